Context: an optimization exercise on an open-source flow, tuned for small area, a short achievable clock period and few clock cycles. The choices shown serve that exercise and are no tape-out recipe. RTL that was checked went through simulation tests only; none was proved equivalent to the original. Runs are listed by start time; runs that overlapped did not see each other's results, and the first one shown may already differ from the original design. Some runs may be left out. An edit can pass the tests and still lose a function that they never use. Only the layout flow was run in runs 3 to 7, 11, 14 and 24; the RTL was not checked for function there.

==> flow/design.v <==
module fb_codec (
    input  wire        clk,
    input  wire        rst,           
    input  wire        cmd_valid,
    output wire        cmd_ready,
    input  wire [7:0]  cmd_op,
    input  wire [15:0] cmd_len,
    input  wire [31:0] cmd_arg,
    input  wire [6:0]  req_flags,
    input  wire [63:0] req_addr,
    input  wire [15:0] req_rcount,
    input  wire [15:0] req_cid,
    input  wire [31:0] req_delay,
    input  wire        in_valid,
    output wire        in_ready,
    input  wire [7:0]  in_data,
    output wire        out_valid,
    input  wire        out_ready,
    output wire [7:0]  out_data,
    output wire        res_valid,
    input  wire        res_ready,
    output wire [7:0]  res_code,
    output wire [31:0] res_data
);
    localparam [7:0] OP_NOP    = 8'h00,
                     OP_PACK   = 8'h01,
                     OP_UNPACK = 8'h02,
                     OP_TO14   = 8'h03,
                     OP_FROM14 = 8'h04,
                     OP_TO21   = 8'h05,
                     OP_CRC8   = 8'h08,
                     OP_CHECK  = 8'h09,
                     OP_ENCODE = 8'h10;
    localparam [7:0] ERR_NONE    = 8'h00,
                     ERR_ILLEGAL = 8'h01,
                     ERR_ARG     = 8'h03,
                     ERR_CRC     = 8'h04;
    localparam [1:0] S_IDLE  = 2'd0,
                     S_RUN   = 2'd1,
                     S_FLUSH = 2'd2,
                     S_RES   = 2'd3;
    localparam [1:0] M_PACK   = 2'd0,
                     M_UNPACK = 2'd1,
                     M_CRC    = 2'd2;
    reg [1:0]   state;
    reg [1:0]   mode;
    reg         is_check;
    reg [15:0]  in_rem;         
    reg [127:0] hdr_sr;         
    reg [4:0]   hdr_rem;        
    reg [13:0]  acc;            
    reg [3:0]   acc_n;          
    reg [16:0]  out_cnt;        
    reg [7:0]   crc;
    reg [7:0]   last_byte;      
    reg         out_valid_r;
    reg [7:0]   out_data_r;
    reg [7:0]   res_code_r;
    reg [31:0]  res_data_r;
    reg [127:0] hdr_new;
    reg [4:0]   hdr_len;
    always @* begin
        hdr_new = 128'd0;
        hdr_len = 5'd0;
        if (req_flags[2]) begin                           
            hdr_new = hdr_new | ({64'd0, req_addr} << (hdr_len * 8));
            hdr_len = hdr_len + 5'd8;
        end
        if (req_flags[3]) begin                           
            hdr_new = hdr_new | ({96'd0, req_cid, req_rcount} << (hdr_len * 8));
            hdr_len = hdr_len + 5'd4;
        end
        if (req_flags[4]) begin                           
            hdr_new = hdr_new | ({96'd0, req_delay} << (hdr_len * 8));
            hdr_len = hdr_len + 5'd4;
        end
    end
    reg [7:0] crc_next;
    integer   t;
    always @* begin
        crc_next = crc;
        for (t = 0; t < 8; t = t + 1) begin
            if (crc_next[0] ^ in_data[t])
                crc_next = (crc_next >> 1) ^ 8'h8C;
            else
                crc_next = crc_next >> 1;
        end
    end
    wire        out_free = !out_valid_r || out_ready;
    wire        from_hdr = (hdr_rem != 5'd0);
    wire        src_ok   = from_hdr || ((in_rem != 16'd0) && in_valid);
    wire [7:0]  src_byte = from_hdr ? hdr_sr[7:0] : in_data;
    reg         emit;
    reg [7:0]   emit_byte;
    reg         take;
    reg [13:0]  acc_next;
    reg [3:0]   acc_n_next;
    reg [13:0]  a1;
    reg [3:0]   n1;
    always @* begin
        emit       = 1'b0;
        emit_byte  = 8'd0;
        take       = 1'b0;
        a1         = acc;
        n1         = acc_n;
        acc_next   = acc;
        acc_n_next = acc_n;
        case (mode)
            M_PACK: begin
                if (acc_n >= 4'd7 && out_free) begin
                    emit      = 1'b1;
                    emit_byte = {1'b0, acc[6:0]};
                    a1        = acc >> 7;
                    n1        = acc_n - 4'd7;
                end
                take       = src_ok && (n1 <= 4'd6);
                acc_next   = take ? (a1 | ({6'd0, src_byte} << n1)) : a1;
                acc_n_next = take ? (n1 + 4'd8) : n1;
            end
            M_UNPACK: begin
                if (acc_n >= 4'd8 && out_free) begin
                    emit      = 1'b1;
                    emit_byte = acc[7:0];
                    a1        = acc >> 8;
                    n1        = acc_n - 4'd8;
                end
                take       = (in_rem != 16'd0) && in_valid && (n1 <= 4'd7);
                acc_next   = take ? (a1 | ({7'd0, in_data[6:0]} << n1)) : a1;
                acc_n_next = take ? (n1 + 4'd7) : n1;
            end
            default: begin
                take = (in_rem != 16'd0) && in_valid;
            end
        endcase
    end
    wire run_emit = (state == S_RUN) && emit;
    assign cmd_ready = (state == S_IDLE);
    assign in_ready  = (state == S_RUN) && !from_hdr && (in_rem != 16'd0) &&
                       ((mode == M_CRC) ||
                        (mode == M_PACK   && n1 <= 4'd6) ||
                        (mode == M_UNPACK && n1 <= 4'd7));
    assign out_valid = out_valid_r;
    assign out_data  = out_data_r;
    assign res_valid = (state == S_RES);
    assign res_code  = res_code_r;
    assign res_data  = res_data_r;
    wire flush_emit = (state == S_FLUSH) && (mode == M_PACK) &&
                      (acc_n != 4'd0) && out_free;
    always @(posedge clk) begin
        if (rst) begin
            state       <= S_IDLE;
            mode        <= M_PACK;
            is_check    <= 1'b0;
            in_rem      <= 16'd0;
            hdr_sr      <= 128'd0;
            hdr_rem     <= 5'd0;
            acc         <= 14'd0;
            acc_n       <= 4'd0;
            out_cnt     <= 17'd0;
            crc         <= 8'd0;
            last_byte   <= 8'd0;
            out_valid_r <= 1'b0;
            out_data_r  <= 8'd0;
            res_code_r  <= 8'd0;
            res_data_r  <= 32'd0;
        end else begin
            if (run_emit) begin
                out_valid_r <= 1'b1;
                out_data_r  <= emit_byte;
            end else if (flush_emit) begin
                out_valid_r <= 1'b1;
                out_data_r  <= {1'b0, acc[6:0]};
            end else if (out_ready) begin
                out_valid_r <= 1'b0;
            end
            case (state)
                S_IDLE: begin
                    if (cmd_valid) begin
                        acc       <= 14'd0;
                        acc_n     <= 4'd0;
                        out_cnt   <= 17'd0;
                        crc       <= 8'd0;
                        last_byte <= 8'd0;
                        hdr_sr    <= 128'd0;
                        hdr_rem   <= 5'd0;
                        in_rem    <= cmd_len;
                        is_check  <= (cmd_op == OP_CHECK);
                        res_code_r <= ERR_NONE;
                        res_data_r <= 32'd0;
                        case (cmd_op)
                            OP_NOP: state <= S_RES;
                            OP_PACK: begin
                                mode  <= M_PACK;
                                state <= S_RUN;
                            end
                            OP_UNPACK: begin
                                mode  <= M_UNPACK;
                                state <= S_RUN;
                            end
                            OP_TO14: begin
                                res_data_r <= {23'd0, cmd_arg[7], 1'b0, cmd_arg[6:0]};
                                state      <= S_RES;
                            end
                            OP_FROM14: begin
                                res_data_r <= {24'd0, cmd_arg[8], cmd_arg[6:0]};
                                state      <= S_RES;
                            end
                            OP_TO21: begin
                                res_data_r <= {8'd0, 1'b0, cmd_arg[20:14],
                                               1'b0, cmd_arg[13:7], 1'b0, cmd_arg[6:0]};
                                state      <= S_RES;
                            end
                            OP_CRC8: begin
                                mode  <= M_CRC;
                                state <= S_RUN;
                            end
                            OP_CHECK: begin
                                mode <= M_CRC;
                                if (cmd_len == 16'd0) begin
                                    res_code_r <= ERR_ARG;
                                    state      <= S_RES;
                                end else begin
                                    state <= S_RUN;
                                end
                            end
                            OP_ENCODE: begin
                                mode    <= M_PACK;
                                hdr_sr  <= hdr_new;
                                hdr_rem <= hdr_len;
                                in_rem  <= req_flags[5] ? cmd_len : 16'd0;
                                state   <= S_RUN;
                            end
                            default: begin
                                res_code_r <= ERR_ILLEGAL;
                                state      <= S_RES;
                            end
                        endcase
                    end
                end
                S_RUN: begin
                    if (run_emit)
                        out_cnt <= out_cnt + 17'd1;
                    if (take) begin
                        if (from_hdr) begin
                            hdr_sr  <= hdr_sr >> 8;
                            hdr_rem <= hdr_rem - 5'd1;
                        end else begin
                            in_rem <= in_rem - 16'd1;
                        end
                        if (mode == M_CRC) begin
                            if (is_check && in_rem == 16'd1)
                                last_byte <= in_data;
                            else
                                crc <= crc_next;
                        end
                    end
                    acc   <= acc_next;
                    acc_n <= acc_n_next;
                    if (!from_hdr && in_rem == 16'd0 &&
                        ((mode == M_PACK   && acc_n < 4'd7) ||
                         (mode == M_UNPACK && acc_n < 4'd8) ||
                         (mode == M_CRC)))
                        state <= S_FLUSH;
                end
                S_FLUSH: begin
                    if (flush_emit) begin
                        acc_n   <= 4'd0;
                        out_cnt <= out_cnt + 17'd1;
                    end else if (mode != M_PACK || acc_n == 4'd0) begin
                        if (!out_valid_r) begin
                            state <= S_RES;
                            case (mode)
                                M_CRC: begin
                                    if (is_check) begin
                                        res_data_r <= {15'd0, (crc == last_byte), crc, last_byte};
                                        res_code_r <= (crc == last_byte) ? ERR_NONE : ERR_CRC;
                                    end else begin
                                        res_data_r <= {24'd0, crc};
                                    end
                                end
                                default: res_data_r <= {15'd0, out_cnt};
                            endcase
                        end
                    end
                end
                S_RES: begin
                    if (res_ready)
                        state <= S_IDLE;
                end
            endcase
        end
    end
endmodule
==> flow/run.sh <==
#!/bin/bash
# synth_recipe.tcl (not shown) runs the flow's synth.tcl, then flattens the netlist and writes it again
# the make line also repeats each setting of config.mk as NAME=value (left out here)
make -C /OpenROAD-flow-scripts/flow DESIGN_CONFIG=/design/flow/config.mk WORK_HOME=/design/flow/orfs CLKGATE_MAP_FILE= SYNTH_SCRIPT=/design/flow/synth_recipe.tcl finish
==> flow/config.mk <==
export PLATFORM = sky130hd
export DESIGN_NAME = fb_codec
export DESIGN_NICKNAME = fb_codec
export VERILOG_FILES = /design/flow/design.v
export SDC_FILE = /design/flow/constraint.sdc
export NUM_CORES = 4
export LEC_CHECK = 0
export CAP_MARGIN = 20
export CORE_MARGIN = 2
export CORE_UTILIZATION = 40
export PLACE_DENSITY = 0.6
export SLEW_MARGIN = 20
==> flow/constraint.sdc <==
create_clock -name core_clock -period 5.0 [get_ports {clk}]
set_input_delay 1.0000 -clock core_clock [delete_from_list [all_inputs] [get_ports {clk}]]
set_output_delay 1.0000 -clock core_clock [all_outputs]
set_load 0.01 [all_outputs]
==> reports/results.txt, run 1 <==
status - timing/DRC/antenna clean
clk buf depth - 3
arrival time at the worst endpoint - 3580 ps
DRC viols - 0
Die Ht - 190 um
CP Launch Type - flop
GR Overflow Total - 0
final worst setup slack - 416 ps
HP Start - hdr_sr[123]
post-route antenna net violation count - 0
Hold EP - hdr_sr[123]
DR WL/cell - 20.5 um
Worst path slowest cell - dfxtp_1
CTS tree - done
Yosys top cell by area - dfxtp_1
Routability Congestion - 0.911
Resize count post-CTS - 0
R2R depth - 9
r2r endpoint - out_cnt[14]
critical path, cell by cell - inv_1 > ha_1 > and4_1 > o22ai_1 > a21oi_1 > o21ai_0 > and4_1 > clkdlybuf4s50_1
Worst Path Required - 4000 ps
P&R area growth vs syn - 24.3%
final WL - 49,100 um
RR Startpoint - acc_n[1]
Tmin final - 4580 ps
# fillers - 3,364
Crit path max-delay family - buffers and inverters
Syn Std Cell Area - 13,800 sq um
initial core utilization - 40.4%
GR Util met1 - 36.1%
Synth Warn # - 1
Most Frequent Cell on Critical Path - and4_1
largest net degree at the start of global routing - 212
Vias/cell - 5.89
share of cells above drive strength 1 - 7.00%
pre-CTS WS - 480 ps
postcts setup bufs - 0
post-synthesis async set-or-reset flop share - 0%
post-synthesis register bit count - 240
vias in the first global route - 13,400
Die W - 190 um
hold buffers post-CTS - 0
fmax - 0.218 GHz
top cell type's share of synthesized area - 34.7%
Clock transition at path regs - 60 ps
Sink Count - 240
cell depth of the worst setup path - 8
DR vias - 14,100
Synth Flop Type - dfxtp_1
R2R setup slack - 1480 ps
post-DP HPWL - 34,300 um
Cells after Synth - 1,794
sequential share of the synthesized area - 34.7%
Rows - 68
Avg Synthesized Cell Area - 7.72 sq um
number of setup violations in the final report - 0
RSZ-0062 raised after global routing - false
Slew @ Worst Pin - 1310 ps
Setup TNS - 0 ps
CP Capture Type - primary output
GRT met2 Usage - 43.1%
Max-Cap Viols - 0
busiest grt layer - met2
Setup CP Type - reg2out
H-tree depth - 1
worst skew pair latency - 550 ps
total CTS buffers - 29
hold path depth - 2
final slew viol count - 0
Setup Skew - 16.5 ps
GRT Overall Usage - 26.5%
Post-synth top cells - 240 x dfxtp_1, 237 x nor2_1, 212 x nand2_1
Final nets - 2,140
grt met3 use - 4.54%
initial antenna violation count - 1
final hold viol count - 0
first-pass GRT wire length - 76,500 um
die area - 36,100 sq um
Ports - 257
Pre-antenna DRT Iters - 6
core area - 34,300 sq um
top-count cell post-synth - dfxtp_1
n_diodes - 0
Slew HR - 12.4%
Buffers & Inverters on Critical Path - 2
CTS root buf - clkbuf_16
Min-Delay Path Class - reg2reg
Port Buf Inserts - 228
Crit Path Max Fanout - 17
Synth area leaders - dfxtp_1 35%, o21ai_0 6.9%, nor2_1 6.4%, nand2_1 5.7%, a311oi_1 3.5%
count of flip-flops with a built-in enable after synthesis - 0
fin crit share - 91.7%
CP max stage delay - 760 ps
Yosys cell types - 85
violation count after the first detailed-route iteration - 1,756
cell type report:
type	count	area, sq um	area share [%]
clock buffers	41	811	4.71
clock inverters	12	140	0.815
well taps	455	569	3.31
flip-flops and latches	240	4800	27.9
inverters	21	78.8	0.458
repair buffers	256	2530	14.7
multi-input cells	1374	8270	48.1
routing by layer:
metal  vias up  share of wire [%]
met4         0                2.5
met5         -                  0
met2       590                 46
li1       6769                  -
met1      6708                 44
met3        74                7.7
how the worst max path moves through the flow:
stage,from,endpoint,slack [ps]
final,acc_n[1],in_ready,420
after CTS,acc_n[1],in_ready,400
after global placement,out_ready,in_ready,460
after detailed placement,out_ready,in_ready,480
after global routing,acc_n[1],in_ready,190
after floorplan,out_ready,in_ready,1830
through the flow:
step                      hold slack, ps  utilization (%)  cells  instance area (sq um)
after detailed placement             442             47.4   2346                  16300
after global placement               435             47.4   2346                  16300
after floorplan                      429                -   1807                  13900
after CTS                            450             50.2   2399                  17200
after global routing                 462             50.2   2399                  17200
final                                445             50.2   2399                  17200
cells by family (layout without fill, tap and decap cells):
group | Yosys count | in the layout | synth area share [%]
flip-flops | 240 | 240 | 34.7
other | 1 | 14 | 0.0271
XOR/XNOR | 52 | 52 | 3.43
multiplexers | 49 | 49 | 4.25
adder cells (fa/ha/maj) | 14 | 14 | 1.25
AND/OR/NAND/NOR | 676 | 676 | 22.6
AO/OA/AOI/OAI | 569 | 569 | 27.4
buffers and inverters | 193 | 330 | 6.26
flip-flops by register name, indices dropped and copies added, names as in the netlist, 2 cells and up:
| signal | flops |
|---|---|
| res_code_r | 3 |
| res_data_r | 23 |
| acc | 14 |
| hdr_sr | 128 |
| out_cnt | 17 |
| state | 2 |
| mode | 2 |
| in_rem | 16 |
| crc | 8 |
| hdr_rem | 5 |
| last_byte | 8 |
| out_data_r | 8 |
| acc_n | 4 |
placed cells by master (no fill, tap or decap), types with 13 or more instances in the layout:
cell type / Yosys / final
nand4_1: 17 / 17
inv_1: 20 / 20
mux2i_1: 34 / 34
buf_4: 25 / 25
nor2_1: 237 / 235
nand2_1: 212 / 212
nand2b_1: 14 / 14
dfxtp_1: 240 / 240
a221oi_1: 19 / 19
nor3_1: 50 / 49
a21oi_1: 95 / 94
nand3b_1: 13 / 13
o21ai_0: 190 / 190
nand3_1: 44 / 44
clkbuf_16: 0 / 29
xnor2_1: 21 / 21
a22oi_1: 59 / 59
a222oi_1: 33 / 33
clkdlybuf4s50_1: 0 / 226
xor2_1: 30 / 30
conb_1: 1 / 14
a311oi_1: 56 / 56
a211oi_1: 36 / 36
worst reg2reg max path, delay by kind of cell (launching register included):
family / cells / cell delay (ps)
buf+inv: 1 / 220
simple gates: 4 / 1390
compound gates: 3 / 800
flops: 1 / 760
fa+ha+maj: 1 / 280
Testbench counts, summed over its fixed seeds: cycles 36,909.
Power of run 1 is not shown: the default activity estimate is doubtful for this run.
==> run 2: changes to the inputs <==
==> flow/design.v (replaced) <==
module fb_codec (
    input  wire        clk,
    input  wire        rst,           
    input  wire        cmd_valid,
    output wire        cmd_ready,
    input  wire [7:0]  cmd_op,
    input  wire [15:0] cmd_len,
    input  wire [31:0] cmd_arg,
    input  wire [6:0]  req_flags,
    input  wire [63:0] req_addr,
    input  wire [15:0] req_rcount,
    input  wire [15:0] req_cid,
    input  wire [31:0] req_delay,
    input  wire        in_valid,
    output wire        in_ready,
    input  wire [7:0]  in_data,
    output wire        out_valid,
    input  wire        out_ready,
    output wire [7:0]  out_data,
    output wire        res_valid,
    input  wire        res_ready,
    output wire [7:0]  res_code,
    output wire [31:0] res_data
);
    localparam [1:0] M_PACK = 2'd0, M_UNPACK = 2'd1, M_CRC = 2'd2, M_CHECK = 2'd3;
    reg        pv;
    reg        p_str, p_hdr, p_zero, p_pay, p_f3, p_f4;
    reg [1:0]  p_mode;
    reg        p_any, p_f14, p_t8, p_t21, p_ill, p_chk0;
    reg [20:0] acc;
    reg [4:0]  n;
    reg        emode;           
    reg [15:0] in_rem;          
    reg        rem0, rem1;      
    reg        ob;              
    reg [1:0]  imode, nmode;
    reg        first;           
    reg        in_rdy;
    reg        cmd_rdy;
    reg        ins_okp;         
    reg [7:0]  crc, cb;
    reg        cfin, cfin_chk;
    reg [16:0] oc;              
    reg [3:0]  hp;
    reg [7:0]  hbyte;
    reg        out_v;
    reg [7:0]  out_d;
    reg        res_pend, res_v;
    reg [2:0]  hbytes;          
    reg [22:0] rdata;
    reg [2:0]  rcode;
    function [7:0] crcf(input [7:0] c, input [7:0] b);
        integer k;
        reg [7:0] r;
        begin
            r = c;
            for (k = 0; k < 8; k = k + 1)
                r = (r[0] ^ b[k]) ? ((r >> 1) ^ 8'h8C) : (r >> 1);
            crcf = r;
        end
    endfunction
    function [7:0] rawb(input [3:0] j);
        begin
            case (j)
                4'd0:  rawb = req_addr[7:0];
                4'd1:  rawb = req_addr[15:8];
                4'd2:  rawb = req_addr[23:16];
                4'd3:  rawb = req_addr[31:24];
                4'd4:  rawb = req_addr[39:32];
                4'd5:  rawb = req_addr[47:40];
                4'd6:  rawb = req_addr[55:48];
                4'd7:  rawb = req_addr[63:56];
                4'd8:  rawb = req_rcount[7:0];
                4'd9:  rawb = req_rcount[15:8];
                4'd10: rawb = req_cid[7:0];
                4'd11: rawb = req_cid[15:8];
                4'd12: rawb = req_delay[7:0];
                4'd13: rawb = req_delay[15:8];
                4'd14: rawb = req_delay[23:16];
                default: rawb = req_delay[31:24];
            endcase
        end
    endfunction
    function [3:0] hnext(input [3:0] j, input f3, input f4);
        begin
            if (j == 4'd7)       hnext = f3 ? 4'd8 : 4'd12;
            else if (j == 4'd11) hnext = 4'd12;
            else                 hnext = j + 4'd1;
        end
    endfunction
    function hislast(input [3:0] j, input f3, input f4);
        begin
            hislast = (j == 4'd15) || (j == 4'd11 && !f4) || (j == 4'd7 && !f3 && !f4);
        end
    endfunction
    wire d_pack   = (cmd_op == 8'h01);
    wire d_unpack = (cmd_op == 8'h02);
    wire d_t14    = (cmd_op == 8'h03);
    wire d_f14    = (cmd_op == 8'h04);
    wire d_t21    = (cmd_op == 8'h05);
    wire d_crc    = (cmd_op == 8'h08);
    wire d_check  = (cmd_op == 8'h09);
    wire d_enc    = (cmd_op == 8'h10);
    wire d_nop    = (cmd_op == 8'h00);
    wire d_len0   = (cmd_len == 16'd0);
    wire d_len1   = (cmd_len == 16'd1);
    wire d_hashdr = req_flags[2] | req_flags[3] | req_flags[4];
    wire d_pay    = req_flags[5] & !d_len0;
    wire d_hdr    = d_enc & d_hashdr;
    wire d_str    = ((d_pack | d_unpack | d_crc | d_check) & !d_len0) | (d_enc & !d_hashdr & d_pay);
    wire d_zero   = !d_hdr & !d_str;
    wire [1:0] d_mode = d_unpack ? M_UNPACK : d_crc ? M_CRC : d_check ? M_CHECK : M_PACK;
    wire d_ill    = !(d_nop | d_pack | d_unpack | d_t14 | d_f14 | d_t21 | d_crc | d_check | d_enc);
    wire [3:0] d_hfirst = req_flags[2] ? 4'd0 : req_flags[3] ? 4'd8 : 4'd12;
    wire [7:0] d_hbyte  = req_flags[2] ? req_addr[7:0] : req_flags[3] ? req_rcount[7:0] : req_delay[7:0];
    wire accept   = cmd_valid & cmd_rdy;
    wire out_free = !out_v | out_ready;
    wire can_emit = emode ? (n >= 5'd8) : (n >= 5'd7);
    wire emit     = out_free & can_emit;
    wire [4:0]  n_e   = emit ? (n - (emode ? 5'd8 : 5'd7)) : n;
    wire [20:0] acc_e = emit ? (emode ? (acc >> 8) : (acc >> 7)) : acc;
    wire free   = rem0 & !ob;
    wire hdr    = pv & p_hdr & free;
    wire h_last = hislast(hp, p_f3, p_f4);
    wire h_ins  = hdr & ins_okp & (!h_last | cmd_rdy);
    wire s_take = in_valid & in_rdy;
    wire s_last = ob | rem1;
    wire s_acc  = s_take & !imode[1];
    wire ins    = h_ins | s_acc;
    wire ins_u  = !h_ins & (imode == M_UNPACK);
    wire ins_last = h_ins ? (h_last & !p_pay) : s_last;
    wire [2:0] rho = n_e[2:0];                  
    reg  [6:0] umask;
    always @* begin
        case (rho)
            3'd0: umask = 7'b0000000;
            3'd1: umask = 7'b1111111;
            3'd2: umask = 7'b0111111;
            3'd3: umask = 7'b0011111;
            3'd4: umask = 7'b0001111;
            3'd5: umask = 7'b0000111;
            3'd6: umask = 7'b0000011;
            default: umask = 7'b0000001;
        endcase
        if (!ins_last) umask = 7'b1111111;
    end
    wire [7:0]  ibyte = h_ins ? hbyte : ins_u ? {1'b0, in_data[6:0] & umask} : in_data;
    wire [20:0] acc_i = acc_e | ({13'd0, ibyte} << n_e);
    wire [4:0]  n_p   = n_e + 5'd8;
    wire [4:0]  n_pl  = (n_p <= 5'd14) ? 5'd14 : 5'd21;               
    wire [4:0]  n_ul  = (rho == 3'd0) ? n_e : {n_e[4:3], 3'b000} + 5'd8;  
    wire [4:0]  n_i   = ins_u ? (ins_last ? n_ul : n_e + 5'd7) : (ins_last ? n_pl : n_p);
    wire [1:0]  inc   = ins_u ? ((n_e == 5'd0 || n_e == 5'd8) ? 2'd0 : 2'd1)
                              : ((n_e == 5'd0 || n_e == 5'd7) ? 2'd2 : 2'd1);
    wire [16:0] oc_i  = oc + {15'd0, inc};
    wire [1:0]  nbytes = ins_u ? (n_ul[4] ? 2'd2 : n_ul[3] ? 2'd1 : 2'd0)
                               : ((n_pl == 5'd21) ? 2'd3 : 2'd2);
    wire [7:0] crc_u = crcf(crc, cb);
    wire fin_ins  = ins & ins_last;
    wire fin_zero = accept & p_zero;
    wire fin      = fin_ins | fin_zero | cfin;
    wire out_v_n = emit | (out_v & !out_ready);
    wire [4:0] n_n = ins ? n_i : n_e;
    wire emode_n = ins ? ins_u : emode;
    wire res_pend_n = fin | (res_pend & !(res_v & res_ready));
    wire acc_str  = accept & (p_str | (p_hdr & p_pay));
    wire str_now  = free | s_take;               
    reg  [15:0] in_rem_n;
    reg         rem0_n, rem1_n, ob_n;
    reg  [1:0]  imode_n, nmode_n;
    always @* begin
        in_rem_n = in_rem; rem0_n = rem0; rem1_n = rem1; ob_n = ob;
        imode_n = imode; nmode_n = nmode;
        if (acc_str) begin
            in_rem_n = cmd_len; rem0_n = 1'b0; rem1_n = d_len1;
            nmode_n  = p_mode;
            if (str_now) begin
                imode_n = p_mode; ob_n = 1'b0;
            end else begin
                ob_n = 1'b1;
            end
        end else if (s_take) begin
            if (ob) begin
                ob_n = 1'b0; imode_n = nmode;
            end else begin
                in_rem_n = in_rem - 16'd1;
                rem0_n   = rem1;
                rem1_n   = (in_rem == 16'd2);
            end
        end
    end
    wire cfin_n   = s_take & imode[1] & s_last;
    wire sf_n     = !res_pend_n;
    wire last_n   = ob_n | rem1_n;
    wire has_n    = !rem0_n | ob_n;
    wire okp_n    = (n_n <= 5'd13) & (!emode_n | (n_n == 5'd0));
    wire oku_n    = (n_n <= 5'd14) & (emode_n | (n_n == 5'd0));
    wire acc_ok_n = imode_n[1] | (imode_n[0] ? oku_n : okp_n);
    wire in_rdy_n = has_n & acc_ok_n & (!last_n | (sf_n & !cfin_n));
    wire pv_n     = cmd_valid & !accept;
    wire free_n   = rem0_n & !ob_n;
    wire hdr_n    = pv_n & d_hdr & free_n;
    wire [3:0] hp_n    = h_ins ? hnext(hp, p_f3, p_f4) : hdr ? hp : d_hfirst;
    wire [7:0] hbyte_n = h_ins ? rawb(hnext(hp, p_f3, p_f4)) : hdr ? hbyte : d_hbyte;
    wire hlast_n  = hislast(hp_n, req_flags[3], req_flags[4]);
    wire rdy_zero = free_n & !cfin_n & sf_n;
    wire rdy_str  = free_n | (rem1_n & !ob_n & in_rdy_n);
    wire rdy_hdr  = free_n & hlast_n & okp_n & (d_pay | (sf_n & !cfin_n));
    wire cmd_rdy_n = pv_n & (d_zero ? rdy_zero : d_str ? rdy_str : rdy_hdr);
    reg [22:0] rdata_n;
    reg [2:0]  rcode_n;
    reg [2:0]  hbytes_n;
    always @* begin
        rdata_n  = rdata;
        rcode_n  = rcode;
        hbytes_n = hbytes;
        if (out_v & out_ready & (hbytes != 3'd0))
            hbytes_n = hbytes - 3'd1;
        if (fin_ins) begin
            rdata_n  = {6'd0, oc_i};
            rcode_n  = 3'b000;
            hbytes_n = {1'b0, nbytes} + {2'd0, out_v_n};
        end else if (cfin) begin
            hbytes_n = 3'd0;
            if (cfin_chk) begin
                rdata_n = {6'd0, crc == cb, crc, cb};
                rcode_n = (crc == cb) ? 3'b000 : 3'b100;
            end else begin
                rdata_n = {15'd0, crc_u};
                rcode_n = 3'b000;
            end
        end else if (fin_zero) begin
            hbytes_n = 3'd0;
            rdata_n  = {p_t21 ? cmd_arg[20:14] : 7'd0, 1'b0,
                        p_t21 ? cmd_arg[13:8] : 6'd0, p_t8 & cmd_arg[7],
                        p_f14 & cmd_arg[8], p_any ? cmd_arg[6:0] : 7'd0};
            rcode_n  = p_ill ? 3'b001 : p_chk0 ? 3'b011 : 3'b000;
        end
    end
    always @(posedge clk) begin
        out_d    <= emit ? (emode ? acc[7:0] : {1'b0, acc[6:0]}) : out_d;
        rdata    <= rdata_n;
        rcode    <= rcode_n;
        hp       <= hp_n;
        hbyte    <= hbyte_n;
        in_rem   <= in_rem_n;
        nmode    <= nmode_n;
        if (s_take & imode[1]) begin
            crc <= first ? 8'd0 : crc_u;
            cb  <= in_data;
        end
        cfin_chk <= imode[0];
        p_str  <= d_str;  p_hdr <= d_hdr;  p_zero <= d_zero;  p_pay <= d_pay;
        p_f3   <= req_flags[3];  p_f4 <= req_flags[4];  p_mode <= d_mode;
        p_any  <= d_t14 | d_f14 | d_t21;  p_f14 <= d_f14;  p_t8 <= d_t14 | d_t21;
        p_t21  <= d_t21;  p_ill <= d_ill;  p_chk0 <= d_check & d_len0;
        if (rst) begin
            pv       <= 1'b0;
            acc      <= 21'd0;
            n        <= 5'd0;
            emode    <= 1'b0;
            rem0     <= 1'b1;
            rem1     <= 1'b0;
            ob       <= 1'b0;
            imode    <= M_PACK;
            first    <= 1'b1;
            in_rdy   <= 1'b0;
            cmd_rdy  <= 1'b0;
            ins_okp  <= 1'b1;
            cfin     <= 1'b0;
            oc       <= 17'd0;
            out_v    <= 1'b0;
            res_pend <= 1'b0;
            res_v    <= 1'b0;
            hbytes   <= 3'd0;
        end else begin
            pv       <= pv_n;
            acc      <= ins ? acc_i : acc_e;
            n        <= n_n;
            emode    <= emode_n;
            rem0     <= rem0_n;
            rem1     <= rem1_n;
            ob       <= ob_n;
            imode    <= imode_n;
            first    <= s_take ? s_last : first;
            in_rdy   <= in_rdy_n;
            cmd_rdy  <= cmd_rdy_n;
            ins_okp  <= okp_n;
            cfin     <= cfin_n;
            oc       <= fin_ins ? 17'd0 : ins ? oc_i : oc;
            out_v    <= out_v_n;
            res_pend <= res_pend_n;
            res_v    <= res_pend_n & (hbytes_n == 3'd0);
            hbytes   <= hbytes_n;
        end
    end
    assign cmd_ready = cmd_rdy;
    assign in_ready  = in_rdy;
    assign out_valid = out_v;
    assign out_data  = out_d;
    assign res_valid = res_v;
    assign res_code  = {5'd0, rcode};
    assign res_data  = {9'd0, rdata};
endmodule
==> run 2 against run 1 <==
Compared with the run above:
- routed wire length shrank 34%
- first-iteration DRC count decreased by 52%
- cell count fell by 28%
- sequential share of layout area is 0.53 points higher
- register-to-register slack worse by 1200 ps
- maximum frequency fell by 2.8%
- synthesized cell count decreased by 35%
- non-clock buffer count increased by 23
- die area is 28% lower
- final area decreased by 22%
- critical path type is now in2reg
==> reports/results.txt, run 2 <==
status - timing/DRC/antenna clean
Regs by FF count - rdata: 23 flops, acc: 21 flops, oc: 17 flops
Vias/cell - 5.63
Ports - 257
HP Start - imode[0]
highest routed layer - met4
number of flip-flops in the largest register - 23
number of setup violations in the final report - 0
GRT Overall Usage - 24.8%
Cells after Synth - 1,171
Synth Flop Type - dfxtp_1
Tmin final - 4710 ps
n_diodes - 0
GR Overflow Total - 0
total CTS buffers - 17
sequential share of the synthesized area - 38.1%
DR WL met3 - 2120 um
CP Capture Type - flop
Syn Std Cell Area - 9950 sq um
Synth area leaders - edfxtp_1 20%, dfxtp_1 18%, nand2_1 5.2%, a21oi_1 4.7%, o21ai_0 4.7%
Max-Cap Viols - 0
post-synthesis async set-or-reset flop share - 0%
core area - 24,400 sq um
post-route antenna net violation count - 0
Pre-antenna DRT Iters - 6
most frequent cells in the layout - 228 x clkdlybuf4s50_1, 138 x nand2_1, 108 x nor2_1
Die Ht - 162 um
Die W - 162 um
Slew HR - 42.7%
CP Launch Type - input port
first-pass GRT wire length - 51,300 um
final hold viol count - 0
largest net degree at the start of global routing - 38
post-synthesis register bit count - 156
Metal-1 WL - 13,600 um
Most flops, register - rdata
fmax - 0.212 GHz
top cell type's share of synthesized area - 20.2%
count of flip-flops with a built-in enable after synthesis - 67
Crit Path Max Fanout - 5
Routability Congestion - 0.911
initial core utilization - 40.8%
die area - 26,200 sq um
DR WL/cell - 18.7 um
vias in the first global route - 9,611
H-tree depth - 4
DRC viols - 0
postcts setup bufs - 0
Worst Path Required - 5360 ps
violation count after the first detailed-route iteration - 836
Port Buf Inserts - 228
final WL - 32,500 um
final slew viol count - 0
DR vias - 9,773
share of cells above drive strength 1 - 9.27%
met2 routed WL - 15,800 um
initial antenna violation count - 0
Avg Synthesized Cell Area - 8.50 sq um
Core Util, Final - 54.7%
clk buf depth - 2
Final nets - 1,623
Setup Skew - 12.7 ps
Clock transition at path regs - 70 ps
# fillers - 2,311
Setup TNS - 0 ps
CTS root buf - clkbuf_16
Yosys top cell by area - edfxtp_1
RR Startpoint - emode
fin crit share - 94.3%
top-count cell post-synth - nand2_1
P&R area growth vs syn - 34.0%
leading cell type in the layout, fill and taps excluded - clkdlybuf4s50_1
Slew @ Worst Pin - 856 ps
Setup CP Type - in2reg
CTS tree - done
Rows - 57
Yosys cell types - 97
post-DP HPWL - 25,200 um
Min-Delay Path Class - reg2reg
Critical path origin - out_ready
Post-synth top cells - 138 x nand2_1, 110 x nor2_1, 94 x a21oi_1, 94 x o21ai_0, 89 x dfxtp_1
worst skew pair latency - 430 ps
Sink Count - 156
arrival time at the worst endpoint - 5080 ps
Synth Warn # - 1
run 2: cell type report:
| type | instances | area, sq um | area share, % |
|---|---|---|---|
| multi-input combinational | 922 | 5780 | 43.3 |
| sequential | 156 | 3790 | 28.5 |
| timing repair buffer | 279 | 2670 | 20.0 |
| clock buffer | 17 | 425 | 3.19 |
| tap | 324 | 405 | 3.04 |
| clock inverter | 15 | 171 | 1.29 |
| inverter | 24 | 92.6 | 0.694 |
run 2: kinds of logic (layout without fill, tap and decap cells):
group,count (synthesis),count (layout),synth area share (%)
AO/OA/AOI/OAI,349,349,22.9
XOR/XNOR,66,66,5.81
flip-flops,156,156,38.1
buffers and inverters,106,335,4.90
adder cells (fa/ha/maj),19,19,2.51
other,1,14,0.0377
multiplexers,46,46,4.78
AND/OR/NAND/NOR,428,428,20.9
run 2: path summary, 6_finish.rpt:
check                   to  slack (ps)  depth (start not counted)
hold / removal    cfin_chk         420                          0
setup / recovery    oc[16]         290                         20
hold reg to reg   cfin_chk         420                          0
setup reg to reg    oc[16]         330                         20
run 2: metrics by stage:
stage / std cells / setup WS (ps) / cell area (sq um) / hold slack (ps)
2_1_floorplan: 1184 / 2.36 / 10000 / 369
3_3_place_gp: 1705 / -162 / 12700 / 414
3_5_place_dp: 1705 / -163 / 12700 / 412
4_1_cts: 1737 / 216 / 13300 / 428
5_1_grt: 1737 / -14.3 / 13300 / 435
6_report: 1737 / 285 / 13300 / 422
run 2: layer usage:
| metal | GRT usage, % | vias up |
|---|---|---|
| met5 | 0 | - |
| met2 | 43.0 | 372 |
| met4 | 8.93 | 0 |
| met3 | 5.18 | 52 |
| li1 | - | 4738 |
| met1 | 30.6 | 4611 |
run 2: critical path: stages:
cell and delay (ps):
clkdlybuf4s50_1 470, buf_4 110, nor2b_1 40, buf_4 150, o31ai_2 300, a21oi_1 160, nor4b_4 160, a21oi_1 140
ha_1 180, inv_1 50, fa_1 370, nand3b_1 200, nor2_1 200, and3_1 240, and3_1 210, and3_1 180
nand3_1 100, or2_2 340, or3_1 350, a21oi_1 130
run 2: repair_timing:
item,4_1_cts,5_1_grt
hold buffers,0,0
gates resized for setup,0,10
setup endpoints to repair,0,2
Testbench counts for the RTL of run 2, summed over its fixed seeds: cycles 30,538.
Power of run 2 is not shown: the default activity estimate is doubtful for this run.
==> run 3: changes to the inputs <==
--- a/flow/design.v
+++ b/flow/design.v
@@ -42,11 +42,13 @@
     reg        cfin, cfin_chk;
     reg [16:0] oc;              
     reg [3:0]  hp;
+    reg        hl;              
     reg [7:0]  hbyte;
     reg        out_v;
     reg [7:0]  out_d;
     reg        res_pend, res_v;
-    reg [2:0]  hbytes;          
+    reg [1:0]  hacc;            
+    reg        hout;            
     reg [22:0] rdata;
     reg [2:0]  rcode;
     function [7:0] crcf(input [7:0] c, input [7:0] b);
@@ -83,9 +85,14 @@
     endfunction
     function [3:0] hnext(input [3:0] j, input f3, input f4);
         begin
-            if (j == 4'd7)       hnext = f3 ? 4'd8 : 4'd12;
-            else if (j == 4'd11) hnext = 4'd12;
-            else                 hnext = j + 4'd1;
+            case (j)
+                4'd0: hnext = 4'd1;   4'd1: hnext = 4'd2;   4'd2: hnext = 4'd3;
+                4'd3: hnext = 4'd4;   4'd4: hnext = 4'd5;   4'd5: hnext = 4'd6;
+                4'd6: hnext = 4'd7;   4'd7: hnext = f3 ? 4'd8 : 4'd12;
+                4'd8: hnext = 4'd9;   4'd9: hnext = 4'd10;  4'd10: hnext = 4'd11;
+                4'd11: hnext = 4'd12; 4'd12: hnext = 4'd13; 4'd13: hnext = 4'd14;
+                default: hnext = 4'd15;
+            endcase
         end
     endfunction
     function hislast(input [3:0] j, input f3, input f4);
@@ -117,11 +124,10 @@
     wire out_free = !out_v | out_ready;
     wire can_emit = emode ? (n >= 5'd8) : (n >= 5'd7);
     wire emit     = out_free & can_emit;
-    wire [4:0]  n_e   = emit ? (n - (emode ? 5'd8 : 5'd7)) : n;
     wire [20:0] acc_e = emit ? (emode ? (acc >> 8) : (acc >> 7)) : acc;
     wire free   = rem0 & !ob;
     wire hdr    = pv & p_hdr & free;
-    wire h_last = hislast(hp, p_f3, p_f4);
+    wire h_last = hl;
     wire h_ins  = hdr & ins_okp & (!h_last | cmd_rdy);
     wire s_take = in_valid & in_rdy;
     wire s_last = ob | rem1;
@@ -129,7 +135,68 @@
     wire ins    = h_ins | s_acc;
     wire ins_u  = !h_ins & (imode == M_UNPACK);
     wire ins_last = h_ins ? (h_last & !p_pay) : s_last;
-    wire [2:0] rho = n_e[2:0];                  
+    function [15:0] incr(input [15:0] x);
+        integer i;
+        reg c;
+        begin
+            c = 1'b1;
+            for (i = 0; i < 16; i = i + 1) begin
+                incr[i] = x[i] ^ c;
+                c = c & x[i];
+            end
+        end
+    endfunction
+    function [15:0] decr(input [15:0] x);
+        integer i;
+        reg b;
+        begin
+            b = 1'b1;
+            for (i = 0; i < 16; i = i + 1) begin
+                decr[i] = x[i] ^ b;
+                b = b & !x[i];
+            end
+        end
+    endfunction
+    function [4:0] t_em(input [4:0] q, input u);
+        integer i;
+        begin
+            t_em = q;
+            for (i = 0; i < 22; i = i + 1)
+                if (q == i) t_em = u ? ((i >= 8) ? i - 8 : i) : ((i >= 7) ? i - 7 : i);
+        end
+    endfunction
+    function [4:0] t_ins(input [4:0] q, input u, input last);
+        integer i;
+        begin
+            t_ins = q;
+            for (i = 0; i < 22; i = i + 1)
+                if (q == i)
+                    t_ins = u ? (last ? ((i % 8 == 0) ? i : (i / 8) * 8 + 8) : i + 7)
+                              : (last ? (((i + 8 + 6) / 7) * 7) : i + 8);
+        end
+    endfunction
+    function [14:0] t_oh(input [4:0] q);
+        integer i;
+        begin
+            t_oh = 15'd0;
+            for (i = 0; i < 15; i = i + 1)
+                if (q == i) t_oh[i] = 1'b1;
+        end
+    endfunction
+    function [20:0] t_put(input [7:0] b, input [14:0] oh);
+        integer j, k;
+        begin
+            t_put = 21'd0;
+            for (j = 0; j < 21; j = j + 1)
+                for (k = 0; k < 8; k = k + 1)
+                    if (j - k >= 0 && j - k < 15)
+                        t_put[j] = t_put[j] | (b[k] & oh[j - k]);
+        end
+    endfunction
+    wire [4:0]  n_m   = t_em(n, emode);
+    wire [14:0] oh0   = t_oh(n);
+    wire [14:0] oh1   = t_oh(n_m);
+    wire [2:0] rho = n[2:0];
     reg  [6:0] umask;
     always @* begin
         case (rho)
@@ -145,22 +212,27 @@
         if (!ins_last) umask = 7'b1111111;
     end
     wire [7:0]  ibyte = h_ins ? hbyte : ins_u ? {1'b0, in_data[6:0] & umask} : in_data;
-    wire [20:0] acc_i = acc_e | ({13'd0, ibyte} << n_e);
-    wire [4:0]  n_p   = n_e + 5'd8;
-    wire [4:0]  n_pl  = (n_p <= 5'd14) ? 5'd14 : 5'd21;               
-    wire [4:0]  n_ul  = (rho == 3'd0) ? n_e : {n_e[4:3], 3'b000} + 5'd8;  
-    wire [4:0]  n_i   = ins_u ? (ins_last ? n_ul : n_e + 5'd7) : (ins_last ? n_pl : n_p);
-    wire [1:0]  inc   = ins_u ? ((n_e == 5'd0 || n_e == 5'd8) ? 2'd0 : 2'd1)
-                              : ((n_e == 5'd0 || n_e == 5'd7) ? 2'd2 : 2'd1);
-    wire [16:0] oc_i  = oc + {15'd0, inc};
-    wire [1:0]  nbytes = ins_u ? (n_ul[4] ? 2'd2 : n_ul[3] ? 2'd1 : 2'd0)
-                               : ((n_pl == 5'd21) ? 2'd3 : 2'd2);
+    wire [20:0] acc_i = acc_e | t_put(ibyte, emit ? oh1 : oh0);
+    wire [4:0]  ni0   = t_ins(n, ins_u, ins_last);
+    wire [4:0]  ni1   = t_ins(n_m, ins_u, ins_last);
+    wire [4:0]  n_i   = emit ? ni1 : ni0;
+    wire [1:0]  inc   = ins_u ? ((n == 5'd0 || n == 5'd8) ? 2'd0 : 2'd1)
+                              : ((n == 5'd0 || n == 5'd7) ? 2'd2 : 2'd1);
+    wire        oc_c1 = inc[1] | (inc[0] & oc[0]);      
+    wire [15:0] oc_hi = incr(oc[16:1]);
+    wire [16:0] oc_i  = {oc_c1 ? oc_hi : oc[16:1], oc[0] ^ inc[0]};
+    function [1:0] t_nb(input [4:0] q, input u);
+        begin
+            t_nb = u ? (q[4] ? 2'd2 : q[3] ? 2'd1 : 2'd0) : ((q == 5'd21) ? 2'd3 : 2'd2);
+        end
+    endfunction
+    wire [1:0]  nbytes = emit ? t_nb(ni1, ins_u) : t_nb(ni0, ins_u);
     wire [7:0] crc_u = crcf(crc, cb);
     wire fin_ins  = ins & ins_last;
     wire fin_zero = accept & p_zero;
     wire fin      = fin_ins | fin_zero | cfin;
     wire out_v_n = emit | (out_v & !out_ready);
-    wire [4:0] n_n = ins ? n_i : n_e;
+    wire [4:0] n_n = ins ? n_i : emit ? n_m : n;
     wire emode_n = ins ? ins_u : emode;
     wire res_pend_n = fin | (res_pend & !(res_v & res_ready));
     wire acc_str  = accept & (p_str | (p_hdr & p_pay));
@@ -183,7 +255,7 @@
             if (ob) begin
                 ob_n = 1'b0; imode_n = nmode;
             end else begin
-                in_rem_n = in_rem - 16'd1;
+                in_rem_n = decr(in_rem);
                 rem0_n   = rem1;
                 rem1_n   = (in_rem == 16'd2);
             end
@@ -202,26 +274,26 @@
     wire hdr_n    = pv_n & d_hdr & free_n;
     wire [3:0] hp_n    = h_ins ? hnext(hp, p_f3, p_f4) : hdr ? hp : d_hfirst;
     wire [7:0] hbyte_n = h_ins ? rawb(hnext(hp, p_f3, p_f4)) : hdr ? hbyte : d_hbyte;
-    wire hlast_n  = hislast(hp_n, req_flags[3], req_flags[4]);
+    wire hlast_n  = h_ins ? hislast(hnext(hp, p_f3, p_f4), p_f3, p_f4) : hdr ? hl : hislast(d_hfirst, req_flags[3], req_flags[4]);
     wire rdy_zero = free_n & !cfin_n & sf_n;
     wire rdy_str  = free_n | (rem1_n & !ob_n & in_rdy_n);
     wire rdy_hdr  = free_n & hlast_n & okp_n & (d_pay | (sf_n & !cfin_n));
     wire cmd_rdy_n = pv_n & (d_zero ? rdy_zero : d_str ? rdy_str : rdy_hdr);
     reg [22:0] rdata_n;
     reg [2:0]  rcode_n;
-    reg [2:0]  hbytes_n;
+    reg [1:0]  hacc_n;
+    reg        hout_n;
     always @* begin
         rdata_n  = rdata;
         rcode_n  = rcode;
-        hbytes_n = hbytes;
-        if (out_v & out_ready & (hbytes != 3'd0))
-            hbytes_n = hbytes - 3'd1;
+        hacc_n   = (emit & (hacc != 2'd0)) ? hacc - 2'd1 : hacc;
+        hout_n   = emit ? (hacc != 2'd0) : (hout & !out_ready);
         if (fin_ins) begin
             rdata_n  = {6'd0, oc_i};
             rcode_n  = 3'b000;
-            hbytes_n = {1'b0, nbytes} + {2'd0, out_v_n};
+            hacc_n   = nbytes;
+            hout_n   = out_v_n;
         end else if (cfin) begin
-            hbytes_n = 3'd0;
             if (cfin_chk) begin
                 rdata_n = {6'd0, crc == cb, crc, cb};
                 rcode_n = (crc == cb) ? 3'b000 : 3'b100;
@@ -230,7 +302,6 @@
                 rcode_n = 3'b000;
             end
         end else if (fin_zero) begin
-            hbytes_n = 3'd0;
             rdata_n  = {p_t21 ? cmd_arg[20:14] : 7'd0, 1'b0,
                         p_t21 ? cmd_arg[13:8] : 6'd0, p_t8 & cmd_arg[7],
                         p_f14 & cmd_arg[8], p_any ? cmd_arg[6:0] : 7'd0};
@@ -242,6 +313,7 @@
         rdata    <= rdata_n;
         rcode    <= rcode_n;
         hp       <= hp_n;
+        hl       <= hlast_n;
         hbyte    <= hbyte_n;
         in_rem   <= in_rem_n;
         nmode    <= nmode_n;
@@ -272,7 +344,8 @@
             out_v    <= 1'b0;
             res_pend <= 1'b0;
             res_v    <= 1'b0;
-            hbytes   <= 3'd0;
+            hacc     <= 2'd0;
+            hout     <= 1'b0;
         end else begin
             pv       <= pv_n;
             acc      <= ins ? acc_i : acc_e;
@@ -290,8 +363,9 @@
             oc       <= fin_ins ? 17'd0 : ins ? oc_i : oc;
             out_v    <= out_v_n;
             res_pend <= res_pend_n;
-            res_v    <= res_pend_n & (hbytes_n == 3'd0);
-            hbytes   <= hbytes_n;
+            res_v    <= res_pend_n & (hacc_n == 2'd0) & !hout_n;
+            hacc     <= hacc_n;
+            hout     <= hout_n;
         end
     end
     assign cmd_ready = cmd_rdy;
==> run 3 against run 2 <==
Compared with the run above:
- cell count grew 16%
- clock skew grew 4.4 ps
- largest cell class unchanged
- sequential share of layout area is 2.3 points lower
- via count increased by 25%
- sequential cell count up 1
- highest routed layer is now met5
- non-clock buffer count down 4
- synthesized cell count up 23%
- register-to-register slack improved by 250 ps
- critical path depth decreased by 2
- routed wire length rose by 32%
==> reports/results.txt, run 3 <==
Rows - 62
Setup Skew - 17.0 ps
arrival time at the worst endpoint - 4740 ps
CTS root buf - clkbuf_16
final hold viol count - 0
Setup TNS - 0 ps
Tmin final - 4420 ps
Synth Flop Type - dfxtp_1
P&R area growth vs syn - 26.9%
CP Launch Type - flop
GRT Overall Usage - 27.5%
multiplexer share of the synthesized area - 5.42%
Regs by FF count - rdata: 23 flops, acc: 21 flops, oc: 17 flops
Routability Congestion - 0.987
GR Util met1 - 34.7%
Cells after DPL - 1,980
Sink Count - 157
first-pass GRT wire length - 66,000 um
# fillers - 2,765
number of setup violations in the final report - 0
Cells after Synth - 1,445
sequential share of the synthesized area - 33.2%
Slew @ Worst Pin - 1070 ps
Resize count post-CTS - 0
core area - 28,600 sq um
DR WL/cell - 21.3 um
Most flops, register - rdata
post-DP HPWL - 32,600 um
clk buf depth - 2
fin crit share - 88.4%
most frequent cells in the layout - 228 x clkdlybuf4s50_1, 171 x nor2_1, 151 x nand2_1
Crit Path Max Fanout - 12
hold path depth - 0
postcts setup bufs - 0
final WL - 42,800 um
leading cell type in the layout, fill and taps excluded - clkdlybuf4s50_1
Yosys cell types - 88
final worst setup slack - 578 ps
GR Overflow Total - 0
DR vias - 12,300
die area - 30,400 sq um
Ports - 257
initial antenna violation count - 1
top-count cell post-synth - nor2_1
Clock transition at path regs - 70 ps
Synth area leaders - edfxtp_1 18%, dfxtp_1 15%, a21oi_1 5.9%, nor2_1 5.6%, nand2_1 4.9%
fmax - 0.226 GHz
R2R depth - 18
CTS tree - done
Worst Path Required - 5320 ps
count of flip-flops with a built-in enable after synthesis - 71
final slew viol count - 0
Post-synth top cells - 172 x nor2_1, 151 x nand2_1, 136 x a21oi_1
grt met3 use - 5.25%
number of flip-flops in the largest register - 23
Avg Synthesized Cell Area - 8.03 sq um
post-synthesis register bit count - 157
Yosys top cell by area - edfxtp_1
post-synthesis async set-or-reset flop share - 0%
initial core utilization - 40.5%
post-route antenna net violation count - 0
hold buffers post-CTS - 0
busiest grt layer - met2
largest net degree at the start of global routing - 46
Final nets - 1,855
Syn Std Cell Area - 11,600 sq um
Die Ht - 174 um
total CTS buffers - 17
worst skew pair latency - 440 ps
synthesized-area fraction occupied by adder cells - 3.77%
Min-Delay Path Class - reg2reg
Final Non-Filler Cells - 2,012
vias in the first global route - 11,700
Pre-antenna DRT Iters - 6
RSZ-0062 raised after global routing - false
status - timing/DRC/antenna clean
Die W - 174 um
share of cells above drive strength 1 - 6.94%
H-tree depth - 4
pre-CTS WS - 684 ps
Max-Cap Viols - 0
Setup CP Type - reg2reg
Synth Warn # - 1
post-synthesis compound-gate area fraction - 28.9%
post-synthesis xor/xnor area fraction - 2.26%
top cell type's share of synthesized area - 18.4%
GRT met2 Usage - 46.1%
violation count after the first detailed-route iteration - 1,195
n_diodes - 0
Vias/cell - 6.09
main combinational cell family by area after synthesis - compound AO/OA/AOI/OAI gates
Slew HR - 28.5%
Simple-Gate Fraction of Synth Area - 19.8%
CP Capture Type - flop
Port Buf Inserts - 228
DRC viols - 0
run 3: cell count changes after synthesis, sizes merged, moves of 15 or more:
cell | before | now
xnor2 | 43 | 27
ha | 16 | 35
xor2 | 23 | 3
mux2i | 40 | 55
clkbuf | 54 | 86
a221oi | 19 | 39
nor2 | 112 | 172
a21oi | 97 | 137
buf | 28 | 51
run 3: routing by layer:
metal | up-vias | part of all wire, %
met3 | 111 | 8.4
met4 | 2 | 4.3
li1 | 5740 | -
met5 | - | 0.030
met2 | 650 | 47
met1 | 5755 | 41
run 3: metrics by stage:
step	util (%)	area (sq um)	hold slack, ps
3_5_place_dp	49.5	14200	391
3_3_place_gp	49.5	14200	389
6_report	51.4	14700	409
4_1_cts	51.4	14700	404
5_1_grt	51.4	14700	426
2_1_floorplan	-	11600	357
run 3: cell type report:
class	instances	area [sq um]	share of cell area, %
Multi-Input combinational cell	1125	7050	47.9
Clock inverter	14	126	0.858
Sequential cell	157	3850	26.2
Inverter	39	146	0.994
Timing Repair Buffer	275	2640	17.9
Clock buffer	18	429	2.91
Tap cell	384	480	3.26
run 3: worst paths after layout:
kind	slack [ps]	end	from
max	580	in_rdy	rem0
max reg2reg	580	in_rdy	rem0
min	410	cfin_chk	imode[0]
min reg2reg	410	cfin_chk	imode[0]
run 3: cell families (layout without fill, tap and decap cells):
logic type | count (synthesis) | count (layout)
xor gates and xnor gates | 30 | 30
buffers and inverters | 176 | 346
other | 1 | 14
and+or+nand+nor | 501 | 501
muxes | 60 | 60
AOI/OAI and AO/OA | 485 | 485
adders and majority gates | 35 | 35
DFF | 157 | 157
run 3: worst max-delay path: stages (launching register included):
cell	delay, ps
dfxtp_1	420
nor2b_1	190
nand3_1	140
nor2_2	170
buf_4	220
o21a_1	230
inv_1	80
ha_1	350
inv_1	310
o32ai_1	130
a32o_1	260
a221o_1	260
o21ai_1	370
o21bai_2	100
o311ai_2	160
nand4_1	210
a21oi_1	340
a211oi_2	150
a2111oi_2	230
Power of run 3 is not shown: the default activity estimate is doubtful for this run.
==> run 4: changes to the inputs <==
--- a/flow/config.mk
+++ b/flow/config.mk
@@ -9,4 +9,5 @@
 export CORE_MARGIN = 2
 export CORE_UTILIZATION = 40
 export PLACE_DENSITY = 0.6
+export SETUP_SLACK_MARGIN = 2.5
 export SLEW_MARGIN = 20
==> run 4 against run 3 <==
Compared with the run above:
- register-to-register slack gained 890 ps
- synthesized area unchanged
- utilization is 7.9 points higher
- routed wire length rose by 3.3%
- largest cell class unchanged
- final area increased by 15%
- die area unchanged
- critical path type unchanged
- still clean on timing, DRC and antenna
==> reports/results.txt, run 4 <==
status - timing/DRC/antenna clean
post-synthesis register bit count - 157
leading cell type in the layout, fill and taps excluded - clkdlybuf4s50_1
initial core utilization - 40.5%
# fillers - 2,477
initial antenna violation count - 1
r2r endpoint - in_rdy
fmax - 0.283 GHz
total CTS buffers - 17
post-synthesis async set-or-reset flop share - 0%
largest net degree at the start of global routing - 44
Routability Congestion - 1.00
core area - 28,600 sq um
fin crit share - 70.6%
Setup Skew - 12.8 ps
top-count cell post-synth - nor2_1
Synth area leaders - edfxtp_1 18%, dfxtp_1 15%, a21oi_1 5.9%, nor2_1 5.6%, nand2_1 4.9%
share of cells above drive strength 1 - 22.0%
Port Buf Inserts - 228
Min-Delay Path Class - reg2reg
final hold viol count - 0
Slew HR - 42.3%
H-tree depth - 4
Syn Std Cell Area - 11,600 sq um
clk buf depth - 2
post-DP HPWL - 32,000 um
Yosys top cell by area - edfxtp_1
Cells after DPL - 1,973
Worst Path Required - 5310 ps
violation count after the first detailed-route iteration - 1,265
Max-Cap Viols - 0
Avg Synthesized Cell Area - 8.03 sq um
Ports - 257
number of flip-flops in the largest register - 23
Synth Warn # - 1
Most flops, register - rdata
CP Capture Type - flop
Rows - 62
Pre-antenna DRT Iters - 6
Die W - 174 um
Cells after Synth - 1,445
Setup CP Type - reg2reg
Final Non-Filler Cells - 2,097
RR Startpoint - rem0
DRC viols - 0
Tmin final - 3530 ps
CP Launch Type - flop
P&R area growth vs syn - 46.4%
sequential share of the synthesized area - 33.2%
R2R setup slack - 1470 ps
DP Area - 14,800 sq um
GR Overflow Total - 0
top cell type's share of synthesized area - 18.4%
most frequent cells in the layout - 225 x clkdlybuf4s50_1, 166 x nor2_1, 138 x nand2_1
DR WL/cell - 21.1 um
die area - 30,400 sq um
CTS root buf - clkbuf_16
Critical path origin - rem0
GRT Overall Usage - 28.3%
Final Cell Area - 17,000 sq um
Die Ht - 174 um
CTS tree - done
Crit Path Max Fanout - 6
Regs by FF count - rdata: 23 flops, acc: 21 flops, oc: 17 flops
number of setup violations in the final report - 0
DR vias - 12,800
Sink Count - 157
Post-synth top cells - 172 x nor2_1, 151 x nand2_1, 136 x a21oi_1
post-route antenna net violation count - 0
R2R depth - 20
RSZ-0062 raised after global routing - true
Synth Flop Type - dfxtp_1
Slew @ Worst Pin - 865 ps
final slew viol count - 0
Yosys cell types - 88
worst skew pair latency - 430 ps
Clock transition at path regs - 70 ps
Setup TNS - 0 ps
Vias/cell - 6.10
count of flip-flops with a built-in enable after synthesis - 71
vias in the first global route - 12,500
Final nets - 1,939
arrival time at the worst endpoint - 3840 ps
Worst Setup EP - in_rdy
first-pass GRT wire length - 68,400 um
final WL - 44,200 um
==> run 4: cell counts after synthesis <==
No cell type changed its count.
==> run 4: area by class of cell <==
cell class	instances	area [sq um]	area share [%]
tap	384	480	2.83
timing repair inverter	1	5.00	0.0295
clock inverter	14	126	0.744
multi-input combinational	1126	8390	49.4
clock buffer	18	429	2.53
inverter	39	190	1.12
sequential	157	3890	22.9
antenna	1	2.50	0.0147
timing repair buffer	357	3470	20.5
==> run 4: metal layers <==
layer  GRT usage [%]  wire length (um)
met5               0                 0
met4            13.1              1880
met1            34.8             17600
met3            5.86              3600
met2            47.4             21200
==> run 4: cells by family (layout without fill, tap and decap cells) <==
kind of cell / Yosys count / after routing / share of synthesized area [%]
adder cells (fa/ha/maj): 35 / 35 / 3.77
AND/OR/NAND/NOR: 501 / 502 / 19.8
other: 1 / 15 / 0.0323
buffers and inverters: 176 / 429 / 6.61
XOR/XNOR: 30 / 30 / 2.26
multiplexers: 60 / 60 / 5.42
flip-flops: 157 / 157 / 33.2
AO/OA/AOI/OAI: 485 / 485 / 28.9
==> run 4: worst max-delay path, cell delays in order (launching register included) <==
cell and delay, ps:
dfxtp_4 360, nor2b_4 150, nand3_2 100, nor2_4 130
buf_4 120, buf_12 90, o21a_4 180, ha_4 250
buf_4 150, nand3b_1 70, mux2i_1 80, a21oi_1 200
o22ai_1 100, o21ai_1 230, a31oi_1 110, buf_4 170
o21bai_4 200, nand4_1 180, a211oi_2 240, a211oi_2 80
a2111oi_2 230
==> run 4: worst min path at each step <==
stage / endpoint / start / cells past startpoint
3_5_place_dp: cfin_chk / imode[0] / 0
2_1_floorplan: cfin_chk / imode[0] / 0
4_1_cts: cfin_chk / imode[0] / 0
3_3_place_gp: cfin_chk / imode[0] / 0
5_1_grt: cfin_chk / imode[0] / 0
6_report: cfin_chk / imode[0] / 0
==> run 4: repair_timing <==
item / in CTS / in global routing
pin swaps: 41 / 43
setup buffers: 60 / 27
setup endpoints to repair: 114 / 94
cloned: 2 / 2
hold buffers: 0 / 0
gates resized for setup: 130 / 72
==> run 4: metrics by stage <==
stage / util [%] / hold WS, ps / worst slack (ps)
after floorplan: - / 357 / 1650
after global placement: 51.7 / 385 / 952
after detailed placement: 51.7 / 380 / 905
after CTS: 57.5 / 397 / 1480
after global routing: 59.3 / 407 / 1290
final: 59.3 / 399 / 1470
Power of run 4 is not shown: the default activity estimate is doubtful for this run.
==> run 5: changes to the inputs <==
==> flow/design.v (replaced) <==
module fb_codec (
    input  wire        clk,
    input  wire        rst,           
    input  wire        cmd_valid,
    output wire        cmd_ready,
    input  wire [7:0]  cmd_op,
    input  wire [15:0] cmd_len,
    input  wire [31:0] cmd_arg,
    input  wire [6:0]  req_flags,
    input  wire [63:0] req_addr,
    input  wire [15:0] req_rcount,
    input  wire [15:0] req_cid,
    input  wire [31:0] req_delay,
    input  wire        in_valid,
    output wire        in_ready,
    input  wire [7:0]  in_data,
    output wire        out_valid,
    input  wire        out_ready,
    output wire [7:0]  out_data,
    output wire        res_valid,
    input  wire        res_ready,
    output wire [7:0]  res_code,
    output wire [31:0] res_data
);
    localparam [1:0] M_PACK = 2'd0, M_UNPACK = 2'd1, M_CRC = 2'd2, M_CHECK = 2'd3;
    reg        pv;
    reg        p_zero, p_str, p_hdr, p_pay, p_len1, p_len2, p_f3, p_f4;
    reg [1:0]  p_mode;
    reg        p_any, p_f14, p_t8, p_t21, p_ill, p_chk0;
    reg [20:0] acc;
    reg [4:0]  n;
    reg        emode;           
    reg        okp, oku;        
    reg [15:0] in_rem;          
    reg        rem0, rem1, rem2;
    reg        ob;              
    reg [1:0]  imode, nmode;    
    reg        first;           
    reg        in_rdy, cmd_rdy;
    reg [7:0]  crc, cb;
    reg        cfin, cfin_chk;
    reg [16:0] oc;              
    reg        hdr;             
    reg [3:0]  hp;              
    reg        hl;              
    reg [7:0]  hbyte;           
    reg        out_v;
    reg [7:0]  out_d;
    reg        res_pend, res_v;
    reg [1:0]  hacc;            
    reg        hout;            
    reg [22:0] rdata;
    reg [2:0]  rcode;
    function [7:0] crcf(input [7:0] c, input [7:0] b);
        integer k;
        reg [7:0] r;
        begin
            r = c;
            for (k = 0; k < 8; k = k + 1)
                r = (r[0] ^ b[k]) ? ((r >> 1) ^ 8'h8C) : (r >> 1);
            crcf = r;
        end
    endfunction
    function [15:0] incr(input [15:0] x);
        integer i;
        reg c;
        begin
            c = 1'b1;
            for (i = 0; i < 16; i = i + 1) begin
                incr[i] = x[i] ^ c;
                c = c & x[i];
            end
        end
    endfunction
    function [15:0] decr(input [15:0] x);
        integer i;
        reg b;
        begin
            b = 1'b1;
            for (i = 0; i < 16; i = i + 1) begin
                decr[i] = x[i] ^ b;
                b = b & !x[i];
            end
        end
    endfunction
    function [7:0] rawb(input [3:0] j);
        begin
            case (j)
                4'd0:  rawb = req_addr[7:0];
                4'd1:  rawb = req_addr[15:8];
                4'd2:  rawb = req_addr[23:16];
                4'd3:  rawb = req_addr[31:24];
                4'd4:  rawb = req_addr[39:32];
                4'd5:  rawb = req_addr[47:40];
                4'd6:  rawb = req_addr[55:48];
                4'd7:  rawb = req_addr[63:56];
                4'd8:  rawb = req_rcount[7:0];
                4'd9:  rawb = req_rcount[15:8];
                4'd10: rawb = req_cid[7:0];
                4'd11: rawb = req_cid[15:8];
                4'd12: rawb = req_delay[7:0];
                4'd13: rawb = req_delay[15:8];
                4'd14: rawb = req_delay[23:16];
                default: rawb = req_delay[31:24];
            endcase
        end
    endfunction
    function [3:0] hnext(input [3:0] j, input f3);
        begin
            case (j)
                4'd0: hnext = 4'd1;   4'd1: hnext = 4'd2;   4'd2: hnext = 4'd3;
                4'd3: hnext = 4'd4;   4'd4: hnext = 4'd5;   4'd5: hnext = 4'd6;
                4'd6: hnext = 4'd7;   4'd7: hnext = f3 ? 4'd8 : 4'd12;
                4'd8: hnext = 4'd9;   4'd9: hnext = 4'd10;  4'd10: hnext = 4'd11;
                4'd11: hnext = 4'd12; 4'd12: hnext = 4'd13; 4'd13: hnext = 4'd14;
                default: hnext = 4'd15;
            endcase
        end
    endfunction
    function hislast(input [3:0] j, input f3, input f4);
        begin
            hislast = (j == 4'd15) || (j == 4'd11 && !f4) || (j == 4'd7 && !f3 && !f4);
        end
    endfunction
    function [4:0] t_em(input [4:0] q, input u);
        integer i;
        begin
            t_em = q;
            for (i = 0; i < 22; i = i + 1)
                if (q == i) t_em = u ? ((i >= 8) ? i - 8 : i) : ((i >= 7) ? i - 7 : i);
        end
    endfunction
    function [4:0] t_ins(input [4:0] q, input u, input last);
        integer i;
        begin
            t_ins = q;
            for (i = 0; i < 22; i = i + 1)
                if (q == i)
                    t_ins = u ? (last ? ((i % 8 == 0) ? i : (i / 8) * 8 + 8) : i + 7)
                              : (last ? (((i + 8 + 6) / 7) * 7) : i + 8);
        end
    endfunction
    function [14:0] t_oh(input [4:0] q);
        integer i;
        begin
            t_oh = 15'd0;
            for (i = 0; i < 15; i = i + 1)
                if (q == i) t_oh[i] = 1'b1;
        end
    endfunction
    function [20:0] t_put(input [7:0] b, input [14:0] oh);
        integer j, k;
        begin
            t_put = 21'd0;
            for (j = 0; j < 21; j = j + 1)
                for (k = 0; k < 8; k = k + 1)
                    if (j - k >= 0 && j - k < 15)
                        t_put[j] = t_put[j] | (b[k] & oh[j - k]);
        end
    endfunction
    function [1:0] t_nb(input [4:0] q, input u);
        begin
            t_nb = u ? (q[4] ? 2'd2 : q[3] ? 2'd1 : 2'd0) : ((q == 5'd21) ? 2'd3 : 2'd2);
        end
    endfunction
    wire d_pack   = (cmd_op == 8'h01);
    wire d_unpack = (cmd_op == 8'h02);
    wire d_t14    = (cmd_op == 8'h03);
    wire d_f14    = (cmd_op == 8'h04);
    wire d_t21    = (cmd_op == 8'h05);
    wire d_crc    = (cmd_op == 8'h08);
    wire d_check  = (cmd_op == 8'h09);
    wire d_enc    = (cmd_op == 8'h10);
    wire d_nop    = (cmd_op == 8'h00);
    wire d_len0   = (cmd_len == 16'd0);
    wire d_hashdr = req_flags[2] | req_flags[3] | req_flags[4];
    wire d_pay    = req_flags[5] & !d_len0;
    wire d_hdr    = d_enc & d_hashdr;
    wire d_str    = ((d_pack | d_unpack | d_crc | d_check) & !d_len0) | (d_enc & !d_hashdr & d_pay);
    wire d_zero   = !d_hdr & !d_str;
    wire [1:0] d_mode = d_unpack ? M_UNPACK : d_crc ? M_CRC : d_check ? M_CHECK : M_PACK;
    wire d_ill    = !(d_nop | d_pack | d_unpack | d_t14 | d_f14 | d_t21 | d_crc | d_check | d_enc);
    wire [3:0] d_hfirst = req_flags[2] ? 4'd0 : req_flags[3] ? 4'd8 : 4'd12;
    wire [7:0] d_hbyte  = req_flags[2] ? req_addr[7:0] : req_flags[3] ? req_rcount[7:0] : req_delay[7:0];
    wire d_hl     = hislast(d_hfirst, req_flags[3], req_flags[4]);
    wire A      = cmd_valid & cmd_rdy;
    wire T      = in_valid & in_rdy;
    wire ce     = emode ? (n >= 5'd8) : (n >= 5'd7);
    wire E      = (!out_v | out_ready) & ce;
    wire D      = res_v & res_ready;
    wire H      = hdr & ((okp & !hl) | cmd_rdy);
    wire lastb  = ob | rem1;                   
    wire m_acc  = !imode[1];                   
    wire m_u    = (imode == M_UNPACK);
    wire ins_u    = !hdr & m_u;
    wire ins_last = hdr ? !p_pay : lastb;      
    wire Ipos     = H | (in_rdy & m_acc);      
    wire I        = H | (T & m_acc);           
    wire lastpos  = hdr ? (hl & !p_pay) : lastb;
    wire [4:0]  n_m  = t_em(n, emode);
    wire [2:0]  rho  = n[2:0];                 
    reg  [6:0]  umask;
    always @* begin
        case (rho)
            3'd0: umask = 7'b0000000;
            3'd1: umask = 7'b1111111;
            3'd2: umask = 7'b0111111;
            3'd3: umask = 7'b0011111;
            3'd4: umask = 7'b0001111;
            3'd5: umask = 7'b0000111;
            3'd6: umask = 7'b0000011;
            default: umask = 7'b0000001;
        endcase
        if (!lastb) umask = 7'b1111111;
    end
    wire [7:0]  ibyte = hdr ? hbyte : m_u ? {1'b0, in_data[6:0] & umask} : in_data;
    wire [14:0] oh    = E ? t_oh(n_m) : t_oh(n);
    wire [20:0] acc_e = E ? (emode ? (acc >> 8) : (acc >> 7)) : acc;
    wire [20:0] acc_n = I ? (acc_e | t_put(ibyte, oh)) : acc_e;
    wire [4:0]  ni0   = t_ins(n, ins_u, lastpos);
    wire [4:0]  ni1   = t_ins(n_m, ins_u, lastpos);
    wire [4:0]  n_n   = I ? (E ? ni1 : ni0) : (E ? n_m : n);
    wire        emode_n = I ? ins_u : emode;
    wire [1:0]  inc   = ins_u ? ((n == 5'd0 || n == 5'd8) ? 2'd0 : 2'd1)
                              : ((n == 5'd0 || n == 5'd7) ? 2'd2 : 2'd1);
    wire        oc_c1 = inc[1] | (inc[0] & oc[0]);
    wire [15:0] oc_hi = incr(oc[16:1]);
    wire [16:0] oc_i  = {oc_c1 ? oc_hi : oc[16:1], oc[0] ^ inc[0]};
    wire [1:0]  nb    = E ? t_nb(ni1, ins_u) : t_nb(ni0, ins_u);
    wire [4:0]  ub0   = Ipos ? ni0 : n;
    wire [4:0]  ub1   = Ipos ? ni1 : n_m;
    wire        emp   = Ipos ? ins_u : emode;      
    wire        z0    = !Ipos & (n == 5'd0);
    wire        z1    = !Ipos & (n_m == 5'd0);
    wire        okp0  = (ub0 <= 5'd13) & (!emp | z0);
    wire        okp1  = (ub1 <= 5'd13) & (!emp | z1);
    wire        oku0  = (ub0 <= 5'd14) & (emp | z0);
    wire        oku1  = (ub1 <= 5'd14) & (emp | z1);
    wire        okp_n = E ? okp1 : okp0;
    wire        oku_n = E ? oku1 : oku0;
    wire [7:0] crc_u = crcf(crc, cb);
    wire fin_ins  = I & ins_last & (!hdr | hl);
    wire fin_zero = A & p_zero;
    wire fin      = fin_ins | fin_zero | cfin;
    wire acc_str = A & (p_str | p_hdr);            
    wire load    = acc_str & (p_str | p_pay);
    wire now     = !ob & (rem0 | T);               
    reg  [15:0] in_rem_n;
    reg         rem0_n, rem1_n, rem2_n, ob_n;
    reg  [1:0]  imode_n, nmode_n;
    always @* begin
        in_rem_n = in_rem; rem0_n = rem0; rem1_n = rem1; rem2_n = rem2; ob_n = ob;
        imode_n = imode; nmode_n = nmode;
        if (load) begin
            in_rem_n = cmd_len; rem0_n = 1'b0; rem1_n = p_len1; rem2_n = p_len2;
            nmode_n  = p_mode;
            if (now) imode_n = p_mode;
            else     ob_n = 1'b1;
        end else if (T) begin
            if (ob) begin
                ob_n = 1'b0; imode_n = nmode;
            end else begin
                in_rem_n = decr(in_rem);
                rem0_n   = rem1;
                rem1_n   = rem2;
                rem2_n   = (in_rem == 16'd3);
            end
        end
    end
    wire cfinpos = in_rdy & imode[1] & lastb;
    wire finpos  = (Ipos & lastpos) | cfin;
    wire slot_n  = (!res_pend | D) & !finpos & !cfinpos;
    wire x_has  = ob | !rem0 & !(rem1 & T);
    wire x_ob   = ob & !T;                       
    wire [1:0] x_mode = (ob & T) ? nmode : imode;
    wire x_last = x_ob | (ob & T ? rem1 : (T ? rem2 : rem1));
    wire x_acc  = x_mode[1] | (x_mode[0] ? oku_n : okp_n);
    wire in_x   = x_has & x_acc & (!x_last | slot_n);
    wire y_ob   = !now;
    wire [1:0] y_mode = y_ob ? imode : p_mode;
    wire y_last = y_ob | p_len1;
    wire y_acc  = y_mode[1] | (y_mode[0] ? oku_n : okp_n);
    wire in_y   = y_acc & (!y_last | slot_n);
    wire in_rdy_n = load ? in_y : (!A & in_x);
    wire pv_n    = cmd_valid & !A;
    wire free_n  = !ob & (rem0 | (rem1 & T));
    wire hdr_n   = pv_n & d_hdr & free_n;
    wire hl_n    = H ? hislast(hnext(hp, p_f3), p_f3, p_f4) : hdr ? hl : d_hl;
    wire z_zero  = !ob & rem0 & !cfin & (!res_pend | D);
    wire z_str   = !ob & (rem0 | rem1 | (rem2 & T));
    wire z_hdr   = free_n & hl_n & okp_n & (d_pay | slot_n);
    wire cmd_rdy_n = pv_n & (d_zero ? z_zero : d_str ? z_str : z_hdr);
    wire res_pend_n = fin | (res_pend & !D);
    wire res_v_n    = fin_zero | cfin | (res_v & !D) |
                      (!res_v & res_pend & (hacc == 2'd0) & (E | !hout | out_ready));
    reg [22:0] rdata_n;
    reg [2:0]  rcode_n;
    always @* begin
        rdata_n = rdata;
        rcode_n = rcode;
        if (fin_ins) begin
            rdata_n = {6'd0, oc_i};
            rcode_n = 3'b000;
        end else if (cfin) begin
            if (cfin_chk) begin
                rdata_n = {6'd0, crc == cb, crc, cb};
                rcode_n = (crc == cb) ? 3'b000 : 3'b100;
            end else begin
                rdata_n = {15'd0, crc_u};
                rcode_n = 3'b000;
            end
        end else if (fin_zero) begin
            rdata_n = {p_t21 ? cmd_arg[20:14] : 7'd0, 1'b0,
                       p_t21 ? cmd_arg[13:8] : 6'd0, p_t8 & cmd_arg[7],
                       p_f14 & cmd_arg[8], p_any ? cmd_arg[6:0] : 7'd0};
            rcode_n = p_ill ? 3'b001 : p_chk0 ? 3'b011 : 3'b000;
        end
    end
    wire [1:0] hacc_n = fin_ins ? nb : (E & (hacc != 2'd0)) ? hacc - 2'd1 : hacc;
    wire       hout_n = fin_ins ? (E | (out_v & !out_ready)) :
                        E ? (hacc != 2'd0) : (hout & !out_ready);
    always @(posedge clk) begin
        if (E) out_d <= emode ? acc[7:0] : {1'b0, acc[6:0]};
        rdata    <= rdata_n;
        rcode    <= rcode_n;
        hp       <= H ? hnext(hp, p_f3) : hdr ? hp : d_hfirst;
        hbyte    <= H ? rawb(hnext(hp, p_f3)) : hdr ? hbyte : d_hbyte;
        hl       <= hl_n;
        in_rem   <= in_rem_n;
        nmode    <= nmode_n;
        if (T & imode[1]) begin
            crc <= first ? 8'd0 : crc_u;
            cb  <= in_data;
        end
        cfin_chk <= imode[0];
        p_zero <= d_zero;  p_str <= d_str;  p_hdr <= d_hdr;  p_pay <= d_pay;
        p_len1 <= (cmd_len == 16'd1);  p_len2 <= (cmd_len == 16'd2);
        p_f3   <= req_flags[3];  p_f4 <= req_flags[4];  p_mode <= d_mode;
        p_any  <= d_t14 | d_f14 | d_t21;  p_f14 <= d_f14;  p_t8 <= d_t14 | d_t21;
        p_t21  <= d_t21;  p_ill <= d_ill;  p_chk0 <= d_check & d_len0;
        if (rst) begin
            pv       <= 1'b0;
            hdr      <= 1'b0;
            acc      <= 21'd0;
            n        <= 5'd0;
            emode    <= 1'b0;
            okp      <= 1'b1;
            oku      <= 1'b1;
            rem0     <= 1'b1;
            rem1     <= 1'b0;
            rem2     <= 1'b0;
            ob       <= 1'b0;
            imode    <= M_PACK;
            first    <= 1'b1;
            in_rdy   <= 1'b0;
            cmd_rdy  <= 1'b0;
            cfin     <= 1'b0;
            oc       <= 17'd0;
            out_v    <= 1'b0;
            res_pend <= 1'b0;
            res_v    <= 1'b0;
            hacc     <= 2'd0;
            hout     <= 1'b0;
        end else begin
            pv       <= pv_n;
            hdr      <= hdr_n;
            acc      <= acc_n;
            n        <= n_n;
            emode    <= emode_n;
            okp      <= okp_n;
            oku      <= oku_n;
            rem0     <= rem0_n;
            rem1     <= rem1_n;
            rem2     <= rem2_n;
            ob       <= ob_n;
            imode    <= imode_n;
            first    <= T ? lastb : first;
            in_rdy   <= in_rdy_n;
            cmd_rdy  <= cmd_rdy_n;
            cfin     <= T & imode[1] & lastb;
            oc       <= fin_ins ? 17'd0 : I ? oc_i : oc;
            out_v    <= E | (out_v & !out_ready);
            res_pend <= res_pend_n;
            res_v    <= res_v_n;
            hacc     <= hacc_n;
            hout     <= hout_n;
        end
    end
    assign cmd_ready = cmd_rdy;
    assign in_ready  = in_rdy;
    assign out_valid = out_v;
    assign out_data  = out_d;
    assign res_valid = res_v;
    assign res_code  = {5'd0, rcode};
    assign res_data  = {9'd0, rdata};
endmodule
==> run 5 against run 4 <==
Compared with the run above:
- critical path depth decreased by 8
- final area up 8.1%
- highest routed layer is now met5
- global-route usage is 2.4 points higher
- clock-buffer cell count is 1 higher
- sequential cell count up 3
- utilization is 2.5 points higher
- synthesized cell count rose by 4.6%
- die area increased by 4.2%
==> reports/results.txt, run 5 <==
hold buffers post-CTS - 0
vias in the first global route - 12,900
Setup TNS - 0 ps
Crit Path Max Fanout - 7
Cells after Synth - 1,511
final slew viol count - 0
CP Capture Type - flop
final hold viol count - 0
top cell type's share of synthesized area - 17.6%
largest net degree at the start of global routing - 39
share of cells above drive strength 1 - 26.6%
Setup CP Type - reg2reg
sequential share of the synthesized area - 32.3%
Slew @ Worst Pin - 1110 ps
initial antenna violation count - 1
GRT Overall Usage - 30.7%
Vias/cell - 6.23
CP max stage delay - 460 ps
Post-synth top cells - 174 x nand2_1, 158 x nor2_1, 123 x a21oi_1
Most flops, register - rdata
number of setup violations in the final report - 0
CTS tree - done
HP Start - acc[0]
violation count after the first detailed-route iteration - 1,504
final WL - 51,700 um
Syn Std Cell Area - 12,100 sq um
P&R area growth vs syn - 51.8%
post-synthesis async set-or-reset flop share - 0%
Synth Warn # - 1
Worst path slowest cell - or3b_4
most frequent cells in the layout - 223 x clkdlybuf4s50_1, 154 x nand2_1, 143 x nor2_1
Max-Cap Viols - 0
critical path, cell by cell - or3b_4 > buf_12 > ha_4 > or2_4 > a211oi_2 > o22ai_1 > o221ai_4 > nand2_2 > o311ai_2 > o211a_1 > and3_1 > o32ai_2
Yosys cell types - 100
Sink Count - 160
Setup Skew - 20.2 ps
RSZ-0062 raised after global routing - true
initial core utilization - 40.7%
Rows - 63
CP Launch Type - flop
Min-Delay Path Class - reg2reg
Regs by FF count - rdata: 23 flops, acc: 21 flops, oc: 17 flops
Port Buf Inserts - 228
Pre-antenna DRT Iters - 7
Clock transition at path regs - 70 ps
Buffers & Inverters on Critical Path - 1
R2R depth - 12
Die Ht - 178 um
DRC viols - 0
Worst Path Required - 5310 ps
Crit path max-delay family - compound AO/OA/AOI/OAI gates
fmax - 0.317 GHz
hold path depth - 0
GR Overflow Total - 0
Synth Flop Type - dfxtp_1
post-DP HPWL - 33,700 um
worst skew pair latency - 430 ps
Routability Congestion - 0.961
RR Startpoint - hdr
Core Util, Final - 61.8%
Yosys top cell by area - edfxtp_1
first-pass GRT wire length - 74,700 um
DR WL/cell - 23.2 um
die area - 31,700 sq um
r2r endpoint - in_rdy
post-route antenna net violation count - 0
number of flip-flops in the largest register - 23
top-count cell post-synth - nand2_1
Slew HR - 25.6%
count of flip-flops with a built-in enable after synthesis - 71
Ports - 257
R2R setup slack - 1850 ps
Avg Synthesized Cell Area - 8.01 sq um
DR vias - 13,900
post-synthesis register bit count - 160
arrival time at the worst endpoint - 3460 ps
total CTS buffers - 17
Synth area leaders - edfxtp_1 18%, dfxtp_1 15%, nand2_1 5.4%, a21oi_1 5.1%, nor2_1 4.9%
Hold EP - out_d[0]
Final nets - 2,059
Min Hold Slack - 439 ps
core area - 29,700 sq um
Tmin final - 3150 ps
fin crit share - 63.0%
CTS root buf - clkbuf_16
clk buf depth - 2
Die W - 178 um
leading cell type in the layout, fill and taps excluded - clkdlybuf4s50_1
H-tree depth - 4
status - timing/DRC/antenna clean
run 5: changes by cell type in the layout (fill, tap and decap cells not counted), moves of 12 or more:
| cell | change |
|---|---|
| nand2_1 | +16 |
| nor2_1 | -23 |
| buf_4 | +28 |
| buf_6 | +17 |
| mux2i_1 | -14 |
| a21oi_1 | -15 |
| o21ai_0 | +12 |
run 5: cell families after synthesis:
kind of cell	after synthesis	share of synthesized area, %
multiplexers	48	4.02
AND/OR/NAND/NOR	538	21.3
buffers and inverters	188	7.23
AO/OA/AOI/OAI	510	29.2
flip-flops	160	32.3
other	1	0.0310
adder cells (fa/ha/maj)	36	3.70
XOR/XNOR	30	2.17
run 5: layout make-up:
type / count / area [sq um]
diodes: 1 / 2.50
clock buffers: 19 / 433
clock inverters: 13 / 199
fillers: 2572 / 11400
inverters: 43 / 205
multi-input cells: 1181 / 8980
flip-flops and latches: 160 / 3960
well taps: 390 / 488
repair buffers: 414 / 4080
repair inverters: 2 / 12.5
run 5: timing repair:
item	in CTS	in global routing
setup buffers	86	63
hold endpoints to repair	0	0
gates cloned	9	2
resized for setup	175	163
pin swaps	62	80
setup endpoints to repair	142	123
run 5: how the worst max path moves through the flow:
stage / start / endpoint / slack, ps / cells after the start
floorplan: oc[1] / rdata[15] / 2020 / 16
global placement: hdr / in_rdy / 1170 / 12
detailed placement: hdr / in_rdy / 1170 / 12
CTS: imode[1] / in_rdy / 1910 / 12
global route: imode[1] / in_rdy / 1750 / 13
finish: hdr / in_rdy / 1850 / 12
run 5: metal layers:
layer,global-route usage (%),wire (um)
met2,50.6,24000
met4,14.7,2760
met5,0,13
met3,6.41,4830
met1,38.0,20100
run 5: worst reg2reg max path, cell delays in order, from the launching register on:
cell,delay [ps]
dfxtp_4,360
or3b_4,460
buf_12,170
ha_4,260
or2_4,250
a211oi_2,230
o22ai_1,130
o221ai_4,220
nand2_2,130
o311ai_2,280
o211a_1,270
and3_1,190
o32ai_2,100
run 5: through the flow:
stage / area (sq um) / worst slack (ps) / cells
finish: 18400 / 1850 / 2223
global route: 18400 / 1750 / 2222
CTS: 17100 / 1910 / 2157
detailed placement: 14900 / 1170 / 2030
global placement: 14900 / 1170 / 2030
floorplan: 12700 / 2020 / 1524
Power of run 5 is not shown: the default activity estimate is doubtful for this run.
==> run 6: changes to the inputs <==
--- a/flow/config.mk
+++ b/flow/config.mk
@@ -9,5 +9,5 @@
 export CORE_MARGIN = 2
 export CORE_UTILIZATION = 40
 export PLACE_DENSITY = 0.6
-export SETUP_SLACK_MARGIN = 2.5
+export SETUP_SLACK_MARGIN = 3.0
 export SLEW_MARGIN = 20
==> run 6 against run 5 <==
Compared with the run above:
- clock-buffer cell count shrank 1
- sequential share of layout area decreased by 1.2 points
- cell count is 2.7% higher
- sequential cell count stayed put
- maximum frequency fell by 0.74%
- non-clock buffer count increased by 57
- synthesized area is the same
- synthesized cell count stayed put
- still clean on timing, DRC and antenna
- setup slack got worse by 24 ps
- critical path type unchanged
- final area up 6.0%
- utilization is 3.7 points higher
- highest routed layer unchanged
- hold slack got worse by 3.3 ps
==> reports/results.txt, run 6 <==
count of flip-flops with a built-in enable after synthesis - 71
Rows - 63
Setup TNS - 0 ps
Core Util, Final - 65.5%
Synth Warn # - 1
Regs by FF count - rdata: 23 flops, acc: 21 flops, oc: 17 flops
Post-synth top cells - 174 x nand2_1, 158 x nor2_1, 123 x a21oi_1
share of cells above drive strength 1 - 35.8%
vias in the first global route - 13,700
Avg Synthesized Cell Area - 8.01 sq um
violation count after the first detailed-route iteration - 1,637
Pre-antenna DRT Iters - 8
initial core utilization - 40.7%
final hold viol count - 0
CP Capture Type - flop
Yosys top cell by area - edfxtp_1
hold buffers post-CTS - 0
Vias/cell - 6.33
Cells after DPL - 2,026
top-count cell post-synth - nand2_1
total CTS buffers - 17
P&R area growth vs syn - 60.9%
final WL - 54,300 um
number of setup violations in the final report - 0
Tmin final - 3170 ps
post-synthesis async set-or-reset flop share - 0%
Routability Congestion - 0.951
Slew HR - 46.3%
die area - 31,700 sq um
fmax - 0.315 GHz
Crit Path Max Fanout - 6
number of flip-flops in the largest register - 23
top cell type's share of synthesized area - 17.6%
first-pass GRT wire length - 79,300 um
sequential share of the synthesized area - 32.3%
Clock transition at path regs - 80 ps
arrival time at the worst endpoint - 3510 ps
core area - 29,700 sq um
Die W - 178 um
Yosys cell types - 100
Sink Count - 160
Setup CP Type - reg2reg
CTS tree - done
worst skew pair latency - 450 ps
post-DP HPWL - 33,900 um
Ports - 257
Setup Skew - 19.5 ps
H-tree depth - 4
Synth Flop Type - dfxtp_1
Cells after Synth - 1,511
final slew viol count - 0
status - timing/DRC/antenna clean
Synth area leaders - edfxtp_1 18%, dfxtp_1 15%, nand2_1 5.4%, a21oi_1 5.1%, nor2_1 4.9%
Die Ht - 178 um
fin crit share - 63.5%
Final nets - 2,121
DP Area - 15,100 sq um
Final Cell Area - 19,500 sq um
Most flops, register - rdata
GRT Overall Usage - 32.9%
largest net degree at the start of global routing - 33
Worst Path Required - 5330 ps
Port Buf Inserts - 228
post-route antenna net violation count - 0
n_diodes - 0
Min-Delay Path Class - reg2reg
DR WL/cell - 23.8 um
Slew @ Worst Pin - 804 ps
GR Overflow Total - 0
most frequent cells in the layout - 140 x nor2_1, 139 x buf_4, 132 x nand2_1
post-synthesis register bit count - 160
leading cell type in the layout, fill and taps excluded - nor2_1
DR vias - 14,500
CP Launch Type - flop
CTS root buf - clkbuf_16
clk buf depth - 2
RSZ-0062 raised after global routing - true
DRC viols - 0
Max-Cap Viols - 0
Syn Std Cell Area - 12,100 sq um
Final Non-Filler Cells - 2,284
initial antenna violation count - 1
==> run 6: final cells by class <==
type / instances / area, sq um
clock buffers: 18 / 429
clock inverters: 14 / 173
fillers: 2435 / 10200
inverters: 43 / 215
multi-input cells: 1185 / 9520
flip-flops and latches: 160 / 3970
well taps: 390 / 488
repair buffers: 471 / 4630
repair inverters: 3 / 36.3
==> run 6: worst paths after layout <==
| check | cells past startpoint | from | to | slack, ps |
|---|---|---|---|---|
| setup / recovery | 13 | hdr | in_rdy | 1830 |
| hold / removal | 0 | acc[0] | out_d[0] | 440 |
| setup reg to reg | 13 | hdr | in_rdy | 1830 |
| hold reg to reg | 0 | acc[0] | out_d[0] | 440 |
==> run 6: worst max-delay path: stages (launching register included) <==
cell      delay (ps)
dfxtp_4          350
or3b_4           470
clkinv_8         100
ha_4             220
a21o_1           160
and4_1           250
a221oi_4          50
buf_4            170
a221oi_4         320
nand2_2          150
o311ai_2         240
o211a_1          290
and3_1           180
o32ai_1           80
==> run 6: per-stage QoR <==
step           hold WS, ps  setup WS [ps]
2_1_floorplan          380           2020
3_3_place_gp           416           1190
3_5_place_dp           422           1120
4_1_cts                438           1930
5_1_grt                458           1750
6_report               435           1830
==> run 6: timing repair <==
| item | in CTS | in global routing |
|---|---|---|
| gates cloned | 22 | 2 |
| pin swaps | 121 | 107 |
| setup endpoints to repair | 216 | 116 |
| setup buffers | 150 | 52 |
| resized for setup | 528 | 182 |
==> run 6: logic make-up (layout without fill, tap and decap cells) <==
family / count (synthesis) / count (layout) / synth area share (%)
adder cells (fa/ha/maj): 36 / 36 / 3.70
XOR/XNOR: 30 / 30 / 2.17
other: 1 / 14 / 0.0310
flip-flops: 160 / 160 / 32.3
AND/OR/NAND/NOR: 538 / 547 / 21.3
multiplexers: 48 / 48 / 4.02
AO/OA/AOI/OAI: 510 / 510 / 29.2
buffers and inverters: 188 / 549 / 7.23
==> run 6: per-layer routing <==
metal,GRT usage (%),wire length (um)
met5,0,13
met4,18.4,3370
met3,7.99,5540
met2,53.5,25200
met1,39.6,20200
Power of run 6 is not shown: the default activity estimate is doubtful for this run.
==> run 7: changes to the inputs <==
==> flow/flow/run.sh (new file) <==
#!/bin/bash
# Own layout flow: the standard ORFS flow (standard.sh), with two changes:
#  - ports are buffered with sky130_fd_sc_hd__buf_1 instead of the default
#    delay-cell buffer (every port still gets its own buffer);
#  - yosys does not extract half/full adder cells, so ABC maps that logic too.
# Everything else (synthesis script, floorplan, power grid, taps, CTS,
# routing) is the standard flow. Each step's full log stays in orfs/logs/.
set -euo pipefail
export BUFFER_PORTS_ARGS="-buffer_cell sky130_fd_sc_hd__buf_1"
export ADDER_MAP_FILE=
bash standard.sh > flow_make.log 2>&1
==> flow/standard.sh (new file) <==
#!/bin/bash
# synth_recipe.tcl (not shown) runs the flow's synth.tcl, then flattens the netlist and writes it again
# the make line also repeats each setting of config.mk as NAME=value (left out here)
make -C /OpenROAD-flow-scripts/flow DESIGN_CONFIG=/design/flow/config.mk WORK_HOME=/design/flow/orfs CLKGATE_MAP_FILE= SYNTH_SCRIPT=/design/flow/synth_recipe.tcl "${@:-finish}"
--- a/flow/config.mk
+++ b/flow/config.mk
@@ -9,5 +9,5 @@
 export CORE_MARGIN = 2
 export CORE_UTILIZATION = 40
 export PLACE_DENSITY = 0.6
-export SETUP_SLACK_MARGIN = 3.0
+export SETUP_SLACK_MARGIN = 2.5
 export SLEW_MARGIN = 20
removed: flow/run.sh
==> run 7 against run 6 <==
Compared with the run above:
- cell count decreased by 3.5%
- critical endpoint unchanged
- register-to-register slack improved by 150 ps
- synthesized area decreased by 2.0%
- largest cell class unchanged
- still clean
- critical path type unchanged
==> reports/results.txt, run 7 <==
Cells after Synth - 1,497
DR vias - 13,900
CTS tree - done
Clock transition at path regs - 80 ps
total CTS buffers - 17
multiplexer share of the synthesized area - 4.50%
post-synthesis compound-gate area fraction - 29.0%
post-synthesis xor/xnor area fraction - 4.65%
Vias/cell - 6.29
H-tree depth - 4
Critical path origin - n[1]
Worst Setup EP - in_rdy
RR Startpoint - n[1]
core area - 29,400 sq um
Routability Congestion - 0.955
final slew viol count - 0
Most flops, register - rdata
clk buf depth - 2
Yosys top cell by area - edfxtp_1
initial core utilization - 40.3%
top-count cell post-synth - nor2_1
Syn Std Cell Area - 11,900 sq um
CP max stage delay - 540 ps
arrival time at the worst endpoint - 3350 ps
die area - 31,100 sq um
cell depth of the worst setup path - 11
Worst Path Required - 5320 ps
GR Overflow Total - 0
synthesized-area fraction occupied by adder cells - 0%
hold buffers post-CTS - 0
post-DP HPWL - 33,400 um
Crit path max-delay family - compound AO/OA/AOI/OAI gates
Min-Delay Path Class - reg2reg
post-route antenna net violation count - 0
critical path, cell by cell - buf_12 > nand3b_1 > buf_4 > o21ai_0 > o22ai_1 > a222oi_1 > o22ai_2 > a211oi_4 > o311ai_4 > a222oi_1 > o21ai_1
first-pass GRT wire length - 75,400 um
Die W - 176 um
main combinational cell family by area after synthesis - compound AO/OA/AOI/OAI gates
Most Frequent Cell on Critical Path - a222oi_1
top cell type's share of synthesized area - 18.0%
violation count after the first detailed-route iteration - 1,520
r2r endpoint - in_rdy
Synth Warn # - 1
Crit Path Max Fanout - 11
initial antenna violation count - 2
P&R area growth vs syn - 34.9%
Synth Flop Type - dfxtp_1
largest net degree at the start of global routing - 41
fmax - 0.331 GHz
count of flip-flops with a built-in enable after synthesis - 71
leading cell type in the layout, fill and taps excluded - buf_1
Slew HR - 32.1%
final hold viol count - 0
Yosys cell types - 86
fin crit share - 60.4%
Port Buf Inserts - 228
sequential share of the synthesized area - 33.0%
vias in the first global route - 13,200
Final nets - 2,003
Synth area leaders - edfxtp_1 18%, dfxtp_1 15%, nor2_1 5.4%, nand2_1 5.3%, a21oi_1 4.6%
Setup TNS - 0 ps
Sink Count - 160
most frequent cells in the layout - 227 x buf_1, 163 x nor2_1, 153 x nand2_1
Worst path slowest cell - a222oi_1
Pre-antenna DRT Iters - 9
Simple-Gate Fraction of Synth Area - 23.2%
pre-CTS WS - 1370 ps
DRC viols - 0
R2R depth - 11
Tmin final - 3020 ps
final worst setup slack - 1980 ps
Avg Synthesized Cell Area - 7.92 sq um
status - timing/DRC/antenna clean
Regs by FF count - rdata: 23 flops, acc: 21 flops, oc: 17 flops
Rows - 63
GRT Overall Usage - 31.4%
DR WL/cell - 22.8 um
worst skew pair latency - 440 ps
number of setup violations in the final report - 0
Max-Cap Viols - 0
Ports - 257
Setup Skew - 10.1 ps
share of cells above drive strength 1 - 21.3%
Die Ht - 176 um
post-synthesis async set-or-reset flop share - 0%
CTS root buf - clkbuf_16
Setup CP Type - reg2reg
Buffers & Inverters on Critical Path - 2
post-synthesis register bit count - 160
R2R setup slack - 1980 ps
final WL - 50,100 um
CP Capture Type - flop
Slew @ Worst Pin - 1020 ps
CP Launch Type - flop
number of flip-flops in the largest register - 23
Post-synth top cells - 172 x nor2_1, 166 x nand2_1, 108 x a21oi_1
RSZ-0062 raised after global routing - true
==> run 7: changes by cell type in the layout (fill, tap and decap cells not counted), moves of 21 or more <==
cell | before | now
buf_6 | 67 | 19
buf_1 | 0 | 227
o21ai_0 | 50 | 83
a21oi_2 | 28 | 5
xor2_1 | 3 | 25
ha_4 | 32 | 0
nand2_1 | 132 | 153
buf_2 | 42 | 2
dlygate4sd2_1 | 42 | 0
nor2_1 | 140 | 163
clkdlybuf4s50_1 | 125 | 0
==> run 7: cells by family after synthesis <==
family                    count (synthesis)
muxes                                    48
xor gates and xnor gates                 63
AOI/OAI and AO/OA                       501
DFF                                     160
buffers and inverters                   151
and+or+nand+nor                         573
other                                     1
==> run 7: metrics by stage <==
step | hold slack (ps) | cells | cell area [sq um] | util [%]
floorplan | 381 | 1510 | 12100 | -
global placement | 412 | 2032 | 13100 | 44.5
detailed placement | 420 | 2032 | 13100 | 44.5
CTS | 417 | 2169 | 15400 | 52.3
global route | 425 | 2202 | 16000 | 54.4
finish | 415 | 2203 | 16000 | 54.4
==> run 7: worst min path at each step <==
stage / slack [ps] / to / cells past startpoint / start
floorplan: 380 / cfin_chk / 0 / imode[0]
global placement: 410 / cfin_chk / 0 / imode[0]
detailed placement: 420 / out_d[6] / 0 / acc[6]
CTS: 420 / cfin_chk / 0 / imode[0]
global route: 420 / cfin_chk / 0 / imode[0]
finish: 420 / cfin_chk / 0 / imode[0]
==> run 7: layout make-up <==
class	instances	area, sq um
Inverter	18	87.6
Timing Repair Buffer	399	2650
Tap cell	390	488
Antenna cell	2	5.00
Multi-Input combinational cell	1200	8190
Clock buffer	18	450
Sequential cell	160	3950
Clock inverter	14	158
Fill cell	2747	13400
Timing Repair inverter	2	16.3
==> run 7: what timing repair did <==
| item | CTS | global route |
|---|---|---|
| setup endpoints to repair | 107 | 69 |
| pin swaps | 56 | 63 |
| setup buffers | 95 | 27 |
| gates resized for setup | 161 | 82 |
| gates cloned | 10 | 5 |
==> run 7: routing by layer <==
layer	GRT usage, %	part of all wire, %	wire [um]	vias up
li1	-	-	-	6258
met1	38.3	39	19400	6483
met2	52.2	46	23200	921
met3	6.68	9.7	4870	193
met4	16.5	5.1	2580	0
met5	0	0	0	-
Power of run 7 is not shown: the default activity estimate is doubtful for this run.
==> run 8: changes to the inputs <==
--- a/flow/design.v
+++ b/flow/design.v
@@ -28,7 +28,7 @@
     reg [1:0]  p_mode;
     reg        p_any, p_f14, p_t8, p_t21, p_ill, p_chk0;
     reg [20:0] acc;
-    reg [4:0]  n;
+    reg [21:0] n;              
     reg        emode;           
     reg        okp, oku;        
     reg [15:0] in_rem;          
@@ -62,24 +62,24 @@
         end
     endfunction
     function [15:0] incr(input [15:0] x);
-        integer i;
+        integer i, j;
         reg c;
         begin
-            c = 1'b1;
             for (i = 0; i < 16; i = i + 1) begin
+                c = 1'b1;
+                for (j = 0; j < i; j = j + 1) c = c & x[j];
                 incr[i] = x[i] ^ c;
-                c = c & x[i];
             end
         end
     endfunction
     function [15:0] decr(input [15:0] x);
-        integer i;
+        integer i, j;
         reg b;
         begin
-            b = 1'b1;
             for (i = 0; i < 16; i = i + 1) begin
+                b = 1'b1;
+                for (j = 0; j < i; j = j + 1) b = b & !x[j];
                 decr[i] = x[i] ^ b;
-                b = b & !x[i];
             end
         end
     endfunction
@@ -122,30 +122,25 @@
             hislast = (j == 4'd15) || (j == 4'd11 && !f4) || (j == 4'd7 && !f3 && !f4);
         end
     endfunction
-    function [4:0] t_em(input [4:0] q, input u);
-        integer i;
+    function [21:0] t_em(input [21:0] q, input u);
         begin
-            t_em = q;
-            for (i = 0; i < 22; i = i + 1)
-                if (q == i) t_em = u ? ((i >= 8) ? i - 8 : i) : ((i >= 7) ? i - 7 : i);
+            t_em = u ? (q >> 8) : (q >> 7);
         end
     endfunction
-    function [4:0] t_ins(input [4:0] q, input u, input last);
-        integer i;
+    function [21:0] t_ins(input [21:0] q, input u, input last);
         begin
-            t_ins = q;
-            for (i = 0; i < 22; i = i + 1)
-                if (q == i)
-                    t_ins = u ? (last ? ((i % 8 == 0) ? i : (i / 8) * 8 + 8) : i + 7)
-                              : (last ? (((i + 8 + 6) / 7) * 7) : i + 8);
-        end
-    endfunction
-    function [14:0] t_oh(input [4:0] q);
-        integer i;
-        begin
-            t_oh = 15'd0;
-            for (i = 0; i < 15; i = i + 1)
-                if (q == i) t_oh[i] = 1'b1;
+            t_ins = 22'd0;
+            if (!u & !last) t_ins = q << 8;
+            if (u & !last)  t_ins = q << 7;
+            if (!u & last) begin
+                t_ins[14] = |q[6:0];
+                t_ins[21] = |q[13:7];
+            end
+            if (u & last) begin
+                t_ins[0]  = q[0];
+                t_ins[8]  = |q[8:1];
+                t_ins[16] = |q[15:9];
+            end
         end
     endfunction
     function [20:0] t_put(input [7:0] b, input [14:0] oh);
@@ -158,9 +153,9 @@
                         t_put[j] = t_put[j] | (b[k] & oh[j - k]);
         end
     endfunction
-    function [1:0] t_nb(input [4:0] q, input u);
+    function [1:0] t_nb(input [21:0] q, input u);
         begin
-            t_nb = u ? (q[4] ? 2'd2 : q[3] ? 2'd1 : 2'd0) : ((q == 5'd21) ? 2'd3 : 2'd2);
+            t_nb = u ? {q[16], q[8]} : {1'b1, q[21]};
         end
     endfunction
     wire d_pack   = (cmd_op == 8'h01);
@@ -185,7 +180,7 @@
     wire d_hl     = hislast(d_hfirst, req_flags[3], req_flags[4]);
     wire A      = cmd_valid & cmd_rdy;
     wire T      = in_valid & in_rdy;
-    wire ce     = emode ? (n >= 5'd8) : (n >= 5'd7);
+    wire ce     = emode ? |n[21:8] : |n[21:7];
     wire E      = (!out_v | out_ready) & ce;
     wire D      = res_v & res_ready;
     wire H      = hdr & ((okp & !hl) | cmd_rdy);
@@ -197,45 +192,40 @@
     wire Ipos     = H | (in_rdy & m_acc);      
     wire I        = H | (T & m_acc);           
     wire lastpos  = hdr ? (hl & !p_pay) : lastb;
-    wire [4:0]  n_m  = t_em(n, emode);
-    wire [2:0]  rho  = n[2:0];                 
+    wire [21:0] n_m  = t_em(n, emode);
     reg  [6:0]  umask;
+    integer     uk, un;
     always @* begin
-        case (rho)
-            3'd0: umask = 7'b0000000;
-            3'd1: umask = 7'b1111111;
-            3'd2: umask = 7'b0111111;
-            3'd3: umask = 7'b0011111;
-            3'd4: umask = 7'b0001111;
-            3'd5: umask = 7'b0000111;
-            3'd6: umask = 7'b0000011;
-            default: umask = 7'b0000001;
-        endcase
+        for (uk = 0; uk < 7; uk = uk + 1) begin
+            umask[uk] = 1'b0;
+            for (un = 1; un < 16; un = un + 1)
+                if ((un % 8) >= 1 && (un % 8) <= 7 - uk) umask[uk] = umask[uk] | n[un];
+        end
         if (!lastb) umask = 7'b1111111;
     end
     wire [7:0]  ibyte = hdr ? hbyte : m_u ? {1'b0, in_data[6:0] & umask} : in_data;
-    wire [14:0] oh    = E ? t_oh(n_m) : t_oh(n);
+    wire [14:0] oh    = E ? n_m[14:0] : n[14:0];
     wire [20:0] acc_e = E ? (emode ? (acc >> 8) : (acc >> 7)) : acc;
     wire [20:0] acc_n = I ? (acc_e | t_put(ibyte, oh)) : acc_e;
-    wire [4:0]  ni0   = t_ins(n, ins_u, lastpos);
-    wire [4:0]  ni1   = t_ins(n_m, ins_u, lastpos);
-    wire [4:0]  n_n   = I ? (E ? ni1 : ni0) : (E ? n_m : n);
+    wire [21:0] ni0   = t_ins(n, ins_u, lastpos);
+    wire [21:0] ni1   = t_ins(n_m, ins_u, lastpos);
+    wire [21:0] n_n   = I ? (E ? ni1 : ni0) : (E ? n_m : n);
     wire        emode_n = I ? ins_u : emode;
-    wire [1:0]  inc   = ins_u ? ((n == 5'd0 || n == 5'd8) ? 2'd0 : 2'd1)
-                              : ((n == 5'd0 || n == 5'd7) ? 2'd2 : 2'd1);
+    wire [1:0]  inc   = ins_u ? ((n[0] | n[8]) ? 2'd0 : 2'd1)
+                              : ((n[0] | n[7]) ? 2'd2 : 2'd1);
     wire        oc_c1 = inc[1] | (inc[0] & oc[0]);
     wire [15:0] oc_hi = incr(oc[16:1]);
     wire [16:0] oc_i  = {oc_c1 ? oc_hi : oc[16:1], oc[0] ^ inc[0]};
     wire [1:0]  nb    = E ? t_nb(ni1, ins_u) : t_nb(ni0, ins_u);
-    wire [4:0]  ub0   = Ipos ? ni0 : n;
-    wire [4:0]  ub1   = Ipos ? ni1 : n_m;
+    wire [21:0] ub0   = Ipos ? ni0 : n;
+    wire [21:0] ub1   = Ipos ? ni1 : n_m;
     wire        emp   = Ipos ? ins_u : emode;      
-    wire        z0    = !Ipos & (n == 5'd0);
-    wire        z1    = !Ipos & (n_m == 5'd0);
-    wire        okp0  = (ub0 <= 5'd13) & (!emp | z0);
-    wire        okp1  = (ub1 <= 5'd13) & (!emp | z1);
-    wire        oku0  = (ub0 <= 5'd14) & (emp | z0);
-    wire        oku1  = (ub1 <= 5'd14) & (emp | z1);
+    wire        z0    = !Ipos & n[0];
+    wire        z1    = !Ipos & n_m[0];
+    wire        okp0  = (|ub0[13:0]) & (!emp | z0);
+    wire        okp1  = (|ub1[13:0]) & (!emp | z1);
+    wire        oku0  = (|ub0[14:0]) & (emp | z0);
+    wire        oku1  = (|ub1[14:0]) & (emp | z1);
     wire        okp_n = E ? okp1 : okp0;
     wire        oku_n = E ? oku1 : oku0;
     wire [7:0] crc_u = crcf(crc, cb);
@@ -316,7 +306,7 @@
             rcode_n = p_ill ? 3'b001 : p_chk0 ? 3'b011 : 3'b000;
         end
     end
-    wire [1:0] hacc_n = fin_ins ? nb : (E & (hacc != 2'd0)) ? hacc - 2'd1 : hacc;
+    wire [1:0] hacc_n = fin_ins ? nb : (E & (hacc != 2'd0)) ? {hacc[1] & hacc[0], !hacc[0]} : hacc;
     wire       hout_n = fin_ins ? (E | (out_v & !out_ready)) :
                         E ? (hacc != 2'd0) : (hout & !out_ready);
     always @(posedge clk) begin
@@ -342,7 +332,7 @@
             pv       <= 1'b0;
             hdr      <= 1'b0;
             acc      <= 21'd0;
-            n        <= 5'd0;
+            n        <= 22'd1;
             emode    <= 1'b0;
             okp      <= 1'b1;
             oku      <= 1'b1;
==> run 8 against run 7 <==
Compared with the run above:
- critical path depth shrank 1
- register-to-register slack gained 170 ps
- highest routed layer unchanged
- maximum frequency up 5.8%
- clock skew grew 6.0 ps
- sequential share of layout area is 4.3 points higher
- global-route usage shrank 6.1 points
- still clean on timing, DRC and antenna
- setup slack better by 170 ps
- clock-buffer cell count up 4
- critical endpoint is now acc[8]
- via count fell by 13%
==> reports/results.txt, run 8 <==
status - timing/DRC/antenna clean
initial antenna violation count - 1
P&R area growth vs syn - 29.6%
Avg Synthesized Cell Area - 8.34 sq um
Regs by FF count - rdata: 23 flops, n: 22 flops, acc: 21 flops
fmax - 0.350 GHz
final slew viol count - 0
top-count cell post-synth - nor2_1
DR WL/cell - 20.1 um
Yosys cell types - 83
Die W - 173 um
RSZ-0062 raised after global routing - true
Tmin final - 2860 ps
post-synthesis compound-gate area fraction - 23.9%
CP Capture Type - flop
multiplexer share of the synthesized area - 7.08%
total CTS buffers - 17
DRC viols - 0
GR Overflow Total - 0
Clock transition at path regs - 80 ps
Max-Cap Viols - 0
post-synthesis register bit count - 177
violation count after the first detailed-route iteration - 1,290
main combinational cell family by area after synthesis - compound AO/OA/AOI/OAI gates
top cell type's share of synthesized area - 18.7%
post-route antenna net violation count - 0
arrival time at the worst endpoint - 3170 ps
Final nets - 1,821
Slew HR - 43.9%
Yosys top cell by area - edfxtp_1
largest net degree at the start of global routing - 45
Slew @ Worst Pin - 841 ps
number of setup violations in the final report - 0
n_diodes - 0
Routability Congestion - 0.918
H-tree depth - 4
leading cell type in the layout, fill and taps excluded - buf_1
Synth Warn # - 1
CTS root buf - clkbuf_16
final WL - 40,300 um
Syn Std Cell Area - 11,400 sq um
synthesized-area fraction occupied by adder cells - 0.0877%
post-synthesis xor/xnor area fraction - 4.99%
count of flip-flops with a built-in enable after synthesis - 71
share of cells above drive strength 1 - 18.2%
Crit Path Max Fanout - 7
Ports - 257
CTS tree - done
DR vias - 12,000
Worst path slowest cell - or4_4
Vias/cell - 5.98
Rows - 61
CP max stage delay - 560 ps
worst skew pair latency - 440 ps
hold buffers post-CTS - 0
clk buf depth - 2
sequential share of the synthesized area - 37.3%
Setup Skew - 16.1 ps
most frequent cells in the layout - 225 x buf_1, 155 x nor2_1, 114 x nand2_1
Worst Path Required - 5310 ps
Most flops, register - rdata
post-synthesis async set-or-reset flop share - 0%
first-pass GRT wire length - 61,200 um
Pre-antenna DRT Iters - 7
Synth Flop Type - dfxtp_1
Cells after Synth - 1,369
Setup TNS - 0 ps
Port Buf Inserts - 228
Synth area leaders - edfxtp_1 19%, dfxtp_1 19%, nor2_1 5.4%, mux2i_1 5.1%, a21oi_1 4.4%
fin crit share - 57.1%
Sink Count - 177
post-DP HPWL - 25,600 um
core area - 27,900 sq um
final hold viol count - 0
CP Launch Type - flop
number of flip-flops in the largest register - 23
initial core utilization - 40.9%
vias in the first global route - 11,300
Post-synth top cells - 164 x nor2_1, 119 x nand2_1, 106 x dfxtp_1
Die Ht - 173 um
GRT Overall Usage - 25.3%
die area - 29,900 sq um
Setup CP Type - reg2reg
critical path, cell by cell - or4_4 > nor4_4 > buf_4 > a21o_4 > inv_16 > mux2i_4 > buf_4 > o22ai_1 > nor4_4 > o22ai_1
Simple-Gate Fraction of Synth Area - 21.3%
Min-Delay Path Class - reg2reg
## run 8: final cells by class
| type | instances | area, sq um |
|---|---|---|
| Clock buffer | 22 | 507 |
| Clock inverter | 10 | 90.1 |
| Fill cell | 2575 | 13100 |
| Inverter | 11 | 63.8 |
| Multi-Input combinational cell | 1072 | 7330 |
| Sequential cell | 177 | 4290 |
| Tap cell | 378 | 473 |
| Timing Repair Buffer | 335 | 2020 |
| Timing Repair inverter | 2 | 27.5 |
## run 8: final timing paths
path / endpoint / cells after the start / slack [ps] / from
setup reg to reg: acc[8] / 10 / 2140 / n[10]
setup / recovery: acc[8] / 10 / 2140 / n[10]
hold reg to reg: out_d[2] / 0 / 440 / acc[2]
hold / removal: out_d[2] / 0 / 440 / acc[2]
## run 8: what timing repair did
| action | 4_1_cts | 5_1_grt |
|---|---|---|
| setup endpoints to repair | 120 | 90 |
| gates cloned | 7 | 3 |
| pin swaps | 27 | 38 |
| setup buffers | 59 | 20 |
| gates resized for setup | 109 | 100 |
## run 8: per-stage QoR
stage	instances	setup slack, ps	util (%)	area (sq um)	hold WS, ps
2_1_floorplan	1382	2370	-	11500	329
3_3_place_gp	1886	1400	44.6	12400	423
3_5_place_dp	1886	1390	44.6	12400	423
4_1_cts	1984	2280	50.6	14100	441
5_1_grt	2007	2060	52.9	14800	457
6_report	2007	2140	52.9	14800	443
## run 8: layer usage
metal  wire, um  up-vias  track usage, %
li1           -     5593               -
met1      16800     5526            33.5
met2      17900      713            40.0
met3       3790      175            5.52
met4       1880        0            10.8
met5          0        -               0
## run 8: critical path, delay by kind of cell, from the launching register on
kind / cells / cell delay [ps]
AO/OA/AOI/OAI: 3 / 470
buffers and inverters: 3 / 450
flip-flops: 1 / 360
multiplexers: 1 / 290
AND/OR/NAND/NOR: 3 / 1170
## run 8: kinds of logic (layout without fill, tap and decap cells)
logic type,count (synthesis),count (layout)
compound gates,419,419
fa+ha+maj,1,1
xor+xnor,65,65
other cells,1,14
flops,177,177
mux,71,71
simple gates,500,502
buf+inv,135,380
Testbench counts for the RTL of run 8, summed over its fixed seeds: cycles 30,555.
Power of run 8 is not shown: the default activity estimate is doubtful for this run.
==> run 9: changes to the inputs <==
--- a/flow/config.mk
+++ b/flow/config.mk
@@ -9,5 +9,5 @@
 export CORE_MARGIN = 2
 export CORE_UTILIZATION = 40
 export PLACE_DENSITY = 0.6
-export SETUP_SLACK_MARGIN = 2.5
+export SETUP_SLACK_MARGIN = 3.0
 export SLEW_MARGIN = 20
==> run 9 against run 8 <==
Compared with the run above:
- cell count grew 7.3%
- non-clock buffer count grew 140
- highest routed layer unchanged
- die area is the same
- routed wire length grew 14%
- critical path depth did not move
- clock skew increased by 3.5 ps
==> reports/results.txt, run 9 <==
status - timing/DRC/antenna clean
worst skew pair latency - 450 ps
fmax - 0.359 GHz
post-DP HPWL - 25,700 um
Syn Std Cell Area - 11,400 sq um
largest net degree at the start of global routing - 44
Crit Path Max Fanout - 8
leading cell type in the layout, fill and taps excluded - buf_1
final hold viol count - 0
DR WL/cell - 21.4 um
Multi-input gate area - 8390 sq um
Crit path max-delay family - simple AND/OR/NAND/NOR gates
Rows - 61
CTS tree - done
Min-Delay Path Class - reg2reg
GRT met2 Usage - 45.6%
post-synthesis register bit count - 177
Tmin final - 2790 ps
HP Start - acc[3]
cell depth of the worst setup path - 10
first-pass GRT wire length - 65,800 um
number of setup violations in the final report - 0
sequential share of the synthesized area - 37.3%
number of flip-flops in the largest register - 23
Ports - 257
CP Launch Type - flop
grt met3 use - 4.35%
# fillers - 2,275
Cells after Synth - 1,369
Synth Warn # - 1
Port Buf Inserts - 228
core area - 27,900 sq um
R2R setup slack - 2210 ps
Setup CP Type - reg2reg
critical path, cell by cell - or4_4 > nor4b_4 > a21o_4 > buf_12 > inv_16 > mux2i_4 > buf_6 > o22ai_1 > nor4_2 > o22ai_1
most frequent cells in the layout - 220 x buf_1, 141 x buf_4, 138 x nor2_1
top-count cell post-synth - nor2_1
Most Frequent Cell on Critical Path - o22ai_1
initial core utilization - 40.9%
Worst Setup EP - acc[11]
post-route antenna net violation count - 0
Post-synth top cells - 164 x nor2_1, 119 x nand2_1, 106 x dfxtp_1
CP Capture Type - flop
Vias/cell - 6.08
Synth area leaders - edfxtp_1 19%, dfxtp_1 19%, nor2_1 5.4%, mux2i_1 5.1%, a21oi_1 4.4%
H-tree depth - 4
GR Overflow Total - 0
GRT Overall Usage - 27.4%
Regs by FF count - rdata: 23 flops, n: 22 flops, acc: 21 flops
P&R area growth vs syn - 52.0%
total CTS buffers - 17
Worst path slowest cell - or4_4
Clock transition at path regs - 90 ps
Avg Synthesized Cell Area - 8.34 sq um
RSZ-0062 raised after global routing - true
Yosys cell types - 83
Max-Cap Viols - 0
Setup TNS - 0 ps
R2R depth - 10
Die W - 173 um
Sink Count - 177
Pre-antenna DRT Iters - 8
Slew @ Worst Pin - 914 ps
Routability Congestion - 0.945
r2r endpoint - acc[11]
busiest grt layer - met2
n_diodes - 0
violation count after the first detailed-route iteration - 1,653
Final nets - 1,968
top cell type's share of synthesized area - 18.7%
DRC viols - 0
share of cells above drive strength 1 - 33.4%
DR vias - 13,100
post-synthesis async set-or-reset flop share - 0%
vias in the first global route - 12,100
Synth Flop Type - dfxtp_1
count of flip-flops with a built-in enable after synthesis - 71
RR Startpoint - n[17]
die area - 29,900 sq um
Slew HR - 39.0%
register area - 4290 sq um
arrival time at the worst endpoint - 3110 ps
CTS root buf - clkbuf_16
CP max stage delay - 580 ps
Worst Path Required - 5330 ps
Most flops, register - rdata
Buffers & Inverters on Critical Path - 3
fin crit share - 55.8%
clk buf depth - 2
GR Util met1 - 35.8%
Setup Skew - 19.6 ps
initial antenna violation count - 0
Critical path origin - n[17]
Yosys top cell by area - edfxtp_1
final WL - 46,200 um
Die Ht - 173 um
final slew viol count - 0
-- run 9: changes by cell type in the layout (fill, tap and decap cells not counted), sizes merged, moves of 2 or more --
cell / delta
inv: +3
clkinvlp: +3
clkbuf: -3
buf: +139
or3: +2
-- run 9: area by class of cell --
cell class                      instances  area share (%)
Inverter                               11           0.411
Timing Repair Buffer                  475            20.2
Tap cell                              378            2.73
Multi-Input combinational cell       1077            48.4
Clock buffer                           18            2.47
Sequential cell                       177            24.7
Clock inverter                         14           0.822
Timing Repair inverter                  4           0.245
-- run 9: routing by layer --
layer	part of all wire (%)	wire (um)	vias up
li1	-	-	5901
met1	40	18400	6214
met2	48	22000	818
met3	8.7	4010	173
met4	4.1	1880	0
met5	0	0	-
-- run 9: worst min path at each step --
stage | to | slack, ps | cells after the start
finish | out_d[3] | 440 | 0
global route | out_d[6] | 450 | 0
global placement | out_d[0] | 420 | 0
floorplan | cfin_chk | 350 | 0
detailed placement | out_d[6] | 420 | 0
CTS | out_d[2] | 440 | 0
-- run 9: cell families after synthesis --
| family | share of synthesized area (%) |
|---|---|
| xor gates and xnor gates | 4.99 |
| buffers and inverters | 5.29 |
| muxes | 7.08 |
| other | 0.0328 |
| DFF | 37.3 |
| and+or+nand+nor | 21.3 |
| adders and majority gates | 0.0877 |
| AOI/OAI and AO/OA | 23.9 |
-- run 9: timing repair --
action | in CTS | in global routing
gates cloned | 13 | 6
gates resized for setup | 234 | 216
endpoints found under the setup margin | 167 | 148
hold buffers | 0 | 0
pin swaps | 92 | 118
setup buffers | 147 | 72
-- run 9: worst reg2reg max path: stages, from the launching register on --
cell     delay (ps)
dfxtp_2         350
or4_4           580
nor4b_4         290
a21o_4          220
buf_12          140
inv_16           60
mux2i_4         260
buf_6           170
o22ai_1          90
nor4_2          380
o22ai_1         140
-- run 9: through the flow --
| step | hold WS, ps | setup slack, ps | std cells | util (%) | instance area [sq um] |
|---|---|---|---|---|---|
| 2_1_floorplan | 346 | 2370 | 1382 | - | 12100 |
| 3_3_place_gp | 423 | 1410 | 1884 | 45.7 | 12800 |
| 4_1_cts | 444 | 2320 | 2076 | 56.3 | 15700 |
| 3_5_place_dp | 416 | 1430 | 1884 | 45.7 | 12800 |
| 5_1_grt | 454 | 2140 | 2154 | 62.1 | 17400 |
| 6_report | 442 | 2210 | 2154 | 62.1 | 17400 |
Power of run 9 is not shown: the default activity estimate is doubtful for this run.
==> run 10: changes to the inputs <==
--- a/flow/config.mk
+++ b/flow/config.mk
@@ -9,5 +9,5 @@
 export CORE_MARGIN = 2
 export CORE_UTILIZATION = 40
 export PLACE_DENSITY = 0.6
-export SETUP_SLACK_MARGIN = 3.0
+export SETUP_SLACK_MARGIN = 2.0
 export SLEW_MARGIN = 20
==> run 10 against run 9 <==
Compared with the run above:
- highest routed layer unchanged
- clock-buffer cell count rose by 4
- setup slack got worse by 140 ps
- synthesized cell count did not move
- final area fell by 22%
- maximum frequency fell by 4.6%
- global-route usage fell by 4.1 points
- synthesized area did not move
- utilization fell by 14 points
- via count fell by 13%
- still clean on timing, DRC and antenna
==> reports/results.txt, run 10 <==
status - timing/DRC/antenna clean
CP Launch Type - flop
Die Ht - 173 um
n_diodes - 0
violation count after the first detailed-route iteration - 1,124
largest net degree at the start of global routing - 47
initial antenna violation count - 1
Synth Flop Type - dfxtp_1
HP Start - acc[2]
Port Buf Inserts - 228
Most Frequent Cell on Critical Path - buf_4
top-count cell post-synth - nor2_1
Routability Congestion - 0.928
number of setup violations in the final report - 0
DRC viols - 0
Slew @ Worst Pin - 872 ps
DR WL/cell - 18.5 um
Final nets - 1,771
share of cells above drive strength 1 - 10.0%
fmax - 0.342 GHz
worst skew pair latency - 440 ps
Avg Synthesized Cell Area - 8.34 sq um
Setup TNS - 0 ps
post-synthesis xor/xnor area fraction - 4.99%
CTS tree - done
Synth Warn # - 1
post-DP HPWL - 25,600 um
# fillers - 2,820
Ports - 257
Cells after Synth - 1,369
RSZ-0062 raised after global routing - true
synthesized-area fraction occupied by adder cells - 0.0877%
Simple-Gate Fraction of Synth Area - 21.3%
Yosys cell types - 83
Worst path slowest cell - or4_4
die area - 29,900 sq um
Regs by FF count - rdata: 23 flops, n: 22 flops, acc: 21 flops
vias in the first global route - 10,800
GRT Overall Usage - 23.3%
Most flops, register - rdata
Vias/cell - 5.83
final hold viol count - 0
Worst Path Required - 5300 ps
register area - 4270 sq um
hold buffers post-CTS - 0
Crit path max-delay family - simple AND/OR/NAND/NOR gates
leading cell type in the layout, fill and taps excluded - buf_1
P&R area growth vs syn - 18.8%
Yosys top cell by area - edfxtp_1
main combinational cell family by area after synthesis - compound AO/OA/AOI/OAI gates
arrival time at the worst endpoint - 3220 ps
multiplexer share of the synthesized area - 7.08%
initial core utilization - 40.9%
total CTS buffers - 17
count of flip-flops with a built-in enable after synthesis - 71
Min Hold Slack - 437 ps
DP Area - 12,400 sq um
CP max stage delay - 580 ps
post-synthesis compound-gate area fraction - 23.9%
Min-Delay Path Class - reg2reg
final WL - 36,200 um
most frequent cells in the layout - 227 x buf_1, 162 x nor2_1, 119 x nand2_1
Critical path origin - n[10]
Rows - 61
fin crit share - 58.5%
H-tree depth - 4
Slew HR - 41.8%
sequential share of the synthesized area - 37.3%
core area - 27,900 sq um
Max-Cap Viols - 0
Post-synth top cells - 164 x nor2_1, 119 x nand2_1, 106 x dfxtp_1
Die W - 173 um
Pre-antenna DRT Iters - 5
Synth area leaders - edfxtp_1 19%, dfxtp_1 19%, nor2_1 5.4%, mux2i_1 5.1%, a21oi_1 4.4%
CP Capture Type - flop
Tmin final - 2920 ps
Setup CP Type - reg2reg
Clock transition at path regs - 80 ps
post-synthesis async set-or-reset flop share - 0%
post-route antenna net violation count - 0
Crit Path Max Fanout - 11
Buffers & Inverters on Critical Path - 4
clk buf depth - 2
Sink Count - 177
GR Overflow Total - 0
Multi-input gate area - 6790 sq um
number of flip-flops in the largest register - 23
CTS root buf - clkbuf_16
Setup Skew - 20.4 ps
Final Cell Area - 13,600 sq um
RR Startpoint - n[10]
top cell type's share of synthesized area - 18.7%
first-pass GRT wire length - 56,700 um
Syn Std Cell Area - 11,400 sq um
DR vias - 11,400
final slew viol count - 0
post-synthesis register bit count - 177
Core Util, Final - 48.5%
critical path, cell by cell - or4_4 > nor4_4 > buf_4 > or4b_4 > a31oi_4 > buf_4 > buf_4 > buf_4 > o22ai_1 > nor3_1 > o22ai_1
-- run 10: changes by cell type in the layout (fill, tap and decap cells not counted), sizes merged, moves of 2 or more --
cell / previous run / this run
buf: 470 / 286
clkinvlp: 5 / 0
or3: 17 / 14
clkbuf: 22 / 24
inv: 17 / 15
clkinv: 7 / 5
-- run 10: cells by family after synthesis --
family / after synthesis
other: 1
multiplexers: 71
buffers and inverters: 135
flip-flops: 177
XOR/XNOR: 65
adder cells (fa/ha/maj): 1
AND/OR/NAND/NOR: 500
AO/OA/AOI/OAI: 419
-- run 10: area by class of cell --
class / instances / area share (%)
Tap cell: 378 / 3.49
Clock inverter: 10 / 0.794
Timing Repair Buffer: 288 / 10.0
Clock buffer: 22 / 3.75
Inverter: 11 / 0.360
Sequential cell: 177 / 31.5
Multi-Input combinational cell: 1071 / 50.1
-- run 10: worst register-to-register path: cells and delay by family, from the launching register on --
family                 cells  cell delay (ps)
buffers and inverters      4              540
AND/OR/NAND/NOR            4             1450
AO/OA/AOI/OAI              3              410
flip-flops                 1              390
-- run 10: final timing paths --
kind,endpoint,slack [ps],cells after the start
hold / removal,out_d[2],440,0
setup / recovery,acc[5],2080,11
hold reg to reg,out_d[2],440,0
setup reg to reg,acc[5],2080,11
-- run 10: through the flow --
stage,cells,setup slack [ps]
after global placement,1888,1440
after CTS,1945,2030
after floorplan,1382,2370
final,1957,2080
after detailed placement,1888,1450
after global routing,1957,1900
-- run 10: what timing repair did --
| action | in CTS | in global routing |
|---|---|---|
| cloned | 0 | 2 |
| pin swaps | 3 | 5 |
| endpoints found under the setup margin | 49 | 45 |
| setup buffers | 25 | 10 |
| resized for setup | 28 | 17 |
-- run 10: layer usage --
metal | global-route usage [%] | up-vias | part of all wire, %
li1 | - | 5484 | -
met3 | 2.86 | 79 | 6.9
met2 | 38.3 | 536 | 47
met4 | 7.03 | 0 | 2.4
met5 | 0 | - | 0
met1 | 32.0 | 5312 | 44
Power of run 10 is not shown: the default activity estimate is doubtful for this run.
==> run 11: changes to the inputs <==
--- a/flow/design.v
+++ b/flow/design.v
@@ -26,7 +26,6 @@
     reg        pv;
     reg        p_zero, p_str, p_hdr, p_pay, p_len1, p_len2, p_f3, p_f4;
     reg [1:0]  p_mode;
-    reg        p_any, p_f14, p_t8, p_t21, p_ill, p_chk0;
     reg [20:0] acc;
     reg [21:0] n;              
     reg        emode;           
@@ -286,12 +285,7 @@
     reg [22:0] rdata_n;
     reg [2:0]  rcode_n;
     always @* begin
-        rdata_n = rdata;
-        rcode_n = rcode;
-        if (fin_ins) begin
-            rdata_n = {6'd0, oc_i};
-            rcode_n = 3'b000;
-        end else if (cfin) begin
+        if (cfin) begin
             if (cfin_chk) begin
                 rdata_n = {6'd0, crc == cb, crc, cb};
                 rcode_n = (crc == cb) ? 3'b000 : 3'b100;
@@ -299,11 +293,14 @@
                 rdata_n = {15'd0, crc_u};
                 rcode_n = 3'b000;
             end
-        end else if (fin_zero) begin
-            rdata_n = {p_t21 ? cmd_arg[20:14] : 7'd0, 1'b0,
-                       p_t21 ? cmd_arg[13:8] : 6'd0, p_t8 & cmd_arg[7],
-                       p_f14 & cmd_arg[8], p_any ? cmd_arg[6:0] : 7'd0};
-            rcode_n = p_ill ? 3'b001 : p_chk0 ? 3'b011 : 3'b000;
+        end else if (cmd_rdy & p_zero) begin
+            rdata_n = {d_t21 ? cmd_arg[20:14] : 7'd0, 1'b0,
+                       d_t21 ? cmd_arg[13:8] : 6'd0, (d_t14 | d_t21) & cmd_arg[7],
+                       d_f14 & cmd_arg[8], (d_t14 | d_f14 | d_t21) ? cmd_arg[6:0] : 7'd0};
+            rcode_n = d_ill ? 3'b001 : (d_check & d_len0) ? 3'b011 : 3'b000;
+        end else begin
+            rdata_n = {6'd0, oc_i};
+            rcode_n = 3'b000;
         end
     end
     wire [1:0] hacc_n = fin_ins ? nb : (E & (hacc != 2'd0)) ? {hacc[1] & hacc[0], !hacc[0]} : hacc;
@@ -311,8 +308,10 @@
                         E ? (hacc != 2'd0) : (hout & !out_ready);
     always @(posedge clk) begin
         if (E) out_d <= emode ? acc[7:0] : {1'b0, acc[6:0]};
-        rdata    <= rdata_n;
-        rcode    <= rcode_n;
+        if (!res_pend) begin
+            rdata <= rdata_n;
+            rcode <= rcode_n;
+        end
         hp       <= H ? hnext(hp, p_f3) : hdr ? hp : d_hfirst;
         hbyte    <= H ? rawb(hnext(hp, p_f3)) : hdr ? hbyte : d_hbyte;
         hl       <= hl_n;
@@ -326,8 +325,6 @@
         p_zero <= d_zero;  p_str <= d_str;  p_hdr <= d_hdr;  p_pay <= d_pay;
         p_len1 <= (cmd_len == 16'd1);  p_len2 <= (cmd_len == 16'd2);
         p_f3   <= req_flags[3];  p_f4 <= req_flags[4];  p_mode <= d_mode;
-        p_any  <= d_t14 | d_f14 | d_t21;  p_f14 <= d_f14;  p_t8 <= d_t14 | d_t21;
-        p_t21  <= d_t21;  p_ill <= d_ill;  p_chk0 <= d_check & d_len0;
         if (rst) begin
             pv       <= 1'b0;
             hdr      <= 1'b0;
--- a/flow/config.mk
+++ b/flow/config.mk
@@ -9,5 +9,5 @@
 export CORE_MARGIN = 2
 export CORE_UTILIZATION = 40
 export PLACE_DENSITY = 0.6
-export SETUP_SLACK_MARGIN = 2.0
+export SETUP_SLACK_MARGIN = 2.5
 export SLEW_MARGIN = 20
==> run 11 against run 10 <==
Compared with the run above:
- still clean
- die area is 0.55% lower
- synthesized area is 0.57% lower
- cell count is 1.2% higher
- first-iteration DRC count is 25% higher
- hold slack worse by 2.3 ps
- critical endpoint is now acc[13]
==> reports/results.txt, run 11 <==
Yosys cell types - 81
Pre-antenna DRT Iters - 6
DR WL/cell - 19.8 um
Synth Warn # - 1
Die Ht - 172 um
DRC viols - 0
post-DP HPWL - 26,100 um
CTS tree - done
post-route antenna net violation count - 0
violation count after the first detailed-route iteration - 1,402
post-synthesis async set-or-reset flop share - 0%
core area - 27,900 sq um
first-pass GRT wire length - 60,500 um
Buffers & Inverters on Critical Path - 4
Clock transition at path regs - 70 ps
P&R area growth vs syn - 26.3%
Most flops, register - rdata
Slew @ Worst Pin - 1130 ps
Setup CP Type - reg2reg
Die W - 172 um
arrival time at the worst endpoint - 3190 ps
CP max stage delay - 550 ps
Critical path origin - n[17]
clk buf depth - 2
r2r endpoint - acc[13]
worst skew pair latency - 440 ps
Max-Cap Viols - 0
Ports - 257
fmax - 0.346 GHz
Hold EP - out_d[2]
final hold viol count - 0
HP Start - acc[2]
number of setup violations in the final report - 0
fin crit share - 57.8%
R2R setup slack - 2110 ps
Post-synth top cells - 157 x nor2_1, 111 x nand2_1, 91 x dfxtp_1
Worst path slowest cell - or4_4
Setup TNS - 0 ps
Avg Synthesized Cell Area - 8.40 sq um
largest net degree at the start of global routing - 48
Synth Flop Type - dfxtp_1
CP Capture Type - flop
Final nets - 1,794
Yosys top cell by area - edfxtp_1
initial antenna violation count - 1
initial core utilization - 40.7%
RSZ-0062 raised after global routing - true
share of cells above drive strength 1 - 16.4%
Routability Congestion - 0.903
GRT Overall Usage - 26.0%
Slew HR - 24.9%
sequential share of the synthesized area - 37.2%
status - timing/DRC/antenna clean
top cell type's share of synthesized area - 21.2%
top-count cell post-synth - nor2_1
RR Startpoint - n[17]
Sink Count - 171
DR vias - 11,900
hold buffers post-CTS - 0
Crit path max-delay family - simple AND/OR/NAND/NOR gates
CP Launch Type - flop
Synth area leaders - edfxtp_1 21%, dfxtp_1 16%, nor2_1 5.2%, mux2i_1 4.5%, nand2_1 3.7%
CTS root buf - clkbuf_16
final slew viol count - 0
Tmin final - 2890 ps
Vias/cell - 6.01
n_diodes - 0
hold path depth - 0
critical path, cell by cell - or3_4 > or4_4 > o21ai_4 > bufinv_16 > buf_12 > mux2i_4 > buf_6 > buf_6 > o22ai_1 > nor3_2 > o22ai_1
vias in the first global route - 11,100
Crit Path Max Fanout - 5
Worst Path Required - 5300 ps
Syn Std Cell Area - 11,400 sq um
Rows - 61
number of flip-flops in the largest register - 23
total CTS buffers - 17
Regs by FF count - rdata: 23 flops, n: 22 flops, acc: 21 flops
Setup Skew - 12.0 ps
die area - 29,700 sq um
Port Buf Inserts - 228
Min-Delay Path Class - reg2reg
count of flip-flops with a built-in enable after synthesis - 80
leading cell type in the layout, fill and taps excluded - buf_1
R2R depth - 11
most frequent cells in the layout - 225 x buf_1, 150 x nor2_1, 110 x nand2_1
post-synthesis register bit count - 171
Cells after Synth - 1,351
H-tree depth - 4
GR Overflow Total - 0
final WL - 39,300 um
-- run 11: cell count changes after synthesis, moves of 8 or more --
cell       change
o211ai_1      +34
a21oi_1       -33
o22ai_1       -17
dfxtp_1       -15
mux2_2        +12
nor3_1        +11
a22o_1        -10
edfxtp_1       +9
inv_1          +9
o2111ai_1      +9
nand2_1        -8
-- run 11: area by class of cell --
| type | instances | area [sq um] |
|---|---|---|
| timing repair inverter | 3 | 26.3 |
| inverter | 18 | 97.6 |
| sequential | 171 | 4260 |
| timing repair buffer | 324 | 1810 |
| multi-input combinational | 1054 | 7080 |
| fill | 2675 | 13500 |
| clock buffer | 18 | 429 |
| tap | 378 | 473 |
| clock inverter | 14 | 156 |
-- run 11: cell families after synthesis --
group | synth area share (%)
xor gates and xnor gates | 4.86
buffers and inverters | 5.48
other | 0.0330
muxes | 7.10
and+or+nand+nor | 20.6
AOI/OAI and AO/OA | 24.6
DFF | 37.2
adders and majority gates | 0.0882
-- run 11: what timing repair did --
item	4_1_cts	5_1_grt
setup buffers	53	23
resized for setup	96	62
pin swaps	28	25
endpoints found under the hold margin	0	0
cloned	7	1
endpoints found under the setup margin	93	76
-- run 11: metal layers --
metal,global-route usage [%],part of all wire (%)
met3,4.88,8.8
met4,8.95,3.1
met2,41.7,45
met1,35.1,43
met5,0,0
-- run 11: through the flow --
stage,hold slack (ps),setup slack (ps),utilization [%],area (sq um),instances
floorplan,408,2500,-,11400,1364
global route,449,2030,51.4,14300,1980
global placement,422,1030,44.2,12300,1863
detailed placement,418,1030,44.3,12300,1864
finish,435,2110,51.4,14300,1980
CTS,438,2250,49.8,13900,1956
-- run 11: how the worst max path moves through the flow --
stage | to | slack, ps | depth (start not counted)
after floorplan | acc[11] | 2500 | 8
after detailed placement | acc[12] | 1030 | 8
final | acc[13] | 2110 | 11
after global placement | acc[12] | 1030 | 8
after global routing | acc[13] | 2030 | 11
after CTS | acc[11] | 2250 | 9
Power of run 11 is not shown: the default activity estimate is doubtful for this run.
==> run 12: changes to the inputs <==
--- a/flow/design.v
+++ b/flow/design.v
@@ -30,6 +30,7 @@
     reg [21:0] n;              
     reg        emode;           
     reg        okp, oku;        
+    reg        ce;              
     reg [15:0] in_rem;          
     reg        rem0, rem1, rem2;
     reg        ob;              
@@ -179,7 +180,6 @@
     wire d_hl     = hislast(d_hfirst, req_flags[3], req_flags[4]);
     wire A      = cmd_valid & cmd_rdy;
     wire T      = in_valid & in_rdy;
-    wire ce     = emode ? |n[21:8] : |n[21:7];
     wire E      = (!out_v | out_ready) & ce;
     wire D      = res_v & res_ready;
     wire H      = hdr & ((okp & !hl) | cmd_rdy);
@@ -210,6 +210,13 @@
     wire [21:0] ni1   = t_ins(n_m, ins_u, lastpos);
     wire [21:0] n_n   = I ? (E ? ni1 : ni0) : (E ? n_m : n);
     wire        emode_n = I ? ins_u : emode;
+    function t_ce(input [21:0] q, input u);
+        begin
+            t_ce = u ? |q[21:8] : |q[21:7];
+        end
+    endfunction
+    wire        ce_n  = I ? (E ? t_ce(ni1, ins_u) : t_ce(ni0, ins_u))
+                          : (E ? t_ce(n_m, emode) : ce);
     wire [1:0]  inc   = ins_u ? ((n[0] | n[8]) ? 2'd0 : 2'd1)
                               : ((n[0] | n[7]) ? 2'd2 : 2'd1);
     wire        oc_c1 = inc[1] | (inc[0] & oc[0]);
@@ -331,6 +338,7 @@
             acc      <= 21'd0;
             n        <= 22'd1;
             emode    <= 1'b0;
+            ce       <= 1'b0;
             okp      <= 1'b1;
             oku      <= 1'b1;
             rem0     <= 1'b1;
@@ -354,6 +362,7 @@
             acc      <= acc_n;
             n        <= n_n;
             emode    <= emode_n;
+            ce       <= ce_n;
             okp      <= okp_n;
             oku      <= oku_n;
             rem0     <= rem0_n;
--- a/flow/config.mk
+++ b/flow/config.mk
@@ -9,5 +9,5 @@
 export CORE_MARGIN = 2
 export CORE_UTILIZATION = 40
 export PLACE_DENSITY = 0.6
-export SETUP_SLACK_MARGIN = 2.5
+export SETUP_SLACK_MARGIN = 2.0
 export SLEW_MARGIN = 20
==> run 12 against run 11 <==
Compared with the run above:
- highest routed layer unchanged
- cell count fell by 3.0%
- critical path type unchanged
- first-iteration DRC count decreased by 16%
- hold slack better by 3.3 ps
- utilization fell by 5.0 points
- non-clock buffer count fell by 72
- sequential cell count is 1 higher
- routed wire length down 1.9%
- die area increased by 1.2%
- synthesized cell count grew 0.22%
==> reports/results.txt, run 12 <==
Final nets - 1,729
top cell type's share of synthesized area - 20.9%
met2 routed WL - 18,100 um
worst skew pair latency - 440 ps
vias in the first global route - 10,800
fin crit share - 56.4%
top-count cell post-synth - nor2_1
post-synthesis register bit count - 172
fmax - 0.354 GHz
pre-CTS WS - 1530 ps
Worst path slowest cell - dfxtp_1
CP max stage delay - 540 ps
Synth Flop Type - dfxtp_1
sequential share of the synthesized area - 36.9%
violation count after the first detailed-route iteration - 1,184
GRT Overall Usage - 24.9%
Crit path max-delay family - simple AND/OR/NAND/NOR gates
DRC viols - 0
Clock transition at path regs - 80 ps
n_diodes - 0
post-synthesis async set-or-reset flop share - 0%
# fillers - 2,852
final hold viol count - 0
DR WL met3 - 2870 um
Post-synth top cells - 154 x nor2_1, 124 x nand2_1, 93 x o21ai_0
Tmin final - 2820 ps
Setup TNS - 0 ps
Setup CP Type - reg2reg
critical path, cell by cell - nor4b_1 > nand3_1 > nor4_1 > a21boi_1 > mux2_2 > a221oi_2 > o22ai_1
post-route antenna net violation count - 0
Yosys top cell by area - edfxtp_1
share of cells above drive strength 1 - 7.42%
CTS tree - done
Worst Path Required - 5310 ps
Avg Synthesized Cell Area - 8.48 sq um
die area - 30,100 sq um
CP Launch Type - flop
number of setup violations in the final report - 0
post-DP HPWL - 27,700 um
R2R setup slack - 2180 ps
Crit Path Max Fanout - 16
H-tree depth - 4
initial antenna violation count - 0
DR vias - 11,500
Die W - 173 um
Slew HR - 36.9%
Die Ht - 173 um
Critical path origin - imode[1]
GR Overflow Total - 0
number of flip-flops in the largest register - 23
Cells after Synth - 1,354
RSZ-0062 raised after global routing - true
Vias/cell - 5.97
CP Capture Type - flop
Ports - 257
most frequent cells in the layout - 227 x buf_1, 152 x nor2_1, 124 x nand2_1
count of flip-flops with a built-in enable after synthesis - 80
DR WL/cell - 20.1 um
Buffers & Inverters on Critical Path - 0
Synth Warn # - 1
core area - 28,500 sq um
RR Startpoint - imode[1]
Max-Cap Viols - 0
first-pass GRT wire length - 59,800 um
largest net degree at the start of global routing - 63
status - timing/DRC/antenna clean
Pre-antenna DRT Iters - 9
Metal-1 WL - 16,700 um
Synth area leaders - edfxtp_1 21%, dfxtp_1 16%, mux2i_1 5.2%, nor2_1 5.0%, o21ai_0 4.1%
Core Util, Final - 46.4%
Regs by FF count - rdata: 23 flops, n: 22 flops, acc: 21 flops
highest routed layer - met4
Most flops, register - rdata
final slew viol count - 0
Min-Delay Path Class - reg2reg
final worst setup slack - 2180 ps
Setup Skew - 18.6 ps
HP Start - acc[1]
Yosys cell types - 82
final WL - 38,500 um
Port Buf Inserts - 228
leading cell type in the layout, fill and taps excluded - buf_1
clk buf depth - 2
CTS root buf - clkbuf_16
Rows - 62
total CTS buffers - 17
Sink Count - 172
arrival time at the worst endpoint - 3130 ps
P&R area growth vs syn - 15.0%
Syn Std Cell Area - 11,500 sq um
Slew @ Worst Pin - 940 ps
initial core utilization - 40.3%
Routability Congestion - 0.939
==> run 12: per-layer routing <==
metal | GRT usage [%] | up-vias
li1 | - | 5426
met1 | 33.2 | 5437
met2 | 41.1 | 543
met3 | 4.19 | 55
met4 | 7.91 | 0
met5 | 0 | -
==> run 12: cell families after synthesis <==
group / Yosys count / synth area share [%]
and+or+nand+nor: 465 / 19.1
AOI/OAI and AO/OA: 432 / 25.9
DFF: 172 / 36.9
buffers and inverters: 137 / 5.37
muxes: 82 / 7.48
xor gates and xnor gates: 65 / 5.08
other: 1 / 0.0326
==> run 12: cell type report <==
class	count	area [sq um]	share of cell area [%]
Tap cell	384	480	3.64
Inverter	22	87.6	0.663
Sequential cell	172	4250	32.2
Clock buffer	18	439	3.32
Multi-Input combinational cell	1059	6750	51.1
Clock inverter	14	151	1.15
Timing Repair Buffer	252	1050	7.95
==> run 12: what timing repair did <==
item / CTS / global route
setup endpoints to repair: 9 / 22
setup buffers: 0 / 4
hold buffers: 0 / 0
cloned: 0 / 1
resized for setup: 3 / 9
pin swaps: 0 / 1
endpoints found under the hold margin: 0 / 0
==> run 12: metrics by stage <==
step	hold WS, ps	instances	area [sq um]
after floorplan	354	1367	11500
after global placement	420	1884	12500
after detailed placement	414	1884	12500
after CTS	442	1916	13100
after global routing	460	1921	13200
final	438	1921	13200
==> run 12: worst paths after layout <==
kind | endpoint | depth (start not counted)
max | acc[3] | 7
min | out_d[1] | 0
max reg2reg | acc[3] | 7
min reg2reg | out_d[1] | 0
Testbench counts for the RTL of run 12, summed over its fixed seeds: cycles 30,555.
Power of run 12 is not shown: the default activity estimate is doubtful for this run.
==> run 13: changes to the inputs <==
--- a/flow/config.mk
+++ b/flow/config.mk
@@ -9,5 +9,5 @@
 export CORE_MARGIN = 2
 export CORE_UTILIZATION = 40
 export PLACE_DENSITY = 0.6
-export SETUP_SLACK_MARGIN = 2.0
+export SETUP_SLACK_MARGIN = 1.5
 export SLEW_MARGIN = 20
==> run 13 against run 12 <==
Compared with the run above:
- utilization fell by 0.29 points
- still clean
- first-iteration DRC count fell by 2.1%
- final area fell by 0.62%
- clock-buffer cell count did not move
- hold slack barely moved
- clock skew barely moved
- sequential share of layout area rose by 0.17 points
- routed wire length fell by 0.39%
- register-to-register slack got worse by 340 ps
- cell count fell by 0.26%
==> reports/results.txt, run 13 <==
status - timing/DRC/antenna clean
Regs by FF count - rdata: 23 flops, n: 22 flops, acc: 21 flops
post-synthesis compound-gate area fraction - 25.9%
H-tree depth - 4
top-count cell post-synth - nor2_1
Cells after DPL - 1,884
Crit Path Max Fanout - 21
P&R area growth vs syn - 14.3%
initial antenna violation count - 0
Post-synth top cells - 154 x nor2_1, 124 x nand2_1, 93 x o21ai_0
CTS root buf - clkbuf_16
Pre-antenna DRT Iters - 7
most frequent cells in the layout - 227 x buf_1, 154 x nor2_1, 124 x nand2_1
Setup TNS - 0 ps
Syn Std Cell Area - 11,500 sq um
post-synthesis register bit count - 172
Final Non-Filler Cells - 1,916
post-route antenna net violation count - 0
clk buf depth - 2
CTS tree - done
Cells after Synth - 1,354
largest net degree at the start of global routing - 63
DR vias - 11,400
Port Buf Inserts - 228
Setup CP Type - reg2reg
Max-Cap Viols - 0
RSZ-0062 raised after global routing - false
violation count after the first detailed-route iteration - 1,159
Setup Skew - 18.9 ps
Slew HR - 36.7%
Die Ht - 173 um
GRT Overall Usage - 24.8%
Crit path max-delay family - simple AND/OR/NAND/NOR gates
critical path, cell by cell - nor3b_2 > buf_4 > mux2i_1 > a41oi_1 > nor4_1 > nand3_1 > o211ai_1 > a21oi_1
post-synthesis async set-or-reset flop share - 0%
DR WL/cell - 20.0 um
synthesized-area fraction occupied by adder cells - 0%
Yosys cell types - 82
hold buffers post-CTS - 0
Synth area leaders - edfxtp_1 21%, dfxtp_1 16%, mux2i_1 5.2%, nor2_1 5.0%, o21ai_0 4.1%
Vias/cell - 5.93
hold path depth - 0
DRC viols - 0
total CTS buffers - 17
cell depth of the worst setup path - 8
initial core utilization - 40.3%
vias in the first global route - 10,800
final slew viol count - 0
worst skew pair latency - 450 ps
CP Launch Type - flop
post-synthesis xor/xnor area fraction - 5.08%
Slew @ Worst Pin - 943 ps
CP max stage delay - 770 ps
Die W - 173 um
Ports - 257
first-pass GRT wire length - 59,700 um
Avg Synthesized Cell Area - 8.48 sq um
Clock transition at path regs - 80 ps
Most flops, register - rdata
Min-Delay Path Class - reg2reg
postcts setup bufs - 0
top cell type's share of synthesized area - 20.9%
GR Overflow Total - 0
leading cell type in the layout, fill and taps excluded - buf_1
arrival time at the worst endpoint - 3460 ps
Final nets - 1,724
share of cells above drive strength 1 - 6.66%
Routability Congestion - 0.939
Worst Path Required - 5300 ps
Worst path slowest cell - nor3b_2
# fillers - 2,854
Rows - 62
sequential share of the synthesized area - 36.9%
post-DP HPWL - 27,700 um
number of flip-flops in the largest register - 23
Sink Count - 172
count of flip-flops with a built-in enable after synthesis - 80
multiplexer share of the synthesized area - 7.48%
final worst setup slack - 1840 ps
main combinational cell family by area after synthesis - compound AO/OA/AOI/OAI gates
n_diodes - 0
fmax - 0.316 GHz
fin crit share - 63.3%
Resize count post-CTS - 0
pre-CTS WS - 1530 ps
Simple-Gate Fraction of Synth Area - 19.1%
number of setup violations in the final report - 0
core area - 28,500 sq um
Synth Flop Type - dfxtp_1
CP Capture Type - flop
Synth Warn # - 1
R2R depth - 8
Yosys top cell by area - edfxtp_1
Tmin final - 3160 ps
final hold viol count - 0
die area - 30,100 sq um
final WL - 38,400 um
Buffers & Inverters on Critical Path - 1
[run 13: cell counts after synthesis]
No cell type changed its count.
[run 13: through the flow]
step	utilization, %	hold slack [ps]	cell area [sq um]
after floorplan	-	354	11500
after global placement	44.0	420	12500
after detailed placement	44.0	414	12500
after CTS	46.1	442	13100
after global routing	46.1	460	13100
final	46.1	438	13100
[run 13: worst register-to-register path: cells and delay by family, from the launching register on]
kind	cells	cell delay, ps
compound gates	3	420
buf+inv	1	420
flops	1	620
mux	1	340
simple gates	3	1240
[run 13: cell families after synthesis]
family,after synthesis
other,1
AO/OA/AOI/OAI,432
AND/OR/NAND/NOR,465
multiplexers,82
flip-flops,172
XOR/XNOR,65
buffers and inverters,137
[run 13: layout make-up]
cell class / count / area [sq um] / area share, %
clock buffers: 18 / 439 / 3.35
well taps: 384 / 480 / 3.66
inverters: 22 / 85.1 / 0.648
multi-input cells: 1058 / 6710 / 51.1
flip-flops and latches: 172 / 4250 / 32.3
clock inverters: 14 / 151 / 1.15
repair buffers: 248 / 1020 / 7.77
[run 13: worst paths after layout]
| path | slack [ps] | endpoint | from |
|---|---|---|---|
| max | 1840 | ce | imode[0] |
| min | 440 | out_d[1] | acc[1] |
| max reg2reg | 1840 | ce | imode[0] |
| min reg2reg | 440 | out_d[1] | acc[1] |
[run 13: routing by layer]
layer / share of wire (%) / global-route usage, %
met1: 44 / 33.3
met2: 47 / 40.8
met5: 0 / 0
met4: 2.4 / 8.19
met3: 7.2 / 4.04
Power of run 13 is not shown: the default activity estimate is doubtful for this run.
==> run 14: changes to the inputs <==
--- a/flow/design.v
+++ b/flow/design.v
@@ -143,6 +143,15 @@
             end
         end
     endfunction
+    function [20:0] t_keep(input [21:0] q);
+        integer j, k;
+        begin
+            for (j = 0; j < 21; j = j + 1) begin
+                t_keep[j] = 1'b0;
+                for (k = j + 1; k < 22; k = k + 1) t_keep[j] = t_keep[j] | q[k];
+            end
+        end
+    endfunction
     function [20:0] t_put(input [7:0] b, input [14:0] oh);
         integer j, k;
         begin
@@ -192,20 +201,11 @@
     wire I        = H | (T & m_acc);           
     wire lastpos  = hdr ? (hl & !p_pay) : lastb;
     wire [21:0] n_m  = t_em(n, emode);
-    reg  [6:0]  umask;
-    integer     uk, un;
-    always @* begin
-        for (uk = 0; uk < 7; uk = uk + 1) begin
-            umask[uk] = 1'b0;
-            for (un = 1; un < 16; un = un + 1)
-                if ((un % 8) >= 1 && (un % 8) <= 7 - uk) umask[uk] = umask[uk] | n[un];
-        end
-        if (!lastb) umask = 7'b1111111;
-    end
-    wire [7:0]  ibyte = hdr ? hbyte : m_u ? {1'b0, in_data[6:0] & umask} : in_data;
+    wire [7:0]  ibyte = hdr ? hbyte : m_u ? {1'b0, in_data[6:0]} : in_data;
     wire [14:0] oh    = E ? n_m[14:0] : n[14:0];
     wire [20:0] acc_e = E ? (emode ? (acc >> 8) : (acc >> 7)) : acc;
-    wire [20:0] acc_n = I ? (acc_e | t_put(ibyte, oh)) : acc_e;
+    wire [20:0] keep  = E ? t_keep(n_m) : t_keep(n);
+    wire [20:0] acc_n = I ? ((acc_e & keep) | t_put(ibyte, oh)) : acc_e;
     wire [21:0] ni0   = t_ins(n, ins_u, lastpos);
     wire [21:0] ni1   = t_ins(n_m, ins_u, lastpos);
     wire [21:0] n_n   = I ? (E ? ni1 : ni0) : (E ? n_m : n);
@@ -315,6 +315,7 @@
                         E ? (hacc != 2'd0) : (hout & !out_ready);
     always @(posedge clk) begin
         if (E) out_d <= emode ? acc[7:0] : {1'b0, acc[6:0]};
+        acc      <= acc_n;
         if (!res_pend) begin
             rdata <= rdata_n;
             rcode <= rcode_n;
@@ -335,7 +336,6 @@
         if (rst) begin
             pv       <= 1'b0;
             hdr      <= 1'b0;
-            acc      <= 21'd0;
             n        <= 22'd1;
             emode    <= 1'b0;
             ce       <= 1'b0;
@@ -359,7 +359,6 @@
         end else begin
             pv       <= pv_n;
             hdr      <= hdr_n;
-            acc      <= acc_n;
             n        <= n_n;
             emode    <= emode_n;
             ce       <= ce_n;
--- a/flow/config.mk
+++ b/flow/config.mk
@@ -9,5 +9,5 @@
 export CORE_MARGIN = 2
 export CORE_UTILIZATION = 40
 export PLACE_DENSITY = 0.6
-export SETUP_SLACK_MARGIN = 1.5
+export SETUP_SLACK_MARGIN = 2.0
 export SLEW_MARGIN = 20
==> run 14 against run 13 <==
Compared with the run above:
- setup slack better by 280 ps
- via count is 2.2% higher
- synthesized area shrank 0.14%
- sequential cell count stayed put
- utilization is 1.5 points higher
- maximum frequency increased by 9.8%
- register-to-register slack improved by 290 ps
- first-iteration DRC count rose by 21%
- critical path type is now in2reg
- largest cell class unchanged
==> reports/results.txt, run 14 <==
initial core utilization - 40.9%
Cells after Synth - 1,373
DR WL met3 - 2940 um
CTS tree - done
sequential share of the synthesized area - 37.0%
Final nets - 1,750
Routability Congestion - 0.929
R2R setup slack - 2130 ps
post-DP HPWL - 28,400 um
Metal-1 WL - 16,600 um
register area - 4250 sq um
hold path depth - 0
GR Overflow Total - 0
top cell type's share of synthesized area - 20.9%
Yosys top cell by area - edfxtp_1
Hold EP - out_d[3]
arrival time at the worst endpoint - 3180 ps
Die W - 173 um
DR vias - 11,600
Max-Cap Viols - 0
Yosys cell types - 82
post-synthesis register bit count - 172
Port Buf Inserts - 228
Min Hold Slack - 446 ps
DRC viols - 0
final slew viol count - 0
Worst Path Required - 5300 ps
P&R area growth vs syn - 16.2%
Tmin final - 2880 ps
status - timing/DRC/antenna clean
Critical path origin - out_ready
Most Frequent Cell on Critical Path - o22ai_1
Regs by FF count - rdata: 23 flops, n: 22 flops, acc: 21 flops
Crit Path Max Fanout - 16
Worst path slowest cell - a211oi_1
DR WL/cell - 19.8 um
Min-Delay Path Class - reg2reg
Synth Flop Type - dfxtp_1
HP Start - acc[3]
CTS root buf - clkbuf_16
die area - 30,000 sq um
Setup TNS - 0 ps
leading cell type in the layout, fill and taps excluded - buf_1
Buffers & Inverters on Critical Path - 3
largest net degree at the start of global routing - 56
Synth area leaders - edfxtp_1 21%, dfxtp_1 16%, nand2_1 4.7%, o21ai_0 4.4%, nor2_1 4.3%
Crit path max-delay family - compound AO/OA/AOI/OAI gates
post-synthesis async set-or-reset flop share - 0%
share of cells above drive strength 1 - 7.25%
RR Startpoint - n[13]
Avg Synthesized Cell Area - 8.35 sq um
worst skew pair latency - 430 ps
Slew HR - 31.8%
Most flops, register - rdata
number of flip-flops in the largest register - 23
Final Cell Area - 13,300 sq um
Pre-antenna DRT Iters - 9
Ports - 257
Synth Warn # - 1
CP Launch Type - input port
H-tree depth - 4
# fillers - 2,861
r2r endpoint - in_rdy
Rows - 61
Core Util, Final - 47.6%
first-pass GRT wire length - 61,000 um
Multi-input gate area - 6780 sq um
CP max stage delay - 500 ps
GRT Overall Usage - 25.2%
n_diodes - 0
hold buffers post-CTS - 0
Sink Count - 172
Vias/cell - 6.00
highest routed layer - met4
CP Capture Type - flop
Post-synth top cells - 145 x nand2_1, 131 x nor2_1, 100 x o21ai_0
final WL - 38,300 um
fmax - 0.347 GHz
met2 routed WL - 18,200 um
core area - 28,000 sq um
clk buf depth - 2
top-count cell post-synth - nand2_1
post-route antenna net violation count - 0
Slew @ Worst Pin - 1020 ps
R2R depth - 8
Clock transition at path regs - 70 ps
most frequent cells in the layout - 227 x buf_1, 145 x nand2_1, 129 x nor2_1
vias in the first global route - 11,100
initial antenna violation count - 0
RSZ-0062 raised after global routing - true
number of setup violations in the final report - 0
critical path, cell by cell - buf_1 > nand2b_1 > nand2_1 > clkinvlp_4 > buf_4 > mux2i_4 > o22ai_1 > a211oi_1 > o22ai_1
Setup CP Type - in2reg
Die Ht - 173 um
final hold viol count - 0
total CTS buffers - 17
cell depth of the worst setup path - 9
count of flip-flops with a built-in enable after synthesis - 80
Setup Skew - 10.5 ps
Syn Std Cell Area - 11,500 sq um
violation count after the first detailed-route iteration - 1,398
DP Area - 12,500 sq um
fin crit share - 57.6%
==> run 14: timing repair <==
action | 4_1_cts | 5_1_grt
resized for setup | 10 | 15
endpoints found under the setup margin | 12 | 14
pin swaps | 2 | 1
setup buffers | 4 | 9
==> run 14: per-layer routing <==
metal  GRT usage, %  vias to the layer above
li1               -                     5497
met1           34.1                     5529
met2           42.7                      542
met3           3.71                       47
met4           5.33                        0
met5              0                        -
==> run 14: cell type report <==
class                           instances  share of cell area, %
Sequential cell                       172                   31.9
Inverter                               22                  0.676
Tap cell                              378                   3.55
Clock inverter                         15                   1.54
Multi-Input combinational cell       1076                   50.9
Clock buffer                           17                   3.19
Timing Repair Buffer                  256                   8.31
==> run 14: kinds of logic (layout without fill, tap and decap cells) <==
group,count (synthesis),after routing,synth area share [%]
simple gates,488,488,20.5
flops,172,172,37.0
xor+xnor,63,63,4.81
compound gates,450,450,26.7
mux,61,61,5.72
buf+inv,138,310,5.24
other cells,1,14,0.0327
==> run 14: worst max-delay path by stage <==
stage              end  slack, ps
2_1_floorplan   acc[0]       2020
3_3_place_gp   acc[11]       1300
3_5_place_dp    acc[4]       1280
4_1_cts         acc[4]       1930
5_1_grt         in_rdy       1980
6_report        acc[4]       2120
==> run 14: worst register-to-register path, delay by kind of cell, from the launching register on <==
family,cells,cell delay [ps]
AO/OA/AOI/OAI,5,1260
flip-flops,1,520
AND/OR/NAND/NOR,3,1010
==> run 14: through the flow <==
step	setup slack [ps]	cells
floorplan	2020	1386
global placement	1300	1889
detailed placement	1280	1890
CTS	1930	1926
global route	1980	1936
finish	2120	1936
Power of run 14 is not shown: the default activity estimate is doubtful for this run.
==> run 15: changes to the inputs <==
--- a/flow/design.v
+++ b/flow/design.v
@@ -143,15 +143,6 @@
             end
         end
     endfunction
-    function [20:0] t_keep(input [21:0] q);
-        integer j, k;
-        begin
-            for (j = 0; j < 21; j = j + 1) begin
-                t_keep[j] = 1'b0;
-                for (k = j + 1; k < 22; k = k + 1) t_keep[j] = t_keep[j] | q[k];
-            end
-        end
-    endfunction
     function [20:0] t_put(input [7:0] b, input [14:0] oh);
         integer j, k;
         begin
@@ -201,11 +192,20 @@
     wire I        = H | (T & m_acc);           
     wire lastpos  = hdr ? (hl & !p_pay) : lastb;
     wire [21:0] n_m  = t_em(n, emode);
-    wire [7:0]  ibyte = hdr ? hbyte : m_u ? {1'b0, in_data[6:0]} : in_data;
+    reg  [6:0]  umask;
+    integer     uk, un;
+    always @* begin
+        for (uk = 0; uk < 7; uk = uk + 1) begin
+            umask[uk] = 1'b0;
+            for (un = 1; un < 16; un = un + 1)
+                if ((un % 8) >= 1 && (un % 8) <= 7 - uk) umask[uk] = umask[uk] | n[un];
+        end
+        if (!lastb) umask = 7'b1111111;
+    end
+    wire [7:0]  ibyte = hdr ? hbyte : m_u ? {1'b0, in_data[6:0] & umask} : in_data;
     wire [14:0] oh    = E ? n_m[14:0] : n[14:0];
     wire [20:0] acc_e = E ? (emode ? (acc >> 8) : (acc >> 7)) : acc;
-    wire [20:0] keep  = E ? t_keep(n_m) : t_keep(n);
-    wire [20:0] acc_n = I ? ((acc_e & keep) | t_put(ibyte, oh)) : acc_e;
+    wire [20:0] acc_n = I ? (acc_e | t_put(ibyte, oh)) : acc_e;
     wire [21:0] ni0   = t_ins(n, ins_u, lastpos);
     wire [21:0] ni1   = t_ins(n_m, ins_u, lastpos);
     wire [21:0] n_n   = I ? (E ? ni1 : ni0) : (E ? n_m : n);
@@ -315,7 +315,6 @@
                         E ? (hacc != 2'd0) : (hout & !out_ready);
     always @(posedge clk) begin
         if (E) out_d <= emode ? acc[7:0] : {1'b0, acc[6:0]};
-        acc      <= acc_n;
         if (!res_pend) begin
             rdata <= rdata_n;
             rcode <= rcode_n;
@@ -336,6 +335,7 @@
         if (rst) begin
             pv       <= 1'b0;
             hdr      <= 1'b0;
+            acc      <= 21'd0;
             n        <= 22'd1;
             emode    <= 1'b0;
             ce       <= 1'b0;
@@ -359,6 +359,7 @@
         end else begin
             pv       <= pv_n;
             hdr      <= hdr_n;
+            acc      <= acc_n;
             n        <= n_n;
             emode    <= emode_n;
             ce       <= ce_n;
--- a/flow/config.mk
+++ b/flow/config.mk
@@ -9,5 +9,5 @@
 export CORE_MARGIN = 2
 export CORE_UTILIZATION = 40
 export PLACE_DENSITY = 0.6
-export SETUP_SLACK_MARGIN = 2.0
+export SETUP_SLACK_MARGIN = 3.0
 export SLEW_MARGIN = 20
==> run 15 against run 14 <==
Compared with the run above:
- global-route usage grew 2.7 points
- critical path depth down 2
- hold slack got worse by 2.0 ps
- clock-buffer cell count is 2 higher
- synthesized cell count decreased by 1.4%
- non-clock buffer count up 119
- maximum frequency grew 12%
- cell count grew 6.0%
- die area increased by 0.14%
- sequential cell count stayed put
- still clean
- first-iteration DRC count rose by 21%
==> reports/results.txt, run 15 <==
first-pass GRT wire length - 66,400 um
hold buffers post-CTS - 0
Slew HR - 53.4%
violation count after the first detailed-route iteration - 1,690
initial core utilization - 40.3%
share of cells above drive strength 1 - 27.6%
cell depth of the worst setup path - 7
Slew @ Worst Pin - 699 ps
Min Hold Slack - 444 ps
Die W - 173 um
CP max stage delay - 550 ps
Most flops, register - rdata
Cells after Synth - 1,354
RR Startpoint - n[4]
post-route antenna net violation count - 0
Die Ht - 173 um
CTS tree - done
worst skew pair latency - 450 ps
Rows - 62
core area - 28,500 sq um
post-DP HPWL - 27,600 um
r2r endpoint - acc[2]
Synth Flop Type - dfxtp_1
die area - 30,100 sq um
fmax - 0.387 GHz
H-tree depth - 4
# fillers - 2,610
DRC viols - 0
top cell type's share of synthesized area - 20.9%
Regs by FF count - rdata: 23 flops, n: 22 flops, acc: 21 flops
DR WL/cell - 21.6 um
Clock transition at path regs - 80 ps
Avg Synthesized Cell Area - 8.48 sq um
hold path depth - 0
Sink Count - 172
P&R area growth vs syn - 39.4%
Crit Path Max Fanout - 8
Max-Cap Viols - 0
status - timing/DRC/antenna clean
DR vias - 12,400
Core Util, Final - 56.2%
top-count cell post-synth - nor2_1
Routability Congestion - 0.959
final WL - 44,300 um
Port Buf Inserts - 228
initial antenna violation count - 0
n_diodes - 0
CTS root buf - clkbuf_16
Hold EP - cfin_chk
Synth area leaders - edfxtp_1 21%, dfxtp_1 16%, mux2i_1 5.2%, nor2_1 5.0%, o21ai_0 4.1%
leading cell type in the layout, fill and taps excluded - buf_1
Pre-antenna DRT Iters - 10
Worst path slowest cell - or4_4
Ports - 257
CP Launch Type - flop
arrival time at the worst endpoint - 2890 ps
HP Start - imode[0]
R2R setup slack - 2420 ps
count of flip-flops with a built-in enable after synthesis - 80
vias in the first global route - 11,700
GRT Overall Usage - 27.9%
Post-synth top cells - 154 x nor2_1, 124 x nand2_1, 93 x o21ai_0
Setup TNS - 0 ps
GR Overflow Total - 0
number of setup violations in the final report - 0
final slew viol count - 0
Buffers & Inverters on Critical Path - 1
Min-Delay Path Class - reg2reg
Vias/cell - 6.05
number of flip-flops in the largest register - 23
final hold viol count - 0
CP Capture Type - flop
Most Frequent Cell on Critical Path - or4_4
fin crit share - 51.6%
post-synthesis async set-or-reset flop share - 0%
total CTS buffers - 17
Tmin final - 2580 ps
Crit path max-delay family - simple AND/OR/NAND/NOR gates
largest net degree at the start of global routing - 56
most frequent cells in the layout - 211 x buf_1, 131 x nor2_1, 113 x nand2_1
sequential share of the synthesized area - 36.9%
clk buf depth - 2
Worst Path Required - 5310 ps
Setup Skew - 15.9 ps
R2R depth - 7
post-synthesis register bit count - 172
RSZ-0062 raised after global routing - true
Yosys top cell by area - edfxtp_1
Synth Warn # - 1
critical path, cell by cell - or4_4 > or4_4 > o41ai_4 > buf_4 > o21ai_4 > a222oi_1 > o22ai_1
Yosys cell types - 82
Syn Std Cell Area - 11,500 sq um
Setup CP Type - reg2reg
Final nets - 1,860
==> run 15: worst max path at each step <==
stage | start | end | slack, ps
floorplan | out_ready | acc[18] | 2300
global placement | out_ready | acc[9] | 1590
detailed placement | out_ready | acc[9] | 1620
CTS | n[2] | acc[2] | 2430
global route | n[4] | acc[2] | 2340
finish | n[4] | acc[2] | 2420
==> run 15: routing by layer <==
layer / routed length, um / GRT usage, %
met1: 18000 / 36.2
met2: 21100 / 47.2
met3: 3680 / 5.42
met4: 1400 / 8.05
met5: 0 / 0
==> run 15: stage by stage <==
stage	setup WS (ps)	instances	instance area [sq um]
after floorplan	2300	1367	11900
after global placement	1590	1879	12700
after detailed placement	1620	1879	12700
after CTS	2430	2006	14900
after global routing	2340	2052	16000
final	2420	2052	16000
==> run 15: cells by family after synthesis <==
group,synth area share [%]
AOI/OAI and AO/OA,25.9
xor gates and xnor gates,5.08
buffers and inverters,5.37
DFF,36.9
muxes,7.48
other,0.0326
and+or+nand+nor,19.1
==> run 15: layout make-up <==
class,instances,area (sq um),area share (%)
Multi-Input combinational cell,1064,8060,50.3
Tap cell,384,480,3.00
Sequential cell,172,4300,26.9
Timing Repair Buffer,375,2430,15.2
Clock buffer,19,454,2.84
Timing Repair inverter,3,55.1,0.344
Clock inverter,13,118,0.735
Inverter,22,114,0.711
==> run 15: what timing repair did <==
action                     CTS  global route
cloned                      12             2
pin swaps                   41            93
gates resized for setup    183           199
setup buffers               83            44
setup endpoints to repair  138           116
Testbench counts for the RTL of run 15, summed over its fixed seeds: cycles 30,555.
Power of run 15 is not shown: the default activity estimate is doubtful for this run.
==> run 16: changes to the inputs <==
--- a/flow/config.mk
+++ b/flow/config.mk
@@ -7,7 +7,8 @@
 export LEC_CHECK = 0
 export CAP_MARGIN = 20
 export CORE_MARGIN = 2
-export CORE_UTILIZATION = 40
-export PLACE_DENSITY = 0.6
-export SETUP_SLACK_MARGIN = 3.0
+export CORE_UTILIZATION = 60
+export CTS_BUF_LIST = sky130_fd_sc_hd__clkbuf_4 sky130_fd_sc_hd__clkbuf_8
+export PLACE_DENSITY = 0.75
+export SETUP_SLACK_MARGIN = 2.5
 export SLEW_MARGIN = 20
==> run 16 against run 15 <==
Compared with the run above:
- maximum frequency increased by 0.75%
- still clean
- global-route usage is 9.0 points higher
- synthesized area did not move
- final area decreased by 15%
- die area is 33% lower
- highest routed layer unchanged
==> reports/results.txt, run 16 <==
largest net degree at the start of global routing - 50
Sink Count - 172
Synth Warn # - 1
Vias/cell - 6.71
vias in the first global route - 11,100
top-count cell post-synth - nor2_1
Simple-Gate Fraction of Synth Area - 19.1%
DRC viols - 0
Buffers & Inverters on Critical Path - 1
number of flip-flops in the largest register - 23
Final nets - 1,760
Post-synth top cells - 154 x nor2_1, 124 x nand2_1, 93 x o21ai_0
Most flops, register - rdata
most frequent cells in the layout - 224 x buf_1, 148 x nor2_1, 120 x nand2_1
Setup TNS - 0 ps
synthesized-area fraction occupied by adder cells - 0%
final worst setup slack - 2440 ps
GR Util met1 - 47.1%
core area - 18,800 sq um
Port Buf Inserts - 228
GR Overflow Total - 0
arrival time at the worst endpoint - 2840 ps
final WL - 38,200 um
Final Non-Filler Cells - 1,802
initial antenna violation count - 0
Tmin final - 2560 ps
Setup Skew - 23.2 ps
Cells after DPL - 1,730
GRT met2 Usage - 61.7%
sequential share of the synthesized area - 36.9%
post-synthesis compound-gate area fraction - 25.9%
Min-Delay Path Class - reg2reg
first-pass GRT wire length - 59,000 um
Avg Synthesized Cell Area - 8.48 sq um
clk buf depth - 2
Clock transition at path regs - 110 ps
die area - 20,300 sq um
Routability Congestion - 0.972
DR vias - 12,100
post-DP HPWL - 25,600 um
fmax - 0.390 GHz
fin crit share - 51.2%
Slew HR - 21.9%
Pre-antenna DRT Iters - 8
busiest grt layer - met2
leading cell type in the layout, fill and taps excluded - buf_1
share of cells above drive strength 1 - 13.3%
Synth Flop Type - dfxtp_1
top cell type's share of synthesized area - 20.9%
Crit path max-delay family - simple AND/OR/NAND/NOR gates
H-tree depth - 4
Synth area leaders - edfxtp_1 21%, dfxtp_1 16%, mux2i_1 5.2%, nor2_1 5.0%, o21ai_0 4.1%
Yosys cell types - 82
Cells after Synth - 1,354
Max-Cap Viols - 0
final hold viol count - 0
post-synthesis register bit count - 172
multiplexer share of the synthesized area - 7.48%
worst skew pair latency - 480 ps
CP max stage delay - 550 ps
Ports - 257
Syn Std Cell Area - 11,500 sq um
Worst path slowest cell - or4_4
Die Ht - 142 um
initial core utilization - 61.2%
main combinational cell family by area after synthesis - compound AO/OA/AOI/OAI gates
violation count after the first detailed-route iteration - 1,479
Yosys top cell by area - edfxtp_1
n_diodes - 0
Die W - 142 um
status - timing/DRC/antenna clean
Most Frequent Cell on Critical Path - or4_4
critical path, cell by cell - or4_4 > or4_4 > o41ai_4 > buf_6 > o21ai_4 > a221oi_2 > a221oi_1
GRT Overall Usage - 36.9%
RSZ-0062 raised after global routing - true
grt met3 use - 7.47%
DR WL/cell - 21.2 um
Regs by FF count - rdata: 23 flops, n: 22 flops, acc: 21 flops
Crit Path Max Fanout - 8
post-route antenna net violation count - 0
final slew viol count - 0
hold buffers post-CTS - 0
post-synthesis async set-or-reset flop share - 0%
count of flip-flops with a built-in enable after synthesis - 80
Rows - 50
number of setup violations in the final report - 0
CP Capture Type - flop
CP Launch Type - flop
post-synthesis xor/xnor area fraction - 5.08%
CTS tree - done
Worst Path Required - 5280 ps
CTS root buf - clkbuf_8
Slew @ Worst Pin - 1170 ps
pre-CTS WS - 1510 ps
P&R area growth vs syn - 18.1%
Setup CP Type - reg2reg
total CTS buffers - 17
[run 16: area by class of cell]
class                           count  area (sq um)
Clock buffer                       17           234
Clock inverter                     15           226
Fill cell                        1535          5200
Inverter                           22           103
Multi-Input combinational cell   1063          7150
Sequential cell                   172          4280
Tap cell                          234           293
Timing Repair Buffer              278          1280
Timing Repair inverter              1          8.76
[run 16: what timing repair did]
action | 4_1_cts | 5_1_grt
setup endpoints to repair | 86 | 90
resized for setup | 44 | 62
setup buffers | 18 | 16
pin swaps | 11 | 15
cloned | 5 | 1
[run 16: metal layers]
metal  vias to the layer above  share of wire [%]
met5                         -                  0
met2                       846                 47
met1                      5576                 38
met3                       162                 11
met4                         0                4.2
li1                       5505                  -
[run 16: cells by family after synthesis]
| family | count (synthesis) |
|---|---|
| multiplexers | 82 |
| XOR/XNOR | 65 |
| AO/OA/AOI/OAI | 432 |
| buffers and inverters | 137 |
| AND/OR/NAND/NOR | 465 |
| flip-flops | 172 |
| other | 1 |
[run 16: path summary, 6_finish.rpt]
check | depth (start not counted) | from | to | slack [ps]
worst min register to register | 0 | imode[0] | cfin_chk | 440
worst min-delay path | 0 | imode[0] | cfin_chk | 440
worst max-delay path | 7 | n[4] | acc[7] | 2440
worst max register to register | 7 | n[4] | acc[7] | 2440
[run 16: metrics by stage]
step                      hold slack [ps]  cell area, sq um  util [%]
after floorplan                       354             11600         -
after global placement                429             12300      65.8
after detailed placement              422             12400      65.9
after CTS                             458             13200      70.2
after global routing                  445             13600      72.3
final                                 439             13600      72.3
Power of run 16 is not shown: the default activity estimate is doubtful for this run.
==> run 17: changes to the inputs <==
==> flow/config.mk (replaced) <==
export PLATFORM = sky130hd
export DESIGN_NAME = fb_codec
export DESIGN_NICKNAME = fb_codec
export VERILOG_FILES = /design/flow/design.v
export SDC_FILE = /design/flow/constraint.sdc
export NUM_CORES = 4
export LEC_CHECK = 0
export ABC_AREA = 1
export CAP_MARGIN = 20
export CORE_MARGIN = 2
export CORE_UTILIZATION = 40
export PLACE_DENSITY = 0.6
export SETUP_SLACK_MARGIN = 2.5
export SLEW_MARGIN = 20
==> run 17 against run 16 <==
Compared with the run above:
- maximum frequency rose by 0.97%
- clock skew barely moved
- register-to-register slack improved by 60 ps
- sequential share of layout area rose by 0.14 points
- setup slack improved by 25 ps
- via count fell by 0.12%
==> reports/results.txt, run 17 <==
Synth Warn # - 1
n_diodes - 0
largest net degree at the start of global routing - 38
Port Buf Inserts - 228
Vias/cell - 5.47
R2R setup slack - 2500 ps
Buffers & Inverters on Critical Path - 5
DR WL/cell - 17.3 um
top-count cell post-synth - nand2_1
post-route antenna net violation count - 0
initial antenna violation count - 0
DP Area - 12,200 sq um
Sink Count - 172
worst skew pair latency - 440 ps
top cell type's share of synthesized area - 21.7%
Min-Delay Path Class - reg2reg
post-synthesis register bit count - 172
status - timing/DRC/antenna clean
Slew HR - 30.9%
Crit Path Max Fanout - 4
post-DP HPWL - 28,300 um
Yosys top cell by area - edfxtp_1
Die W - 170 um
number of setup violations in the final report - 0
Setup Skew - 22.8 ps
CTS tree - done
Worst path slowest cell - a211oi_2
post-synthesis async set-or-reset flop share - 0%
fmax - 0.394 GHz
DR vias - 12,100
CTS root buf - clkbuf_16
Cells after Synth - 1,582
cell depth of the worst setup path - 13
Routability Congestion - 0.950
Clock transition at path regs - 80 ps
Worst Setup EP - ce
critical path, cell by cell - buf_1 > inv_1 > nand2_1 > nand2_4 > clkinvlp_4 > buf_4 > buf_4 > a211oi_2 > nand3b_1 > nor4_2 > nand3_1 > nand3_1 > nand2_1
P&R area growth vs syn - 21.2%
arrival time at the worst endpoint - 2860 ps
Slew @ Worst Pin - 1040 ps
hold buffers post-CTS - 0
DRC viols - 0
R2R depth - 11
Post-synth top cells - 365 x nand2_1, 198 x nor2_1, 179 x inv_1
violation count after the first detailed-route iteration - 1,103
clk buf depth - 2
sequential share of the synthesized area - 38.3%
Tmin final - 2540 ps
GR Overflow Total - 0
Most flops, register - rdata
Rows - 60
Die Ht - 170 um
final hold viol count - 0
CP max stage delay - 310 ps
Critical path origin - out_ready
CP Launch Type - input port
leading cell type in the layout, fill and taps excluded - nand2_1
die area - 29,100 sq um
total CTS buffers - 17
Ports - 257
Synth Flop Type - dfxtp_1
Setup CP Type - in2reg
most frequent cells in the layout - 358 x nand2_1, 227 x buf_1, 188 x nor2_1
initial core utilization - 40.9%
CP Capture Type - flop
Regs by FF count - rdata: 23 flops, n: 22 flops, acc: 21 flops
RSZ-0062 raised after global routing - true
count of flip-flops with a built-in enable after synthesis - 80
Pre-antenna DRT Iters - 6
number of flip-flops in the largest register - 23
Avg Synthesized Cell Area - 7.01 sq um
GRT Overall Usage - 25.9%
Final nets - 2,026
fin crit share - 50.7%
Setup TNS - 0 ps
Multi-input gate area - 6090 sq um
Yosys cell types - 57
Synth area leaders - edfxtp_1 22%, dfxtp_1 17%, nand2_1 12%, nor2_1 6.7%, inv_1 6.1%
register area - 4260 sq um
Worst Path Required - 5320 ps
Max-Cap Viols - 0
share of cells above drive strength 1 - 10.0%
first-pass GRT wire length - 59,400 um
# fillers - 2,754
RR Startpoint - emode
final WL - 38,200 um
Crit path max-delay family - simple AND/OR/NAND/NOR gates
final slew viol count - 0
core area - 27,100 sq um
Syn Std Cell Area - 11,100 sq um
Final Cell Area - 13,400 sq um
r2r endpoint - ce
H-tree depth - 4
vias in the first global route - 11,200
==> run 17: worst min path at each step <==
stage	from	depth (start not counted)	to	slack (ps)
after floorplan	p_mode[0]	0	nmode[0]	400
after global placement	acc[6]	0	out_d[6]	410
after detailed placement	acc[0]	0	out_d[0]	420
after CTS	acc[2]	0	out_d[2]	430
after global routing	imode[0]	0	cfin_chk	440
final	acc[2]	0	out_d[2]	430
==> run 17: area by class of cell <==
| type | count | share of cell area, % |
|---|---|---|
| Clock buffer | 18 | 3.20 |
| Clock inverter | 14 | 1.02 |
| Inverter | 190 | 5.57 |
| Multi-Input combinational cell | 1164 | 45.4 |
| Sequential cell | 172 | 31.7 |
| Tap cell | 372 | 3.47 |
| Timing Repair Buffer | 274 | 9.59 |
| Timing Repair inverter | 2 | 0.0932 |
==> run 17: timing repair <==
item	4_1_cts	5_1_grt
resized for setup	56	72
pin swaps	1	13
setup buffers	11	25
cloned	3	0
endpoints found under the setup margin	77	65
==> run 17: stage by stage <==
stage                     utilization (%)  setup slack, ps  hold WS [ps]  std cells
final                                49.6             2460           427       2206
after global routing                 49.6             2390           440       2206
after CTS                            48.1             2410           430       2181
after detailed placement             44.9             1460           418       2135
after global placement               44.9             1460           413       2135
after floorplan                         -             2510           401       1595
==> run 17: per-layer routing <==
metal	up-vias	wire length [um]	global-route usage [%]
met5	-	0	0
met4	0	714	6.80
met3	56	2770	3.95
met2	541	18100	44.9
met1	5600	16600	33.6
li1	5878	-	-
==> run 17: logic make-up (layout without fill, tap and decap cells) <==
kind of cell / after synthesis / after routing / share of synthesized area [%]
AOI/OAI and AO/OA: 404 / 404 / 22.3
xor gates and xnor gates: 30 / 30 / 2.37
buffers and inverters: 259 / 498 / 9.54
DFF: 172 / 172 / 38.3
other: 1 / 14 / 0.0338
and+or+nand+nor: 716 / 716 / 27.5
Power of run 17 is not shown: the default activity estimate is doubtful for this run.
==> run 18: changes to the inputs <==
--- a/flow/config.mk
+++ b/flow/config.mk
@@ -5,7 +5,6 @@
 export SDC_FILE = /design/flow/constraint.sdc
 export NUM_CORES = 4
 export LEC_CHECK = 0
-export ABC_AREA = 1
 export CAP_MARGIN = 20
 export CORE_MARGIN = 2
 export CORE_UTILIZATION = 40
==> run 18 against run 17 <==
Compared with the run above:
- sequential cell count unchanged
- highest routed layer unchanged
- synthesized area increased by 3.6%
- clock-buffer cell count unchanged
- largest cell class unchanged
- still clean on timing, DRC and antenna
- final area increased by 5.8%
- die area increased by 3.6%
==> reports/results.txt, run 18 <==
core area - 28,500 sq um
Setup CP Type - in2reg
post-synthesis register bit count - 172
Die Ht - 173 um
CP Capture Type - flop
Post-synth top cells - 154 x nor2_1, 124 x nand2_1, 93 x o21ai_0
GR Overflow Total - 0
RSZ-0062 raised after global routing - true
top cell type's share of synthesized area - 20.9%
GRT met2 Usage - 41.7%
Setup Skew - 20.0 ps
largest net degree at the start of global routing - 56
Tmin final - 2570 ps
sequential share of the synthesized area - 36.9%
Synth Flop Type - dfxtp_1
P&R area growth vs syn - 23.7%
Crit Path Max Fanout - 9
CTS tree - done
Pre-antenna DRT Iters - 8
Synth area leaders - edfxtp_1 21%, dfxtp_1 16%, mux2i_1 5.2%, nor2_1 5.0%, o21ai_0 4.1%
n_diodes - 0
arrival time at the worst endpoint - 2870 ps
vias in the first global route - 11,200
number of setup violations in the final report - 0
most frequent cells in the layout - 224 x buf_1, 148 x nor2_1, 119 x nand2_1
Port Buf Inserts - 228
Rows - 62
violation count after the first detailed-route iteration - 1,562
Slew @ Worst Pin - 763 ps
CTS root buf - clkbuf_16
final slew viol count - 0
grt met3 use - 4.91%
Die W - 173 um
leading cell type in the layout, fill and taps excluded - buf_1
Avg Synthesized Cell Area - 8.48 sq um
top-count cell post-synth - nor2_1
Final nets - 1,772
H-tree depth - 4
clk buf depth - 2
Slew HR - 48.8%
Setup TNS - 0 ps
Most flops, register - rdata
first-pass GRT wire length - 61,500 um
fmax - 0.389 GHz
Clock transition at path regs - 80 ps
Min-Delay Path Class - reg2reg
Syn Std Cell Area - 11,500 sq um
total CTS buffers - 17
number of flip-flops in the largest register - 23
Vias/cell - 6.03
Sink Count - 172
Yosys cell types - 82
fin crit share - 51.5%
Max-Cap Viols - 0
post-route antenna net violation count - 0
Ports - 257
initial core utilization - 40.3%
status - timing/DRC/antenna clean
post-DP HPWL - 27,500 um
count of flip-flops with a built-in enable after synthesis - 80
initial antenna violation count - 0
Routability Congestion - 0.947
final WL - 39,900 um
Yosys top cell by area - edfxtp_1
die area - 30,100 sq um
Cells after Synth - 1,354
Worst Path Required - 5290 ps
final hold viol count - 0
worst skew pair latency - 440 ps
DR vias - 11,900
busiest grt layer - met2
GR Util met1 - 34.0%
DR WL/cell - 20.3 um
Synth Warn # - 1
GRT Overall Usage - 25.6%
share of cells above drive strength 1 - 14.8%
post-synthesis async set-or-reset flop share - 0%
CP Launch Type - input port
hold buffers post-CTS - 0
DRC viols - 0
Regs by FF count - rdata: 23 flops, n: 22 flops, acc: 21 flops
==> run 18: cell count changes after synthesis, moves of 29 or more <==
cell	change
a22oi_1	+33
mux2i_1	+60
nand3_1	-41
xnor2_1	+29
inv_1	-159
clkbuf_1	+29
nor2_1	-44
o21ai_0	-40
nand2_1	-241
==> run 18: layout make-up <==
type / instances / area [sq um]
clock inverters: 14 / 140
fillers: 2711 / 14300
clock buffers: 18 / 450
well taps: 384 / 480
inverters: 22 / 100
multi-input cells: 1061 / 7270
flip-flops and latches: 172 / 4280
repair inverters: 2 / 20.0
repair buffers: 291 / 1470
==> run 18: critical path: stages <==
cell and delay (ps):
clkbuf_2 100, nor2b_1 40, buf_4 140, buf_12 130, buf_4 160, o21ai_0 290
o21ai_4 200, a22o_1 220, a221o_1 280, a221oi_2 190, a211oi_1 100
==> run 18: metrics by stage <==
step                      std cells  cell area (sq um)  hold WS (ps)  worst slack (ps)  util [%]
after CTS                      1933              13600           449              2430      47.6
after floorplan                1367              11600           354              2300         -
final                          1964              14200           449              2430      49.9
after global routing           1964              14200           469              2380      49.9
after global placement         1880              12500           419              1480      44.1
after detailed placement       1880              12500           413              1410      44.1
==> run 18: what timing repair did <==
item,CTS,global route
gates cloned,5,1
setup endpoints to repair,90,77
pin swaps,14,18
gates resized for setup,57,74
setup buffers,16,29
==> run 18: kinds of logic after synthesis <==
kind of cell / after synthesis / synth area share (%)
other cells: 1 / 0.0326
compound gates: 432 / 25.9
flops: 172 / 36.9
xor+xnor: 65 / 5.08
buf+inv: 137 / 5.37
mux: 82 / 7.48
simple gates: 465 / 19.1
==> run 18: per-layer routing <==
metal	vias to the layer above	routed length (um)	share of wire, %
li1	5522	-	-
met1	5573	16500	42
met2	662	18500	46
met3	93	3670	9.2
met4	0	1170	2.9
met5	-	0	0
==> run 18: worst paths after layout <==
path / start / endpoint / slack, ps / depth (start not counted)
max reg2reg: n[13] / acc[11] / 2470 / 8
min reg2reg: acc[1] / out_d[1] / 450 / 0
min: acc[1] / out_d[1] / 450 / 0
max: out_ready / acc[14] / 2430 / 11
Power of run 18 is not shown: the default activity estimate is doubtful for this run.
==> run 19: changes to the inputs <==
--- a/flow/config.mk
+++ b/flow/config.mk
@@ -5,9 +5,11 @@
 export SDC_FILE = /design/flow/constraint.sdc
 export NUM_CORES = 4
 export LEC_CHECK = 0
+export ABC_AREA = 1
 export CAP_MARGIN = 20
 export CORE_MARGIN = 2
-export CORE_UTILIZATION = 40
-export PLACE_DENSITY = 0.6
+export CORE_UTILIZATION = 50
+export CTS_BUF_LIST = sky130_fd_sc_hd__clkbuf_8
+export PLACE_DENSITY = 0.7
 export SETUP_SLACK_MARGIN = 2.5
 export SLEW_MARGIN = 20
==> run 19 against run 18 <==
Compared with the run above:
- largest cell class unchanged
- cell count up 7.9%
- maximum frequency up 1.6%
- still clean on timing, DRC and antenna
- final area down 7.4%
- highest routed layer unchanged
- synthesized area decreased by 3.5%
- utilization rose by 10 points
==> reports/results.txt, run 19 <==
status - timing/DRC/antenna clean
Pre-antenna DRT Iters - 6
Avg Synthesized Cell Area - 7.01 sq um
Yosys cell types - 57
Final nets - 2,031
Yosys top cell by area - edfxtp_1
RSZ-0062 raised after global routing - true
Die Ht - 153 um
Slew HR - 31.8%
count of flip-flops with a built-in enable after synthesis - 80
hold buffers post-CTS - 0
Most flops, register - rdata
Tmin final - 2530 ps
Die W - 153 um
Setup CP Type - reg2reg
top-count cell post-synth - nand2_1
CP Launch Type - flop
Synth area leaders - edfxtp_1 22%, dfxtp_1 17%, nand2_1 12%, nor2_1 6.7%, inv_1 6.1%
Post-synth top cells - 365 x nand2_1, 198 x nor2_1, 179 x inv_1
sequential share of the synthesized area - 38.3%
final slew viol count - 0
Routability Congestion - 0.974
post-synthesis async set-or-reset flop share - 0%
Clock transition at path regs - 120 ps
P&R area growth vs syn - 18.6%
most frequent cells in the layout - 362 x nand2_1, 227 x buf_1, 188 x nor2_1
Sink Count - 172
Worst path slowest cell - edfxtp_1
post-synthesis register bit count - 172
post-DP HPWL - 29,500 um
Rows - 54
critical path, cell by cell - nor2_2 > inv_2 > or2_4 > nor2_2 > inv_2 > or2_4 > nor2_4 > nand2_4 > nor2_4 > inv_2 > nor2_4 > inv_2 > nor2_4 > nand2_2 > nor2_2 > inv_1 > nand2_1 > a21oi_1
Cells after Synth - 1,582
number of setup violations in the final report - 0
clk buf depth - 2
Min-Delay Path Class - reg2reg
DR vias - 12,200
CTS tree - done
Cells after DPL - 2,044
Port Buf Inserts - 228
H-tree depth - 4
violation count after the first detailed-route iteration - 1,189
GR Overflow Total - 0
Synth Warn # - 1
GRT Overall Usage - 32.4%
fmax - 0.395 GHz
share of cells above drive strength 1 - 10.1%
CTS root buf - clkbuf_8
DRC viols - 0
Slew @ Worst Pin - 1020 ps
leading cell type in the layout, fill and taps excluded - nand2_1
final hold viol count - 0
Min Hold Slack - 431 ps
Max-Cap Viols - 0
DR WL/cell - 18.5 um
number of flip-flops in the largest register - 23
CP max stage delay - 430 ps
Setup Skew - 29.7 ps
n_diodes - 0
Crit Path Max Fanout - 4
initial antenna violation count - 0
first-pass GRT wire length - 60,200 um
Synth Flop Type - dfxtp_1
Final Non-Filler Cells - 2,119
top cell type's share of synthesized area - 21.7%
Ports - 257
pre-CTS WS - 1460 ps
initial core utilization - 50.8%
total CTS buffers - 17
Worst Path Required - 5230 ps
fin crit share - 50.6%
# fillers - 2,143
Syn Std Cell Area - 11,100 sq um
largest net degree at the start of global routing - 40
arrival time at the worst endpoint - 2760 ps
Vias/cell - 5.76
final WL - 39,100 um
Regs by FF count - rdata: 23 flops, n: 22 flops, acc: 21 flops
worst skew pair latency - 490 ps
final worst setup slack - 2470 ps
vias in the first global route - 11,400
die area - 23,400 sq um
Setup TNS - 0 ps
post-route antenna net violation count - 0
core area - 21,800 sq um
CP Capture Type - flop
-- run 19: final cells by class --
| type | instances | area (sq um) | share of cell area, % |
|---|---|---|---|
| clock buffers | 17 | 234 | 1.78 |
| well taps | 280 | 350 | 2.66 |
| clock inverters | 15 | 148 | 1.12 |
| flip-flops and latches | 172 | 4260 | 32.4 |
| inverters | 190 | 737 | 5.60 |
| repair inverters | 2 | 12.5 | 0.0951 |
| repair buffers | 279 | 1310 | 9.96 |
| multi-input cells | 1164 | 6100 | 46.4 |
-- run 19: path summary, 6_finish.rpt --
kind,from,end,slack (ps),cells after the start
worst min register to register,imode[0],cfin_chk,430,0
worst min-delay path,imode[0],cfin_chk,430,0
worst max register to register,in_rem[0],in_rem[15],2470,18
worst max-delay path,in_rem[0],in_rem[15],2470,18
-- run 19: cell families (layout without fill, tap and decap cells) --
| family | after synthesis | count (layout) | synth area share, % |
|---|---|---|---|
| flip-flops | 172 | 172 | 38.3 |
| buffers and inverters | 259 | 503 | 9.54 |
| AND/OR/NAND/NOR | 716 | 716 | 27.5 |
| AO/OA/AOI/OAI | 404 | 404 | 22.3 |
| other | 1 | 14 | 0.0338 |
| XOR/XNOR | 30 | 30 | 2.37 |
-- run 19: routing by layer --
metal  track usage, %  vias up  wire length (um)
met5                0        -                 0
met4             15.8        0              1770
met3             5.13      117              2780
met2             55.8      604             18900
met1             39.5     5602             15700
li1                 -     5876                 -
-- run 19: what timing repair did --
item                       in CTS  in global routing
gates resized for setup        51                 69
hold endpoints to repair        0                  0
pin swaps                       0                 10
setup buffers                  14                 26
setup endpoints to repair      78                 78
cloned                          3                  0
-- run 19: through the flow --
stage / cell area (sq um) / util, %
3_5_place_dp: 12100 / 55.3
3_3_place_gp: 12100 / 55.3
5_1_grt: 13200 / 60.3
2_1_floorplan: 11100 / -
4_1_cts: 12700 / 58.4
6_report: 13200 / 60.3
-- run 19: critical path, delay by kind of cell (launching register included) --
family	cells	cell delay [ps]
and+or+nand+nor	12	1450
AOI/OAI and AO/OA	1	70
DFF	1	430
buffers and inverters	5	290
Power of run 19 is not shown: the default activity estimate is doubtful for this run.
==> run 20: changes to the inputs <==
--- a/flow/config.mk
+++ b/flow/config.mk
@@ -8,8 +8,8 @@
 export ABC_AREA = 1
 export CAP_MARGIN = 20
 export CORE_MARGIN = 2
-export CORE_UTILIZATION = 50
-export CTS_BUF_LIST = sky130_fd_sc_hd__clkbuf_8
-export PLACE_DENSITY = 0.7
+export CORE_UTILIZATION = 40
+export CTS_BUF_LIST = sky130_fd_sc_hd__clkbuf_4 sky130_fd_sc_hd__clkbuf_8
+export PLACE_DENSITY = 0.6
 export SETUP_SLACK_MARGIN = 2.5
 export SLEW_MARGIN = 20
==> run 20 against run 19 <==
Compared with the run above:
- utilization shrank 11 points
- setup slack improved by 91 ps
- critical path depth decreased by 3
- still clean
- final area grew 1.2%
- global-route usage is 6.6 points lower
- synthesized area stayed put
- clock skew about the same
- maximum frequency rose by 3.7%
- sequential share of layout area down 0.40 points
- non-clock buffer count grew 2
- critical path type unchanged
- sequential cell count did not move
- hold slack got worse by 1.8 ps
==> reports/results.txt, run 20 <==
arrival time at the worst endpoint - 2780 ps
initial core utilization - 40.9%
share of cells above drive strength 1 - 10.3%
# fillers - 2,783
count of flip-flops with a built-in enable after synthesis - 80
R2R depth - 15
DP Area - 12,200 sq um
fmax - 0.410 GHz
Worst Path Required - 5340 ps
Most Frequent Cell on Critical Path - nand2_1
number of setup violations in the final report - 0
Min-Delay Path Class - reg2reg
Yosys cell types - 57
final slew viol count - 0
RSZ-0062 raised after global routing - true
DR WL/cell - 17.3 um
GRT Overall Usage - 25.8%
clk buf depth - 2
final WL - 38,300 um
Syn Std Cell Area - 11,100 sq um
Ports - 257
post-synthesis register bit count - 172
fin crit share - 48.8%
hold buffers post-CTS - 0
first-pass GRT wire length - 59,000 um
Vias/cell - 5.43
CP Launch Type - flop
P&R area growth vs syn - 20.1%
largest net degree at the start of global routing - 47
Die Ht - 170 um
Synth area leaders - edfxtp_1 22%, dfxtp_1 17%, nand2_1 12%, nor2_1 6.7%, inv_1 6.1%
top cell type's share of synthesized area - 21.7%
Die W - 170 um
CP Capture Type - flop
Most flops, register - rdata
Avg Synthesized Cell Area - 7.01 sq um
post-route antenna net violation count - 0
r2r endpoint - in_rdy
Setup CP Type - reg2reg
Regs by FF count - rdata: 23 flops, n: 22 flops, acc: 21 flops
Post-synth top cells - 365 x nand2_1, 198 x nor2_1, 179 x inv_1
RR Startpoint - hdr
violation count after the first detailed-route iteration - 1,161
leading cell type in the layout, fill and taps excluded - nand2_1
HP Start - acc[2]
Final nets - 2,034
Rows - 60
CP max stage delay - 410 ps
number of flip-flops in the largest register - 23
die area - 29,100 sq um
R2R setup slack - 2560 ps
initial antenna violation count - 0
hold path depth - 0
final hold viol count - 0
Setup Skew - 29.6 ps
Crit path max-delay family - simple AND/OR/NAND/NOR gates
H-tree depth - 4
CTS root buf - clkbuf_8
Final Cell Area - 13,300 sq um
Slew HR - 30.6%
GR Overflow Total - 0
total CTS buffers - 17
Core Util, Final - 49.1%
Sink Count - 172
DR vias - 12,000
Yosys top cell by area - edfxtp_1
Tmin final - 2440 ps
core area - 27,100 sq um
Hold EP - out_d[2]
Slew @ Worst Pin - 1040 ps
Port Buf Inserts - 228
Crit Path Max Fanout - 10
top-count cell post-synth - nand2_1
DRC viols - 0
Pre-antenna DRT Iters - 6
status - timing/DRC/antenna clean
Cells after Synth - 1,582
vias in the first global route - 11,200
critical path, cell by cell - nand3_1 > nand3_4 > clkinv_4 > a21oi_2 > nand2_1 > nor2_1 > nand2_1 > nand2_1 > nand2_1 > nand2_1 > nand2_1 > nand2_1 > nand3_1 > nand2_1 > a21oi_1
most frequent cells in the layout - 359 x nand2_1, 227 x buf_1, 190 x nor2_1
Buffers & Inverters on Critical Path - 1
Routability Congestion - 0.950
Setup TNS - 0 ps
post-synthesis async set-or-reset flop share - 0%
worst skew pair latency - 480 ps
post-DP HPWL - 28,300 um
Synth Warn # - 1
Clock transition at path regs - 110 ps
Max-Cap Viols - 0
n_diodes - 0
CTS tree - done
Synth Flop Type - dfxtp_1
Worst path slowest cell - dfxtp_4
sequential share of the synthesized area - 38.3%
[run 20: worst max path at each step]
stage                     startpoint       to  slack (ps)  cells after the start
after global placement     out_ready  acc[18]        1460                     14
final                            hdr   in_rdy        2560                     15
after floorplan            cmd_op[5]  cmd_rdy        2510                     11
after global routing           emode   in_rdy        2360                     16
after CTS                         ob   in_rdy        2400                     15
after detailed placement   out_ready  acc[18]        1460                     14
[run 20: stage by stage]
step	instances	worst slack, ps	hold slack, ps
floorplan	1595	2510	401
global placement	2135	1460	413
detailed placement	2135	1460	418
CTS	2178	2400	437
global route	2214	2360	441
finish	2214	2560	429
[run 20: worst reg2reg max path: stages (launching register included)]
cell and delay [ps]:
dfxtp_4 410, nand3_1 290, nand3_4 290, clkinv_4 160
a21oi_2 180, nand2_1 110, nor2_1 150, nand2_1 100
nand2_1 90, nand2_1 50, nand2_1 90, nand2_1 110
nand2_1 90, nand3_1 90, nand2_1 60, a21oi_1 50
[run 20: cell families (layout without fill, tap and decap cells)]
family	after synthesis	count (layout)	share of synthesized area, %
AND/OR/NAND/NOR	716	717	27.5
AO/OA/AOI/OAI	404	404	22.3
buffers and inverters	259	505	9.54
flip-flops	172	172	38.3
XOR/XNOR	30	30	2.37
other	1	14	0.0338
[run 20: layout make-up]
type | instances | area [sq um] | area share, %
repair buffers | 281 | 1350 | 10.1
clock inverters | 14 | 138 | 1.03
flip-flops and latches | 172 | 4260 | 32.0
multi-input cells | 1165 | 6100 | 45.9
well taps | 372 | 465 | 3.50
repair inverters | 2 | 12.5 | 0.0940
inverters | 190 | 739 | 5.56
clock buffers | 18 | 241 | 1.81
[run 20: per-layer routing]
layer / GRT usage [%] / vias up / share of wire [%]
li1: - / 5877 / -
met1: 33.8 / 5550 / 43
met2: 44.8 / 549 / 48
met3: 3.44 / 54 / 7.0
met4: 6.47 / 0 / 1.9
met5: 0 / - / 0
[run 20: repair_timing]
item                       4_1_cts  5_1_grt
gates cloned                     2        2
pin swaps                        2       14
setup buffers                    9       34
setup endpoints to repair       75       79
gates resized for setup         51       75
Power of run 20 is not shown: the default activity estimate is doubtful for this run.
==> run 21: changes to the inputs <==
--- a/flow/config.mk
+++ b/flow/config.mk
@@ -11,5 +11,5 @@
 export CORE_UTILIZATION = 40
 export CTS_BUF_LIST = sky130_fd_sc_hd__clkbuf_4 sky130_fd_sc_hd__clkbuf_8
 export PLACE_DENSITY = 0.6
-export SETUP_SLACK_MARGIN = 2.5
+export SETUP_SLACK_MARGIN = 2.8
 export SLEW_MARGIN = 20
==> run 21 against run 20 <==
Compared with the run above:
- synthesized cell count stayed put
- via count is 7.8% higher
- utilization rose by 8.0 points
- non-clock buffer count increased by 104
- routed wire length grew 12%
- critical path depth increased by 1
- register-to-register slack worse by 20 ps
- maximum frequency down 0.77%
- hold slack better by 9.3 ps
==> reports/results.txt, run 21 <==
leading cell type in the layout, fill and taps excluded - nand2_1
DR WL met3 - 3240 um
Post-synth top cells - 365 x nand2_1, 198 x nor2_1, 179 x inv_1
Yosys top cell by area - edfxtp_1
CP Capture Type - flop
Synth area leaders - edfxtp_1 22%, dfxtp_1 17%, nand2_1 12%, nor2_1 6.7%, inv_1 6.1%
Worst path slowest cell - dfxtp_4
status - timing/DRC/antenna clean
post-synthesis register bit count - 172
share of cells above drive strength 1 - 24.6%
DP Area - 12,400 sq um
Crit path max-delay family - simple AND/OR/NAND/NOR gates
final slew viol count - 0
P&R area growth vs syn - 39.7%
vias in the first global route - 12,000
n_diodes - 0
worst skew pair latency - 470 ps
Ports - 257
Vias/cell - 5.59
Slew HR - 46.9%
number of setup violations in the final report - 0
Yosys cell types - 57
Avg Synthesized Cell Area - 7.01 sq um
CP Launch Type - flop
final worst setup slack - 2540 ps
arrival time at the worst endpoint - 2650 ps
final WL - 42,700 um
Routability Congestion - 0.974
first-pass GRT wire length - 63,300 um
Buffers & Inverters on Critical Path - 4
# fillers - 2,565
GRT Overall Usage - 27.9%
largest net degree at the start of global routing - 40
CTS root buf - clkbuf_8
CTS tree - done
post-synthesis async set-or-reset flop share - 0%
post-route antenna net violation count - 0
Clock transition at path regs - 100 ps
Pre-antenna DRT Iters - 7
Slew @ Worst Pin - 793 ps
Final nets - 2,138
Synth Warn # - 1
GR Overflow Total - 0
pre-CTS WS - 1610 ps
fin crit share - 49.2%
Setup Skew - 20.9 ps
DR vias - 13,000
Cells after Synth - 1,582
core area - 27,100 sq um
RSZ-0062 raised after global routing - true
DRC viols - 0
met2 routed WL - 20,700 um
Crit Path Max Fanout - 5
DR WL/cell - 18.4 um
Most flops, register - rdata
Final Cell Area - 15,500 sq um
initial antenna violation count - 0
count of flip-flops with a built-in enable after synthesis - 80
Setup TNS - 0 ps
critical path, cell by cell - clkinvlp_4 > nand3_4 > o21ai_4 > nand3_4 > nand2_4 > buf_6 > buf_6 > buf_6 > nand2_4 > nor2_4 > nand2_4 > nor2_4 > nand2_1 > xor2_1 > nand2_1 > o2111ai_1
Synth Flop Type - dfxtp_1
die area - 29,100 sq um
Regs by FF count - rdata: 23 flops, n: 22 flops, acc: 21 flops
Max-Cap Viols - 0
highest routed layer - met4
Worst Path Required - 5190 ps
Syn Std Cell Area - 11,100 sq um
final hold viol count - 0
CP max stage delay - 370 ps
Metal-1 WL - 17,000 um
top-count cell post-synth - nand2_1
hold path depth - 0
Min-Delay Path Class - reg2reg
R2R depth - 16
Rows - 60
Sink Count - 172
Setup CP Type - reg2reg
Die W - 170 um
initial core utilization - 40.9%
Tmin final - 2460 ps
most frequent cells in the layout - 334 x nand2_1, 226 x buf_1, 162 x nor2_1
clk buf depth - 2
H-tree depth - 4
Cells after DPL - 2,136
Port Buf Inserts - 228
post-DP HPWL - 29,500 um
sequential share of the synthesized area - 38.3%
cell depth of the worst setup path - 16
violation count after the first detailed-route iteration - 1,515
Final Non-Filler Cells - 2,318
total CTS buffers - 17
top cell type's share of synthesized area - 21.7%
fmax - 0.407 GHz
Die Ht - 170 um
number of flip-flops in the largest register - 23
## run 21: what timing repair did
| item | CTS | global route |
|---|---|---|
| gates resized for setup | 177 | 216 |
| pin swaps | 37 | 49 |
| hold buffers | 0 | 0 |
| cloned | 5 | 3 |
| endpoints found under the setup margin | 130 | 103 |
| setup buffers | 81 | 61 |
## run 21: worst reg2reg max path: stages, from the launching register on
cell and delay, ps:
dfxtp_4 370, clkinvlp_4 140, nand3_4 160, o21ai_4 160
nand3_4 110, nand2_4 90, buf_6 100, buf_6 90
buf_6 100, nand2_4 40, nor2_4 160, nand2_4 80
nor2_4 130, nand2_1 80, xor2_1 170, nand2_1 100
o2111ai_1 120
## run 21: logic make-up (layout without fill, tap and decap cells)
family / count (synthesis) / in the layout / synth area share (%)
and+or+nand+nor: 716 / 716 / 27.5
AOI/OAI and AO/OA: 404 / 405 / 22.3
buffers and inverters: 259 / 609 / 9.54
DFF: 172 / 172 / 38.3
xor gates and xnor gates: 30 / 30 / 2.37
other: 1 / 14 / 0.0338
## run 21: final timing paths
path	startpoint	to	slack, ps
max	hdr	rdata[6]	2540
min	acc[1]	out_d[1]	440
max reg2reg	hdr	rdata[6]	2540
min reg2reg	acc[1]	out_d[1]	440
## run 21: metrics by stage
step | util (%) | hold WS (ps)
2_1_floorplan | - | 401
4_1_cts | 52.3 | 437
5_1_grt | 57.1 | 454
3_5_place_dp | 45.6 | 412
6_report | 57.1 | 439
3_3_place_gp | 45.6 | 415
## run 21: area by class of cell
class | instances | area [sq um] | share of cell area, %
multi-input cells | 1165 | 7110 | 45.9
flip-flops and latches | 172 | 4270 | 27.6
repair buffers | 385 | 2410 | 15.5
inverters | 190 | 797 | 5.15
well taps | 372 | 465 | 3.01
clock buffers | 20 | 263 | 1.70
clock inverters | 12 | 160 | 1.03
repair inverters | 2 | 15.0 | 0.0970
## run 21: routing by layer
metal  global-route usage (%)  vias up
li1                         -     6089
met1                     34.5     6013
met2                     48.3      716
met3                     4.07      145
met4                     12.0        0
met5                        0        -
Power of run 21 is not shown: the default activity estimate is doubtful for this run.
==> run 22: changes to the inputs <==
--- a/flow/config.mk
+++ b/flow/config.mk
@@ -11,5 +11,5 @@
 export CORE_UTILIZATION = 40
 export CTS_BUF_LIST = sky130_fd_sc_hd__clkbuf_4 sky130_fd_sc_hd__clkbuf_8
 export PLACE_DENSITY = 0.6
-export SETUP_SLACK_MARGIN = 2.8
+export SETUP_SLACK_MARGIN = 2.6
 export SLEW_MARGIN = 20
==> run 22 against run 21 <==
Compared with the run above:
- final area shrank 11%
- non-clock buffer count down 85
- synthesized area is the same
- first-iteration DRC count is 21% lower
- sequential share of layout area is 3.4 points higher
- maximum frequency up 2.5%
- utilization shrank 6.4 points
- critical path depth is 2 higher
- die area unchanged
- cell count shrank 3.7%
==> reports/results.txt, run 22 <==
register area - 4260 sq um
Avg Synthesized Cell Area - 7.01 sq um
Post-synth top cells - 365 x nand2_1, 198 x nor2_1, 179 x inv_1
grt met3 use - 4.28%
violation count after the first detailed-route iteration - 1,191
busiest grt layer - met2
leading cell type in the layout, fill and taps excluded - nand2_1
share of cells above drive strength 1 - 13.0%
final hold viol count - 0
final WL - 41,300 um
# fillers - 2,744
Worst Path Required - 5220 ps
Tmin final - 2400 ps
clk buf depth - 2
Rows - 60
GRT Overall Usage - 27.4%
CP Capture Type - flop
Slew @ Worst Pin - 1020 ps
Max-Cap Viols - 0
DR WL/cell - 18.5 um
Pre-antenna DRT Iters - 6
Slew HR - 32.2%
Yosys top cell by area - edfxtp_1
initial antenna violation count - 0
total CTS buffers - 17
Min-Delay Path Class - reg2reg
hold path depth - 0
post-route antenna net violation count - 0
sequential share of the synthesized area - 38.3%
Most flops, register - rdata
status - timing/DRC/antenna clean
worst skew pair latency - 480 ps
Syn Std Cell Area - 11,100 sq um
Regs by FF count - rdata: 23 flops, n: 22 flops, acc: 21 flops
Synth area leaders - edfxtp_1 22%, dfxtp_1 17%, nand2_1 12%, nor2_1 6.7%, inv_1 6.1%
top-count cell post-synth - nand2_1
RSZ-0062 raised after global routing - true
post-synthesis register bit count - 172
fin crit share - 48.0%
Crit Path Max Fanout - 4
Multi-input gate area - 6270 sq um
R2R depth - 18
Die W - 170 um
Yosys cell types - 57
Clock transition at path regs - 110 ps
Synth Flop Type - dfxtp_1
CP Launch Type - flop
largest net degree at the start of global routing - 40
hold buffers post-CTS - 0
H-tree depth - 4
Port Buf Inserts - 228
Cells after Synth - 1,582
Setup TNS - 0 ps
GR Overflow Total - 0
post-DP HPWL - 30,600 um
DR vias - 12,300
die area - 29,100 sq um
top cell type's share of synthesized area - 21.7%
Vias/cell - 5.51
core area - 27,100 sq um
CTS tree - done
DRC viols - 0
fmax - 0.417 GHz
number of flip-flops in the largest register - 23
first-pass GRT wire length - 61,500 um
Setup CP Type - reg2reg
Ports - 257
post-synthesis async set-or-reset flop share - 0%
Setup Skew - 24.9 ps
GR Util met1 - 32.9%
Synth Warn # - 1
Final nets - 2,052
initial core utilization - 40.9%
Sink Count - 172
Die Ht - 170 um
arrival time at the worst endpoint - 2630 ps
vias in the first global route - 11,300
most frequent cells in the layout - 354 x nand2_1, 227 x buf_1, 178 x nor2_1
CTS root buf - clkbuf_8
final slew viol count - 0
count of flip-flops with a built-in enable after synthesis - 80
Routability Congestion - 0.965
GRT met2 Usage - 47.6%
number of setup violations in the final report - 0
P&R area growth vs syn - 24.0%
==> run 22: layout make-up <==
type	count	area share (%)
Clock inverter	14	1.22
Antenna cell	1	0.0182
Timing Repair inverter	2	0.0911
Timing Repair Buffer	300	11.5
Inverter	190	5.41
Clock buffer	18	1.76
Sequential cell	172	31.0
Tap cell	372	3.39
Multi-Input combinational cell	1164	45.6
==> run 22: through the flow <==
step,setup WS [ps],hold slack (ps),cell area [sq um],util [%],cells
after floorplan,2600,401,11200,-,1595
after global placement,1600,418,12200,45.0,2136
after detailed placement,1570,414,12200,45.1,2136
after CTS,2560,442,13100,48.3,2193
after global routing,2420,458,13700,50.7,2232
final,2600,447,13700,50.7,2233
==> run 22: repair_timing <==
| action | in CTS | in global routing |
|---|---|---|
| gates cloned | 3 | 3 |
| setup buffers | 22 | 36 |
| pin swaps | 6 | 20 |
| resized for setup | 73 | 99 |
| endpoints found under the setup margin | 87 | 85 |
==> run 22: kinds of logic after synthesis <==
group | count (synthesis) | synth area share, %
compound gates | 404 | 22.3
simple gates | 716 | 27.5
xor+xnor | 30 | 2.37
buf+inv | 259 | 9.54
flops | 172 | 38.3
other cells | 1 | 0.0338
==> run 22: per-layer routing <==
layer  routed length, um  up-vias
met5                   0        -
met4                1950        0
met3                2790       96
met2               20000      619
met1               16600     5667
li1                    -     5913
==> run 22: path summary, 6_finish.rpt <==
path              startpoint         end  slack (ps)
hold / removal        acc[1]    out_d[1]         450
setup / recovery   in_rem[0]  in_rem[15]        2600
setup reg to reg   in_rem[0]  in_rem[15]        2600
hold reg to reg       acc[1]    out_d[1]         450
==> run 22: critical path: stages (launching register included) <==
cell	delay, ps
edfxtp_1	410
nor2_1	140
inv_2	50
or2_4	240
nor2_4	80
inv_2	40
or2_4	250
nor2_4	120
nand2_4	70
nor2_4	120
inv_2	60
nor2_4	90
inv_2	60
nor2_4	90
nand2_2	90
nor2_2	100
inv_2	50
nand2_1	50
a21oi_1	60
Power of run 22 is not shown: the default activity estimate is doubtful for this run.
==> run 23: changes to the inputs <==
--- a/flow/config.mk
+++ b/flow/config.mk
@@ -11,5 +11,5 @@
 export CORE_UTILIZATION = 40
 export CTS_BUF_LIST = sky130_fd_sc_hd__clkbuf_4 sky130_fd_sc_hd__clkbuf_8
 export PLACE_DENSITY = 0.6
-export SETUP_SLACK_MARGIN = 2.6
+export SETUP_SLACK_MARGIN = 2.3
 export SLEW_MARGIN = 20
==> run 23 against run 22 <==
Compared with the run above:
- utilization is 3.1 points lower
- sequential cell count unchanged
- hold slack got worse by 28 ps
- non-clock buffer count fell by 41
- via count down 3.9%
- maximum frequency shrank 7.7%
- synthesized cell count did not move
- first-iteration DRC count up 6.3%
- final area is 6.1% lower
- critical endpoint is now acc[12]
- highest routed layer unchanged
==> reports/results.txt, run 23 <==
status - timing/DRC/antenna clean
initial core utilization - 40.9%
Setup CP Type - in2reg
Cells after Synth - 1,582
largest net degree at the start of global routing - 47
most frequent cells in the layout - 363 x nand2_1, 227 x buf_1, 192 x nor2_1
sequential share of the synthesized area - 38.3%
first-pass GRT wire length - 58,100 um
final hold viol count - 0
arrival time at the worst endpoint - 2950 ps
Most Frequent Cell on Critical Path - nand2_1
post-synthesis async set-or-reset flop share - 0%
final WL - 37,200 um
Synth Warn # - 1
hold buffers post-CTS - 0
critical path, cell by cell - buf_1 > inv_1 > nand2_1 > nand2_2 > buf_12 > nor2_1 > a21oi_2 > o22ai_1 > a221oi_1 > nand2_1 > o21ai_0 > a21oi_1
number of setup violations in the final report - 0
violation count after the first detailed-route iteration - 1,266
Critical path origin - out_ready
Worst path slowest cell - a21oi_2
fin crit share - 52.0%
Synth area leaders - edfxtp_1 22%, dfxtp_1 17%, nand2_1 12%, nor2_1 6.7%, inv_1 6.1%
Sink Count - 172
CP Capture Type - flop
vias in the first global route - 11,000
Yosys cell types - 57
initial antenna violation count - 0
RSZ-0062 raised after global routing - true
top-count cell post-synth - nand2_1
Yosys top cell by area - edfxtp_1
clk buf depth - 2
core area - 27,100 sq um
P&R area growth vs syn - 16.4%
R2R depth - 12
Hold EP - cfin_chk
worst skew pair latency - 460 ps
share of cells above drive strength 1 - 7.15%
final slew viol count - 0
Clock transition at path regs - 100 ps
Crit Path Max Fanout - 46
post-route antenna net violation count - 0
Slew HR - 31.0%
Max-Cap Viols - 0
Die Ht - 170 um
CTS tree - done
Worst Path Required - 5350 ps
r2r endpoint - acc[7]
Setup TNS - 0 ps
top cell type's share of synthesized area - 21.7%
Routability Congestion - 0.949
DRC viols - 0
Post-synth top cells - 365 x nand2_1, 198 x nor2_1, 179 x inv_1
Synth Flop Type - dfxtp_1
Most flops, register - rdata
Regs by FF count - rdata: 23 flops, n: 22 flops, acc: 21 flops
fmax - 0.384 GHz
hold path depth - 0
CP max stage delay - 350 ps
RR Startpoint - n[7]
H-tree depth - 4
Die W - 170 um
DR WL/cell - 17.0 um
leading cell type in the layout, fill and taps excluded - nand2_1
n_diodes - 0
GR Overflow Total - 0
CP Launch Type - input port
DR vias - 11,800
Min-Delay Path Class - reg2reg
Slew @ Worst Pin - 1030 ps
number of flip-flops in the largest register - 23
Tmin final - 2600 ps
Avg Synthesized Cell Area - 7.01 sq um
# fillers - 2,865
Final nets - 2,011
total CTS buffers - 17
GRT Overall Usage - 25.4%
post-synthesis register bit count - 172
die area - 29,100 sq um
count of flip-flops with a built-in enable after synthesis - 80
Ports - 257
Pre-antenna DRT Iters - 6
Rows - 60
Setup Skew - 19.3 ps
Syn Std Cell Area - 11,100 sq um
Vias/cell - 5.40
HP Start - imode[0]
Port Buf Inserts - 228
CTS root buf - clkbuf_8
R2R setup slack - 2400 ps
post-DP HPWL - 28,200 um
## run 23: changes by cell type in the layout (fill, tap and decap cells not counted), sizes merged
cell and change:
clkbuf -1, inv -3, diode -1, buf -37, clkinv +2, bufbuf -2
## run 23: how the worst max path moves through the flow
stage | slack [ps] | end
6_report | 2400 | acc[12]
4_1_cts | 2220 | in_rdy
3_5_place_dp | 1490 | acc[12]
3_3_place_gp | 1510 | acc[12]
2_1_floorplan | 2440 | acc[12]
5_1_grt | 2240 | oc[10]
## run 23: per-stage QoR
| stage | setup slack [ps] | utilization [%] | cells | cell area, sq um | hold WS, ps |
|---|---|---|---|---|---|
| floorplan | 2440 | - | 1595 | 11100 | 401 |
| global placement | 1510 | 44.9 | 2135 | 12200 | 415 |
| detailed placement | 1490 | 44.9 | 2135 | 12200 | 413 |
| CTS | 2220 | 46.8 | 2172 | 12700 | 440 |
| global route | 2240 | 47.6 | 2191 | 12900 | 423 |
| finish | 2400 | 47.6 | 2191 | 12900 | 418 |
## run 23: final cells by class
class	instances	area, sq um	area share, %
multi-input cells	1164	5920	45.9
flip-flops and latches	172	4250	33.0
well taps	372	465	3.61
repair inverters	2	10.0	0.0776
inverters	190	741	5.74
clock buffers	19	255	1.98
repair buffers	259	1100	8.54
clock inverters	13	153	1.18
## run 23: routing by layer
metal	vias up	global-route usage [%]	part of all wire [%]
met5	-	0	0
met3	48	3.67	6.4
met1	5425	33.3	44
met2	512	43.6	47
met4	0	7.13	1.9
li1	5836	-	-
## run 23: what timing repair did
item | in CTS | in global routing
gates cloned | 1 | 1
setup buffers | 4 | 18
pin swaps | 0 | 2
endpoints found under the setup margin | 67 | 69
endpoints found under the hold margin | 0 | 0
gates resized for setup | 25 | 31
## run 23: cells by family (layout without fill, tap and decap cells)
family / after synthesis / in the layout / synth area share [%]
AO/OA/AOI/OAI: 404 / 404 / 22.3
buffers and inverters: 259 / 483 / 9.54
flip-flops: 172 / 172 / 38.3
AND/OR/NAND/NOR: 716 / 716 / 27.5
other: 1 / 14 / 0.0338
XOR/XNOR: 30 / 30 / 2.37
## run 23: worst max-delay path: cells and delay by family
family          cells  cell delay [ps]
compound gates      5             1090
buf+inv             3              390
simple gates        4              460
Power of run 23 is not shown: the default activity estimate is doubtful for this run.
==> run 24: changes to the inputs <==
--- a/flow/design.v
+++ b/flow/design.v
@@ -203,9 +203,10 @@
         if (!lastb) umask = 7'b1111111;
     end
     wire [7:0]  ibyte = hdr ? hbyte : m_u ? {1'b0, in_data[6:0] & umask} : in_data;
-    wire [14:0] oh    = E ? n_m[14:0] : n[14:0];
-    wire [20:0] acc_e = E ? (emode ? (acc >> 8) : (acc >> 7)) : acc;
-    wire [20:0] acc_n = I ? (acc_e | t_put(ibyte, oh)) : acc_e;
+    wire [20:0] acc_s = emode ? (acc >> 8) : (acc >> 7);
+    wire [20:0] acc_0 = I ? (acc | t_put(ibyte, n[14:0])) : acc;
+    wire [20:0] acc_1 = I ? (acc_s | t_put(ibyte, n_m[14:0])) : acc_s;
+    wire [20:0] acc_n = E ? acc_1 : acc_0;
     wire [21:0] ni0   = t_ins(n, ins_u, lastpos);
     wire [21:0] ni1   = t_ins(n_m, ins_u, lastpos);
     wire [21:0] n_n   = I ? (E ? ni1 : ni0) : (E ? n_m : n);
--- a/flow/config.mk
+++ b/flow/config.mk
@@ -11,5 +11,5 @@
 export CORE_UTILIZATION = 40
 export CTS_BUF_LIST = sky130_fd_sc_hd__clkbuf_4 sky130_fd_sc_hd__clkbuf_8
 export PLACE_DENSITY = 0.6
-export SETUP_SLACK_MARGIN = 2.3
+export SETUP_SLACK_MARGIN = 2.5
 export SLEW_MARGIN = 20
==> run 24 against run 23 <==
Compared with the run above:
- still clean on timing, DRC and antenna
- utilization is essentially flat
- synthesized cell count is 14% higher
- setup slack better by 200 ps
- critical path depth decreased by 2
- sequential share of layout area decreased by 2.8 points
- global-route usage grew 2.9 points
- clock skew is 6.9 ps higher
==> reports/results.txt, run 24 <==
Final Cell Area - 14,100 sq um
Avg Synthesized Cell Area - 6.73 sq um
clk buf depth - 2
post-synthesis register bit count - 172
Regs by FF count - rdata: 23 flops, n: 22 flops, acc: 21 flops
total CTS buffers - 17
Slew HR - 43.4%
initial core utilization - 40.7%
die area - 31,600 sq um
Post-synth top cells - 485 x nand2_1, 197 x nor2_1, 189 x inv_1
# fillers - 3,104
CTS tree - done
final hold viol count - 0
most frequent cells in the layout - 474 x nand2_1, 228 x buf_1, 190 x nor2_1
Die Ht - 178 um
Worst Path Required - 5380 ps
Setup Skew - 26.2 ps
first-pass GRT wire length - 69,700 um
share of cells above drive strength 1 - 9.31%
Synth area leaders - edfxtp_1 20%, dfxtp_1 15%, nand2_1 15%, nor2_1 6.1%, inv_1 5.9%
Final nets - 2,221
final slew viol count - 0
n_diodes - 0
Port Buf Inserts - 228
GRT Overall Usage - 28.3%
Pre-antenna DRT Iters - 6
fin crit share - 48.1%
Vias/cell - 5.67
core area - 29,700 sq um
Final Non-Filler Cells - 2,419
top cell type's share of synthesized area - 19.9%
Die W - 178 um
number of setup violations in the final report - 0
Cells after DPL - 2,356
DR WL/cell - 18.8 um
Setup TNS - 0 ps
RSZ-0062 raised after global routing - true
status - timing/DRC/antenna clean
Crit Path Max Fanout - 14
post-synthesis async set-or-reset flop share - 0%
final WL - 45,500 um
hold buffers post-CTS - 0
CP Launch Type - flop
top-count cell post-synth - nand2_1
Ports - 257
register area - 4270 sq um
Sink Count - 172
CTS root buf - clkbuf_8
Synth Warn # - 1
Yosys top cell by area - edfxtp_1
Syn Std Cell Area - 12,100 sq um
Rows - 63
fmax - 0.416 GHz
DR vias - 13,700
largest net degree at the start of global routing - 54
Routability Congestion - 0.970
arrival time at the worst endpoint - 2790 ps
post-route antenna net violation count - 0
count of flip-flops with a built-in enable after synthesis - 80
Core Util, Final - 47.6%
leading cell type in the layout, fill and taps excluded - nand2_1
vias in the first global route - 12,800
Yosys cell types - 65
Setup CP Type - reg2reg
Slew @ Worst Pin - 849 ps
DP Area - 13,100 sq um
sequential share of the synthesized area - 35.1%
worst skew pair latency - 510 ps
Multi-input gate area - 6860 sq um
Clock transition at path regs - 110 ps
DRC viols - 0
post-DP HPWL - 33,000 um
Tmin final - 2410 ps
Cells after Synth - 1,798
P&R area growth vs syn - 16.9%
Min-Delay Path Class - reg2reg
GR Overflow Total - 0
Max-Cap Viols - 0
Most flops, register - rdata
violation count after the first detailed-route iteration - 1,315
CP Capture Type - flop
number of flip-flops in the largest register - 23
Synth Flop Type - dfxtp_1
initial antenna violation count - 0
H-tree depth - 4
run 24: routing by layer:
metal | track usage [%] | up-vias | share of wire, %
met5 | 0 | - | 0
met2 | 45.9 | 708 | 46
met3 | 5.68 | 114 | 8.6
li1 | - | 6506 | -
met1 | 37.2 | 6395 | 42
met4 | 10.3 | 0 | 3.4
run 24: layout make-up:
class | instances | share of cell area (%)
clock inverter | 12 | 1.04
inverter | 213 | 5.98
clock buffer | 20 | 1.90
timing repair buffer | 271 | 8.93
tap | 390 | 3.45
sequential | 172 | 30.2
multi-input combinational | 1341 | 48.5
run 24: worst paths after layout:
path             from  endpoint  slack, ps  cells past startpoint
min reg2reg  imode[0]  cfin_chk        430                      0
min          imode[0]  cfin_chk        430                      0
max             emode        ce       2590                     10
max reg2reg     emode        ce       2590                     10
run 24: repair_timing:
action,4_1_cts,5_1_grt
endpoints found under the setup margin,56,59
pin swaps,1,6
resized for setup,29,70
gates cloned,0,2
setup buffers,7,21
hold endpoints to repair,0,0
run 24: critical path, cell delays in order, from the launching register on:
cell and delay [ps]:
dfxtp_4 500, o21a_1 420, nand3_1 120, nor3_1 250, nand3_1 170, o21ai_1 140, nand2_1 70, nor3_1 210
nand4_1 140, a21oi_1 210, a21oi_1 60
run 24: cells by family after synthesis:
| group | share of synthesized area, % |
|---|---|
| AOI/OAI and AO/OA | 21.4 |
| xor gates and xnor gates | 2.75 |
| buffers and inverters | 10.4 |
| DFF | 35.1 |
| other | 0.0310 |
| and+or+nand+nor | 30.4 |
run 24: metrics by stage:
step                hold slack [ps]  setup slack [ps]
floorplan                       401              2570
global placement                410              1590
detailed placement              417              1560
CTS                             443              2370
global route                    430              2410
finish                          425              2590
Power of run 24 is not shown: the default activity estimate is doubtful for this run.
==> run 25: changes to the inputs <==
--- a/flow/design.v
+++ b/flow/design.v
@@ -203,10 +203,9 @@
         if (!lastb) umask = 7'b1111111;
     end
     wire [7:0]  ibyte = hdr ? hbyte : m_u ? {1'b0, in_data[6:0] & umask} : in_data;
-    wire [20:0] acc_s = emode ? (acc >> 8) : (acc >> 7);
-    wire [20:0] acc_0 = I ? (acc | t_put(ibyte, n[14:0])) : acc;
-    wire [20:0] acc_1 = I ? (acc_s | t_put(ibyte, n_m[14:0])) : acc_s;
-    wire [20:0] acc_n = E ? acc_1 : acc_0;
+    wire [14:0] oh    = E ? n_m[14:0] : n[14:0];
+    wire [20:0] acc_e = E ? (emode ? (acc >> 8) : (acc >> 7)) : acc;
+    wire [20:0] acc_n = I ? (acc_e | t_put(ibyte, oh)) : acc_e;
     wire [21:0] ni0   = t_ins(n, ins_u, lastpos);
     wire [21:0] ni1   = t_ins(n_m, ins_u, lastpos);
     wire [21:0] n_n   = I ? (E ? ni1 : ni0) : (E ? n_m : n);
--- a/flow/config.mk
+++ b/flow/config.mk
@@ -8,8 +8,10 @@
 export ABC_AREA = 1
 export CAP_MARGIN = 20
 export CORE_MARGIN = 2
-export CORE_UTILIZATION = 40
+export CORE_UTILIZATION = 45
 export CTS_BUF_LIST = sky130_fd_sc_hd__clkbuf_4 sky130_fd_sc_hd__clkbuf_8
-export PLACE_DENSITY = 0.6
+export CTS_CLUSTER_DIAMETER = 60
+export CTS_CLUSTER_SIZE = 30
+export PLACE_DENSITY = 0.65
 export SETUP_SLACK_MARGIN = 2.5
 export SLEW_MARGIN = 20
==> run 25 against run 24 <==
Compared with the run above:
- sequential share of layout area is 2.2 points higher
- critical path depth is 2 higher
- sequential cell count unchanged
- first-iteration DRC count rose by 3.0%
- via count fell by 11%
- clock skew fell by 11 ps
- global-route usage is 0.66 points lower
==> reports/results.txt, run 25 <==
Routability Congestion - 0.963
Simple-Gate Fraction of Synth Area - 27.5%
top-count cell post-synth - nand2_1
Crit Path Max Fanout - 30
CTS tree - done
post-synthesis async set-or-reset flop share - 0%
count of flip-flops with a built-in enable after synthesis - 80
fin crit share - 49.9%
Synth Warn # - 1
Post-synth top cells - 365 x nand2_1, 198 x nor2_1, 179 x inv_1
DR vias - 12,200
Ports - 257
fmax - 0.401 GHz
Clock transition at path regs - 90 ps
Slew HR - 33.4%
Slew @ Worst Pin - 998 ps
P&R area growth vs syn - 18.7%
number of flip-flops in the largest register - 23
top cell type's share of synthesized area - 21.7%
Worst Path Required - 5360 ps
arrival time at the worst endpoint - 2850 ps
Worst path slowest cell - dfxtp_4
DRC viols - 0
final worst setup slack - 2500 ps
Regs by FF count - rdata: 23 flops, n: 22 flops, acc: 21 flops
hold buffers post-CTS - 0
violation count after the first detailed-route iteration - 1,355
Setup CP Type - reg2reg
synthesized-area fraction occupied by adder cells - 0%
Final nets - 2,024
GR Overflow Total - 0
share of cells above drive strength 1 - 9.28%
leading cell type in the layout, fill and taps excluded - nand2_1
Setup Skew - 14.8 ps
Rows - 57
CP Capture Type - flop
Most Frequent Cell on Critical Path - nand3_1
pre-CTS WS - 1590 ps
Pre-antenna DRT Iters - 6
RSZ-0062 raised after global routing - true
Min-Delay Path Class - reg2reg
Crit path max-delay family - simple AND/OR/NAND/NOR gates
Max-Cap Viols - 0
Synth Flop Type - dfxtp_1
post-synthesis register bit count - 172
CP Launch Type - flop
number of setup violations in the final report - 0
final slew viol count - 0
vias in the first global route - 11,100
Die Ht - 161 um
Synth area leaders - edfxtp_1 22%, dfxtp_1 17%, nand2_1 12%, nor2_1 6.7%, inv_1 6.1%
# fillers - 2,462
largest net degree at the start of global routing - 47
DR WL/cell - 17.2 um
Buffers & Inverters on Critical Path - 1
sequential share of the synthesized area - 38.3%
HP Start - imode[0]
post-route antenna net violation count - 0
Cells after DPL - 2,088
post-synthesis compound-gate area fraction - 22.3%
GRT Overall Usage - 27.7%
post-DP HPWL - 28,300 um
Sink Count - 172
Vias/cell - 5.64
Yosys cell types - 57
critical path, cell by cell - buf_8 > nand2_1 > o21ai_1 > nand4_1 > nor2_2 > nand3_1 > o21ai_0 > nand3_1 > nor4_1 > nand3_1 > nand3_1 > nand2_1
Avg Synthesized Cell Area - 7.01 sq um
initial antenna violation count - 1
CTS root buf - clkbuf_8
CP max stage delay - 480 ps
Most flops, register - rdata
worst skew pair latency - 470 ps
multiplexer share of the synthesized area - 0%
Cells after Synth - 1,582
Tmin final - 2500 ps
main combinational cell family by area after synthesis - simple AND/OR/NAND/NOR gates
H-tree depth - 4
final hold viol count - 0
core area - 24,200 sq um
die area - 25,900 sq um
RR Startpoint - emode
Setup TNS - 0 ps
Port Buf Inserts - 228
most frequent cells in the layout - 362 x nand2_1, 227 x buf_1, 189 x nor2_1
final WL - 37,200 um
Critical path origin - emode
Final Non-Filler Cells - 2,157
post-synthesis xor/xnor area fraction - 2.37%
total CTS buffers - 17
first-pass GRT wire length - 57,100 um
Die W - 161 um
status - timing/DRC/antenna clean
initial core utilization - 45.7%
Yosys top cell by area - edfxtp_1
Syn Std Cell Area - 11,100 sq um
clk buf depth - 2
## run 25: worst register-to-register path: cells and delay by family (launching register included)
family	cells	cell delay [ps]
simple gates	9	1320
buf+inv	1	230
compound gates	2	370
flops	1	480
## run 25: stage by stage
step | util (%) | instance area, sq um | hold slack (ps)
6_report | 54.3 | 13200 | 434
3_5_place_dp | 50.0 | 12100 | 412
5_1_grt | 54.3 | 13200 | 451
2_1_floorplan | - | 11100 | 401
3_3_place_gp | 50.0 | 12100 | 411
4_1_cts | 52.5 | 12700 | 437
## run 25: worst paths after layout
path | to | slack, ps | cells past startpoint
worst max register to register | ce | 2500 | 12
worst min register to register | cfin_chk | 430 | 0
worst min-delay path | cfin_chk | 430 | 0
worst max-delay path | ce | 2500 | 12
## run 25: layout make-up
type	count	area [sq um]	share of cell area, %
multi-input cells	1164	6080	46.3
flip-flops and latches	172	4260	32.4
repair buffers	273	1240	9.40
inverters	190	731	5.55
well taps	324	405	3.08
clock buffers	17	234	1.78
clock inverters	15	199	1.51
repair inverters	1	5.00	0.0380
diodes	1	2.50	0.0190
## run 25: cell families (layout without fill, tap and decap cells)
family | count (synthesis) | after routing
compound gates | 404 | 404
xor+xnor | 30 | 30
other cells | 1 | 15
simple gates | 716 | 716
buf+inv | 259 | 496
flops | 172 | 172
## run 25: metal layers
layer,track usage [%],up-vias,part of all wire [%]
met3,3.64,108,7.6
met2,47.6,673,48
met1,34.5,5523,40
met5,0,-,0
li1,-,5852,-
met4,12.9,0,4.7
## run 25: what timing repair did
action | CTS | global route
setup buffers | 8 | 26
setup endpoints to repair | 76 | 76
gates resized for setup | 40 | 65
pin swaps | 0 | 7
cloned | 1 | 1
Testbench counts for the RTL of run 25, summed over its fixed seeds: cycles 30,555.
Power of run 25 is not shown: the default activity estimate is doubtful for this run.
==> run 26: changes to the inputs <==
--- a/flow/config.mk
+++ b/flow/config.mk
@@ -8,10 +8,9 @@
 export ABC_AREA = 1
 export CAP_MARGIN = 20
 export CORE_MARGIN = 2
-export CORE_UTILIZATION = 45
+export CORE_UTILIZATION = 40
 export CTS_BUF_LIST = sky130_fd_sc_hd__clkbuf_4 sky130_fd_sc_hd__clkbuf_8
-export CTS_CLUSTER_DIAMETER = 60
-export CTS_CLUSTER_SIZE = 30
-export PLACE_DENSITY = 0.65
+export PLACE_DENSITY = 0.6
 export SETUP_SLACK_MARGIN = 2.5
 export SLEW_MARGIN = 20
+export TNS_END_PERCENT = 10
==> run 26 against run 25 <==
Compared with the run above:
- utilization fell by 6.2 points
- still clean on timing, DRC and antenna
- via count fell by 2.7%
- first-iteration DRC count fell by 20%
==> reports/results.txt, run 26 <==
R2R setup slack - 2470 ps
die area - 29,100 sq um
Die W - 170 um
CTS root buf - clkbuf_8
n_diodes - 0
Ports - 257
post-route antenna net violation count - 0
Regs by FF count - rdata: 23 flops, n: 22 flops, acc: 21 flops
fmax - 0.393 GHz
arrival time at the worst endpoint - 2860 ps
critical path, cell by cell - buf_1 > nor3_1 > inv_1 > nor2_1 > inv_1 > nor2_1 > nand2_1 > nor2_1 > nand3_1 > a21boi_0 > o21ai_0
leading cell type in the layout, fill and taps excluded - nand2_1
Worst Path Required - 5310 ps
Synth Flop Type - dfxtp_1
Synth Warn # - 1
Post-synth top cells - 365 x nand2_1, 198 x nor2_1, 179 x inv_1
number of setup violations in the final report - 0
Tmin final - 2540 ps
# fillers - 2,830
CP Capture Type - flop
Synth area leaders - edfxtp_1 22%, dfxtp_1 17%, nand2_1 12%, nor2_1 6.7%, inv_1 6.1%
multiplexer share of the synthesized area - 0%
first-pass GRT wire length - 58,700 um
post-DP HPWL - 28,600 um
r2r endpoint - acc[6]
Final nets - 2,013
Setup Skew - 26.4 ps
core area - 27,100 sq um
Yosys top cell by area - edfxtp_1
Slew @ Worst Pin - 1020 ps
Port Buf Inserts - 228
busiest grt layer - met2
final hold viol count - 0
GR Overflow Total - 0
Pre-antenna DRT Iters - 5
top-count cell post-synth - nand2_1
Setup CP Type - in2reg
post-synthesis async set-or-reset flop share - 0%
initial core utilization - 40.9%
Worst path slowest cell - nor2_1
sequential share of the synthesized area - 38.3%
Critical path origin - cmd_op[5]
RR Startpoint - n[11]
DRC viols - 0
Most Frequent Cell on Critical Path - nor2_1
P&R area growth vs syn - 17.4%
Simple-Gate Fraction of Synth Area - 27.5%
final slew viol count - 0
Sink Count - 172
Routability Congestion - 0.954
vias in the first global route - 11,000
largest net degree at the start of global routing - 47
Crit Path Max Fanout - 8
Min-Delay Path Class - reg2reg
count of flip-flops with a built-in enable after synthesis - 80
Most flops, register - rdata
violation count after the first detailed-route iteration - 1,083
Syn Std Cell Area - 11,100 sq um
Yosys cell types - 57
GRT met2 Usage - 44.0%
CP max stage delay - 490 ps
top cell type's share of synthesized area - 21.7%
synthesized-area fraction occupied by adder cells - 0%
Cells after DPL - 2,136
main combinational cell family by area after synthesis - simple AND/OR/NAND/NOR gates
Worst Setup EP - rdata[9]
initial antenna violation count - 0
hold buffers post-CTS - 0
DR vias - 11,800
CP Launch Type - input port
most frequent cells in the layout - 361 x nand2_1, 227 x buf_1, 187 x nor2_1
clk buf depth - 2
Avg Synthesized Cell Area - 7.01 sq um
H-tree depth - 4
GR Util met1 - 33.3%
Slew HR - 31.7%
Final Non-Filler Cells - 2,193
post-synthesis register bit count - 172
Setup TNS - 0 ps
Die Ht - 170 um
Vias/cell - 5.40
number of flip-flops in the largest register - 23
DR WL/cell - 17.0 um
post-synthesis xor/xnor area fraction - 2.37%
worst skew pair latency - 490 ps
Clock transition at path regs - 120 ps
grt met3 use - 3.19%
total CTS buffers - 17
final WL - 37,300 um
R2R depth - 11
share of cells above drive strength 1 - 8.07%
CTS tree - done
Rows - 60
fin crit share - 50.9%
GRT Overall Usage - 25.5%
status - timing/DRC/antenna clean
Max-Cap Viols - 0
post-synthesis compound-gate area fraction - 22.3%
RSZ-0062 raised after global routing - true
Cells after Synth - 1,582
[run 26: cell counts after synthesis]
Identical to the previous run, type by type.
[run 26: cells by family after synthesis]
group,after synthesis
DFF,172
AOI/OAI and AO/OA,404
other,1
and+or+nand+nor,716
xor gates and xnor gates,30
buffers and inverters,259
[run 26: worst min path at each step]
stage                    from        to  slack (ps)  depth (start not counted)
floorplan           p_mode[0]  nmode[0]         400                          0
detailed placement     acc[5]  out_d[5]         420                          0
CTS                    acc[5]  out_d[5]         430                          0
global placement       acc[6]  out_d[6]         410                          0
finish                 acc[5]  out_d[5]         420                          0
global route           acc[5]  out_d[5]         440                          0
[run 26: metal layers]
metal / wire [um] / part of all wire, %
met5: 0 / 0
met4: 771 / 2.1
met3: 2050 / 5.5
met2: 17700 / 48
met1: 16700 / 45
[run 26: timing repair]
action	in CTS	in global routing
setup buffers	7	18
endpoints found under the setup margin	77	84
gates resized for setup	35	57
pin swaps	1	4
[run 26: cell type report]
cell class | count | area [sq um] | area share (%)
flip-flops and latches | 172 | 4260 | 32.7
repair buffers | 263 | 1160 | 8.88
inverters | 190 | 742 | 5.70
clock inverters | 14 | 154 | 1.18
multi-input cells | 1164 | 6000 | 46.1
well taps | 372 | 465 | 3.58
clock buffers | 18 | 241 | 1.86
[run 26: stage by stage]
| stage | instance area (sq um) | util (%) | setup WS, ps | hold WS (ps) |
|---|---|---|---|---|
| 4_1_cts | 12700 | 46.9 | 2390 | 431 |
| 2_1_floorplan | 11100 | - | 2480 | 401 |
| 3_5_place_dp | 12200 | 45.0 | 1540 | 416 |
| 5_1_grt | 13000 | 48.0 | 2350 | 441 |
| 3_3_place_gp | 12200 | 45.0 | 1560 | 413 |
| 6_report | 13000 | 48.0 | 2460 | 422 |
[run 26: worst max-delay path, delay by kind of cell]
family | cells | cell delay (ps)
AND/OR/NAND/NOR | 6 | 1280
AO/OA/AOI/OAI | 2 | 320
buffers and inverters | 3 | 240
Power of run 26 is not shown: the default activity estimate is doubtful for this run.
==> run 27: changes to the inputs <==
--- a/flow/config.mk
+++ b/flow/config.mk
@@ -11,6 +11,6 @@
 export CORE_UTILIZATION = 40
 export CTS_BUF_LIST = sky130_fd_sc_hd__clkbuf_4 sky130_fd_sc_hd__clkbuf_8
 export PLACE_DENSITY = 0.6
-export SETUP_SLACK_MARGIN = 2.5
+export SETUP_SLACK_MARGIN = 2.7
 export SLEW_MARGIN = 20
 export TNS_END_PERCENT = 10
==> run 27 against run 26 <==
Compared with the run above:
- setup slack better by 19 ps
- final area is 3.6% higher
- hold slack better by 17 ps
- sequential share of layout area shrank 1.1 points
- global-route usage is 2.4 points higher
- still clean on timing, DRC and antenna
- die area did not move
- sequential cell count unchanged
- maximum frequency is 0.75% higher
- utilization grew 1.7 points
- synthesized cell count is the same
- clock-buffer cell count shrank 1
- via count up 2.3%
==> reports/results.txt, run 27 <==
final WL - 41,000 um
post-route antenna net violation count - 0
Cells after Synth - 1,582
Routability Congestion - 0.991
DR WL/cell - 18.5 um
Slew HR - 33.5%
final slew viol count - 0
Setup CP Type - in2reg
Clock transition at path regs - 110 ps
core area - 27,100 sq um
hold path depth - 0
fmax - 0.396 GHz
H-tree depth - 4
Rows - 60
CP Launch Type - input port
post-synthesis register bit count - 172
GRT Overall Usage - 27.9%
hold buffers post-CTS - 0
number of setup violations in the final report - 0
top cell type's share of synthesized area - 21.7%
Die Ht - 170 um
R2R depth - 8
Setup TNS - 0 ps
initial antenna violation count - 0
total CTS buffers - 17
share of cells above drive strength 1 - 11.2%
Crit Path Max Fanout - 5
post-synthesis async set-or-reset flop share - 0%
Synth Flop Type - dfxtp_1
Yosys top cell by area - edfxtp_1
leading cell type in the layout, fill and taps excluded - nand2_1
number of flip-flops in the largest register - 23
Worst Path Required - 5360 ps
n_diodes - 0
DRC viols - 0
Die W - 170 um
Crit path max-delay family - simple AND/OR/NAND/NOR gates
initial core utilization - 40.9%
final worst setup slack - 2470 ps
Port Buf Inserts - 228
Vias/cell - 5.45
top-count cell post-synth - nand2_1
first-pass GRT wire length - 62,400 um
final hold viol count - 0
Final nets - 2,039
Final Cell Area - 13,500 sq um
Syn Std Cell Area - 11,100 sq um
vias in the first global route - 11,400
arrival time at the worst endpoint - 2880 ps
Buffers & Inverters on Critical Path - 4
Regs by FF count - rdata: 23 flops, n: 22 flops, acc: 21 flops
HP Start - acc[4]
CTS tree - done
worst skew pair latency - 470 ps
Most Frequent Cell on Critical Path - nand3_1
Sink Count - 172
status - timing/DRC/antenna clean
post-DP HPWL - 31,400 um
Ports - 257
GR Overflow Total - 0
Slew @ Worst Pin - 997 ps
Hold EP - out_d[4]
clk buf depth - 2
largest net degree at the start of global routing - 41
Tmin final - 2530 ps
P&R area growth vs syn - 21.6%
violation count after the first detailed-route iteration - 1,388
pre-CTS WS - 1540 ps
critical path, cell by cell - buf_1 > inv_1 > nand2_2 > nand2_4 > clkinvlp_4 > buf_4 > a211oi_2 > nand3b_1 > nor4_4 > nand3_1 > nand3_1 > nand2_1
Avg Synthesized Cell Area - 7.01 sq um
Synth Warn # - 1
CTS root buf - clkbuf_8
Most flops, register - rdata
Worst path slowest cell - a211oi_2
Min-Delay Path Class - reg2reg
Setup Skew - 20.8 ps
RR Startpoint - cb[1]
CP max stage delay - 300 ps
DP Area - 12,200 sq um
RSZ-0062 raised after global routing - true
Max-Cap Viols - 0
die area - 29,100 sq um
Post-synth top cells - 365 x nand2_1, 198 x nor2_1, 179 x inv_1
Yosys cell types - 57
Synth area leaders - edfxtp_1 22%, dfxtp_1 17%, nand2_1 12%, nor2_1 6.7%, inv_1 6.1%
DR vias - 12,100
CP Capture Type - flop
r2r endpoint - rdata[2]
fin crit share - 50.5%
Pre-antenna DRT Iters - 6
sequential share of the synthesized area - 38.3%
R2R setup slack - 2570 ps
most frequent cells in the layout - 358 x nand2_1, 227 x buf_1, 185 x nor2_1
count of flip-flops with a built-in enable after synthesis - 80
[run 27: cell count changes in the layout (fill, tap and decap cells not counted), moves of 4 or more]
cell        delta
buf_4         +21
o21ai_1        -6
inv_1          -5
a21oi_1        -4
clkinvlp_4     +4
inv_2          +4
inv_8          +4
o21ai_2        +4
o21ai_4        +4
[run 27: stage by stage]
step,instances,util (%),hold slack [ps]
after floorplan,1595,-,401
after global placement,2139,45.2,413
after detailed placement,2139,45.2,414
after CTS,2190,48.0,443
after global routing,2219,49.7,456
final,2219,49.7,439
[run 27: worst max-delay path by stage]
stage / startpoint / endpoint / cells past startpoint
2_1_floorplan: cmd_op[5] / cmd_rdy / 11
3_3_place_gp: out_ready / acc[12] / 12
3_5_place_dp: out_ready / acc[12] / 12
6_report: out_ready / ce / 12
4_1_cts: hp[0] / hbyte[0] / 9
5_1_grt: n[11] / in_rdy / 16
[run 27: logic make-up after synthesis]
family / Yosys count / share of synthesized area [%]
xor gates and xnor gates: 30 / 2.37
AOI/OAI and AO/OA: 404 / 22.3
DFF: 172 / 38.3
other: 1 / 0.0338
buffers and inverters: 259 / 9.54
and+or+nand+nor: 716 / 27.5
[run 27: cell type report]
cell class,instances,area (sq um)
clock inverter,15,190
clock buffer,17,234
sequential,172,4260
timing repair inverter,3,20.0
inverter,190,748
multi-input combinational,1164,6190
tap,372,465
fill,2752,13600
timing repair buffer,286,1370
[run 27: layer usage]
metal  vias up  track usage [%]  part of all wire [%]
met4         0             14.9                   5.8
met2       621             50.1                    49
met1      5486             32.0                    39
met5         -                0                     0
met3       113             4.07                   6.7
li1       5880                -                     -
[run 27: worst register-to-register path, cell delays in order (launching register included)]
cell,delay (ps)
edfxtp_1,420
xnor2_1,400
xnor2_1,140
or2_0,210
nand2_1,100
xor2_1,330
xor2_1,260
xor2_1,270
o21ai_1,80
[run 27: what timing repair did]
item	4_1_cts	5_1_grt
gates resized for setup	64	63
pin swaps	4	14
setup buffers	15	29
endpoints found under the setup margin	122	127
cloned	4	0
Power of run 27 is not shown: the default activity estimate is doubtful for this run.
==> run 28: changes to the inputs <==
--- a/flow/config.mk
+++ b/flow/config.mk
@@ -6,11 +6,11 @@
 export NUM_CORES = 4
 export LEC_CHECK = 0
 export ABC_AREA = 1
+export ABC_CLOCK_PERIOD_IN_PS = 2500
 export CAP_MARGIN = 20
 export CORE_MARGIN = 2
 export CORE_UTILIZATION = 40
 export CTS_BUF_LIST = sky130_fd_sc_hd__clkbuf_4 sky130_fd_sc_hd__clkbuf_8
 export PLACE_DENSITY = 0.6
-export SETUP_SLACK_MARGIN = 2.7
+export SETUP_SLACK_MARGIN = 2.5
 export SLEW_MARGIN = 20
-export TNS_END_PERCENT = 10
==> run 28 against run 27 <==
Compared with the run above:
- first-iteration DRC count fell by 16%
- highest routed layer unchanged
- register-to-register slack barely moved
- hold slack got worse by 10 ps
- largest cell class unchanged
- synthesized area did not move
- setup slack improved by 85 ps
- critical path depth rose by 3
- synthesized cell count did not move
- global-route usage fell by 2.1 points
- routed wire length fell by 6.5%
- maximum frequency rose by 3.5%
- sequential share of layout area rose by 0.39 points
- clock-buffer cell count rose by 1
==> reports/results.txt, run 28 <==
Routability Congestion - 0.950
vias in the first global route - 11,200
initial antenna violation count - 0
Sink Count - 172
leading cell type in the layout, fill and taps excluded - nand2_1
RR Startpoint - hdr
Most flops, register - rdata
fin crit share - 48.8%
largest net degree at the start of global routing - 47
Synth Flop Type - dfxtp_1
final slew viol count - 0
Final nets - 2,034
HP Start - acc[2]
Ports - 257
Pre-antenna DRT Iters - 6
Worst path slowest cell - dfxtp_4
critical path, cell by cell - nand3_1 > nand3_4 > clkinv_4 > a21oi_2 > nand2_1 > nor2_1 > nand2_1 > nand2_1 > nand2_1 > nand2_1 > nand2_1 > nand2_1 > nand3_1 > nand2_1 > a21oi_1
number of setup violations in the final report - 0
Worst Path Required - 5340 ps
arrival time at the worst endpoint - 2780 ps
number of flip-flops in the largest register - 23
Rows - 60
clk buf depth - 2
Setup CP Type - reg2reg
Setup Skew - 29.6 ps
violation count after the first detailed-route iteration - 1,161
Final Cell Area - 13,300 sq um
n_diodes - 0
Tmin final - 2440 ps
H-tree depth - 4
Vias/cell - 5.43
CP max stage delay - 410 ps
post-DP HPWL - 28,300 um
share of cells above drive strength 1 - 10.3%
Die Ht - 170 um
post-synthesis register bit count - 172
DRC viols - 0
die area - 29,100 sq um
Max-Cap Viols - 0
final WL - 38,300 um
core area - 27,100 sq um
Syn Std Cell Area - 11,100 sq um
Yosys top cell by area - edfxtp_1
CP Capture Type - flop
Post-synth top cells - 365 x nand2_1, 198 x nor2_1, 179 x inv_1
Die W - 170 um
DR vias - 12,000
Yosys cell types - 57
Synth area leaders - edfxtp_1 22%, dfxtp_1 17%, nand2_1 12%, nor2_1 6.7%, inv_1 6.1%
Port Buf Inserts - 228
total CTS buffers - 17
Slew HR - 30.6%
top cell type's share of synthesized area - 21.7%
Crit Path Max Fanout - 10
CTS tree - done
worst skew pair latency - 480 ps
Buffers & Inverters on Critical Path - 1
Most Frequent Cell on Critical Path - nand2_1
Cells after Synth - 1,582
status - timing/DRC/antenna clean
CP Launch Type - flop
Slew @ Worst Pin - 1040 ps
Setup TNS - 0 ps
Clock transition at path regs - 110 ps
count of flip-flops with a built-in enable after synthesis - 80
Avg Synthesized Cell Area - 7.01 sq um
Min-Delay Path Class - reg2reg
first-pass GRT wire length - 59,000 um
Critical path origin - hdr
Regs by FF count - rdata: 23 flops, n: 22 flops, acc: 21 flops
most frequent cells in the layout - 359 x nand2_1, 227 x buf_1, 190 x nor2_1
GRT Overall Usage - 25.8%
DR WL/cell - 17.3 um
final hold viol count - 0
GR Overflow Total - 0
Crit path max-delay family - simple AND/OR/NAND/NOR gates
P&R area growth vs syn - 20.1%
DP Area - 12,200 sq um
sequential share of the synthesized area - 38.3%
top-count cell post-synth - nand2_1
post-route antenna net violation count - 0
CTS root buf - clkbuf_8
fmax - 0.410 GHz
RSZ-0062 raised after global routing - true
Synth Warn # - 1
initial core utilization - 40.9%
post-synthesis async set-or-reset flop share - 0%
## run 28: area by class of cell
class	count	area (sq um)
clock inverters	14	138
flip-flops and latches	172	4260
well taps	372	465
inverters	190	739
multi-input cells	1165	6100
repair inverters	2	12.5
fillers	2783	13800
repair buffers	281	1350
clock buffers	18	241
## run 28: final timing paths
check | endpoint | slack (ps) | cells past startpoint
min | out_d[2] | 430 | 0
max reg2reg | in_rdy | 2560 | 15
min reg2reg | out_d[2] | 430 | 0
max | in_rdy | 2560 | 15
## run 28: logic make-up after synthesis
kind of cell,count (synthesis),share of synthesized area (%)
flip-flops,172,38.3
XOR/XNOR,30,2.37
AND/OR/NAND/NOR,716,27.5
AO/OA/AOI/OAI,404,22.3
other,1,0.0338
buffers and inverters,259,9.54
## run 28: what timing repair did
item / in CTS / in global routing
cloned: 2 / 2
hold buffers: 0 / 0
endpoints found under the setup margin: 75 / 79
pin swaps: 2 / 14
resized for setup: 51 / 75
setup buffers: 9 / 34
## run 28: metrics by stage
| stage | util [%] | std cells | setup WS [ps] | hold WS (ps) |
|---|---|---|---|---|
| floorplan | - | 1595 | 2510 | 401 |
| finish | 49.1 | 2214 | 2560 | 429 |
| detailed placement | 44.9 | 2135 | 1460 | 418 |
| global placement | 44.9 | 2135 | 1460 | 413 |
| global route | 49.1 | 2214 | 2360 | 441 |
| CTS | 47.1 | 2178 | 2400 | 437 |
## run 28: layer usage
| layer | global-route usage (%) | up-vias | wire (um) |
|---|---|---|---|
| met4 | 6.47 | 0 | 746 |
| li1 | - | 5877 | - |
| met3 | 3.44 | 54 | 2700 |
| met5 | 0 | - | 0 |
| met2 | 44.8 | 549 | 18200 |
| met1 | 33.8 | 5550 | 16600 |
Power of run 28 is not shown: the default activity estimate is doubtful for this run.
==> run 29: changes to the inputs <==
--- a/flow/config.mk
+++ b/flow/config.mk
@@ -6,11 +6,10 @@
 export NUM_CORES = 4
 export LEC_CHECK = 0
 export ABC_AREA = 1
-export ABC_CLOCK_PERIOD_IN_PS = 2500
 export CAP_MARGIN = 20
 export CORE_MARGIN = 2
 export CORE_UTILIZATION = 40
 export CTS_BUF_LIST = sky130_fd_sc_hd__clkbuf_4 sky130_fd_sc_hd__clkbuf_8
-export PLACE_DENSITY = 0.6
+export PLACE_DENSITY = 0.5
 export SETUP_SLACK_MARGIN = 2.5
 export SLEW_MARGIN = 20
==> run 29 against run 28 <==
Compared with the run above:
- still clean
- setup slack got worse by 17 ps
- clock skew fell by 7.2 ps
- first-iteration DRC count fell by 4.7%
- global-route usage rose by 1.1 points
- utilization rose by 0.44 points
- maximum frequency fell by 0.71%
- routed wire length rose by 4.3%
- non-clock buffer count rose by 4
- sequential share of layout area fell by 0.28 points
- hold slack improved by 13 ps
- final area rose by 0.90%
- critical endpoint unchanged
- largest cell class unchanged
==> reports/results.txt, run 29 <==
Regs by FF count - rdata: 23 flops, n: 22 flops, acc: 21 flops
count of flip-flops with a built-in enable after synthesis - 80
n_diodes - 0
fmax - 0.407 GHz
Synth Warn # - 1
grt met3 use - 4.42%
CTS tree - done
Setup TNS - 0 ps
Yosys top cell by area - edfxtp_1
number of setup violations in the final report - 0
Die Ht - 170 um
RR Startpoint - hdr
largest net degree at the start of global routing - 47
top cell type's share of synthesized area - 21.7%
final WL - 40,000 um
share of cells above drive strength 1 - 11.1%
Crit Path Max Fanout - 8
Cells after Synth - 1,582
fin crit share - 49.2%
top-count cell post-synth - nand2_1
post-route antenna net violation count - 0
sequential share of the synthesized area - 38.3%
Yosys cell types - 57
Rows - 60
r2r endpoint - in_rdy
initial core utilization - 40.9%
Core Util, Final - 49.5%
Routability Congestion - 0.919
clk buf depth - 2
first-pass GRT wire length - 60,600 um
CP Capture Type - flop
GRT Overall Usage - 26.8%
Synth area leaders - edfxtp_1 22%, dfxtp_1 17%, nand2_1 12%, nor2_1 6.7%, inv_1 6.1%
Slew @ Worst Pin - 906 ps
Min-Delay Path Class - reg2reg
Clock transition at path regs - 100 ps
initial antenna violation count - 1
Vias/cell - 5.40
leading cell type in the layout, fill and taps excluded - nand2_1
Worst Setup EP - in_rdy
Port Buf Inserts - 228
CP Launch Type - flop
Slew HR - 39.4%
GR Overflow Total - 0
post-synthesis async set-or-reset flop share - 0%
Die W - 170 um
Most flops, register - rdata
Synth Flop Type - dfxtp_1
Avg Synthesized Cell Area - 7.01 sq um
total CTS buffers - 17
hold path depth - 0
final hold viol count - 0
post-synthesis register bit count - 172
DR vias - 12,000
P&R area growth vs syn - 21.1%
GR Util met1 - 36.7%
R2R depth - 17
Final nets - 2,038
Syn Std Cell Area - 11,100 sq um
RSZ-0062 raised after global routing - true
DRC viols - 0
Critical path origin - hdr
final slew viol count - 0
Ports - 257
post-DP HPWL - 29,700 um
Worst Path Required - 5320 ps
worst skew pair latency - 480 ps
Setup CP Type - reg2reg
number of flip-flops in the largest register - 23
CTS root buf - clkbuf_8
Pre-antenna DRT Iters - 5
vias in the first global route - 11,100
Post-synth top cells - 365 x nand2_1, 198 x nor2_1, 179 x inv_1
die area - 29,100 sq um
Max-Cap Viols - 0
core area - 27,100 sq um
DR WL/cell - 18.0 um
most frequent cells in the layout - 361 x nand2_1, 227 x buf_1, 188 x nor2_1
busiest grt layer - met2
Sink Count - 172
status - timing/DRC/antenna clean
H-tree depth - 4
R2R setup slack - 2540 ps
Setup Skew - 22.5 ps
Tmin final - 2460 ps
GRT met2 Usage - 43.3%
arrival time at the worst endpoint - 2780 ps
violation count after the first detailed-route iteration - 1,107
-- run 29: cell types whose count changed in the layout (fill, tap and decap cells not counted), moves of 3 or more --
cell / previous run / this run
a21oi_2: 6 / 2
a21oi_4: 0 / 3
a221oi_1: 20 / 17
a221oi_2: 0 / 3
and2_4: 0 / 3
buf_4: 45 / 51
inv_1: 166 / 163
-- run 29: final cells by class --
type,count,area (sq um)
fill,2852,13700
multi-input combinational,1164,6180
sequential,172,4260
timing repair buffer,285,1360
inverter,190,751
tap,372,465
clock buffer,18,241
clock inverter,14,161
timing repair inverter,3,17.5
-- run 29: critical path: stages (launching register included) --
cell and delay, ps:
dfxtp_4 430, clkinvlp_4 170, buf_4 180, buf_4 130
nand3_1 110, inv_1 170, nand2_1 110, nand3_1 140
nor2_1 160, nand4_1 100, nand2_1 90, nand2_1 60
nand2_1 80, nand2_1 100, nand2_1 70, nand3_1 80
nand2_1 70, a21oi_1 50
-- run 29: worst min path at each step --
stage	startpoint	endpoint	slack, ps
finish	acc[3]	out_d[3]	440
global route	imode[0]	cfin_chk	450
CTS	acc[0]	out_d[0]	450
detailed placement	acc[6]	out_d[6]	420
global placement	acc[0]	out_d[0]	410
floorplan	p_mode[0]	nmode[0]	400
-- run 29: kinds of logic (layout without fill, tap and decap cells) --
kind of cell              count (synthesis)  in the layout  synth area share, %
and+or+nand+nor                         716            716                 27.5
DFF                                     172            172                 38.3
xor gates and xnor gates                 30             30                 2.37
other                                     1             14               0.0338
buffers and inverters                   259            510                 9.54
AOI/OAI and AO/OA                       404            404                 22.3
-- run 29: per-layer routing --
metal | part of all wire [%] | up-vias
met3 | 6.4 | 61
met4 | 2.5 | 2
met5 | 0.028 | -
met2 | 46 | 478
li1 | - | 5874
met1 | 45 | 5562
-- run 29: through the flow --
stage | hold WS (ps) | instance area (sq um) | setup slack, ps | std cells
floorplan | 401 | 11100 | 2510 | 1595
global placement | 413 | 12200 | 1610 | 2135
detailed placement | 417 | 12200 | 1640 | 2135
CTS | 446 | 12800 | 2380 | 2177
global route | 447 | 13400 | 2330 | 2218
finish | 442 | 13400 | 2540 | 2218
-- run 29: repair_timing --
item / CTS / global route
endpoints found under the setup margin: 108 / 94
pin swaps: 2 / 13
hold buffers: 0 / 0
resized for setup: 46 / 100
cloned: 1 / 4
endpoints found under the hold margin: 0 / 0
setup buffers: 9 / 37
Power of run 29 is not shown: the default activity estimate is doubtful for this run.
==> run 30: changes to the inputs <==
==> flow/run.sh (new file) <==
#!/bin/bash
# synth_recipe.tcl (not shown) runs the flow's synth.tcl, then flattens the netlist and writes it again
# the make line also repeats each setting of config.mk as NAME=value (left out here)
make -C /OpenROAD-flow-scripts/flow DESIGN_CONFIG=/design/flow/config.mk WORK_HOME=/design/flow/orfs CLKGATE_MAP_FILE= SYNTH_SCRIPT=/design/flow/synth_recipe.tcl finish
--- a/flow/config.mk
+++ b/flow/config.mk
@@ -10,6 +10,6 @@
 export CORE_MARGIN = 2
 export CORE_UTILIZATION = 40
 export CTS_BUF_LIST = sky130_fd_sc_hd__clkbuf_4 sky130_fd_sc_hd__clkbuf_8
-export PLACE_DENSITY = 0.5
+export PLACE_DENSITY = 0.6
 export SETUP_SLACK_MARGIN = 2.5
 export SLEW_MARGIN = 20
removed: flow/flow/run.sh
removed: flow/standard.sh
==> run 30 against run 29 <==
Compared with the run above:
- still clean on timing, DRC and antenna
- synthesized cell count grew 1.1%
- clock-buffer cell count is 1 lower
- sequential share of layout area fell by 4.6 points
- maximum frequency down 26%
- via count grew 2.9%
- critical path depth rose by 2
- synthesized area is 3.8% higher
- register-to-register slack lost 870 ps
- first-iteration DRC count rose by 15%
- sequential cell count unchanged
- non-clock buffer count is 11 higher
- die area increased by 3.7%
==> reports/results.txt, run 30 <==
Pre-antenna DRT Iters - 5
Min-Delay Path Class - reg2reg
DR WL met3 - 2910 um
Sink Count - 172
Post-synth top cells - 374 x nand2_1, 170 x inv_1, 158 x nor2_1
Avg Synthesized Cell Area - 7.20 sq um
core area - 28,500 sq um
CTS root buf - clkbuf_8
P&R area growth vs syn - 36.8%
initial antenna violation count - 0
H-tree depth - 4
Cells after Synth - 1,599
CTS tree - done
Hold EP - out_d[4]
Synth Flop Type - dfxtp_1
Synth area leaders - edfxtp_1 21%, dfxtp_1 16%, nand2_1 12%, inv_1 5.5%, o21ai_0 5.3%
clk buf depth - 2
Tmin final - 3320 ps
largest net degree at the start of global routing - 62
fin crit share - 66.5%
status - timing/DRC/antenna clean
DRC viols - 0
Max-Cap Viols - 0
final slew viol count - 0
die area - 30,100 sq um
hold path depth - 0
count of flip-flops with a built-in enable after synthesis - 80
Most flops, register - rdata
top cell type's share of synthesized area - 20.9%
violation count after the first detailed-route iteration - 1,271
DP Area - 14,300 sq um
Syn Std Cell Area - 11,500 sq um
CP Launch Type - flop
Routability Congestion - 0.974
Worst Path Required - 5250 ps
most frequent cells in the layout - 366 x nand2_1, 220 x clkdlybuf4s50_1, 155 x inv_1
post-route antenna net violation count - 0
Slew @ Worst Pin - 961 ps
Port Buf Inserts - 228
Setup CP Type - reg2reg
Rows - 62
DR vias - 12,300
R2R depth - 19
Slew HR - 35.7%
number of setup violations in the final report - 0
total CTS buffers - 17
GRT Overall Usage - 27.5%
Clock transition at path regs - 100 ps
Vias/cell - 5.48
met2 routed WL - 19,700 um
Regs by FF count - rdata: 23 flops, n: 22 flops, acc: 21 flops
Ports - 257
post-DP HPWL - 31,400 um
r2r endpoint - rdata[16]
Setup TNS - 0 ps
R2R setup slack - 1680 ps
sequential share of the synthesized area - 36.9%
GR Overflow Total - 0
Yosys top cell by area - edfxtp_1
n_diodes - 0
vias in the first global route - 11,700
final WL - 42,200 um
Final nets - 2,087
highest routed layer - met4
Yosys cell types - 60
Setup Skew - 21.8 ps
worst skew pair latency - 500 ps
Metal-1 WL - 18,100 um
Die W - 174 um
final hold viol count - 0
HP Start - acc[4]
Crit Path Max Fanout - 2
CP Capture Type - flop
Min Hold Slack - 439 ps
number of flip-flops in the largest register - 23
fmax - 0.301 GHz
arrival time at the worst endpoint - 3570 ps
first-pass GRT wire length - 65,100 um
leading cell type in the layout, fill and taps excluded - nand2_1
initial core utilization - 40.3%
post-synthesis register bit count - 172
Synth Warn # - 1
DR WL/cell - 18.8 um
post-synthesis async set-or-reset flop share - 0%
RSZ-0062 raised after global routing - true
RR Startpoint - oc[1]
share of cells above drive strength 1 - 14.4%
Final Cell Area - 15,700 sq um
Die Ht - 174 um
top-count cell post-synth - nand2_1
run 30: how the worst max path moves through the flow:
stage               cells past startpoint  slack, ps  startpoint         to
global placement                       12       1220   out_ready     acc[8]
finish                                 19       1680       oc[1]  rdata[16]
detailed placement                     12       1220   out_ready    acc[12]
floorplan                              19       1820       oc[1]  rdata[16]
global route                           19       1600       oc[1]  rdata[16]
CTS                                    19       1680       oc[1]  rdata[16]
run 30: kinds of logic (layout without fill, tap and decap cells):
logic type | Yosys count | in the layout | synth area share, %
adder cells (fa/ha/maj) | 30 | 30 | 3.26
AO/OA/AOI/OAI | 394 | 394 | 21.0
XOR/XNOR | 24 | 24 | 1.83
AND/OR/NAND/NOR | 697 | 698 | 25.8
flip-flops | 172 | 172 | 36.9
other | 1 | 14 | 0.0326
multiplexers | 14 | 14 | 1.22
buffers and inverters | 267 | 519 | 9.96
run 30: metrics by stage:
| step | worst slack [ps] | utilization [%] | std cells |
|---|---|---|---|
| after floorplan | 1820 | - | 1612 |
| after global placement | 1220 | 50.2 | 2157 |
| after detailed placement | 1220 | 50.2 | 2157 |
| after CTS | 1680 | 53.4 | 2218 |
| after global routing | 1600 | 55.2 | 2249 |
| final | 1680 | 55.2 | 2249 |
run 30: worst max-delay path, cell delays in order, from the launching register on:
cell     delay [ps]
dfxtp_2         350
ha_4            160
ha_4            150
ha_4            150
ha_4            150
ha_4            160
ha_4            150
ha_4            150
ha_4            150
ha_4            150
ha_4            150
ha_4            150
ha_4            150
ha_4            150
ha_4            160
nand2_4          80
xnor2_4          80
o21ai_1         140
a21oi_1          60
a31o_2          210
run 30: what timing repair did:
action                     in CTS  in global routing
pin swaps                      14                 12
setup buffers                  25                 30
hold buffers                    0                  0
setup endpoints to repair     125                 99
cloned                          4                  1
resized for setup              75                 84
run 30: layer usage:
metal  vias to the layer above  track usage, %
met5                         -               0
met4                         0            10.1
met3                        66            4.58
met2                       506            45.5
met1                      5759            36.2
li1                       5994               -
run 30: layout make-up:
class | instances | area (sq um)
fill | 2810 | 12800
multi-input combinational | 1174 | 6890
tap | 384 | 480
clock buffer | 17 | 234
clock inverter | 15 | 174
timing repair inverter | 3 | 23.8
inverter | 188 | 767
timing repair buffer | 296 | 2910
sequential | 172 | 4260
Power of run 30 is not shown: the default activity estimate is doubtful for this run.

[static timing again, ports no longer ideal]
Ports are ideal in the flow. The routed layouts listed here were re-timed in OpenROAD.
Step 1 sets driving cells, clkbuf_16 on the clock port and buf_2 on the other inputs (assumed; they add their load-dependent delay and slew).
Step 2 times the ports against the registers' clock, not the clock port: input delays grow and output delays shrink by t, the midpoint of the rising clock arrivals with the driver on.
Three values: ideal, step 1, step 2; two values: the first two.
run | t (ns) | setup WS [ns] | hold slack, ns | slew at the worst register clock pin (ns) | pins driven straight from the clock port
run 1 | 0.597 | 0.416 / 0.360 / 0.412 | 0.445 / 0.445 / 0.445 | 0.06 / 0.06 | 1
run 2 | 0.468 | 0.285 / 0.305 / -0.162 | 0.422 / 0.422 / 0.422 | 0.07 / 0.07 | 1
run 3 | 0.478 | 0.578 / 0.578 / 0.578 | 0.409 / 0.409 / 0.409 | 0.08 / 0.08 | 1
run 4 | 0.470 | 1.471 / 1.471 / 1.471 | 0.399 / 0.399 / 0.399 | 0.07 / 0.07 | 1
run 5 | 0.473 | 1.850 / 1.850 / 1.850 | 0.439 / 0.439 / 0.439 | 0.08 / 0.08 | 1
run 6 | 0.485 | 1.827 / 1.827 / 1.827 | 0.435 / 0.435 / 0.435 | 0.08 / 0.08 | 1
run 7 | 0.491 | 1.978 / 1.978 / 1.768 | 0.415 / 0.415 / 0.415 | 0.08 / 0.08 | 1
run 8 | 0.483 | 2.145 / 2.145 / 1.849 | 0.443 / 0.443 / 0.443 | 0.08 / 0.08 | 1
run 9 | 0.491 | 2.212 / 2.212 / 1.900 | 0.442 / 0.442 / 0.442 | 0.09 / 0.09 | 1
run 10 | 0.479 | 2.077 / 2.077 / 1.776 | 0.437 / 0.437 / 0.437 | 0.08 / 0.08 | 1
run 11 | 0.484 | 2.109 / 2.109 / 1.751 | 0.435 / 0.435 / 0.435 | 0.08 / 0.08 | 1
run 12 | 0.482 | 2.179 / 2.179 / 1.748 | 0.438 / 0.438 / 0.438 | 0.08 / 0.08 | 1
run 13 | 0.486 | 1.837 / 1.837 / 1.451 | 0.438 / 0.438 / 0.438 | 0.08 / 0.08 | 1
run 14 | 0.479 | 2.120 / 2.128 / 1.662 | 0.446 / 0.446 / 0.446 | 0.07 / 0.07 | 1
run 15 | 0.488 | 2.419 / 2.419 / 2.051 | 0.444 / 0.444 / 0.444 | 0.08 / 0.08 | 1
run 16 | 0.518 | 2.438 / 2.438 / 2.013 | 0.439 / 0.439 / 0.439 | 0.11 / 0.11 | 1
run 17 | 0.475 | 2.463 / 2.485 / 2.010 | 0.427 / 0.427 / 0.427 | 0.08 / 0.08 | 1
run 18 | 0.484 | 2.427 / 2.453 / 1.969 | 0.449 / 0.449 / 0.449 | 0.08 / 0.08 | 1
run 19 | 0.519 | 2.468 / 2.468 / 1.999 | 0.431 / 0.431 / 0.431 | 0.12 / 0.12 | 1
run 20 | 0.502 | 2.559 / 2.559 / 2.076 | 0.429 / 0.429 / 0.429 | 0.11 / 0.11 | 1
run 21 | 0.504 | 2.540 / 2.540 / 2.212 | 0.439 / 0.439 / 0.439 | 0.11 / 0.11 | 1
run 22 | 0.514 | 2.599 / 2.599 / 2.161 | 0.447 / 0.447 / 0.447 | 0.11 / 0.11 | 1
run 23 | 0.505 | 2.398 / 2.405 / 1.925 | 0.418 / 0.418 / 0.418 | 0.10 / 0.10 | 1
run 24 | 0.540 | 2.593 / 2.593 / 2.099 | 0.425 / 0.425 / 0.425 | 0.11 / 0.11 | 1
run 25 | 0.501 | 2.505 / 2.505 / 2.089 | 0.434 / 0.434 / 0.434 | 0.11 / 0.11 | 1
run 26 | 0.505 | 2.456 / 2.469 / 1.964 | 0.422 / 0.422 / 0.422 | 0.12 / 0.12 | 1
run 27 | 0.500 | 2.475 / 2.497 / 1.997 | 0.439 / 0.439 / 0.439 | 0.11 / 0.11 | 1
run 28 | 0.502 | 2.559 / 2.559 / 2.076 | 0.429 / 0.429 / 0.429 | 0.11 / 0.11 | 1
run 29 | 0.510 | 2.542 / 2.542 / 2.054 | 0.442 / 0.442 / 0.442 | 0.11 / 0.11 | 1
run 30 | 0.539 | 1.676 / 1.676 / 1.676 | 0.439 / 0.439 / 0.439 | 0.12 / 0.12 | 1
With both steps, setup timing fails in run 2, where it was met with ideal ports. The setup slack of run 24, which loses most, moves by 0.000 ns with the drivers and by -0.494 ns with both steps.
